From an optimization exercise on the open Yosys and OpenROAD flow, aimed at small area, a short achievable clock period and few clock cycles per item; shortcuts taken in it are not production practice. The RTL was checked by simulation tests, not by an equivalence proof against the original design. Runs are listed by start time; runs that overlapped did not see each other's results, and the first one shown may already differ from the original design. Not every run is shown, and edits may drop behaviour that the tests do not exercise. No activity file was given, so power comes from the tool's default toggle rates.

$ cat flow/design.v
module sdf_deframer (
    input  wire       clk,
    input  wire       rst,
    input  wire       in_valid,
    input  wire [7:0] in_data,
    output wire       in_ready,
    output wire       out_valid,
    output wire [1:0] out_kind,
    output wire [7:0] out_data,
    output wire       out_last,
    input  wire       out_ready
);
    localparam integer CAP = 260;
    localparam [1:0] KIND_FRAME   = 2'd0;
    localparam [1:0] KIND_LEN_ERR = 2'd1;
    localparam [1:0] KIND_CK_ERR  = 2'd2;
    localparam [2:0] S_SEEK0    = 3'd0;   
    localparam [2:0] S_SEEK1    = 3'd1;   
    localparam [2:0] S_HDR      = 3'd2;   
    localparam [2:0] S_BODY     = 3'd3;   
    localparam [2:0] S_EMIT     = 3'd4;   
    localparam [2:0] S_ERR      = 3'd5;   
    reg  [7:0] mem [0:CAP-1];
    reg  [8:0] head;         
    reg  [8:0] cnt;          
    reg  [2:0] state;
    reg  [8:0] k;            
    reg  [8:0] n;            
    reg [15:0] sum;          
    reg  [7:0] b0;           
    reg  [7:0] ck_hi;        
    reg  [1:0] err_kind;
    function [8:0] wrap_add;
        input [8:0] a;
        input [8:0] b;
        reg   [9:0] s;
        begin
            s = {1'b0, a} + {1'b0, b};
            if (s >= CAP)
                s = s - CAP;
            wrap_add = s[8:0];
        end
    endfunction
    wire [8:0] wr_idx = wrap_add(head, cnt);
    wire [8:0] rd_idx = wrap_add(head, k);
    wire [7:0] cur    = mem[rd_idx];
    wire       have   = (k < cnt);    
    wire push = in_valid && in_ready;
    wire pop  = out_valid && out_ready;
    assign in_ready  = (cnt < CAP);
    assign out_valid = (state == S_EMIT) || (state == S_ERR);
    assign out_kind  = (state == S_ERR) ? err_kind : KIND_FRAME;
    assign out_data  = (state == S_EMIT) ? cur : 8'd0;
    assign out_last  = (state == S_ERR) || (k == n - 9'd1);
    wire is_magic_byte = (cur == 8'h55) || (cur == 8'hAA);
    wire is_magic_pair = ((b0 == 8'h55) && (cur == 8'hAA)) ||
                         ((b0 == 8'hAA) && (cur == 8'h55));
    reg  [8:0] drop;
    reg  [2:0] state_nx;
    reg  [8:0] k_nx;
    reg  [8:0] n_nx;
    reg [15:0] sum_nx;
    reg  [7:0] b0_nx;
    reg  [7:0] ck_hi_nx;
    reg  [1:0] err_kind_nx;
    always @(*) begin
        drop        = 9'd0;
        state_nx    = state;
        k_nx        = k;
        n_nx        = n;
        sum_nx      = sum;
        b0_nx       = b0;
        ck_hi_nx    = ck_hi;
        err_kind_nx = err_kind;
        case (state)
            S_SEEK0: begin
                if (have) begin
                    if (!is_magic_byte) begin
                        drop = 9'd1;
                    end else begin
                        b0_nx    = cur;
                        k_nx     = 9'd1;
                        state_nx = S_SEEK1;
                    end
                end
            end
            S_SEEK1: begin
                if (have) begin
                    if (is_magic_pair) begin
                        sum_nx   = {8'd0, b0} + {8'd0, cur};
                        k_nx     = 9'd2;
                        state_nx = S_HDR;
                    end else begin
                        drop     = 9'd1;
                        k_nx     = 9'd0;
                        state_nx = S_SEEK0;
                    end
                end
            end
            S_HDR: begin
                if (have) begin
                    if (k == 9'd2) begin
                        sum_nx = sum + {8'd0, cur};
                        k_nx   = 9'd3;
                    end else if (cur < 8'd2) begin
                        err_kind_nx = KIND_LEN_ERR;
                        state_nx    = S_ERR;
                    end else begin
                        sum_nx   = sum + {8'd0, cur};
                        n_nx     = {1'b0, cur} + 9'd5;
                        k_nx     = 9'd4;
                        state_nx = S_BODY;
                    end
                end
            end
            S_BODY: begin
                if (have) begin
                    if (k < n - 9'd2) begin
                        sum_nx = sum + {8'd0, cur};
                        k_nx   = k + 9'd1;
                    end else if (k == n - 9'd2) begin
                        ck_hi_nx = cur;
                        k_nx     = k + 9'd1;
                    end else if ({ck_hi, cur} == sum) begin
                        k_nx     = 9'd0;
                        state_nx = S_EMIT;
                    end else begin
                        err_kind_nx = KIND_CK_ERR;
                        state_nx    = S_ERR;
                    end
                end
            end
            S_EMIT: begin
                if (pop) begin
                    if (k == n - 9'd1) begin
                        drop     = n;
                        k_nx     = 9'd0;
                        state_nx = S_SEEK0;
                    end else begin
                        k_nx = k + 9'd1;
                    end
                end
            end
            S_ERR: begin
                if (pop) begin
                    drop     = 9'd1;
                    k_nx     = 9'd0;
                    state_nx = S_SEEK0;
                end
            end
            default: begin
                k_nx     = 9'd0;
                state_nx = S_SEEK0;
            end
        endcase
    end
    always @(posedge clk) begin
        if (push)
            mem[wr_idx] <= in_data;
    end
    always @(posedge clk) begin
        if (rst) begin
            head     <= 9'd0;
            cnt      <= 9'd0;
            state    <= S_SEEK0;
            k        <= 9'd0;
            n        <= 9'd0;
            sum      <= 16'd0;
            b0       <= 8'd0;
            ck_hi    <= 8'd0;
            err_kind <= KIND_FRAME;
        end else begin
            head     <= wrap_add(head, drop);
            cnt      <= cnt + {8'd0, push} - drop;
            state    <= state_nx;
            k        <= k_nx;
            n        <= n_nx;
            sum      <= sum_nx;
            b0       <= b0_nx;
            ck_hi    <= ck_hi_nx;
            err_kind <= err_kind_nx;
        end
    end
endmodule
$ cat flow/run.sh
#!/bin/bash
# synth_recipe.tcl (not shown) runs the flow's synth.tcl, then flattens the netlist and writes it again
# the make line also repeats each setting of config.mk as NAME=value (left out here)
make -C /OpenROAD-flow-scripts/flow DESIGN_CONFIG=/design/flow/config.mk WORK_HOME=/design/flow/orfs CLKGATE_MAP_FILE= SYNTH_SCRIPT=/design/flow/synth_recipe.tcl finish
$ cat flow/config.mk
export PLATFORM = sky130hd
export DESIGN_NAME = sdf_deframer
export DESIGN_NICKNAME = sdf_deframer
export VERILOG_FILES = /design/flow/design.v
export SDC_FILE = /design/flow/constraint.sdc
export NUM_CORES = 4
export LEC_CHECK = 0
export CAP_MARGIN = 20
export CORE_MARGIN = 2
export CORE_UTILIZATION = 30
export PLACE_DENSITY = 0.5
export SLEW_MARGIN = 20
$ cat flow/constraint.sdc
create_clock -name core_clock -period 10.0 [get_ports {clk}]
set_input_delay 2.0000 -clock core_clock [delete_from_list [all_inputs] [get_ports {clk}]]
set_output_delay 2.0000 -clock core_clock [all_outputs]
set_load 0.01 [all_outputs]
==> summary.md, run 1 <==
| Metric | Value |
|---|---|
| Vias/cell | 5.44 |
| Post-Syn Area | 92000 um^2 |
| Seq/Total Area, Yosys | 69.5% |
| CTS buffer count | 232 |
| #FFs+latches synth | 2153 |
| Core Region | 306000 um^2 |
| Max Cap Viol | 0 |
| Via count | 52600 |
| Worst reg2reg path depth | 38 |
| Avg Synthesized Cell Area | 17.4 um^2 |
| Final hold violation count | 0 |
| CP Max Fanout | 39 |
| Placer Congestion | 0.963 |
| Largest stage delay on the critical path | 0.53 ns |
| Main flop type after synthesis | edfxtp_1 |
| Max-slew headroom | 20.8% |
| Port Buf Inserts | 24 |
| Cell mode on critical path | a21oi_1 |
| Final antenna-violating net count | 0 |
| CTS root buffer | clkbuf_16 |
| Design Area, Final | 105000 um^2 |
| Synth top area cells | edfxtp_1, mux4_2, nor2_1 |
| Via count of the first global-routing pass | 51100 |
| Die height | 558 um |
| Drt pass-1 iters | 6 |
| Initial antenna violation count | 20 |
| Min Clock Period, post-route | 9.56 ns |
| GRT Total Usage | 18.9% |
| Layout Area Growth over Synthesis | 14.4% |
| Pwr dens | 317 nW/um^2 |
| Worst hold path depth | 2 |
| Hold Slack | 0.504 ns |
| CP required | 10.68 ns |
| Share of synthesized flip-flops with an asynchronous set or reset | 0% |
| Largest net degree at the start of global routing | 166 |
| Initial Util | 30.1% |
| First-pass GRT wire length | 416000 um |
| End of the worst register-to-register path | head[7] |
| Num rows | 203 |
| Endpoints failing setup | 0 |
| Max clock buf depth | 4 |
| Worst VDD drop | 0.000326 V |
| Mapped Cells | 5288 |
| DR WL/cell | 31.0 um |
| Hold Startpoint | b0[7] |
| Worst skew pair latency | 0.92 ns |
| Number of placed I/O pins | 25 |
| Final worst path period share | 95.6% |
| Worst min path class | register to register |
| Syn Nets | 5385 |
| Nature of the critical path endpoint | register |
| Crit start category | register |
| Worst r2r src | head[1] |
| Total power | 33400 uW |
| DRC | 0 |
| Pins Over Slew Limit | 0 |
| Initial drt markers | 6966 |
| Critical path class | register to register |
| Clock sinks | 2153 |
| Post-DP HPWL | 190000 um |
| CP max stage cell | a32oi_2 |
| Post-Place Cell Area | 97500 um^2 |
| F_max | 0.105 GHz |
| Count of cell types in the netlist | 111 |
| CTS HTree Levels | 4 |
| Remaining Overflow, GRT | 0 |
| Leak pwr | 0.0330 uW |
| WHS Endpoint | b0[7] |
| Clock skew | 0.104 ns |
| Post-synth EDFFs | 2080 |
| Reg clk slew, reported paths | 0.06 ns |
| Slew @ Worst Pin | 1.19 ns |
| Outcome | timing/DRC/antenna clean |
| Synth area leader | edfxtp_1 |
| Share of cells above drive strength 1 | 20.9% |
| Synth warn | 1 |
| Die ar. | 311000 um^2 |
| Worst Path Arrival | 10.24 ns |
| Die width | 558 um |
| CTS tree | built |
| Routed WL | 300000 um |
| Top cell type's share of synthesized area | 67.9% |
| Final #Nets | 5486 |
| R2r setup slk | 0.44 ns |
-- how the worst max path moves through the flow --
stage	cells after the start	from	to	slack, ns
after floorplan	47	head[1]	head[7]	0.37
after global placement	39	head[1]	head[7]	0.25
after detailed placement	43	head[1]	head[7]	0.22
after CTS	43	head[1]	head[7]	0.13
after global routing	43	head[1]	head[7]	-0.007
final	38	head[1]	head[7]	0.44
-- state kept, by name, summed over array words and instances (netlist names) --
| register | cells |
|---|---|
| head | 9 |
| ck_hi | 8 |
| mem | 2080 |
| k | 9 |
| cnt | 9 |
| err_kind | 2 |
| b0 | 8 |
| state | 3 |
| sum | 16 |
| n | 9 |
-- power by group --
part	total (uW)	internal, uW	switching, uW	leakage, uW
combinational	14700	5490	9260	0.0101
sequential	10200	10100	83.8	0.0193
clock	8470	4890	3580	0.00357
total	33400	20400	12900	0.0330
-- per-layer routing --
metal | wire length, um | GRT usage, % | vias to the layer above
li1 | - | - | 21700
met1 | 124000 | 26.1 | 27800
met2 | 136000 | 29.2 | 2536
met3 | 25500 | 3.81 | 599
met4 | 14200 | 7.30 | 0
met5 | 0 | 0 | -
-- final cells by class --
type / instances / area (um^2)
clock buffers: 271 / 5960
flip-flops and latches: 2153 / 63900
inverters: 73 / 284
diodes: 4 / 10.0
clock inverters: 140 / 1420
well taps: 4100 / 5130
repair buffers: 199 / 1920
multi-input cells: 2730 / 26500
fillers: 28800 / 200000
-- repair_timing --
action,CTS,global route
endpoints found under the setup margin,0,8
hold buffers,0,0
gates resized for setup,0,25
setup buffers,0,10
-- stage by stage --
| step | worst slack (ns) | instances | TNS [ns] | util [%] |
|---|---|---|---|---|
| after detailed placement | 0.222 | 9242 | 0 | 31.9 |
| after floorplan | 0.365 | 5288 | 0 | - |
| after global routing | -0.00705 | 9667 | -0.00705 | 34.4 |
| final | 0.440 | 9670 | 0 | 34.4 |
| after global placement | 0.247 | 9242 | 0 | 31.9 |
| after CTS | 0.128 | 9653 | 0 | 34.3 |
-- cell usage after synthesis, drive strengths merged (18+ instances only) --
cell       n
a31oi     24
a21o      18
nand3    103
o22ai     31
o211ai    32
a311oi    21
nor2b     18
dfxtp     73
clkbuf   169
a221o     18
nor4      23
xnor2     63
nor3      67
mux4     557
a21oi    202
mux2i    145
edfxtp  2080
mux2      21
ha        79
and3      48
nor2     442
a211o     19
nand2    301
nand4     25
xor2      27
o21ai     93
inv       72
a211oi    73
buf      163
nand2b    21
-- cell families (layout without fill, tap and decap cells) --
family          after synthesis  count (layout)  share of synthesized area (%)
flops                      2153            2153                           69.5
simple gates               1117            1117                           5.45
mux                         723             723                           15.5
compound gates              707             707                           5.40
buf+inv                     405             683                           2.01
fa+ha+maj                    93              93                           1.30
xor+xnor                     90              90                          0.865
other cells                   0               4                              0
-- worst max-delay path, delay by kind of cell (launching register included) --
| kind | cells | cell delay (ns) |
|---|---|---|
| flip-flops | 1 | 0.44 |
| AO/OA/AOI/OAI | 18 | 4.45 |
| AND/OR/NAND/NOR | 9 | 1.96 |
| multiplexers | 1 | 0.26 |
| adder cells (fa/ha/maj) | 4 | 1.25 |
| buffers and inverters | 4 | 0.66 |
| XOR/XNOR | 2 | 0.33 |
-- cells in the final DEF (no fill, tap or decap), types with 19 or more instances in the layout --
master	count
a31oi_1	23
nand3_1	103
clkinv_1	61
inv_1	69
buf_4	148
nor2_1	438
xnor2_1	60
o211ai_1	31
a211o_1	19
bufinv_16	25
clkbuf_16	234
mux2i_1	135
o22ai_1	30
mux4_2	557
a211oi_1	69
nand4_1	25
ha_1	77
edfxtp_1	2080
nor4_1	21
a21oi_1	197
nand2_1	292
dfxtp_1	73
nor3_1	66
and3_1	47
nand2b_1	21
buf_12	22
clkinv_2	33
clkbuf_1	38
mux2_2	19
xor2_1	26
o21ai_0	84
Testbench counts, summed over its fixed seeds: cycles 63,833, bytes 32,412.
==> inputs of run 2 (changes only) <==
==> flow/design.v (replaced) <==
module sdf_deframer (
    input  wire       clk,
    input  wire       rst,
    input  wire       in_valid,
    input  wire [7:0] in_data,
    output wire       in_ready,
    output wire       out_valid,
    output wire [1:0] out_kind,
    output wire [7:0] out_data,
    output wire       out_last,
    input  wire       out_ready
);
    localparam integer CAP = 260;
    localparam integer QD  = 12;        
    localparam [1:0] KIND_FRAME   = 2'd0;
    localparam [1:0] KIND_LEN_ERR = 2'd1;
    localparam [1:0] KIND_CK_ERR  = 2'd2;
    localparam [2:0] S_SEEK0 = 3'd0;    
    localparam [2:0] S_SEEK1 = 3'd1;    
    localparam [2:0] S_TYPE  = 3'd2;
    localparam [2:0] S_LEN   = 3'd3;
    localparam [2:0] S_BODY  = 3'd4;    
    localparam [2:0] S_CKH   = 3'd5;
    localparam [2:0] S_CKL   = 3'd6;
    function [9:0] pinc;
        input [9:0] p;
        begin
            if (p[8:0] == CAP - 1)
                pinc = {~p[9], 9'd0};
            else
                pinc = {p[9], p[8:0] + 9'd1};
        end
    endfunction
    function [9:0] pdec;
        input [9:0] p;
        begin
            if (p[8:0] == 9'd0)
                pdec = {~p[9], 9'd259};
            else
                pdec = {p[9], p[8:0] - 9'd1};
        end
    endfunction
    function [8:0] pdist;
        input [9:0] a;
        input [9:0] b;
        begin
            if (a[9] == b[9])
                pdist = a[8:0] - b[8:0];
            else
                pdist = a[8:0] + 9'd260 - b[8:0];
        end
    endfunction
    reg  [7:0] mem [0:CAP-1];
    reg        in_rdy_q;
    reg        in_v;            
    reg  [7:0] in_d;
    reg  [9:0] wp;              
    reg  [2:0] st;
    reg  [9:0] sp;              
    reg  [9:0] cs;              
    reg        b0_55;           
    reg [15:0] sum;
    reg  [7:0] rem;
    reg        ckh_ok;          
    reg        pv55, pvAA;      
    reg        tf_ok;           
    reg  [9:0] tf;              
    reg        own_q;           
    reg        pown_q;          
    reg  [9:0] fp;              
    reg        r_v;
    reg  [7:0] r_d;
    reg  [1:0] q_typ [0:QD-1];
    reg  [9:0] q_pos [0:QD-1];
    reg  [4:0] q_cnt;
    reg        e_act;           
    reg  [9:0] ep;              
    reg  [8:0] eo;              
    reg  [8:0] elo;             
    reg        o_v;
    reg  [1:0] o_kind;
    reg  [7:0] o_data;
    reg        o_last;
    assign in_ready  = in_rdy_q;
    assign out_valid = o_v;
    assign out_kind  = o_kind;
    assign out_data  = o_data;
    assign out_last  = o_last;
    reg  [8:0] ra_q;            
    wire [7:0] rbyte = mem[ra_q];
    wire       q_full = (q_cnt == QD);
    wire       s_go   = !q_full && (own_q ? r_v : in_v);
    wire [7:0] b      = own_q ? r_d : in_d;
    wire b55  = (b == 8'h55);
    wire bAA  = (b == 8'hAA);
    wire pair = (pv55 && bAA) || (pvAA && b55);       
    wire tf_hit = !tf_ok && pair;
    wire [9:0] sp_prev = pdec(sp);
    wire       nest_ok  = tf_ok || pair;
    wire [9:0] nest_pos = tf_ok ? tf : sp_prev;
    wire [9:0] sp_inc = pinc(sp);
    wire [9:0] cs_inc = pinc(cs);
    reg  [2:0] st_nx;
    reg  [9:0] sp_nx;
    reg  [9:0] cs_nx;
    reg        b0_55_nx;
    reg [15:0] sum_nx;
    reg  [7:0] rem_nx;
    reg        ckh_ok_nx;
    reg        tf_ok_nx;
    reg  [9:0] tf_nx;
    reg        jump;            
    reg        push;
    reg  [1:0] push_typ;
    reg  [9:0] push_pos;
    always @(*) begin
        st_nx    = st;
        sp_nx    = sp;
        cs_nx    = cs;
        b0_55_nx = b0_55;
        sum_nx   = sum;
        rem_nx   = rem;
        ckh_ok_nx = ckh_ok;
        tf_ok_nx = tf_ok;
        tf_nx    = tf;
        jump     = 1'b0;
        push     = 1'b0;
        push_typ = KIND_FRAME;
        push_pos = cs;
        if (s_go) begin
            sp_nx = sp_inc;
            if (st != S_SEEK0 && st != S_SEEK1 && tf_hit) begin
                tf_ok_nx = 1'b1;
                tf_nx    = sp_prev;
            end
            case (st)
                S_SEEK0: begin
                    if (b55 || bAA) begin
                        cs_nx    = sp;
                        b0_55_nx = b55;
                        st_nx    = S_SEEK1;
                    end
                end
                S_SEEK1: begin
                    if ((b0_55 && bAA) || (!b0_55 && b55)) begin
                        sum_nx   = (b0_55 ? 16'h0055 : 16'h00AA) + {8'd0, b};
                        tf_ok_nx = 1'b0;
                        st_nx    = S_TYPE;
                    end else if (b55 || bAA) begin
                        cs_nx    = sp;
                        b0_55_nx = b55;
                    end else begin
                        st_nx    = S_SEEK0;
                    end
                end
                S_TYPE: begin
                    sum_nx = sum + {8'd0, b};
                    st_nx  = S_LEN;
                end
                S_LEN: begin
                    if (b < 8'd2) begin
                        push     = 1'b1;
                        push_typ = KIND_LEN_ERR;
                        push_pos = cs_inc;
                        if (nest_ok) begin
                            jump  = 1'b1;
                            sp_nx = nest_pos;
                        end
                        st_nx = S_SEEK0;    
                    end else begin
                        sum_nx = sum + {8'd0, b};
                        rem_nx = b - 8'd1;
                        st_nx  = S_BODY;
                    end
                end
                S_BODY: begin
                    sum_nx = sum + {8'd0, b};
                    rem_nx = rem - 8'd1;
                    if (rem == 8'd1)
                        st_nx = S_CKH;
                end
                S_CKH: begin
                    ckh_ok_nx = (b == sum[15:8]);
                    st_nx     = S_CKL;
                end
                S_CKL: begin
                    push = 1'b1;
                    if (ckh_ok && (b == sum[7:0])) begin
                        push_typ = KIND_FRAME;
                        push_pos = cs;
                        st_nx    = S_SEEK0;
                    end else begin
                        push_typ = KIND_CK_ERR;
                        push_pos = cs_inc;
                        if (nest_ok) begin
                            jump  = 1'b1;
                            sp_nx = nest_pos;
                            st_nx = S_SEEK0;
                        end else if (b55 || bAA) begin
                            cs_nx    = sp;
                            b0_55_nx = b55;
                            st_nx    = S_SEEK1;
                        end else begin
                            st_nx    = S_SEEK0;
                        end
                    end
                end
                default: st_nx = S_SEEK0;
            endcase
        end
    end
    wire o_load = !o_v || out_ready;
    wire q_has  = (q_cnt != 5'd0);
    wire h_frame = (q_typ[0] == KIND_FRAME);
    reg        pop;
    reg        o_v_nx;
    reg  [1:0] o_kind_nx;
    reg  [7:0] o_data_nx;
    reg        o_last_nx;
    reg        e_act_nx;
    reg  [9:0] ep_nx;
    reg  [8:0] eo_nx;
    reg  [8:0] elo_nx;
    always @(*) begin
        pop       = 1'b0;
        o_v_nx    = o_v;
        o_kind_nx = o_kind;
        o_data_nx = o_data;
        o_last_nx = o_last;
        e_act_nx  = e_act;
        ep_nx     = ep;
        eo_nx     = eo;
        elo_nx    = elo;
        if (o_load) begin
            o_v_nx = 1'b0;
            if (e_act) begin
                if (!pown_q) begin
                    o_v_nx    = 1'b1;
                    o_kind_nx = KIND_FRAME;
                    o_data_nx = rbyte;
                    o_last_nx = (eo == elo);
                    if (eo == 9'd4)
                        elo_nx = {1'b0, o_data} + 9'd4;    
                    eo_nx = eo + 9'd1;
                    ep_nx = pinc(ep);
                    if (eo == elo)
                        e_act_nx = 1'b0;
                end
            end else if (q_has) begin
                if (h_frame) begin
                    if (!pown_q) begin
                        pop       = 1'b1;
                        o_v_nx    = 1'b1;
                        o_kind_nx = KIND_FRAME;
                        o_data_nx = rbyte;
                        o_last_nx = 1'b0;
                        e_act_nx  = 1'b1;
                        ep_nx     = pinc(q_pos[0]);
                        eo_nx     = 9'd1;
                        elo_nx    = 9'h1FF;
                    end
                end else begin
                    pop       = 1'b1;
                    o_v_nx    = 1'b1;
                    o_kind_nx = q_typ[0];
                    o_data_nx = 8'd0;
                    o_last_nx = 1'b1;
                end
            end
        end
    end
    wire [9:0] s_need = (st == S_SEEK0) ? sp : cs;
    wire [9:0] hp     = e_act ? ep : (q_has ? q_pos[0] : s_need);
    wire       acc    = in_valid && in_rdy_q;
    wire [9:0] wp_nx  = in_v ? pinc(wp) : wp;
    wire [8:0] occ    = pdist(wp_nx, hp);        
    wire [4:0] q_cnt_nx = q_cnt + {4'd0, push} - {4'd0, pop};
    wire       rmode_nx = (sp_nx != wp_nx);
    wire rdy_base = !rmode_nx && (q_cnt_nx <= QD - 2);
    wire rdy_nx   = rdy_base && (acc ? (occ <= 9'd258) : (occ <= 9'd259));
    wire f_room = !r_v || (s_go && own_q);
    wire f_go   = pown_q && !jump && (fp != wp) && f_room;
    wire [9:0] fp_nx = (!own_q || jump) ? sp_nx : (f_go ? pinc(fp) : fp);
    wire       pown_nx = rmode_nx && (q_cnt_nx != QD);
    wire [9:0] qh_nx = pop ? ((q_cnt >= 2) ? q_pos[1] : push_pos)
                           : ((q_cnt >= 1) ? q_pos[0] : push_pos);
    wire [9:0] ra_nx = pown_nx ? fp_nx : (e_act_nx ? ep_nx : qh_nx);
    integer i;
    always @(posedge clk) begin
        if (in_v)
            mem[wp[8:0]] <= in_d;
        in_d <= in_data;
        if (f_go)
            r_d <= rbyte;
        if (!o_v || out_ready) begin
            o_kind <= o_kind_nx;
            o_data <= o_data_nx;
            o_last <= o_last_nx;
        end
        ckh_ok <= ckh_ok_nx;
        sum <= sum_nx;
        rem <= rem_nx;
        b0_55 <= b0_55_nx;
        cs <= cs_nx;
        tf <= tf_nx;
        ep <= ep_nx;
        eo <= eo_nx;
        elo <= elo_nx;
        ra_q <= ra_nx[8:0];
        if (s_go && st != S_SEEK0) begin
            pv55 <= b55;
            pvAA <= bAA;
        end
        for (i = 0; i < QD; i = i + 1) begin
            if (push && ({27'd0, q_cnt} - {31'd0, pop} == i)) begin
                q_typ[i] <= push_typ;
                q_pos[i] <= push_pos;
            end else if (pop) begin
                if (i < QD - 1) begin
                    q_typ[i] <= q_typ[i+1];
                    q_pos[i] <= q_pos[i+1];
                end
            end
        end
    end
    always @(posedge clk) begin
        if (rst) begin
            in_rdy_q <= 1'b0;
            in_v     <= 1'b0;
            wp       <= 10'd0;
            st       <= S_SEEK0;
            sp       <= 10'd0;
            tf_ok    <= 1'b0;
            own_q    <= 1'b0;
            pown_q   <= 1'b0;
            fp       <= 10'd0;
            r_v      <= 1'b0;
            q_cnt    <= 5'd0;
            e_act    <= 1'b0;
            o_v      <= 1'b0;
        end else begin
            in_rdy_q <= rdy_nx;
            in_v     <= acc;
            wp       <= wp_nx;
            st       <= st_nx;
            sp       <= sp_nx;
            tf_ok    <= tf_ok_nx;
            own_q    <= rmode_nx;
            pown_q   <= pown_nx;
            fp       <= fp_nx;
            if (jump || !own_q)
                r_v <= 1'b0;
            else if (f_go)
                r_v <= 1'b1;
            else if (s_go)
                r_v <= 1'b0;
            q_cnt    <= q_cnt_nx;
            e_act    <= e_act_nx;
            o_v      <= o_v_nx;
        end
    end
endmodule
--- a/flow/config.mk
+++ b/flow/config.mk
@@ -8,5 +8,7 @@
 export CAP_MARGIN = 20
 export CORE_MARGIN = 2
-export CORE_UTILIZATION = 30
-export PLACE_DENSITY = 0.5
+export CORE_UTILIZATION = 50
+export PLACE_DENSITY = 0.65
+export SETUP_SLACK_MARGIN = 5
 export SLEW_MARGIN = 20
+export TNS_END_PERCENT = 100
==> summary.md, run 2 <==
| Metric | Value |
|---|---|
| Setup repair after global routing missed its margin | true |
| Worst min path class | register to register |
| Pwr dens | 265 nW/um^2 |
| Layout Area Growth over Synthesis | 11.1% |
| WP buf/inv | 1 |
| Routed WL | 228000 um |
| Outcome | timing/DRC/antenna clean |
| Max clock buf depth | 3 |
| Top cell type's share of synthesized area | 71.2% |
| Count of cell types in the netlist | 84 |
| Initial drt markers | 5216 |
| Syn Nets | 5189 |
| Sw frac | 30.2% |
| CP max stage cell | dfxtp_4 |
| Post-synth EDFFs | 2310 |
| CTS tree | built |
| Most frequent cell after synthesis | edfxtp_1 |
| CTS buffer count | 231 |
| Reg clk slew, reported paths | 0.06 ns |
| Crit start category | register |
| Die ar. | 198000 um^2 |
| #FFs+latches synth | 2382 |
| CP Max Fanout | 154 |
| Synth warn | 3 |
| Most frequent cells in the layout | edfxtp_1, mux4_2, nor2_1, clkbuf_16, nand2_1 |
| Remaining Overflow, GRT | 0 |
| GRT Total Usage | 23.1% |
| Share of synthesized flip-flops with an asynchronous set or reset | 0% |
| Port Buf Inserts | 24 |
| Final worst path period share | 49.1% |
| Largest net degree at the start of global routing | 261 |
| First-pass GRT wire length | 335000 um |
| Worst path top cell family by delay | multiplexers |
| Via count | 48500 |
| Final antenna-violating net count | 0 |
| Part of the power in the clock network | 29.6% |
| Drt pass-1 iters | 5 |
| Top cells by count, synth | edfxtp_1, mux4_2, nor2_1, nand2_1, clkbuf_1 |
| Placer Congestion | 0.875 |
| Sequential fraction of design power | 42.0% |
| Max FFs per register | 2080 |
| CTS HTree Levels | 4 |
| Die height | 445 um |
| Pins Over Slew Limit | 0 |
| Cell mode on critical path | mux4_2 |
| Final hold violation count | 0 |
| Slew @ Worst Pin | 1.19 ns |
| Internal | 20000 uW |
| Setup TNS | 0 ns |
| Nature of the critical path endpoint | register |
| Post-Syn Area | 97400 um^2 |
| Critical path class | register to register |
| Worst skew pair latency | 0.88 ns |
| DR WL/cell | 29.0 um |
| Via count of the first global-routing pass | 48400 |
| Worst Path Arrival | 5.61 ns |
| CP Cell Sequence | buf_12 > mux4_2 > mux4_2 > mux2i_1 > mux4_2 > and2_1 > o31ai_1 > nor2_1 > nor3_1 |
| Commonest non-fill, non-tap cell in the layout | edfxtp_1 |
| Core Region | 193000 um^2 |
| Initial antenna violation count | 7 |
| CTS root buffer | clkbuf_16 |
| Largest stage delay on the critical path | 0.85 ns |
| Number of placed I/O pins | 25 |
| Num rows | 161 |
| Fin cells | 7879 |
| DP Cell Count | 7441 |
| Synth area leader | edfxtp_1 |
| Main flop type after synthesis | edfxtp_1 |
| Share of cells above drive strength 1 | 22.0% |
| Vias/cell | 6.15 |
| Min Clock Period, post-route | 4.91 ns |
| Avg Synthesized Cell Area | 19.1 um^2 |
| Die width | 445 um |
| Mapped Cells | 5103 |
| Max Cap Viol | 0 |
| Worst VDD drop | 0.000233 V |
| Post-DP HPWL | 137000 um |
| Clock sinks | 2382 |
| F_max | 0.204 GHz |
| Seq/Total Area, Yosys | 72.7% |
| Combinational share of power | 28.4% |
| Endpoints failing setup | 0 |
| DRC | 0 |
| Final #Nets | 5240 |
| CP required | 10.70 ns |
| Leak pwr | 0.0340 uW |
| Clock skew | 0.0500 ns |
| Switching pwr | 8640 uW |
| Max-slew headroom | 20.6% |
| Synth top area cells | edfxtp_1, mux4_2, nor2_1 |
| Initial Util | 50.5% |
-- run 2: cells by family (layout without fill, tap and decap cells) --
family	Yosys count	after routing	share of synthesized area, %
muxes	773	773	16.5
AOI/OAI and AO/OA	429	430	2.70
and+or+nand+nor	953	953	4.48
adders and majority gates	74	74	1.02
xor gates and xnor gates	117	117	1.05
buffers and inverters	375	623	1.55
DFF	2382	2382	72.7
other	0	1	0
-- run 2: final cells by class --
class                   instances  area, um^2
fillers                     14400       84800
flip-flops and latches       2382       70900
multi-input cells            2347       25400
clock buffers                 287        6010
well taps                    2526        3160
clock inverters               144        1330
repair buffers                111        1110
inverters                      81         304
diodes                          1        2.50
-- run 2: final timing paths --
check,start,to,slack (ns),depth (start not counted)
worst min register to register,r_v,r_v,0.50,2
worst min-delay path,r_v,r_v,0.50,2
worst max register to register,register,o_data[6],5.09,9
worst max-delay path,register,o_data[6],5.09,9
-- run 2: power groups by stage --
stage | Combinational (uW) | Sequential, uW | Clock, uW
4_1_cts | 8120 | 12000 | 8610
5_1_grt | 8660 | 12100 | 8990
3_3_place_gp | 7960 | 12300 | 0
6_report | 8130 | 12000 | 8470
3_5_place_dp | 8040 | 12300 | 0
2_1_floorplan | 5640 | 12000 | 0
-- run 2: per-layer routing --
metal / wire (um) / up-vias / GRT usage, %
met4: 5700 / 2 / 6.18
met2: 108000 / 1769 / 35.5
met3: 17300 / 329 / 4.11
met5: 16 / - / 0
met1: 97600 / 25600 / 34.6
li1: - / 20700 / -
-- run 2: per-stage QoR --
step	power [uW]	setup WS [ns]	utilization (%)	instance area, um^2	hold WS, ns
2_1_floorplan	17600	5.10	-	97400	0.406
3_3_place_gp	20200	3.73	52.0	100000	0.468
3_5_place_dp	20300	3.74	52.0	100000	0.475
4_1_cts	28800	4.82	55.9	108000	0.490
5_1_grt	29700	4.94	56.0	108000	0.533
6_report	28600	5.09	56.0	108000	0.495
-- run 2: what timing repair did --
| item | 4_1_cts | 5_1_grt |
|---|---|---|
| gates cloned | 0 | 1 |
| hold buffers | 0 | 0 |
| endpoints found under the setup margin | 131 | 234 |
| resized for setup | 19 | 46 |
| setup buffers | 2 | 1 |
| pin swaps | 0 | 0 |
-- run 2: worst reg2reg max path, cell delays in order, from the launching register on --
cell	delay, ns
dfxtp_4	0.85
buf_12	0.67
mux4_2	0.81
mux4_2	0.29
mux2i_1	0.24
mux4_2	0.56
and2_1	0.21
o31ai_1	0.78
nor2_1	0.12
nor3_1	0.22
Testbench counts for the RTL of run 2, summed over its fixed seeds: cycles 33,927, bytes 32,412.
==> inputs of run 3 (changes only) <==
==> flow/flow/run.sh (new file) <==
#!/bin/bash
set -euo pipefail
MARGIN=$(cat flow/margin.txt)
bash standard.sh SETUP_SLACK_MARGIN="$MARGIN" finish > flow_make.log 2>&1
==> flow/flow/margin.txt (new file) <==
6.6
==> flow/standard.sh (new file) <==
#!/bin/bash
# synth_recipe.tcl (not shown) runs the flow's synth.tcl, then flattens the netlist and writes it again
# the make line also repeats each setting of config.mk as NAME=value (left out here)
make -C /OpenROAD-flow-scripts/flow DESIGN_CONFIG=/design/flow/config.mk WORK_HOME=/design/flow/orfs CLKGATE_MAP_FILE= SYNTH_SCRIPT=/design/flow/synth_recipe.tcl "${@:-finish}"
removed: flow/run.sh
==> summary.md, run 3 <==
| Metric | Value |
|---|---|
| Most Crowded Layer GR | met2 |
| CP max stage cell | fa_2 |
| Core Region | 193000 um^2 |
| CTS root buffer | clkbuf_16 |
| Top cell type's share of synthesized area | 71.2% |
| Final worst path period share | 38.8% |
| Initial Util | 50.5% |
| Met2 Use GR | 40.5% |
| Fill cells | 13500 |
| CP Max Fanout | 10 |
| Max clock buf depth | 3 |
| Die width | 445 um |
| CTS buffer count | 232 |
| Max Cap Viol | 0 |
| Remaining Overflow, GRT | 0 |
| Largest stage delay on the critical path | 0.39 ns |
| Multi-input logic area | 28600 um^2 |
| Initial antenna violation count | 10 |
| Avg Synthesized Cell Area | 19.1 um^2 |
| Hold buffers post-CTS | 0 |
| Final antenna-violating net count | 0 |
| Crit start category | input port |
| CTS tree | built |
| Post-Syn Area | 97400 um^2 |
| Post-DP HPWL | 136000 um |
| Pwr dens | 278 nW/um^2 |
| Commonest non-fill, non-tap cell in the layout | edfxtp_1 |
| #FFs+latches synth | 2382 |
| Main flop type after synthesis | edfxtp_1 |
| Synth area leader | edfxtp_1 |
| Leak pwr | 0.0367 uW |
| Register area | 70900 um^2 |
| Mapped Cells | 5103 |
| Setup TNS | 0 ns |
| Count of cell types in the netlist | 84 |
| DRC | 0 |
| Seq/Total Area, Yosys | 72.7% |
| Most frequent cell after synthesis | edfxtp_1 |
| Clock skew | 0.0713 ns |
| Die height | 445 um |
| CP Cell Sequence | buf_4 > nand2b_4 > nand4_1 > buf_12 > inv_12 > ha_4 > inv_2 > ha_4 > fa_2 > a21oi_2 > nor2_1 > nor2_2 > xor2_2 > nor3_4 > a21oi_4 > buf_12 > mux2i_1 |
| CP required | 10.77 ns |
| Top cells by count, synth | edfxtp_1, mux4_2, nor2_1, nand2_1, clkbuf_1 |
| Clock sinks | 2382 |
| Max-slew headroom | 23.2% |
| Port Buf Inserts | 24 |
| Most frequent cells in the layout | edfxtp_1, mux4_2, nor2_1, clkbuf_16, buf_4 |
| Initial drt markers | 6881 |
| Max FFs per register | 2080 |
| Layout Area Growth over Synthesis | 18.7% |
| Met1 GRT Util | 37.3% |
| Vias/cell | 6.34 |
| Worst VDD drop | 0.000205 V |
| Via count | 52000 |
| CTS HTree Levels | 4 |
| Share of cells above drive strength 1 | 34.0% |
| Worst min path class | register to register |
| Slew @ Worst Pin | 1.15 ns |
| Final hold violation count | 0 |
| Outcome | timing/DRC/antenna clean |
| F_max | 0.258 GHz |
| Worst Path Arrival | 4.64 ns |
| Setup repair after global routing missed its margin | true |
| Drt pass-1 iters | 6 |
| First-pass GRT wire length | 366000 um |
| Synth warn | 3 |
| Syn Nets | 5189 |
| Worst setup margin | 6.12 ns |
| DR WL/cell | 31.5 um |
| Nature of the critical path endpoint | register |
| Via count of the first global-routing pass | 50700 |
| Min Clock Period, post-route | 3.88 ns |
| GRT Total Usage | 25.7% |
| Die ar. | 198000 um^2 |
| Setup Slack @ Placement | 3.80 ns |
| Num rows | 161 |
| Post-synth EDFFs | 2310 |
| Reg clk slew, reported paths | 0.06 ns |
| M3 GR Usage | 4.86% |
| Routed WL | 259000 um |
| Worst skew pair latency | 0.90 ns |
| Number of placed I/O pins | 25 |
| Synth top area cells | edfxtp_1, mux4_2, nor2_1 |
| Placer Congestion | 0.851 |
| Share of synthesized flip-flops with an asynchronous set or reset | 0% |
| Pins Over Slew Limit | 0 |
| Final #Nets | 5555 |
| Endpoints failing setup | 0 |
| Critical path class | input port to register |
| Largest net degree at the start of global routing | 203 |
-- run 3: cell type report --
| type | instances | share of cell area [%] |
|---|---|---|
| Inverter | 81 | 0.286 |
| Timing Repair Buffer | 387 | 4.60 |
| Sequential cell | 2382 | 61.3 |
| Tap cell | 2526 | 2.73 |
| Clock buffer | 280 | 5.19 |
| Multi-Input combinational cell | 2385 | 24.7 |
| Antenna cell | 7 | 0.0151 |
| Clock inverter | 153 | 1.19 |
-- run 3: logic make-up (layout without fill, tap and decap cells) --
group                      after synthesis  count (layout)  share of synthesized area (%)
other                                    0               7                              0
AOI/OAI and AO/OA                      429             431                           2.70
xor gates and xnor gates               117             117                           1.05
buffers and inverters                  375             901                           1.55
DFF                                   2382            2382                           72.7
muxes                                  773             773                           16.5
adders and majority gates               74              74                           1.02
and+or+nand+nor                        953             990                           4.48
-- run 3: path summary, 6_finish.rpt --
path	start	end	slack, ns	cells after the start
worst max-delay path	out_ready	register	6.12	17
worst min-delay path	r_v	r_v	0.51	2
worst max register to register	own_q	register	6.16	20
worst min register to register	r_v	r_v	0.51	2
-- run 3: critical path: cells and delay by family --
| family | cells | cell delay (ns) |
|---|---|---|
| simple gates | 5 | 0.57 |
| compound gates | 2 | 0.33 |
| mux | 1 | 0.19 |
| xor+xnor | 1 | 0.23 |
| fa+ha+maj | 3 | 0.79 |
| buf+inv | 5 | 0.51 |
-- run 3: per-stage QoR --
step / total power (uW) / instance area (um^2) / hold WS (ns) / std cells / utilization, %
floorplan: 17700 / 98100 / 0.406 / 5103 / -
global placement: 20300 / 101000 / 0.488 / 7427 / 52.2
detailed placement: 20400 / 101000 / 0.489 / 7428 / 52.2
CTS: 31500 / 114000 / 0.504 / 8111 / 58.9
global route: 33200 / 116000 / 0.531 / 8194 / 59.9
finish: 32200 / 116000 / 0.507 / 8201 / 59.9
-- run 3: routing by layer --
layer,up-vias,part of all wire [%]
met5,-,0.0050
met4,2,2.8
met3,443,8.8
met2,2484,48
met1,27500,40
li1,21500,-
-- run 3: timing repair --
item                                    in CTS  in global routing
gates resized for setup                    544                342
pin swaps                                  105                150
setup buffers                              178                 60
cloned                                      72                 22
endpoints found under the setup margin     434                649
-- run 3: power by group --
part	switching, uW	leakage [uW]	total [uW]	internal, uW
clock network	3810	0.00359	8530	4720
registers	496	0.0215	12100	11600
logic	5970	0.0116	11600	5610
==> inputs of run 4 (changes only) <==
--- a/flow/design.v
+++ b/flow/design.v
@@ -55,5 +55,5 @@
     reg        in_v;            
     reg  [7:0] in_d;
-    reg  [9:0] wp;              
+    reg  [9:0] wn;              
     reg  [2:0] st;
     reg  [9:0] sp;              
@@ -76,10 +76,14 @@
     reg        e_act;           
     reg  [9:0] ep;              
-    reg  [8:0] eo;              
-    reg  [8:0] elo;             
+    reg  [2:0] eph;             
+    reg  [7:0] erem;            
     reg        o_v;
     reg  [1:0] o_kind;
     reg  [7:0] o_data;
     reg        o_last;
+    reg        s_v;
+    reg  [1:0] s_kind;
+    reg  [7:0] s_data;
+    reg        s_last;
     assign in_ready  = in_rdy_q;
     assign out_valid = o_v;
@@ -210,91 +214,97 @@
         end
     end
-    wire o_load = !o_v || out_ready;
+    wire e_go   = !s_v;         
     wire q_has  = (q_cnt != 5'd0);
     wire h_frame = (q_typ[0] == KIND_FRAME);
     reg        pop;
-    reg        o_v_nx;
-    reg  [1:0] o_kind_nx;
-    reg  [7:0] o_data_nx;
-    reg        o_last_nx;
+    reg        bt_v;            
+    reg  [1:0] bt_kind;
+    reg        bt_frame;        
+    reg        bt_last;
     reg        e_act_nx;
     reg  [9:0] ep_nx;
-    reg  [8:0] eo_nx;
-    reg  [8:0] elo_nx;
+    reg  [2:0] eph_nx;
+    reg  [7:0] erem_nx;
     always @(*) begin
         pop       = 1'b0;
-        o_v_nx    = o_v;
-        o_kind_nx = o_kind;
-        o_data_nx = o_data;
-        o_last_nx = o_last;
+        bt_v      = 1'b0;
+        bt_kind   = KIND_FRAME;
+        bt_frame  = 1'b1;
+        bt_last   = 1'b0;
         e_act_nx  = e_act;
         ep_nx     = ep;
-        eo_nx     = eo;
-        elo_nx    = elo;
-        if (o_load) begin
-            o_v_nx = 1'b0;
+        eph_nx    = eph;
+        erem_nx   = erem;
+        if (e_go) begin
             if (e_act) begin
                 if (!pown_q) begin
-                    o_v_nx    = 1'b1;
-                    o_kind_nx = KIND_FRAME;
-                    o_data_nx = rbyte;
-                    o_last_nx = (eo == elo);
-                    if (eo == 9'd4)
-                        elo_nx = {1'b0, o_data} + 9'd4;    
-                    eo_nx = eo + 9'd1;
+                    bt_v  = 1'b1;
                     ep_nx = pinc(ep);
-                    if (eo == elo)
-                        e_act_nx = 1'b0;
+                    if (eph == 3'd4) begin
+                        erem_nx = erem - 8'd1;
+                        if (erem == 8'd0) begin
+                            bt_last  = 1'b1;
+                            e_act_nx = 1'b0;
+                        end
+                    end else begin
+                        eph_nx = eph + 3'd1;
+                        if (eph == 3'd3)
+                            erem_nx = rbyte;       
+                    end
                 end
             end else if (q_has) begin
                 if (h_frame) begin
                     if (!pown_q) begin
-                        pop       = 1'b1;
-                        o_v_nx    = 1'b1;
-                        o_kind_nx = KIND_FRAME;
-                        o_data_nx = rbyte;
-                        o_last_nx = 1'b0;
-                        e_act_nx  = 1'b1;
-                        ep_nx     = pinc(q_pos[0]);
-                        eo_nx     = 9'd1;
-                        elo_nx    = 9'h1FF;
+                        pop      = 1'b1;
+                        bt_v     = 1'b1;
+                        e_act_nx = 1'b1;
+                        ep_nx    = pinc(q_pos[0]);
+                        eph_nx   = 3'd1;
                     end
                 end else begin
-                    pop       = 1'b1;
-                    o_v_nx    = 1'b1;
-                    o_kind_nx = q_typ[0];
-                    o_data_nx = 8'd0;
-                    o_last_nx = 1'b1;
+                    pop      = 1'b1;
+                    bt_v     = 1'b1;
+                    bt_kind  = q_typ[0];
+                    bt_frame = 1'b0;
+                    bt_last  = 1'b1;
                 end
             end
         end
     end
+    wire [7:0] bt_data = bt_frame ? rbyte : 8'd0;
+    wire       a_free  = !o_v || out_ready;
     wire [9:0] s_need = (st == S_SEEK0) ? sp : cs;
     wire [9:0] hp     = e_act ? ep : (q_has ? q_pos[0] : s_need);
     wire       acc    = in_valid && in_rdy_q;
-    wire [9:0] wp_nx  = in_v ? pinc(wp) : wp;
-    wire [8:0] occ    = pdist(wp_nx, hp);        
+    wire [9:0] wn_nx  = in_v ? pinc(wn) : wn;
+    wire [8:0] occ    = pdist(wn_nx, hp);               
     wire [4:0] q_cnt_nx = q_cnt + {4'd0, push} - {4'd0, pop};
-    wire       rmode_nx = (sp_nx != wp_nx);
+    wire       rmode_nx = jump || (s_go ? (sp_inc != wn_nx) : (sp != wn_nx));
     wire rdy_base = !rmode_nx && (q_cnt_nx <= QD - 2);
     wire rdy_nx   = rdy_base && (acc ? (occ <= 9'd258) : (occ <= 9'd259));
     wire f_room = !r_v || (s_go && own_q);
-    wire f_go   = pown_q && !jump && (fp != wp) && f_room;
+    wire f_go   = pown_q && !jump && (fp != wn) && f_room;
     wire [9:0] fp_nx = (!own_q || jump) ? sp_nx : (f_go ? pinc(fp) : fp);
     wire       pown_nx = rmode_nx && (q_cnt_nx != QD);
     wire [9:0] qh_nx = pop ? ((q_cnt >= 2) ? q_pos[1] : push_pos)
                            : ((q_cnt >= 1) ? q_pos[0] : push_pos);
-    wire [9:0] ra_nx = pown_nx ? fp_nx : (e_act_nx ? ep_nx : qh_nx);
+    wire [9:0] ra_pos = pown_nx ? fp_nx : (e_act_nx ? ep_nx : qh_nx);
+    wire [8:0] ra_nx  = ra_pos[8:0];
     integer i;
     always @(posedge clk) begin
-        if (in_v)
-            mem[wp[8:0]] <= in_d;
         in_d <= in_data;
+        if (in_v)
+            mem[wn[8:0]] <= in_d;
         if (f_go)
             r_d <= rbyte;
-        if (!o_v || out_ready) begin
-            o_kind <= o_kind_nx;
-            o_data <= o_data_nx;
-            o_last <= o_last_nx;
+        if (a_free) begin
+            o_kind <= s_v ? s_kind : bt_kind;
+            o_data <= s_v ? s_data : bt_data;
+            o_last <= s_v ? s_last : bt_last;
+        end
+        if (bt_v) begin
+            s_kind <= bt_kind;
+            s_data <= bt_data;
+            s_last <= bt_last;
         end
         ckh_ok <= ckh_ok_nx;
@@ -305,7 +315,7 @@
         tf <= tf_nx;
         ep <= ep_nx;
-        eo <= eo_nx;
-        elo <= elo_nx;
-        ra_q <= ra_nx[8:0];
+        eph <= eph_nx;
+        erem <= erem_nx;
+        ra_q <= ra_nx;
         if (s_go && st != S_SEEK0) begin
             pv55 <= b55;
@@ -328,5 +338,5 @@
             in_rdy_q <= 1'b0;
             in_v     <= 1'b0;
-            wp       <= 10'd0;
+            wn       <= 10'd0;
             st       <= S_SEEK0;
             sp       <= 10'd0;
@@ -339,8 +349,9 @@
             e_act    <= 1'b0;
             o_v      <= 1'b0;
+            s_v      <= 1'b0;
         end else begin
             in_rdy_q <= rdy_nx;
             in_v     <= acc;
-            wp       <= wp_nx;
+            wn       <= wn_nx;
             st       <= st_nx;
             sp       <= sp_nx;
@@ -357,5 +368,7 @@
             q_cnt    <= q_cnt_nx;
             e_act    <= e_act_nx;
-            o_v      <= o_v_nx;
+            if (a_free)
+                o_v <= s_v || bt_v;
+            s_v      <= (s_v || bt_v) && !a_free;
         end
     end
==> summary.md, run 4 <==
| Metric | Value |
|---|---|
| Final hold violation count | 0 |
| Worst min path class | register to register |
| Setup repair after global routing missed its margin | true |
| Min Clock Period, post-route | 3.75 ns |
| Final #Nets | 5830 |
| Synth top area cells | edfxtp_1, mux4_2, mux2i_1 |
| Mapped Cells | 5409 |
| CTS tree | built |
| Via count | 54100 |
| Synth area leader | edfxtp_1 |
| CP Max Fanout | 14 |
| Final antenna-violating net count | 0 |
| Share of synthesized flip-flops with an asynchronous set or reset | 0% |
| Worst skew pair latency | 0.86 ns |
| CP Cell Sequence | ha_1 > nand4_1 > buf_12 > nand2b_4 > xor2_4 > inv_1 > ha_1 > inv_1 > fa_1 > nor2_1 > a211oi_2 > a22oi_2 > nand4_1 > nand2_1 > o211a_1 > o311a_1 |
| Main flop type after synthesis | edfxtp_1 |
| Routed WL | 266000 um |
| Top cells by count, synth | edfxtp_1, mux4_2, nor2_1, nand2_1, clkbuf_1 |
| Hold Slack | 0.523 ns |
| CTS buffer count | 234 |
| Top cell type's share of synthesized area | 71.0% |
| Post-synth EDFFs | 2314 |
| Share of cells above drive strength 1 | 30.2% |
| Crit start category | register |
| Die ar. | 199000 um^2 |
| Port Buf Inserts | 24 |
| Outcome | timing/DRC/antenna clean |
| DRC | 0 |
| Avg Synthesized Cell Area | 18.1 um^2 |
| Hold buffers post-CTS | 0 |
| Syn Nets | 5494 |
| Clock skew | 0.0471 ns |
| Largest stage delay on the critical path | 0.64 ns |
| Num rows | 162 |
| CTS root buffer | clkbuf_16 |
| CTS HTree Levels | 4 |
| Via count of the first global-routing pass | 52900 |
| DR WL/cell | 31.0 um |
| Core Region | 195000 um^2 |
| Post-Syn Area | 97900 um^2 |
| Pins Over Slew Limit | 0 |
| Most frequent cell after synthesis | edfxtp_1 |
| Final worst path period share | 37.5% |
| Nature of the critical path endpoint | register |
| Remaining Overflow, GRT | 0 |
| Vias/cell | 6.31 |
| Leak pwr | 0.0368 uW |
| CP max stage cell | fa_1 |
| Synth warn | 3 |
| Pwr dens | 268 nW/um^2 |
| Max Cap Viol | 0 |
| Max-slew headroom | 14.0% |
| Layout Area Growth over Synthesis | 17.7% |
| Seq/Total Area, Yosys | 72.5% |
| Count of cell types in the netlist | 88 |
| Setup TNS | 0 ns |
| #FFs+latches synth | 2387 |
| Die width | 447 um |
| Most frequent cells in the layout | edfxtp_1, mux4_2, nor2_1, clkbuf_16, buf_4 |
| Max clock buf depth | 3 |
| Die height | 447 um |
| Drt pass-1 iters | 6 |
| GRT Total Usage | 26.0% |
| Slew @ Worst Pin | 1.29 ns |
| Initial Util | 50.3% |
| Clock sinks | 2387 |
| Worst Path Arrival | 4.50 ns |
| Commonest non-fill, non-tap cell in the layout | edfxtp_1 |
| Placer Congestion | 0.886 |
| CP required | 10.75 ns |
| Endpoints failing setup | 0 |
| Max FFs per register | 2080 |
| Initial antenna violation count | 18 |
| Post-DP HPWL | 149000 um |
| Critical path class | register to register |
| Initial drt markers | 7128 |
| Reg clk slew, reported paths | 0.06 ns |
| Number of placed I/O pins | 25 |
| F_max | 0.266 GHz |
| Largest net degree at the start of global routing | 201 |
| Worst VDD drop | 0.000204 V |
| First-pass GRT wire length | 375000 um |
[run 4: cell count changes after synthesis, sizes merged, moves of 28 or more]
cell	change
nand2	-28
mux2	+120
o22ai	+40
mux2i	+67
a22oi	+120
a21oi	-28
buf	+37
mux4	-172
[run 4: path summary, 6_finish.rpt]
| path | startpoint | endpoint | slack, ns | cells past startpoint |
|---|---|---|---|---|
| worst max-delay path | wn[0] | in_rdy_q | 6.25 | 16 |
| worst min-delay path | q_pos[3][2] | q_pos[2][2] | 0.52 | 2 |
| worst max register to register | wn[0] | in_rdy_q | 6.25 | 16 |
| worst min register to register | q_pos[3][2] | q_pos[2][2] | 0.52 | 2 |
[run 4: cell families (layout without fill, tap and decap cells)]
logic type	Yosys count	after routing	share of synthesized area, %
AOI/OAI and AO/OA	650	653	4.54
xor gates and xnor gates	104	105	0.930
adders and majority gates	73	73	1.00
buffers and inverters	401	928	1.70
DFF	2387	2387	72.5
muxes	788	788	14.5
other	0	4	0
and+or+nand+nor	1006	1014	4.86
[run 4: metrics by stage]
stage	power [uW]	instances	utilization [%]	area [um^2]	setup slack (ns)
floorplan	17600	5409	-	98400	5.90
global placement	20200	7839	52.1	101000	5.14
detailed placement	20200	7839	52.1	101000	5.03
CTS	29900	8439	57.7	112000	6.27
global route	31800	8574	59.1	115000	6.09
finish	30900	8576	59.1	115000	6.25
[run 4: layout make-up]
cell class | count | area [um^2]
diodes | 4 | 10.0
inverters | 91 | 367
repair buffers | 398 | 4920
well taps | 2624 | 3280
clock buffers | 289 | 6200
flip-flops and latches | 2387 | 71000
clock inverters | 150 | 1370
fillers | 14000 | 79600
multi-input cells | 2633 | 28000
[run 4: timing repair]
item / in CTS / in global routing
cloned: 25 / 30
setup buffers: 136 / 102
pin swaps: 63 / 92
setup endpoints to repair: 990 / 790
gates resized for setup: 405 / 338
[run 4: critical path, delay by kind of cell (launching register included)]
family | cells | cell delay (ns)
buf+inv | 3 | 0.45
compound gates | 4 | 0.92
fa+ha+maj | 3 | 1.03
xor+xnor | 1 | 0.20
simple gates | 5 | 0.61
flops | 1 | 0.43
[run 4: layer usage]
metal	GRT usage [%]	wire [um]	up-vias
met5	0	13	-
met4	7.39	8620	2
met3	4.60	25000	469
met2	41.0	126000	2786
met1	37.6	106000	28300
li1	-	-	22600
[run 4: power breakdown]
group / internal (uW) / switching, uW / leakage (uW)
logic: 4430 / 5660 / 0.0116
clock network: 4930 / 3790 / 0.00368
registers: 11700 / 406 / 0.0216
total: 21000 / 9860 / 0.0368
Testbench counts for the RTL of run 4, summed over its fixed seeds: cycles 33,927, bytes 32,412.
==> inputs of run 5 (changes only) <==
--- a/flow/design.v
+++ b/flow/design.v
@@ -69,11 +69,13 @@
     reg        pown_q;          
     reg  [9:0] fp;              
+    reg        fv_q;            
     reg        r_v;
     reg  [7:0] r_d;
     reg  [1:0] q_typ [0:QD-1];
     reg  [9:0] q_pos [0:QD-1];
-    reg  [4:0] q_cnt;
+    reg  [QD-1:0] qv;           
     reg        e_act;           
     reg  [9:0] ep;              
+    reg  [8:0] occ_q;           
     reg  [2:0] eph;             
     reg  [7:0] erem;            
@@ -93,5 +95,5 @@
     reg  [8:0] ra_q;            
     wire [7:0] rbyte = mem[ra_q];
-    wire       q_full = (q_cnt == QD);
+    wire       q_full = qv[QD-1];
     wire       s_go   = !q_full && (own_q ? r_v : in_v);
     wire [7:0] b      = own_q ? r_d : in_d;
@@ -215,5 +217,5 @@
     end
     wire e_go   = !s_v;         
-    wire q_has  = (q_cnt != 5'd0);
+    wire q_has  = qv[0];
     wire h_frame = (q_typ[0] == KIND_FRAME);
     reg        pop;
@@ -278,16 +280,19 @@
     wire       acc    = in_valid && in_rdy_q;
     wire [9:0] wn_nx  = in_v ? pinc(wn) : wn;
-    wire [8:0] occ    = pdist(wn_nx, hp);               
-    wire [4:0] q_cnt_nx = q_cnt + {4'd0, push} - {4'd0, pop};
+    wire [8:0] occ    = pdist(wn_nx, hp);
+    wire occ_ok = in_v ? (acc ? (occ_q <= 9'd257) : (occ_q <= 9'd258))
+                       : (acc ? (occ_q <= 9'd258) : (occ_q <= 9'd259));
+    wire q_ok = push ? !qv[QD-3] : !qv[QD-2];
     wire       rmode_nx = jump || (s_go ? (sp_inc != wn_nx) : (sp != wn_nx));
-    wire rdy_base = !rmode_nx && (q_cnt_nx <= QD - 2);
-    wire rdy_nx   = rdy_base && (acc ? (occ <= 9'd258) : (occ <= 9'd259));
+    wire rdy_nx   = !rmode_nx && q_ok && occ_ok;
     wire f_room = !r_v || (s_go && own_q);
-    wire f_go   = pown_q && !jump && (fp != wn) && f_room;
-    wire [9:0] fp_nx = (!own_q || jump) ? sp_nx : (f_go ? pinc(fp) : fp);
-    wire       pown_nx = rmode_nx && (q_cnt_nx != QD);
-    wire [9:0] qh_nx = pop ? ((q_cnt >= 2) ? q_pos[1] : push_pos)
-                           : ((q_cnt >= 1) ? q_pos[0] : push_pos);
-    wire [9:0] ra_pos = pown_nx ? fp_nx : (e_act_nx ? ep_nx : qh_nx);
+    wire f_go   = pown_q && fv_q && (fp != wn) && f_room;
+    wire [9:0] fp_pre = f_go ? pinc(fp) : fp;
+    wire [9:0] fp_nx  = (!own_q || jump) ? sp_nx : fp_pre;
+    wire       pown_nx = own_q && !q_full;
+    wire       fv_nx   = own_q && !jump;
+    wire [9:0] qh_nx = pop ? (qv[1] ? q_pos[1] : cs)
+                           : (qv[0] ? q_pos[0] : cs);
+    wire [9:0] ra_pos = pown_nx ? fp_pre : (e_act_nx ? ep_nx : qh_nx);
     wire [8:0] ra_nx  = ra_pos[8:0];
     integer i;
@@ -323,5 +328,6 @@
         end
         for (i = 0; i < QD; i = i + 1) begin
-            if (push && ({27'd0, q_cnt} - {31'd0, pop} == i)) begin
+            if (push && (pop ? (qv[i] && (i == QD - 1 || !qv[(i+1) % QD]))
+                             : (!qv[i] && (i == 0 || qv[(i+QD-1) % QD])))) begin
                 q_typ[i] <= push_typ;
                 q_pos[i] <= push_pos;
@@ -346,5 +352,7 @@
             fp       <= 10'd0;
             r_v      <= 1'b0;
-            q_cnt    <= 5'd0;
+            qv       <= {QD{1'b0}};
+            fv_q     <= 1'b0;
+            occ_q    <= 9'd0;
             e_act    <= 1'b0;
             o_v      <= 1'b0;
@@ -366,5 +374,10 @@
             else if (s_go)
                 r_v <= 1'b0;
-            q_cnt    <= q_cnt_nx;
+            if (push && !pop)
+                qv <= {qv[QD-2:0], 1'b1};
+            else if (pop && !push)
+                qv <= {1'b0, qv[QD-1:1]};
+            fv_q     <= fv_nx;
+            occ_q    <= occ;
             e_act    <= e_act_nx;
             if (a_free)
==> flow/flow/margin.txt (replaced) <==
6.8
==> summary.md, run 5 <==
| Metric | Value |
|---|---|
| Synth warn | 3 |
| Post-DP HPWL | 149000 um |
| Switching pwr | 6680 uW |
| Seq/Total Area, Yosys | 72.4% |
| Remaining Overflow, GRT | 0 |
| Share of synthesized flip-flops with an asynchronous set or reset | 0% |
| F_max | 0.276 GHz |
| Drt pass-1 iters | 6 |
| CP required | 8.00 ns |
| Worst skew pair latency | 0.90 ns |
| CP Max Fanout | 1 |
| Max Cap Viol | 0 |
| Via count | 54600 |
| Reg clk slew, reported paths | 0.06 ns |
| Core Region | 195000 um^2 |
| Outcome | timing/DRC/antenna clean |
| Worst min path class | register to register |
| Post-Place Cell Area | 102000 um^2 |
| Top cell type's share of synthesized area | 70.6% |
| Part of the power in the clock network | 35.1% |
| Max FFs per register | 2080 |
| Layout Area Growth over Synthesis | 17.1% |
| Final core occ | 59.0% |
| Worst setup path start | o_data[4] |
| Worst Path Arrival | 1.62 ns |
| Die height | 448 um |
| Count of cell types in the netlist | 96 |
| Multi-input logic area | 27300 um^2 |
| Critical path class | register to output port |
| Final hold violation count | 0 |
| Avg Synthesized Cell Area | 17.9 um^2 |
| Most frequent cells in the layout | edfxtp_1, mux4_2, nor2_1, nand2_1, clkbuf_16 |
| Min Clock Period, post-route | 3.62 ns |
| DRC | 0 |
| Port Buf Inserts | 24 |
| Slew @ Worst Pin | 1.11 ns |
| Synth top area cells | edfxtp_1, mux4_2, dfxtp_1 |
| Num rows | 162 |
| Setup repair after global routing missed its margin | true |
| Leak pwr | 0.0368 uW |
| Number of placed I/O pins | 25 |
| Fill cells | 13900 |
| DR WL/cell | 31.4 um |
| Final antenna-violating net count | 0 |
| Internal | 18400 uW |
| Sequential fraction of design power | 44.9% |
| Share of cells above drive strength 1 | 28.4% |
| Pwr dens | 217 nW/um^2 |
| Register area | 71400 um^2 |
| Die width | 448 um |
| Clock skew | 0.0601 ns |
| Vias/cell | 6.33 |
| Syn Nets | 5553 |
| Top cells by count, synth | edfxtp_1, mux4_2, nor2_1, nand2_1, mux2i_1 |
| GRT Total Usage | 26.9% |
| Clock sinks | 2404 |
| Hold Startpoint | q_pos[11][3] |
| Mapped Cells | 5487 |
| #FFs+latches synth | 2404 |
| Post-Syn Area | 98400 um^2 |
| Synth area leader | edfxtp_1 |
| Setup TNS | 0 ns |
| Initial Util | 50.4% |
| Hold buffers post-CTS | 0 |
| Crit start category | register |
| Most frequent cell after synthesis | edfxtp_1 |
| CTS HTree Levels | 4 |
| Largest net degree at the start of global routing | 171 |
| CTS root buffer | clkbuf_16 |
| CTS tree | built |
| Via count of the first global-routing pass | 53200 |
| Largest stage delay on the critical path | 0.53 ns |
| Endpoints failing setup | 0 |
| Main flop type after synthesis | edfxtp_1 |
| Commonest non-fill, non-tap cell in the layout | edfxtp_1 |
| Design Area, Final | 115000 um^2 |
| Post-synth EDFFs | 2314 |
| Max clock buf depth | 3 |
| Nature of the critical path endpoint | output port |
| Worst VDD drop | 0.000196 V |
| Sw frac | 26.7% |
| CP max stage cell | edfxtp_1 |
| Pins Over Slew Limit | 0 |
| R2r setup slk | 6.63 ns |
| Die ar. | 200000 um^2 |
| Worst path top cell family by delay | flip-flops |
| Placer Congestion | 0.860 |
| Routed WL | 270000 um |
| First-pass GRT wire length | 385000 um |
| WP buf/inv | 1 |
| CTS buffer count | 237 |
| Final #Nets | 5851 |
| CP Cell Sequence | buf_2 |
| Initial drt markers | 7758 |
| Final worst path period share | 36.2% |
| Max-slew headroom | 26.1% |
| Combinational share of power | 20.0% |
| Initial antenna violation count | 8 |
[run 5: final timing paths]
kind | end | depth (start not counted)
hold reg to reg | q_pos[10][3] | 2
setup / recovery | out_data[4] | 1
hold / removal | q_pos[10][3] | 2
setup reg to reg | o_data[5] | 10
[run 5: cells by family (layout without fill, tap and decap cells)]
| family | Yosys count | in the layout | synth area share [%] |
|---|---|---|---|
| flops | 2404 | 2404 | 72.4 |
| buf+inv | 404 | 910 | 2.09 |
| simple gates | 1128 | 1129 | 5.17 |
| xor+xnor | 101 | 101 | 0.899 |
| compound gates | 665 | 667 | 4.34 |
| mux | 729 | 729 | 14.3 |
| fa+ha+maj | 56 | 56 | 0.745 |
| other cells | 0 | 4 | 0 |
[run 5: metal layers]
layer | wire length, um | global-route usage [%] | vias to the layer above
li1 | - | - | 22600
met1 | 107000 | 39.0 | 28500
met2 | 129000 | 42.0 | 2994
met3 | 27700 | 4.59 | 432
met4 | 7520 | 8.38 | 4
met5 | 26 | 0 | -
[run 5: final cells by class]
class / count / area share [%]
Sequential cell: 2404 / 62.0
Multi-Input combinational cell: 2682 / 23.7
Clock buffer: 296 / 5.38
Timing Repair Buffer: 376 / 4.56
Tap cell: 2624 / 2.85
Clock inverter: 154 / 1.27
Inverter: 84 / 0.293
Antenna cell: 4 / 0.00869
[run 5: power groups by stage]
stage | Combinational [uW] | Sequential [uW] | Clock (uW)
floorplan | 2600 | 11400 | 0
global placement | 3620 | 11500 | 0
detailed placement | 3650 | 11500 | 0
CTS | 4780 | 11200 | 8880
global route | 5200 | 11200 | 9260
finish | 5000 | 11200 | 8800
[run 5: metrics by stage]
stage / power [uW] / hold WS, ns / worst slack [ns] / cells
CTS: 24900 / 0.526 / 6.34 / 8561
detailed placement: 15200 / 0.508 / 5.00 / 7925
global route: 25700 / 0.537 / 6.37 / 8620
finish: 25000 / 0.517 / 6.38 / 8624
floorplan: 14000 / 0.406 / 6.39 / 5487
global placement: 15100 / 0.499 / 4.78 / 7924
[run 5: timing repair]
item / CTS / global route
gates resized for setup: 427 / 195
pin swaps: 60 / 77
gates cloned: 49 / 8
setup buffers: 137 / 50
endpoints found under the setup margin: 1647 / 984
Testbench counts for the RTL of run 5, summed over its fixed seeds: cycles 33,943, bytes 32,412.
==> inputs of run 6 (changes only) <==
--- a/flow/config.mk
+++ b/flow/config.mk
@@ -8,6 +8,6 @@
 export CAP_MARGIN = 20
 export CORE_MARGIN = 2
-export CORE_UTILIZATION = 50
-export PLACE_DENSITY = 0.65
+export CORE_UTILIZATION = 65
+export PLACE_DENSITY = 0.75
 export SETUP_SLACK_MARGIN = 5
 export SLEW_MARGIN = 20
==> summary.md, run 6 <==
| Metric | Value |
|---|---|
| Outcome | timing/DRC/antenna clean |
| Routed length on met3 | 34900 um |
| Pins Over Slew Limit | 0 |
| Initial antenna violation count | 5 |
| Syn Nets | 5553 |
| Post-Syn Area | 98400 um^2 |
| Max-slew headroom | 9.18% |
| Count of cell types in the netlist | 96 |
| Initial Util | 65.6% |
| Commonest non-fill, non-tap cell in the layout | edfxtp_1 |
| Setup repair after global routing missed its margin | true |
| Total power | 24800 uW |
| Share of cells above drive strength 1 | 29.7% |
| Combinational share of power | 20.0% |
| Layout Area Growth over Synthesis | 15.8% |
| Internal | 18200 uW |
| Hold Startpoint | s_kind[1] |
| Critical path class | register to output port |
| Worst setup margin | 6.44 ns |
| Die ar. | 155000 um^2 |
| CP Max Fanout | 1 |
| Worst reg2reg path depth | 11 |
| Final hold violation count | 0 |
| CP max stage cell | edfxtp_1 |
| WHS Endpoint | o_kind[1] |
| Avg Synthesized Cell Area | 17.9 um^2 |
| Die width | 393 um |
| Initial drt markers | 7915 |
| Top cell type's share of synthesized area | 70.6% |
| Remaining Overflow, GRT | 0 |
| Vias/cell | 7.00 |
| Clock skew | 0.0387 ns |
| First-pass GRT wire length | 383000 um |
| Hold buffers post-CTS | 0 |
| R2r setup slk | 6.48 ns |
| CP required | 8.00 ns |
| CTS HTree Levels | 4 |
| DRC | 0 |
| CTS tree | built |
| Synth area leader | edfxtp_1 |
| Seq/Total Area, Yosys | 72.4% |
| Part of the power in the clock network | 34.6% |
| Placer Congestion | 0.938 |
| Leak pwr | 0.0364 uW |
| CTS buffer count | 226 |
| Endpoints failing setup | 0 |
| Sw frac | 26.6% |
| Most frequent cell after synthesis | edfxtp_1 |
| DR WL/cell | 34.0 um |
| DR WL met2 | 126000 um |
| Sequential fraction of design power | 45.4% |
| Top cells by count, synth | edfxtp_1, mux4_2, nor2_1, nand2_1, mux2i_1 |
| Worst Path Arrival | 1.56 ns |
| Max clock buf depth | 3 |
| Pwr dens | 218 nW/um^2 |
| WP buf/inv | 1 |
| Final antenna-violating net count | 0 |
| Share of synthesized flip-flops with an asynchronous set or reset | 0% |
| Die height | 393 um |
| Nature of the critical path endpoint | output port |
| Max Cap Viol | 0 |
| WL met1 | 94700 um |
| Mapped Cells | 5487 |
| Worst VDD drop | 0.000187 V |
| Core Region | 150000 um^2 |
| Largest stage delay on the critical path | 0.50 ns |
| Max FFs per register | 2080 |
| Main flop type after synthesis | edfxtp_1 |
| GRT Total Usage | 35.1% |
| #FFs+latches synth | 2404 |
| Worst skew pair latency | 0.88 ns |
| Worst hold path depth | 1 |
| Final #Nets | 5795 |
| Port Buf Inserts | 24 |
| Worst path top cell family by delay | flip-flops |
| Slew @ Worst Pin | 1.36 ns |
| Via count | 55600 |
| Synth top area cells | edfxtp_1, mux4_2, dfxtp_1 |
| Reg clk slew, reported paths | 0.06 ns |
| Drt pass-1 iters | 8 |
| Min Clock Period, post-route | 3.56 ns |
| Switching pwr | 6600 uW |
| Most frequent cells in the layout | edfxtp_1, mux4_2, nand2_1, nor2_1, clkbuf_16 |
| Post-Place Cell Area | 101000 um^2 |
| Design Area, Final | 114000 um^2 |
| Largest net degree at the start of global routing | 167 |
| Final worst path period share | 35.6% |
| Routed WL | 270000 um |
| CP Cell Sequence | buf_6 |
| Number of placed I/O pins | 25 |
| Num rows | 142 |
| Post-synth EDFFs | 2314 |
| Synth warn | 3 |
| DR top layer | met5 |
| End of the worst register-to-register path | erem[4] |
| Crit start category | register |
| Post-DP HPWL | 146000 um |
| Clock sinks | 2404 |
| Worst min path class | register to register |
| Setup Slack @ Placement | 4.94 ns |
| Via count of the first global-routing pass | 54200 |
| Setup TNS | 0 ns |
| CTS root buffer | clkbuf_16 |
| F_max | 0.281 GHz |
| Hold Slack | 0.524 ns |
==> run 6: power groups by stage <==
stage / Combinational (uW) / Clock, uW / Sequential [uW]
finish: 4960 / 8580 / 11200
floorplan: 2600 / 0 / 11400
global placement: 3570 / 0 / 11500
CTS: 4650 / 8570 / 11200
detailed placement: 3610 / 0 / 11500
global route: 5100 / 8980 / 11200
==> run 6: worst max path at each step <==
| stage | slack [ns] | from | depth (start not counted) | endpoint |
|---|---|---|---|---|
| floorplan | 6.39 | in_d[0] | 10 | sum[0] |
| global placement | 4.92 | register | 8 | erem[7] |
| detailed placement | 4.94 | register | 8 | erem[7] |
| CTS | 6.40 | o_data[0] | 1 | out_data[0] |
| global route | 6.42 | o_data[0] | 1 | out_data[0] |
| finish | 6.44 | o_data[0] | 1 | out_data[0] |
==> run 6: routing by layer <==
layer  up-vias  global-route usage, %
met5         -                      0
met4         4                   16.2
met3       772                   8.85
met2      4157                   53.5
met1     28200                   48.4
li1      22500                      -
==> run 6: layout make-up <==
cell class | instances | area, um^2
diodes | 1 | 2.50
multi-input cells | 2683 | 27700
well taps | 2016 | 2520
repair buffers | 330 | 4660
fillers | 7942 | 36200
inverters | 84 | 338
flip-flops and latches | 2404 | 71400
clock buffers | 276 | 5910
clock inverters | 145 | 1410
==> run 6: repair_timing <==
item	CTS	global route
cloned	42	9
pin swaps	63	73
gates resized for setup	513	224
setup buffers	108	62
endpoints found under the setup margin	2115	1183
==> run 6: cells by family (layout without fill, tap and decap cells) <==
kind of cell,count (synthesis),in the layout,share of synthesized area [%]
AOI/OAI and AO/OA,665,668,4.34
buffers and inverters,404,835,2.09
muxes,729,729,14.3
and+or+nand+nor,1128,1129,5.17
adders and majority gates,56,56,0.745
DFF,2404,2404,72.4
xor gates and xnor gates,101,101,0.899
other,0,1,0
==> run 6: metrics by stage <==
step,utilization (%),instances
2_1_floorplan,-,5487
5_1_grt,75.9,7938
4_1_cts,74.8,7867
6_report,75.9,7939
3_3_place_gp,67.1,7295
3_5_place_dp,67.1,7296
==> inputs of run 7 (changes only) <==
==> flow/flow/margin.txt (replaced) <==
6.45
--- a/flow/config.mk
+++ b/flow/config.mk
@@ -8,6 +8,6 @@
 export CAP_MARGIN = 20
 export CORE_MARGIN = 2
-export CORE_UTILIZATION = 65
-export PLACE_DENSITY = 0.75
+export CORE_UTILIZATION = 50
+export PLACE_DENSITY = 0.65
 export SETUP_SLACK_MARGIN = 5
 export SLEW_MARGIN = 20
==> summary.md, run 7 <==
| Metric | Value |
|---|---|
| Final #Nets | 5701 |
| Synth top area cells | edfxtp_1, mux4_2, dfxtp_1 |
| CP Max Fanout | 1 |
| Reg clk slew, reported paths | 0.06 ns |
| DRC | 0 |
| Worst skew pair latency | 0.88 ns |
| Hold Slack | 0.522 ns |
| Top cell type's share of synthesized area | 70.6% |
| F_max | 0.278 GHz |
| Count of cell types in the netlist | 96 |
| Critical path class | register to output port |
| Setup repair after global routing missed its margin | true |
| Multi-input logic area | 26100 um^2 |
| Most frequent cells in the layout | edfxtp_1, mux4_2, nor2_1, nand2_1, clkbuf_16 |
| End of the worst register-to-register path | mem[160][3] |
| Drt pass-1 iters | 7 |
| Slew @ Worst Pin | 1.21 ns |
| Commonest non-fill, non-tap cell in the layout | edfxtp_1 |
| Die width | 448 um |
| Worst VDD drop | 0.000204 V |
| Max clock buf depth | 3 |
| Share of synthesized flip-flops with an asynchronous set or reset | 0% |
| Layout Area Growth over Synthesis | 13.2% |
| Avg Synthesized Cell Area | 17.9 um^2 |
| CP Cell Sequence | buf_2 |
| Final hold violation count | 0 |
| Max Cap Viol | 0 |
| Largest net degree at the start of global routing | 205 |
| Initial drt markers | 6625 |
| Via count of the first global-routing pass | 51800 |
| CTS HTree Levels | 4 |
| Worst reg2reg path depth | 3 |
| Setup TNS | 0 ns |
| Main flop type after synthesis | edfxtp_1 |
| CP max stage cell | edfxtp_1 |
| Pwr dens | 216 nW/um^2 |
| Remaining Overflow, GRT | 0 |
| CTS root buffer | clkbuf_16 |
| Max-slew headroom | 19.1% |
| Post-Syn Area | 98400 um^2 |
| Outcome | timing/DRC/antenna clean |
| Share of cells above drive strength 1 | 22.9% |
| Synth area leader | edfxtp_1 |
| Worst min path class | register to register |
| Leak pwr | 0.0352 uW |
| WP buf/inv | 1 |
| Worst r2r src | wn[6] |
| Final worst path period share | 36.0% |
| CTS tree | built |
| Crit start category | register |
| Routed WL | 252000 um |
| Port Buf Inserts | 24 |
| CP required | 8.00 ns |
| Syn Nets | 5553 |
| Post-synth EDFFs | 2314 |
| CTS buffer count | 237 |
| DR WL met2 | 120000 um |
| Mapped Cells | 5487 |
| Register area | 71400 um^2 |
| GRT Total Usage | 25.1% |
| First-pass GRT wire length | 363000 um |
| Initial antenna violation count | 5 |
| Crit path to | out_data[5] |
| Clock sinks | 2404 |
| Max FFs per register | 2080 |
| Num rows | 162 |
| DR top layer | met4 |
| Crit path depth | 1 |
| #FFs+latches synth | 2404 |
| Min Clock Period, post-route | 3.60 ns |
| Vias/cell | 6.28 |
| Nature of the critical path endpoint | output port |
| Placer Congestion | 0.887 |
| Top cells by count, synth | edfxtp_1, mux4_2, nor2_1, nand2_1, mux2i_1 |
| Initial Util | 50.4% |
| Number of placed I/O pins | 25 |
| Core Region | 195000 um^2 |
| Seq/Total Area, Yosys | 72.4% |
| Worst Path Arrival | 1.60 ns |
| Endpoints failing setup | 0 |
| Via count | 53100 |
| Most frequent cell after synthesis | edfxtp_1 |
| Worst setup path start | o_data[5] |
| Largest stage delay on the critical path | 0.52 ns |
| WL met1 | 103000 um |
| Die height | 448 um |
| Worst path top cell family by delay | flip-flops |
| Fill cells | 14600 |
| DR WL/cell | 29.7 um |
| Pins Over Slew Limit | 0 |
| Routed length on met3 | 22500 um |
| Post-DP HPWL | 148000 um |
| Clock skew | 0.0506 ns |
| Die ar. | 200000 um^2 |
| Final antenna-violating net count | 0 |
| R2r setup slk | 6.43 ns |
| Synth warn | 3 |
==> run 7: changes by cell type in the layout (fill, tap and decap cells not counted), moves of 14 or more <==
cell      previous run  this run
clkinv_2            48        34
nor2_2             168        31
inv_1               61        75
clkbuf_1            45        62
o21ai_0             64       140
o21ai_2             33         5
buf_4              155       135
nor2_1             285       429
buf_12              47        14
buf_6               40        19
a21oi_1            105       136
a21oi_2             30         5
buf_16              44        24
o21ai_1             92        47
==> run 7: final cells by class <==
type,instances,area share (%)
Antenna cell,2,0.00449
Clock buffer,302,5.58
Clock inverter,144,1.17
Inverter,84,0.293
Multi-Input combinational cell,2679,23.4
Sequential cell,2404,64.1
Tap cell,2624,2.95
Timing Repair Buffer,229,2.55
==> run 7: kinds of logic (layout without fill, tap and decap cells) <==
group / count (synthesis) / after routing / share of synthesized area, %
AO/OA/AOI/OAI: 665 / 665 / 4.34
XOR/XNOR: 101 / 101 / 0.899
adder cells (fa/ha/maj): 56 / 56 / 0.745
buffers and inverters: 404 / 759 / 2.09
flip-flops: 2404 / 2404 / 72.4
multiplexers: 729 / 729 / 14.3
other: 0 / 2 / 0
AND/OR/NAND/NOR: 1128 / 1128 / 5.17
==> run 7: worst min path at each step <==
stage,startpoint,slack [ns],cells after the start,endpoint
2_1_floorplan,sp[6],0.41,0,cs[6]
3_5_place_dp,q_pos[10][1],0.51,2,q_pos[9][1]
4_1_cts,s_data[7],0.52,2,o_data[7]
5_1_grt,q_typ[10][1],0.54,2,q_typ[9][1]
6_report,q_pos[11][6],0.52,2,q_pos[10][6]
3_3_place_gp,q_pos[11][5],0.50,2,q_pos[10][5]
==> run 7: where the power goes <==
group	internal [uW]	switching (uW)	total, uW	leakage, uW
Combinational	1870	2320	4180	0.0100
Sequential	11100	126	11200	0.0216
Clock	4840	3820	8660	0.00363
Total	17800	6270	24100	0.0352
==> run 7: per-layer routing <==
metal  global-route usage, %  vias up
li1                        -    22300
met1                    36.6    28000
met2                    39.2     2512
met3                    4.73      381
met4                    6.40        0
met5                       0        -
==> run 7: timing repair <==
action	CTS	global route
hold endpoints to repair	0	0
endpoints found under the setup margin	930	626
hold buffers	0	0
pin swaps	9	14
cloned	15	5
resized for setup	215	110
setup buffers	35	45
==> run 7: through the flow <==
stage	cells	util (%)	instance area (um^2)	power, uW	worst slack (ns)
after floorplan	5487	-	98700	14000	6.39
after global placement	7919	52.0	101000	15100	4.91
after detailed placement	7919	52.0	101000	15100	5.09
after CTS	8415	56.6	110000	24000	6.28
after global routing	8468	57.1	111000	24800	6.32
final	8468	57.1	111000	24100	6.40
==> inputs of run 8 (changes only) <==
==> flow/flow/run.sh (replaced) <==
#!/bin/bash
set -euo pipefail
MARGIN=$(cat flow/margin.txt)
CTS="-sink_clustering_enable -repair_clock_nets -dont_use_dummy_load $(cat flow/cts_args.txt)"
bash standard.sh SETUP_SLACK_MARGIN="$MARGIN" CTS_ARGS="$CTS" finish > flow_make.log 2>&1
==> flow/flow/cts_args.txt (new file) <==
-sink_clustering_size 30 -sink_clustering_max_diameter 60
==> flow/flow/margin.txt (replaced) <==
6.5
--- a/flow/config.mk
+++ b/flow/config.mk
@@ -8,6 +8,6 @@
 export CAP_MARGIN = 20
 export CORE_MARGIN = 2
-export CORE_UTILIZATION = 50
-export PLACE_DENSITY = 0.65
+export CORE_UTILIZATION = 65
+export PLACE_DENSITY = 0.75
 export SETUP_SLACK_MARGIN = 5
 export SLEW_MARGIN = 20
==> summary.md, run 8 <==
| Metric | Value |
|---|---|
| Outcome | timing/DRC/antenna clean |
| Post-Place Cell Area | 101000 um^2 |
| Initial antenna violation count | 8 |
| Min Clock Period, post-route | 3.61 ns |
| Syn Nets | 5553 |
| CTS HTree Levels | 4 |
| Internal | 15500 uW |
| Vias/cell | 7.05 |
| Setup repair after global routing missed its margin | true |
| Switching pwr | 5470 uW |
| Fill cells | 9008 |
| Drt pass-1 iters | 8 |
| Count of cell types in the netlist | 96 |
| Num rows | 142 |
| Final hold violation count | 0 |
| Design Area, Final | 107000 um^2 |
| Avg Synthesized Cell Area | 17.9 um^2 |
| Slew @ Worst Pin | 1.27 ns |
| First-pass GRT wire length | 356000 um |
| Die height | 393 um |
| Met2 Use GR | 49.9% |
| Main flop type after synthesis | edfxtp_1 |
| Worst VDD drop | 0.000190 V |
| Max-slew headroom | 15.5% |
| F_max | 0.277 GHz |
| Routed WL | 249000 um |
| Nature of the critical path endpoint | register |
| Via count of the first global-routing pass | 51000 |
| Leak pwr | 0.0333 uW |
| CTS root buffer | clkbuf_16 |
| Final #Nets | 5580 |
| Initial Util | 65.6% |
| Post-synth EDFFs | 2314 |
| Die ar. | 155000 um^2 |
| Layout Area Growth over Synthesis | 8.25% |
| Max FFs per register | 2080 |
| Most Crowded Layer GR | met2 |
| Final worst path period share | 36.1% |
| Port Buf Inserts | 24 |
| Reg clk slew, reported paths | 0.09 ns |
| Register area | 71400 um^2 |
| Share of synthesized flip-flops with an asynchronous set or reset | 0% |
| Die width | 393 um |
| Pins Over Slew Limit | 0 |
| Seq/Total Area, Yosys | 72.4% |
| Core Region | 150000 um^2 |
| Share of cells above drive strength 1 | 20.2% |
| Mapped Cells | 5487 |
| Critical path class | register to register |
| Number of placed I/O pins | 25 |
| Most frequent cell after synthesis | edfxtp_1 |
| Worst Path Arrival | 4.05 ns |
| Clock skew | 0.0795 ns |
| Crit start category | register |
| Sequential fraction of design power | 53.7% |
| Sw frac | 26.1% |
| Final antenna-violating net count | 0 |
| Post-DP HPWL | 145000 um |
| Clock sinks | 2404 |
| DR WL/cell | 33.1 um |
| Setup TNS | 0 ns |
| GRT Total Usage | 32.6% |
| Top cells by count, synth | edfxtp_1, mux4_2, nor2_1, nand2_1, mux2i_1 |
| CTS buffer count | 140 |
| CP required | 10.44 ns |
| Synth warn | 3 |
| DRC | 0 |
| Pwr dens | 197 nW/um^2 |
| Remaining Overflow, GRT | 0 |
| Setup Slack @ Placement | 5.06 ns |
| CTS tree | built |
| Endpoints failing setup | 0 |
| Post-Syn Area | 98400 um^2 |
| Worst min path class | register to register |
| Final core occ | 71.0% |
| #FFs+latches synth | 2404 |
| Worst skew pair latency | 0.82 ns |
| Hold buffers post-CTS | 0 |
| Commonest non-fill, non-tap cell in the layout | edfxtp_1 |
| Via count | 53100 |
| Placer Congestion | 0.892 |
| Part of the power in the clock network | 26.1% |
| Max clock buf depth | 3 |
| CP Max Fanout | 16 |
| Most frequent cells in the layout | edfxtp_1, mux4_2, nor2_1, nand2_1, mux2i_1 |
| Multi-input logic area | 26100 um^2 |
| Synth top area cells | edfxtp_1, mux4_2, dfxtp_1 |
| Max Cap Viol | 0 |
| Initial drt markers | 7635 |
| Largest net degree at the start of global routing | 118 |
| M3 GR Usage | 7.03% |
| Synth area leader | edfxtp_1 |
| Worst setup margin | 6.39 ns |
| Combinational share of power | 20.1% |
| Top cell type's share of synthesized area | 70.6% |
| Met1 GRT Util | 47.5% |
[run 8: cell count changes in the layout (fill, tap and decap cells not counted), sizes merged]
cell           change
clkinv           -105
clkinvlp          -10
o21a               +1
bufinv            -17
clkbuf           -158
diode              -1
inv               -12
dlygate4sd2        +2
clkdlybuf4s15      -1
buf               -30
[run 8: cell type report]
| type | count | area share (%) |
|---|---|---|
| Sequential cell | 2404 | 67.0 |
| Multi-Input combinational cell | 2680 | 24.5 |
| Clock buffer | 140 | 3.29 |
| Timing Repair Buffer | 204 | 2.57 |
| Tap cell | 2016 | 2.37 |
| Inverter | 84 | 0.301 |
| Antenna cell | 1 | 0.00235 |
[run 8: critical path, cell delays in order (launching register included)]
cell and delay (ns):
dfxtp_1 0.62, nor2b_1 0.44, nand3_2 1.03, nor2_1 1.16
[run 8: metal layers]
metal	routed length, um	part of all wire [%]
met3	29100	12
met4	8970	3.6
met1	93600	38
met5	68	0.027
met2	118000	47
[run 8: logic make-up (layout without fill, tap and decap cells)]
family	after synthesis	after routing	synth area share, %
mux	729	729	14.3
compound gates	665	666	4.34
buf+inv	404	428	2.09
fa+ha+maj	56	56	0.745
xor+xnor	101	101	0.899
simple gates	1128	1128	5.17
flops	2404	2404	72.4
other cells	0	1	0
[run 8: timing repair]
action | CTS | global route
gates cloned | 20 | 9
setup buffers | 40 | 19
gates resized for setup | 210 | 77
pin swaps | 6 | 11
endpoints found under the setup margin | 431 | 360
[run 8: final timing paths]
check	startpoint	to	slack (ns)	cells after the start
worst max-delay path	wn[2]	mem[199][1]	6.39	3
worst min-delay path	q_pos[11][6]	q_pos[10][6]	0.50	2
worst max register to register	wn[2]	mem[199][1]	6.39	3
worst min register to register	q_pos[11][6]	q_pos[10][6]	0.50	2
[run 8: power groups by stage]
stage | Clock, uW | Sequential [uW] | Combinational (uW)
finish | 5480 | 11300 | 4210
global route | 5810 | 11300 | 4390
detailed placement | 0 | 11500 | 3530
CTS | 5500 | 11300 | 4000
global placement | 0 | 11500 | 3490
floorplan | 0 | 11400 | 2590
[run 8: through the flow]
step / instances / hold WS (ns) / total power (uW)
after floorplan: 5487 / 0.406 / 14000
after global placement: 7299 / 0.503 / 15000
after detailed placement: 7300 / 0.510 / 15100
after CTS: 7500 / 0.501 / 20800
after global routing: 7528 / 0.501 / 21500
final: 7529 / 0.496 / 20900
==> inputs of run 9 (changes only) <==
==> flow/flow/run.sh (replaced) <==
#!/bin/bash
set -euo pipefail
MARGIN=$(cat flow/margin.txt)
bash standard.sh SETUP_SLACK_MARGIN="$MARGIN" finish > flow_make.log 2>&1
==> flow/flow/margin.txt (replaced) <==
6.8
--- a/flow/config.mk
+++ b/flow/config.mk
@@ -8,6 +8,6 @@
 export CAP_MARGIN = 20
 export CORE_MARGIN = 2
-export CORE_UTILIZATION = 65
-export PLACE_DENSITY = 0.75
+export CORE_UTILIZATION = 72
+export PLACE_DENSITY = 0.82
 export SETUP_SLACK_MARGIN = 5
 export SLEW_MARGIN = 20
removed: flow/flow/cts_args.txt
==> summary.md, run 9 <==
| Metric | Value |
|---|---|
| Syn Nets | 5553 |
| Initial Util | 72.6% |
| CP max stage cell | a21oi_1 |
| CP Cell Sequence | buf_16 > buf_16 > mux4_2 > nand2_1 > a21oi_1 > a21oi_1 > o21ai_2 > a211oi_4 > o2bb2ai_4 > mux2_4 |
| Sequential fraction of design power | 43.8% |
| Die height | 374 um |
| Internal | 18100 uW |
| Layout Area Growth over Synthesis | 15.5% |
| Count of cell types in the netlist | 96 |
| Nature of the critical path endpoint | register |
| Worst path top cell family by delay | compound AO/OA/AOI/OAI gates |
| M3 GR Usage | 16.3% |
| Met1 GRT Util | 57.8% |
| Pwr dens | 226 nW/um^2 |
| Max Cap Viol | 1 |
| Combinational share of power | 21.9% |
| Worst reg2reg path depth | 10 |
| Top cells by count, synth | edfxtp_1, mux4_2, nor2_1, nand2_1, mux2i_1 |
| Critical path class | register to register |
| Largest net degree at the start of global routing | 120 |
| Commonest non-fill, non-tap cell in the layout | edfxtp_1 |
| R2r setup slk | 5.60 ns |
| First-pass GRT wire length | 443000 um |
| Worst Path Arrival | 5.02 ns |
| Worst skew pair latency | 0.93 ns |
| Min Clock Period, post-route | 4.40 ns |
| Placer Congestion | 0.918 |
| Via count of the first global-routing pass | 59300 |
| Crit start category | register |
| Most frequent cell after synthesis | edfxtp_1 |
| DRC | 0 |
| Most Crowded Layer GR | met2 |
| #FFs+latches synth | 2404 |
| Post-DP HPWL | 146000 um |
| Pins Over Slew Limit | 2 |
| Leak pwr | 0.0363 uW |
| Worst VDD drop | 0.000257 V |
| WP buf/inv | 2 |
| Multi-input logic area | 27800 um^2 |
| Total power | 25700 uW |
| Mapped Cells | 5487 |
| GRT Total Usage | 45.4% |
| Main flop type after synthesis | edfxtp_1 |
| Met2 Use GR | 67.5% |
| Seq/Total Area, Yosys | 72.4% |
| Final hold violation count | 0 |
| Vias/cell | 8.16 |
| Number of placed I/O pins | 25 |
| Max FFs per register | 2080 |
| Avg Synthesized Cell Area | 17.9 um^2 |
| Setup TNS | 0 ns |
| Fin cells | 7741 |
| Largest stage delay on the critical path | 0.99 ns |
| Via count | 63200 |
| Most frequent cells in the layout | edfxtp_1, mux4_2, nor2_1, nand2_1, clkbuf_16 |
| Slew @ Worst Pin | 1.52 ns |
| Crit path depth | 10 |
| Final antenna-violating net count | 0 |
| Core Region | 136000 um^2 |
| Post-synth EDFFs | 2314 |
| Max-slew headroom | -2.97% |
| Routed WL | 342000 um |
| Die width | 374 um |
| Initial drt markers | 13700 |
| Remaining Overflow, GRT | 0 |
| Outcome | finished with violations |
| Switching pwr | 7510 uW |
| Setup repair after global routing missed its margin | true |
| Clock skew | 0.0699 ns |
| Fill cells | 5301 |
| Synth area leader | edfxtp_1 |
| CTS HTree Levels | 4 |
| Synth warn | 3 |
| Hold Slack | 0.523 ns |
| Die ar. | 140000 um^2 |
| Drt pass-1 iters | 11 |
| CP Max Fanout | 27 |
| CTS root buffer | clkbuf_16 |
| CTS tree | built |
| Register area | 71400 um^2 |
| Layout check failures | capacitance limit, slew limit |
| Design Area, Final | 114000 um^2 |
| Final worst path period share | 44.0% |
| Max clock buf depth | 3 |
| Port Buf Inserts | 24 |
| Part of the power in the clock network | 34.3% |
| Worst hold path depth | 2 |
| Synth top area cells | edfxtp_1, mux4_2, dfxtp_1 |
| Hold Startpoint | q_pos[8][8] |
| CP required | 10.61 ns |
| Endpoints failing setup | 0 |
| Reg clk slew, reported paths | 0.08 ns |
| DP Cell Count | 7060 |
| DR WL/cell | 44.1 um |
| Top cell type's share of synthesized area | 70.6% |
| Num rows | 135 |
| Share of synthesized flip-flops with an asynchronous set or reset | 0% |
| Sw frac | 29.3% |
| CTS buffer count | 222 |
| F_max | 0.227 GHz |
| Worst min path class | register to register |
| Initial antenna violation count | 29 |
| Clock sinks | 2404 |
| Share of cells above drive strength 1 | 30.1% |
| Post-Place Cell Area | 100000 um^2 |
| Post-Syn Area | 98400 um^2 |
| Final #Nets | 5819 |
| Hold buffers post-CTS | 0 |
-- run 9: cell types whose count changed in the layout (fill, tap and decap cells not counted), sizes merged --
cell,previous run,this run
inv,81,85
bufbuf,11,9
diode,1,19
dlygate4sd2,2,0
buf,170,335
clkdlybuf4s15,2,0
bufinv,0,16
clkbuf,149,307
clkinvlp,1,7
clkinv,2,88
-- run 9: cell families after synthesis --
logic type	Yosys count	synth area share, %
AOI/OAI and AO/OA	665	4.34
muxes	729	14.3
and+or+nand+nor	1128	5.17
DFF	2404	72.4
buffers and inverters	404	2.09
xor gates and xnor gates	101	0.899
adders and majority gates	56	0.745
-- run 9: final timing paths --
| path | to |
|---|---|
| max reg2reg | erem[0] |
| min reg2reg | q_pos[7][8] |
| min | q_pos[7][8] |
| max | erem[0] |
-- run 9: what timing repair did --
item / in CTS / in global routing
pin swaps: 64 / 76
hold endpoints to repair: 0 / 0
setup buffers: 121 / 83
endpoints found under the setup margin: 1963 / 1588
gates resized for setup: 481 / 281
gates cloned: 36 / 9
-- run 9: metrics by stage --
stage,utilization [%],worst slack [ns]
floorplan,-,6.39
global placement,74.0,4.88
detailed placement,74.0,5.20
CTS,82.3,6.43
global route,83.8,5.84
finish,83.8,5.60
-- run 9: power groups by stage --
| stage | sequential (uW) | clock [uW] | combinational (uW) |
|---|---|---|---|
| floorplan | 11400 | 0 | 2600 |
| global placement | 11500 | 0 | 3480 |
| detailed placement | 11500 | 0 | 3550 |
| CTS | 11200 | 8410 | 4670 |
| global route | 11200 | 8980 | 5550 |
| finish | 11200 | 8800 | 5610 |
-- run 9: area by class of cell --
| type | instances | area share, % |
|---|---|---|
| Sequential cell | 2404 | 62.8 |
| Antenna cell | 19 | 0.0418 |
| Inverter | 84 | 0.285 |
| Timing Repair Buffer | 361 | 4.19 |
| Clock buffer | 300 | 5.39 |
| Tap cell | 1781 | 1.96 |
| Clock inverter | 112 | 0.861 |
| Multi-Input combinational cell | 2680 | 24.5 |
-- run 9: layer usage --
metal	share of wire, %	vias to the layer above
met4	10	42
met3	17	2380
met2	44	7756
met1	29	30500
li1	-	22500
met5	0.16	-
-- run 9: worst register-to-register path: stages, from the launching register on --
cell       delay (ns)
dfxtp_4          0.60
buf_16           0.34
buf_16           0.29
mux4_2           0.43
nand2_1          0.15
a21oi_1          0.10
a21oi_1          0.99
o21ai_2          0.29
a211oi_4         0.43
o2bb2ai_4        0.17
mux2_4           0.29
==> inputs of run 10 (changes only) <==
==> flow/flow/run.sh (replaced) <==
#!/bin/bash
set -euo pipefail
MARGIN=$(cat flow/margin.txt)
CTS="-sink_clustering_enable -repair_clock_nets -dont_use_dummy_load $(cat flow/cts_args.txt)"
bash standard.sh SETUP_SLACK_MARGIN="$MARGIN" CTS_ARGS="$CTS" finish > flow_make.log 2>&1
==> flow/flow/cts_args.txt (new file) <==
-sink_clustering_size 30 -sink_clustering_max_diameter 60
--- a/flow/config.mk
+++ b/flow/config.mk
@@ -8,6 +8,6 @@
 export CAP_MARGIN = 20
 export CORE_MARGIN = 2
-export CORE_UTILIZATION = 72
-export PLACE_DENSITY = 0.82
+export CORE_UTILIZATION = 65
+export PLACE_DENSITY = 0.75
 export SETUP_SLACK_MARGIN = 5
 export SLEW_MARGIN = 20
==> summary.md, run 10 <==
| Metric | Value |
|---|---|
| Share of cells above drive strength 1 | 28.9% |
| Register area | 71400 um^2 |
| Routed WL | 262000 um |
| CP Max Fanout | 1 |
| Placer Congestion | 0.938 |
| Clock skew | 0.0953 ns |
| Pwr dens | 197 nW/um^2 |
| WL met1 | 93900 um |
| CTS buffer count | 139 |
| GRT Total Usage | 33.8% |
| Leak pwr | 0.0348 uW |
| WP buf/inv | 1 |
| Synth warn | 3 |
| Layout Area Growth over Synthesis | 12.3% |
| Worst skew pair latency | 0.82 ns |
| Core Region | 150000 um^2 |
| Fill cells | 8455 |
| DR WL/cell | 34.1 um |
| Vias/cell | 7.12 |
| Multi-input logic area | 27800 um^2 |
| Worst min path class | register to register |
| DR top layer | met5 |
| Die ar. | 155000 um^2 |
| Part of the power in the clock network | 25.3% |
| Syn Nets | 5553 |
| F_max | 0.287 GHz |
| CP Cell Sequence | buf_6 |
| Avg Synthesized Cell Area | 17.9 um^2 |
| Nature of the critical path endpoint | output port |
| Slew @ Worst Pin | 1.30 ns |
| Most frequent cell after synthesis | edfxtp_1 |
| Remaining Overflow, GRT | 0 |
| Top cells by count, synth | edfxtp_1, mux4_2, nor2_1, nand2_1, mux2i_1 |
| DR WL met2 | 123000 um |
| Worst Path Arrival | 1.49 ns |
| Switching pwr | 5840 uW |
| Max-slew headroom | 13.3% |
| Worst path top cell family by delay | flip-flops |
| Share of synthesized flip-flops with an asynchronous set or reset | 0% |
| Mapped Cells | 5487 |
| Initial Util | 65.6% |
| Initial antenna violation count | 10 |
| DRC | 0 |
| Post-Syn Area | 98400 um^2 |
| First-pass GRT wire length | 370000 um |
| Pins Over Slew Limit | 0 |
| Post-synth EDFFs | 2314 |
| Final hold violation count | 0 |
| Largest net degree at the start of global routing | 167 |
| Via count of the first global-routing pass | 52400 |
| Clock sinks | 2404 |
| Endpoints failing setup | 0 |
| Outcome | timing/DRC/antenna clean |
| Sw frac | 26.9% |
| CTS tree | built |
| Die height | 393 um |
| Count of cell types in the netlist | 96 |
| Main flop type after synthesis | edfxtp_1 |
| Via count | 54800 |
| Final #Nets | 5741 |
| CP max stage cell | edfxtp_1 |
| Setup repair after global routing missed its margin | true |
| Min Clock Period, post-route | 3.49 ns |
| Max FFs per register | 2080 |
| Final worst path period share | 34.9% |
| Initial drt markers | 8255 |
| Crit start category | register |
| Synth top area cells | edfxtp_1, mux4_2, dfxtp_1 |
| Seq/Total Area, Yosys | 72.4% |
| Setup TNS | 0 ns |
| CP required | 8.00 ns |
| CTS root buffer | clkbuf_16 |
| Combinational share of power | 23.1% |
| Worst VDD drop | 0.000184 V |
| Drt pass-1 iters | 8 |
| Largest stage delay on the critical path | 0.51 ns |
| Critical path class | register to output port |
| Port Buf Inserts | 24 |
| Top cell type's share of synthesized area | 70.6% |
| Final antenna-violating net count | 0 |
| Routed length on met3 | 32400 um |
| Max clock buf depth | 3 |
| Internal | 15900 uW |
| Total power | 21800 uW |
| Num rows | 142 |
| Commonest non-fill, non-tap cell in the layout | edfxtp_1 |
| Hold buffers post-CTS | 0 |
| Reg clk slew, reported paths | 0.09 ns |
| Max Cap Viol | 0 |
| CTS HTree Levels | 4 |
| Most frequent cells in the layout | edfxtp_1, mux4_2, nand2_1, nor2_1, buf_4 |
| Number of placed I/O pins | 25 |
| Sequential fraction of design power | 51.6% |
| #FFs+latches synth | 2404 |
| Post-DP HPWL | 146000 um |
| Synth area leader | edfxtp_1 |
| Die width | 393 um |
[run 10: cell types whose count changed in the layout (fill, tap and decap cells not counted), sizes merged]
cell,delta
o21a,+2
clkinvlp,-5
clkinv,-86
clkbuf,-158
buf,-5
o31a,+1
inv,-5
bufbuf,+4
bufinv,-16
diode,-15
[run 10: kinds of logic (layout without fill, tap and decap cells)]
group / after synthesis / in the layout / synth area share (%)
buffers and inverters: 404 / 586 / 2.09
multiplexers: 729 / 729 / 14.3
flip-flops: 2404 / 2404 / 72.4
adder cells (fa/ha/maj): 56 / 56 / 0.745
XOR/XNOR: 101 / 101 / 0.899
AND/OR/NAND/NOR: 1128 / 1128 / 5.17
other: 0 / 4 / 0
AO/OA/AOI/OAI: 665 / 669 / 4.34
[run 10: per-stage QoR]
| step | setup WS, ns | instances | hold slack [ns] | area (um^2) | utilization (%) |
|---|---|---|---|---|---|
| floorplan | 6.39 | 5487 | 0.406 | 99000 | - |
| global placement | 4.92 | 7295 | 0.497 | 101000 | 67.1 |
| detailed placement | 4.94 | 7296 | 0.507 | 101000 | 67.1 |
| CTS | 6.51 | 7568 | 0.518 | 108000 | 72.1 |
| global route | 6.48 | 7690 | 0.535 | 111000 | 73.6 |
| finish | 6.51 | 7693 | 0.512 | 111000 | 73.6 |
[run 10: layer usage]
metal | GRT usage, % | vias to the layer above
met2 | 51.6 | 3883
met1 | 48.2 | 28100
li1 | - | 22200
met5 | 0 | -
met4 | 14.2 | 8
met3 | 7.36 | 664
[run 10: worst min-delay path: stages, from the launching register on]
cell      delay (ns)
edfxtp_1        0.32
nand2_1         0.04
o21ai_1         0.06
[run 10: repair_timing]
item	CTS	global route
gates resized for setup	493	273
setup buffers	91	106
setup endpoints to repair	1950	1534
cloned	42	14
hold endpoints to repair	0	0
pin swaps	58	75
[run 10: worst paths after layout]
check / cells after the start / startpoint / slack, ns / end
worst max-delay path: 1 / o_data[0] / 6.51 / out_data[0]
worst min-delay path: 2 / q_pos[3][2] / 0.51 / q_pos[2][2]
worst max register to register: 3 / wn[6] / 6.53 / mem[196][2]
worst min register to register: 2 / q_pos[3][2] / 0.51 / q_pos[2][2]
[run 10: power groups by stage]
stage / combinational [uW] / sequential, uW / clock [uW]
after CTS: 4630 / 11200 / 5490
after detailed placement: 3610 / 11500 / 0
after global placement: 3570 / 11500 / 0
final: 5030 / 11200 / 5500
after floorplan: 2600 / 11400 / 0
after global routing: 5180 / 11200 / 5820
[run 10: cell type report]
type / count / area share [%]
Clock buffer: 139 / 3.15
Multi-Input combinational cell: 2683 / 25.2
Antenna cell: 4 / 0.00905
Inverter: 84 / 0.308
Timing Repair Buffer: 363 / 4.52
Sequential cell: 2404 / 64.6
Tap cell: 2016 / 2.28
==> inputs of run 11 (changes only) <==
==> flow/flow/margin.txt (replaced) <==
6.7
==> summary.md, run 11 <==
| Metric | Value |
|---|---|
| Most frequent cell after synthesis | edfxtp_1 |
| DRC | 0 |
| Pwr dens | 198 nW/um^2 |
| Die width | 393 um |
| Worst reg2reg path depth | 9 |
| Initial Util | 65.6% |
| Min Clock Period, post-route | 3.60 ns |
| CP Cell Sequence | buf_2 |
| Slew @ Worst Pin | 1.28 ns |
| Routed WL | 258000 um |
| Total power | 21600 uW |
| DP Cell Count | 7303 |
| Vias/cell | 7.10 |
| Mapped Cells | 5487 |
| Worst Path Arrival | 1.60 ns |
| F_max | 0.277 GHz |
| Die ar. | 155000 um^2 |
| Worst min path class | register to register |
| Multi-input logic area | 26800 um^2 |
| Largest stage delay on the critical path | 0.60 ns |
| Outcome | timing/DRC/antenna clean |
| Die height | 393 um |
| Share of cells above drive strength 1 | 24.4% |
| Seq/Total Area, Yosys | 72.4% |
| Initial drt markers | 8257 |
| Post-Place Cell Area | 101000 um^2 |
| WHS Endpoint | q_pos[8][7] |
| Hold Startpoint | q_pos[9][7] |
| Worst path top cell family by delay | flip-flops |
| Max Cap Viol | 0 |
| Via count of the first global-routing pass | 51900 |
| Crit start category | register |
| CP required | 8.00 ns |
| Fin cells | 7656 |
| Worst VDD drop | 0.000185 V |
| Register area | 71400 um^2 |
| Endpoints failing setup | 0 |
| CP max stage cell | edfxtp_1 |
| R2r setup slk | 6.59 ns |
| CTS HTree Levels | 4 |
| Worst hold path depth | 1 |
| Setup repair after global routing missed its margin | true |
| Post-Syn Area | 98400 um^2 |
| Number of placed I/O pins | 25 |
| Count of cell types in the netlist | 96 |
| Drt pass-1 iters | 8 |
| CTS tree | built |
| Fill cells | 8753 |
| Core Region | 150000 um^2 |
| Num rows | 142 |
| Worst skew pair latency | 0.85 ns |
| Max clock buf depth | 3 |
| Setup TNS | 0 ns |
| #FFs+latches synth | 2404 |
| Via count | 54300 |
| Nature of the critical path endpoint | output port |
| Initial antenna violation count | 6 |
| Synth warn | 3 |
| Clock skew | 0.0825 ns |
| Final hold violation count | 0 |
| Final #Nets | 5707 |
| Synth top area cells | edfxtp_1, mux4_2, dfxtp_1 |
| Top cells by count, synth | edfxtp_1, mux4_2, nor2_1, nand2_1, mux2i_1 |
| Crit path depth | 1 |
| Syn Nets | 5553 |
| Largest net degree at the start of global routing | 255 |
| Placer Congestion | 0.912 |
| Max FFs per register | 2080 |
| Reg clk slew, reported paths | 0.07 ns |
| DR WL/cell | 33.8 um |
| GRT Total Usage | 33.2% |
| Post-synth EDFFs | 2314 |
| Final worst path period share | 36.0% |
| Hold Slack | 0.517 ns |
| Max-slew headroom | 14.8% |
| Layout Area Growth over Synthesis | 10.7% |
| CTS root buffer | clkbuf_16 |
| Critical path class | register to output port |
| CTS buffer count | 144 |
| Remaining Overflow, GRT | 0 |
| Clock sinks | 2404 |
| Pins Over Slew Limit | 0 |
| Leak pwr | 0.0342 uW |
| Commonest non-fill, non-tap cell in the layout | edfxtp_1 |
| Most frequent cells in the layout | edfxtp_1, mux4_2, nor2_1, nand2_1, buf_4 |
| Main flop type after synthesis | edfxtp_1 |
| Final antenna-violating net count | 0 |
| WP buf/inv | 1 |
| End of the worst register-to-register path | erem[4] |
| Post-DP HPWL | 145000 um |
| Hold buffers post-CTS | 0 |
| Design Area, Final | 109000 um^2 |
| Top cell type's share of synthesized area | 70.6% |
| Avg Synthesized Cell Area | 17.9 um^2 |
| First-pass GRT wire length | 365000 um |
| Port Buf Inserts | 24 |
| Synth area leader | edfxtp_1 |
| CP Max Fanout | 1 |
| Share of synthesized flip-flops with an asynchronous set or reset | 0% |
## run 11: kinds of logic after synthesis
logic type / share of synthesized area [%]
buf+inv: 2.09
simple gates: 5.17
fa+ha+maj: 0.745
compound gates: 4.34
flops: 72.4
mux: 14.3
xor+xnor: 0.899
## run 11: repair_timing
item | 4_1_cts | 5_1_grt
setup buffers | 81 | 81
resized for setup | 347 | 159
cloned | 32 | 13
pin swaps | 42 | 75
setup endpoints to repair | 735 | 592
## run 11: area by class of cell
| cell class | count | area share, % |
|---|---|---|
| well taps | 2016 | 2.31 |
| flip-flops and latches | 2404 | 65.5 |
| repair buffers | 326 | 3.97 |
| diodes | 1 | 0.00230 |
| clock buffers | 144 | 3.31 |
| repair inverters | 1 | 0.00459 |
| multi-input cells | 2680 | 24.6 |
| inverters | 84 | 0.307 |
## run 11: worst max path at each step
stage | to | slack (ns) | start
after floorplan | sum[0] | 6.39 | in_d[0]
after detailed placement | erem[0] | 4.99 | register
after global routing | out_data[5] | 6.40 | o_data[5]
after global placement | erem[3] | 4.51 | register
after CTS | out_data[5] | 6.42 | o_data[5]
final | out_data[5] | 6.40 | o_data[5]
## run 11: metal layers
layer	GRT usage [%]	wire length [um]	share of wire, %
met5	0	55	0.021
met4	12.5	11600	4.5
met3	6.50	29900	12
met2	51.1	122000	47
met1	48.1	94900	37
## run 11: stage by stage
stage	setup slack (ns)	utilization [%]
2_1_floorplan	6.39	-
6_report	6.40	72.6
3_3_place_gp	4.51	67.1
3_5_place_dp	4.99	67.1
4_1_cts	6.42	71.5
5_1_grt	6.40	72.6
## run 11: power breakdown
part | switching [uW] | total (uW) | internal [uW]
Sequential | 130 | 11200 | 11100
Combinational | 2590 | 4790 | 2200
Clock | 3040 | 5600 | 2560
Total | 5760 | 21600 | 15900
==> inputs of run 12 (changes only) <==
--- a/flow/design.v
+++ b/flow/design.v
@@ -243,7 +243,7 @@
                     bt_v  = 1'b1;
                     ep_nx = pinc(ep);
-                    if (eph == 3'd4) begin
+                    if (eph == 3'd5) begin
                         erem_nx = erem - 8'd1;
-                        if (erem == 8'd0) begin
+                        if (erem == 8'd1) begin
                             bt_last  = 1'b1;
                             e_act_nx = 1'b0;
@@ -251,6 +251,6 @@
                     end else begin
                         eph_nx = eph + 3'd1;
-                        if (eph == 3'd3)
-                            erem_nx = rbyte;       
+                        if (eph == 3'd4)
+                            erem_nx = s_data;      
                     end
                 end
==> flow/flow/margin.txt (replaced) <==
6.8
==> summary.md, run 12 <==
| Metric | Value |
|---|---|
| Outcome | timing/DRC/antenna clean |
| Vias/cell | 7.15 |
| Leak pwr | 0.0355 uW |
| Critical path class | register to output port |
| CTS tree | built |
| Routed WL | 271000 um |
| Most frequent cells in the layout | edfxtp_1, mux4_2, nor2_1, buf_4, nand2_1 |
| Crit start category | register |
| CP Cell Sequence | buf_2 |
| Max clock buf depth | 3 |
| Endpoints failing setup | 0 |
| Initial drt markers | 7972 |
| Nature of the critical path endpoint | output port |
| Reg clk slew, reported paths | 0.08 ns |
| CP Max Fanout | 1 |
| Pins Over Slew Limit | 0 |
| Fill cells | 8747 |
| Most frequent cell after synthesis | edfxtp_1 |
| Synth top area cells | edfxtp_1, mux4_2, dfxtp_1 |
| Drt pass-1 iters | 6 |
| Setup TNS | 0 ns |
| Main flop type after synthesis | edfxtp_1 |
| Worst min path class | register to register |
| CTS root buffer | clkbuf_16 |
| Post-DP HPWL | 149000 um |
| DRC | 0 |
| Hold buffers post-CTS | 0 |
| Initial Util | 65.2% |
| Via count | 55600 |
| Max FFs per register | 2080 |
| Number of placed I/O pins | 25 |
| Mapped Cells | 5517 |
| Syn Nets | 5585 |
| Commonest non-fill, non-tap cell in the layout | edfxtp_1 |
| Worst VDD drop | 0.000225 V |
| Max-slew headroom | 24.6% |
| Max Cap Viol | 0 |
| Synth area leader | edfxtp_1 |
| Hold Slack | 0.524 ns |
| CTS buffer count | 144 |
| Setup repair after global routing missed its margin | true |
| CP required | 8.00 ns |
| Final antenna-violating net count | 0 |
| Worst skew pair latency | 0.80 ns |
| Slew @ Worst Pin | 1.13 ns |
| WP buf/inv | 1 |
| Port Buf Inserts | 24 |
| Post-synth EDFFs | 2314 |
| CP max stage cell | edfxtp_1 |
| Top cell type's share of synthesized area | 70.4% |
| Count of cell types in the netlist | 104 |
| Share of synthesized flip-flops with an asynchronous set or reset | 0% |
| Num rows | 143 |
| Final core occ | 73.9% |
| Placer Congestion | 0.896 |
| Final #Nets | 5808 |
| Seq/Total Area, Yosys | 72.2% |
| Via count of the first global-routing pass | 54200 |
| Top cells by count, synth | edfxtp_1, mux4_2, nor2_1, nand2_1, mux2i_1 |
| Total power | 23300 uW |
| Avg Synthesized Cell Area | 17.9 um^2 |
| Largest net degree at the start of global routing | 205 |
| Die ar. | 155000 um^2 |
| F_max | 0.282 GHz |
| Synth warn | 3 |
| Worst path top cell family by delay | flip-flops |
| #FFs+latches synth | 2404 |
| Min Clock Period, post-route | 3.55 ns |
| Share of cells above drive strength 1 | 29.3% |
| GRT Total Usage | 34.7% |
| Layout Area Growth over Synthesis | 13.2% |
| Final worst path period share | 35.5% |
| Post-Syn Area | 98800 um^2 |
| Clock skew | 0.0603 ns |
| Worst Path Arrival | 1.55 ns |
| Core Region | 151000 um^2 |
| First-pass GRT wire length | 384000 um |
| Initial antenna violation count | 9 |
| CTS HTree Levels | 4 |
| Final hold violation count | 0 |
| Pwr dens | 208 nW/um^2 |
| Clock sinks | 2404 |
| Die width | 394 um |
| Worst setup margin | 6.45 ns |
| Die height | 394 um |
| Remaining Overflow, GRT | 0 |
| DR WL/cell | 34.9 um |
| Setup Slack @ Placement | 5.09 ns |
| Largest stage delay on the critical path | 0.56 ns |
run 12: cell families after synthesis:
family | synth area share, %
compound gates | 4.76
buf+inv | 1.97
fa+ha+maj | 0.768
flops | 72.2
xor+xnor | 0.929
simple gates | 5.27
mux | 14.1
run 12: final cells by class:
class | count | area (um^2) | share of cell area, %
Inverter | 73 | 288 | 0.257
Timing Repair Buffer | 398 | 5420 | 4.85
Sequential cell | 2404 | 71400 | 63.8
Antenna cell | 6 | 15.0 | 0.0134
Clock buffer | 144 | 3600 | 3.22
Tap cell | 2030 | 2540 | 2.27
Multi-Input combinational cell | 2719 | 28600 | 25.5
run 12: report_power, final:
part | switching (uW) | total, uW | internal, uW
clock | 3050 | 5600 | 2560
sequential | 134 | 11200 | 11100
combinational | 3520 | 6470 | 2950
total | 6700 | 23300 | 16600
run 12: repair_timing:
action,CTS,global route
endpoints found under the setup margin,1292,1085
hold endpoints to repair,0,0
gates resized for setup,517,234
pin swaps,93,75
setup buffers,168,62
cloned,45,8
run 12: path summary, 6_finish.rpt:
kind | cells after the start | slack [ns] | endpoint | from
max | 1 | 6.45 | out_data[3] | o_data[3]
min | 1 | 0.52 | q_pos[8][2] | q_pos[9][2]
max reg2reg | 4 | 6.60 | mem[128][0] | wn[4]
min reg2reg | 1 | 0.52 | q_pos[8][2] | q_pos[9][2]
run 12: stage by stage:
stage	instance area, um^2	std cells
5_1_grt	112000	7768
2_1_floorplan	99400	5517
6_report	112000	7774
4_1_cts	110000	7697
3_5_place_dp	101000	7340
3_3_place_gp	101000	7340
run 12: layer usage:
metal	track usage [%]	routed length (um)	up-vias
met5	0	73	-
met4	17.9	16000	12
met3	7.01	31200	735
met2	53.1	127000	3721
met1	48.2	96600	28600
li1	-	-	22500
Testbench counts for the RTL of run 12, summed over its fixed seeds: cycles 33,943, bytes 32,412.
==> inputs of run 13 (changes only) <==
--- a/flow/design.v
+++ b/flow/design.v
@@ -243,7 +243,7 @@
                     bt_v  = 1'b1;
                     ep_nx = pinc(ep);
-                    if (eph == 3'd5) begin
+                    if (eph == 3'd4) begin
                         erem_nx = erem - 8'd1;
-                        if (erem == 8'd1) begin
+                        if (erem == 8'd0) begin
                             bt_last  = 1'b1;
                             e_act_nx = 1'b0;
@@ -251,6 +251,6 @@
                     end else begin
                         eph_nx = eph + 3'd1;
-                        if (eph == 3'd4)
-                            erem_nx = s_data;      
+                        if (eph == 3'd3)
+                            erem_nx = rbyte;       
                     end
                 end
--- a/flow/config.mk
+++ b/flow/config.mk
@@ -8,6 +8,6 @@
 export CAP_MARGIN = 20
 export CORE_MARGIN = 2
-export CORE_UTILIZATION = 65
-export PLACE_DENSITY = 0.75
+export CORE_UTILIZATION = 60
+export PLACE_DENSITY = 0.7
 export SETUP_SLACK_MARGIN = 5
 export SLEW_MARGIN = 20
==> summary.md, run 13 <==
| Metric | Value |
|---|---|
| Outcome | timing/DRC/antenna clean |
| Vias/cell | 6.84 |
| Num rows | 148 |
| Clock skew | 0.0758 ns |
| CTS buffer count | 142 |
| M3 GR Usage | 5.91% |
| Setup TNS | 0 ns |
| End of the worst register-to-register path | s_data[3] |
| Final hold violation count | 0 |
| CTS HTree Levels | 4 |
| GRT Total Usage | 30.7% |
| CTS tree | built |
| CP Cell Sequence | buf_2 |
| Syn Nets | 5553 |
| Top cell type's share of synthesized area | 70.6% |
| Worst Path Arrival | 1.58 ns |
| Synth warn | 3 |
| Final #Nets | 5765 |
| Internal | 15900 uW |
| Avg Synthesized Cell Area | 17.9 um^2 |
| DRC | 0 |
| Routed WL | 259000 um |
| Final worst path period share | 35.8% |
| Die ar. | 167000 um^2 |
| CP required | 8.00 ns |
| Synth area leader | edfxtp_1 |
| Placer Congestion | 0.893 |
| Die width | 409 um |
| CP max stage cell | edfxtp_1 |
| Initial Util | 60.5% |
| Worst path top cell family by delay | flip-flops |
| Mapped Cells | 5487 |
| Main flop type after synthesis | edfxtp_1 |
| Post-Syn Area | 98400 um^2 |
| Post-DP HPWL | 144000 um |
| Endpoints failing setup | 0 |
| Max clock buf depth | 3 |
| Crit path depth | 1 |
| Synth top area cells | edfxtp_1, mux4_2, dfxtp_1 |
| Worst VDD drop | 0.000212 V |
| Worst setup path start | o_data[1] |
| Count of cell types in the netlist | 96 |
| Multi-input logic area | 27400 um^2 |
| Top cells by count, synth | edfxtp_1, mux4_2, nor2_1, nand2_1, mux2i_1 |
| Nature of the critical path endpoint | output port |
| #FFs+latches synth | 2404 |
| Number of placed I/O pins | 25 |
| Via count | 53800 |
| Critical path class | register to output port |
| Largest stage delay on the critical path | 0.55 ns |
| Worst setup margin | 6.42 ns |
| Max Cap Viol | 0 |
| Pins Over Slew Limit | 0 |
| R2r setup slk | 6.54 ns |
| Post-synth EDFFs | 2314 |
| DR WL/cell | 32.8 um |
| Largest net degree at the start of global routing | 179 |
| Layout Area Growth over Synthesis | 12.3% |
| Commonest non-fill, non-tap cell in the layout | edfxtp_1 |
| Design Area, Final | 111000 um^2 |
| Crit start category | register |
| Fill cells | 10300 |
| Setup Slack @ Placement | 4.89 ns |
| Part of the power in the clock network | 25.6% |
| CP Max Fanout | 1 |
| Most frequent cell after synthesis | edfxtp_1 |
| Drt pass-1 iters | 6 |
| Remaining Overflow, GRT | 0 |
| Final antenna-violating net count | 0 |
| Max-slew headroom | 24.7% |
| Post-Place Cell Area | 101000 um^2 |
| Sequential fraction of design power | 51.7% |
| Core Region | 163000 um^2 |
| First-pass GRT wire length | 368000 um |
| Worst reg2reg path depth | 13 |
| Worst min path class | register to register |
| Port Buf Inserts | 24 |
| Register area | 71400 um^2 |
| Max FFs per register | 2080 |
| Clock sinks | 2404 |
| Switching pwr | 5790 uW |
| Share of cells above drive strength 1 | 26.4% |
| Via count of the first global-routing pass | 51800 |
| Most frequent cells in the layout | edfxtp_1, mux4_2, nor2_1, nand2_1, buf_4 |
| Slew @ Worst Pin | 1.13 ns |
| Met2 Use GR | 47.5% |
| Pwr dens | 197 nW/um^2 |
| CTS root buffer | clkbuf_16 |
| Crit path to | out_data[1] |
| Min Clock Period, post-route | 3.58 ns |
| Leak pwr | 0.0348 uW |
| Seq/Total Area, Yosys | 72.4% |
| Share of synthesized flip-flops with an asynchronous set or reset | 0% |
| Die height | 409 um |
| Met1 GRT Util | 44.7% |
| Combinational share of power | 22.8% |
| Reg clk slew, reported paths | 0.10 ns |
| Initial drt markers | 7890 |
| Setup repair after global routing missed its margin | true |
| Worst skew pair latency | 0.84 ns |
| Sw frac | 26.6% |
| Most Crowded Layer GR | met2 |
| WP buf/inv | 1 |
| F_max | 0.279 GHz |
| Initial antenna violation count | 5 |
-- run 13: cells by family (layout without fill, tap and decap cells) --
kind of cell,count (synthesis),count (layout),share of synthesized area [%]
AOI/OAI and AO/OA,665,666,4.34
xor gates and xnor gates,101,101,0.899
adders and majority gates,56,56,0.745
buffers and inverters,404,612,2.09
DFF,2404,2404,72.4
muxes,729,729,14.3
other,0,5,0
and+or+nand+nor,1128,1129,5.17
-- run 13: layout make-up --
class	instances	area share, %
Sequential cell	2404	64.6
Multi-Input combinational cell	2681	24.8
Timing Repair Buffer	385	4.66
Clock buffer	142	3.21
Tap cell	2175	2.46
Inverter	84	0.296
Antenna cell	5	0.0113
Timing Repair inverter	1	0.00453
-- run 13: layer usage --
| metal | vias to the layer above | share of wire (%) |
|---|---|---|
| met5 | - | 0.0043 |
| met4 | 2 | 3.6 |
| met3 | 482 | 10 |
| met2 | 3192 | 47 |
| met1 | 27900 | 39 |
| li1 | 22200 | - |
-- run 13: power by group through the flow --
stage / Clock [uW] / Combinational, uW / Sequential (uW)
detailed placement: 0 / 3590 / 11500
floorplan: 0 / 2600 / 11400
global placement: 0 / 3560 / 11500
finish: 5560 / 4950 / 11200
CTS: 5610 / 4630 / 11200
global route: 5910 / 5130 / 11200
-- run 13: per-stage QoR --
step,total power [uW],util [%],cells,hold WS [ns]
floorplan,14000,-,5487,0.406
finish,21700,67.9,7877,0.518
global placement,15100,62.1,7461,0.497
global route,22300,67.9,7872,0.529
CTS,21500,66.8,7781,0.520
detailed placement,15100,62.1,7463,0.506
-- run 13: what timing repair did --
item                       in CTS  in global routing
setup buffers                 131                 79
pin swaps                      70                 95
hold buffers                    0                  0
gates cloned                   45                 12
resized for setup             450                175
setup endpoints to repair     980                482
-- run 13: worst min path at each step --
stage / endpoint / depth (start not counted) / start / slack (ns)
after floorplan: cs[6] / 0 / sp[6] / 0.41
after global placement: r_v / 2 / r_v / 0.50
after detailed placement: r_v / 2 / r_v / 0.51
after CTS: q_pos[8][8] / 2 / q_pos[9][8] / 0.52
after global routing: q_pos[8][8] / 2 / q_pos[9][8] / 0.53
final: q_pos[5][1] / 2 / q_pos[6][1] / 0.52
Testbench counts for the RTL of run 13, summed over its fixed seeds: cycles 33,943, bytes 32,412.
==> inputs of run 14 (changes only) <==
--- a/flow/design.v
+++ b/flow/design.v
@@ -80,4 +80,8 @@
     reg  [2:0] eph;             
     reg  [7:0] erem;            
+    reg        c_v;
+    reg  [1:0] c_kind;
+    reg  [7:0] c_data;
+    reg        c_last;
     reg        o_v;
     reg  [1:0] o_kind;
@@ -276,4 +280,8 @@
     wire [7:0] bt_data = bt_frame ? rbyte : 8'd0;
     wire       a_free  = !o_v || out_ready;
+    wire       a_v     = s_v || bt_v;
+    wire [1:0] a_kind  = s_v ? s_kind : bt_kind;
+    wire [7:0] a_data  = s_v ? s_data : bt_data;
+    wire       a_last  = s_v ? s_last : bt_last;
     wire [9:0] s_need = (st == S_SEEK0) ? sp : cs;
     wire [9:0] hp     = e_act ? ep : (q_has ? q_pos[0] : s_need);
@@ -303,8 +311,11 @@
         if (f_go)
             r_d <= rbyte;
-        if (a_free) begin
-            o_kind <= s_v ? s_kind : bt_kind;
-            o_data <= s_v ? s_data : bt_data;
-            o_last <= s_v ? s_last : bt_last;
+        o_kind <= a_free ? a_kind : c_kind;
+        o_data <= a_free ? a_data : c_data;
+        o_last <= a_free ? a_last : c_last;
+        if (!(o_v && !out_ready)) begin
+            c_kind <= a_kind;
+            c_data <= a_data;
+            c_last <= a_last;
         end
         if (bt_v) begin
@@ -357,4 +368,5 @@
             e_act    <= 1'b0;
             o_v      <= 1'b0;
+            c_v      <= 1'b0;
             s_v      <= 1'b0;
         end else begin
@@ -381,6 +393,7 @@
             occ_q    <= occ;
             e_act    <= e_act_nx;
-            if (a_free)
-                o_v <= s_v || bt_v;
+            o_v      <= a_free ? a_v : c_v;
+            if (!(o_v && !out_ready))
+                c_v <= a_v;
             s_v      <= (s_v || bt_v) && !a_free;
         end
==> flow/flow/margin.txt (replaced) <==
7.0
--- a/flow/config.mk
+++ b/flow/config.mk
@@ -8,6 +8,6 @@
 export CAP_MARGIN = 20
 export CORE_MARGIN = 2
-export CORE_UTILIZATION = 60
-export PLACE_DENSITY = 0.7
+export CORE_UTILIZATION = 65
+export PLACE_DENSITY = 0.75
 export SETUP_SLACK_MARGIN = 5
 export SLEW_MARGIN = 20
==> summary.md, run 14 <==
| Metric | Value |
|---|---|
| Total power | 26200 uW |
| Post-DP HPWL | 142000 um |
| Post-Syn Area | 97900 um^2 |
| F_max | 0.299 GHz |
| Crit start category | register |
| Layout Area Growth over Synthesis | 13.3% |
| Synth warn | 3 |
| GRT Total Usage | 33.0% |
| Most frequent cells in the layout | edfxtp_1, mux4_2, nand2_1, nor2_1, nor2_2 |
| Worst setup margin | 6.65 ns |
| Num rows | 142 |
| DRC | 0 |
| Worst min path class | register to register |
| Most frequent cell after synthesis | edfxtp_1 |
| Main flop type after synthesis | edfxtp_1 |
| CTS tree | built |
| Pwr dens | 236 nW/um^2 |
| Critical path class | register to register |
| Share of synthesized flip-flops with an asynchronous set or reset | 0% |
| Pins Over Slew Limit | 0 |
| Via count | 54100 |
| Initial antenna violation count | 2 |
| Share of cells above drive strength 1 | 30.6% |
| Final #Nets | 5717 |
| First-pass GRT wire length | 362000 um |
| Setup Slack @ Placement | 5.04 ns |
| Outcome | timing/DRC/antenna clean |
| Routed WL | 257000 um |
| Syn Nets | 5523 |
| Fill cells | 8426 |
| Initial drt markers | 7913 |
| Max Cap Viol | 0 |
| Synth area leader | edfxtp_1 |
| Post-synth EDFFs | 2314 |
| Nature of the critical path endpoint | register |
| Worst Path Arrival | 3.87 ns |
| CTS HTree Levels | 4 |
| Number of placed I/O pins | 25 |
| Port Buf Inserts | 24 |
| Largest net degree at the start of global routing | 194 |
| CP required | 10.52 ns |
| CTS buffer count | 142 |
| Final hold violation count | 0 |
| Initial Util | 65.4% |
| Die height | 392 um |
| DR WL/cell | 33.5 um |
| Slew @ Worst Pin | 1.21 ns |
| Core Region | 150000 um^2 |
| Final antenna-violating net count | 0 |
| Clock skew | 0.0698 ns |
| Worst VDD drop | 0.000233 V |
| Min Clock Period, post-route | 3.35 ns |
| Seq/Total Area, Yosys | 73.1% |
| Die ar. | 154000 um^2 |
| Hold buffers post-CTS | 0 |
| Worst skew pair latency | 0.83 ns |
| Leak pwr | 0.0349 uW |
| Avg Synthesized Cell Area | 17.9 um^2 |
| #FFs+latches synth | 2416 |
| Remaining Overflow, GRT | 0 |
| Max FFs per register | 2080 |
| Mapped Cells | 5457 |
| Drt pass-1 iters | 6 |
| Vias/cell | 7.05 |
| CTS root buffer | clkbuf_16 |
| Setup TNS | 0 ns |
| Synth top area cells | edfxtp_1, mux4_2, dfxtp_1 |
| Commonest non-fill, non-tap cell in the layout | edfxtp_1 |
| Placer Congestion | 0.904 |
| Top cell type's share of synthesized area | 71.0% |
| Die width | 392 um |
| Final core occ | 74.1% |
| Endpoints failing setup | 0 |
| Register area | 71700 um^2 |
| Max clock buf depth | 3 |
| CP Max Fanout | 8 |
| Top cells by count, synth | edfxtp_1, mux4_2, nor2_1, nand2_1, o21ai_0 |
| Reg clk slew, reported paths | 0.09 ns |
| Via count of the first global-routing pass | 52400 |
| Final worst path period share | 33.5% |
| Multi-input logic area | 27500 um^2 |
| Clock sinks | 2416 |
| Count of cell types in the netlist | 91 |
| Hold Startpoint | c_data[3] |
| Max-slew headroom | 19.4% |
| Setup repair after global routing missed its margin | true |
==> run 14: changes by cell type in the layout (fill, tap and decap cells not counted), sizes merged, moves of 16 or more <==
cell	previous run	this run
a22oi	36	101
mux2i	160	120
o21ai	192	229
mux2	30	6
nand3	68	87
nor2b	35	17
nand2	323	307
==> run 14: logic make-up after synthesis <==
kind of cell / count (synthesis) / synth area share [%]
buffers and inverters: 418 / 1.84
AOI/OAI and AO/OA: 704 / 4.59
muxes: 670 / 13.8
adders and majority gates: 56 / 0.749
and+or+nand+nor: 1088 / 4.97
xor gates and xnor gates: 105 / 0.940
DFF: 2416 / 73.1
==> run 14: power breakdown <==
part           internal [uW]  leakage [uW]  switching [uW]
combinational           4240        0.0115            4800
sequential             11300        0.0217             235
clock                   2520       0.00175            3050
==> run 14: final cells by class <==
class | count | area share [%]
flip-flops and latches | 2416 | 64.6
diodes | 2 | 0.00451
repair buffers | 374 | 4.75
inverters | 91 | 0.330
clock buffers | 142 | 3.20
well taps | 2016 | 2.27
multi-input cells | 2626 | 24.8
==> run 14: stage by stage <==
stage	instances	hold slack, ns	area (um^2)
finish	7667	0.457	111000
global route	7665	0.484	111000
CTS	7570	0.468	109000
detailed placement	7250	0.458	101000
global placement	7244	0.449	100000
floorplan	5457	0.406	98600
==> run 14: final timing paths <==
check / endpoint / slack, ns / cells past startpoint
hold / removal: o_data[3] / 0.46 / 2
setup reg to reg: erem[0] / 6.65 / 13
hold reg to reg: o_data[3] / 0.46 / 2
setup / recovery: erem[0] / 6.65 / 13
==> run 14: timing repair <==
item                                    4_1_cts  5_1_grt
endpoints found under the setup margin     1693     1886
gates cloned                                 39       11
setup buffers                               139       82
pin swaps                                   104      100
resized for setup                           592      341
==> run 14: critical path, cell delays in order, from the launching register on <==
cell     delay [ns]
dfxtp_4        0.38
buf_12         0.13
buf_16         0.16
buf_12         0.16
buf_12         0.11
buf_16         0.12
mux4_2         0.50
mux4_2         0.50
mux2i_2        0.23
nand2_2        0.12
o31ai_2        0.11
nand2_2        0.12
a21oi_4        0.28
mux2i_1        0.12
==> run 14: routing by layer <==
layer | up-vias | track usage [%] | part of all wire [%]
met2 | 3516 | 51.4 | 48
met5 | - | 0 | 0
met4 | 0 | 12.4 | 4.5
li1 | 22100 | - | -
met1 | 27800 | 47.2 | 36
met3 | 605 | 6.71 | 12
Testbench counts for the RTL of run 14, summed over its fixed seeds: cycles 33,943, bytes 32,412.
==> inputs of run 15 (changes only) <==
==> flow/flow/margin.txt (replaced) <==
6.8
==> summary.md, run 15 <==
| Metric | Value |
|---|---|
| Hold Startpoint | c_data[0] |
| Nature of the critical path endpoint | register |
| Share of cells above drive strength 1 | 26.0% |
| Outcome | timing/DRC/antenna clean |
| Port Buf Inserts | 24 |
| Register area | 71700 um^2 |
| Initial antenna violation count | 5 |
| Crit start category | register |
| WHS Endpoint | o_data[0] |
| Post-DP HPWL | 140000 um |
| Avg Synthesized Cell Area | 17.9 um^2 |
| Pwr dens | 236 nW/um^2 |
| Setup Slack @ Placement | 5.05 ns |
| Worst hold path depth | 2 |
| Core Region | 150000 um^2 |
| Worst min path class | register to register |
| Post-synth EDFFs | 2314 |
| DR WL/cell | 32.9 um |
| Most frequent cell after synthesis | edfxtp_1 |
| Reg clk slew, reported paths | 0.08 ns |
| CTS buffer count | 141 |
| Via count of the first global-routing pass | 51700 |
| Diode count | 0 |
| Worst reg2reg path depth | 3 |
| Clock skew | 0.0643 ns |
| End of the worst register-to-register path | mem[62][3] |
| Syn Nets | 5523 |
| Final antenna-violating net count | 0 |
| CP Max Fanout | 16 |
| Post-Syn Area | 97900 um^2 |
| Setup repair after global routing missed its margin | true |
| Die ar. | 154000 um^2 |
| Critical path class | register to register |
| Min Clock Period, post-route | 3.44 ns |
| Number of placed I/O pins | 25 |
| Commonest non-fill, non-tap cell in the layout | edfxtp_1 |
| GRT Total Usage | 32.5% |
| Share of synthesized flip-flops with an asynchronous set or reset | 0% |
| CTS HTree Levels | 4 |
| Max Cap Viol | 0 |
| Worst setup margin | 6.56 ns |
| Initial drt markers | 8194 |
| Clock sinks | 2416 |
| Synth warn | 3 |
| R2r setup slk | 6.56 ns |
| Synth top area cells | edfxtp_1, mux4_2, dfxtp_1 |
| Count of cell types in the netlist | 91 |
| Worst r2r src | wn[5] |
| Max-slew headroom | 16.2% |
| Layout Area Growth over Synthesis | 11.1% |
| Multi-input logic area | 26700 um^2 |
| Worst skew pair latency | 0.82 ns |
| Drt pass-1 iters | 6 |
| DRC | 0 |
| CTS tree | built |
| Synth area leader | edfxtp_1 |
| Top cell type's share of synthesized area | 71.0% |
| First-pass GRT wire length | 358000 um |
| CTS root buffer | clkbuf_16 |
| Worst VDD drop | 0.000200 V |
| Most frequent cells in the layout | edfxtp_1, mux4_2, nor2_1, nand2_1, clkbuf_16 |
| Final hold violation count | 0 |
| Max FFs per register | 2080 |
| Via count | 53400 |
| Leak pwr | 0.0341 uW |
| Top cells by count, synth | edfxtp_1, mux4_2, nor2_1, nand2_1, o21ai_0 |
| Worst Path Arrival | 3.85 ns |
| Mapped Cells | 5457 |
| Routed WL | 249000 um |
| Main flop type after synthesis | edfxtp_1 |
| Final worst path period share | 34.4% |
| Num rows | 142 |
| Die width | 392 um |
| CP required | 10.41 ns |
| Seq/Total Area, Yosys | 73.1% |
| Initial Util | 65.4% |
| Pins Over Slew Limit | 0 |
| Placer Congestion | 0.885 |
| Remaining Overflow, GRT | 0 |
| Design Area, Final | 109000 um^2 |
| F_max | 0.291 GHz |
| Largest net degree at the start of global routing | 261 |
| Max clock buf depth | 3 |
| #FFs+latches synth | 2416 |
| Endpoints failing setup | 0 |
| Post-Place Cell Area | 100000 um^2 |
| Vias/cell | 7.05 |
| Die height | 392 um |
| Fill cells | 8721 |
| Setup TNS | 0 ns |
| Final #Nets | 5622 |
| Slew @ Worst Pin | 1.26 ns |
==> run 15: cell families after synthesis <==
kind of cell,after synthesis,share of synthesized area (%)
compound gates,704,4.59
flops,2416,73.1
xor+xnor,105,0.940
fa+ha+maj,56,0.749
simple gates,1088,4.97
mux,670,13.8
buf+inv,418,1.84
==> run 15: final cells by class <==
type,count,share of cell area [%]
inverter,91,0.327
multi-input combinational,2627,24.5
sequential,2416,65.9
tap,2016,2.32
timing repair buffer,279,3.72
clock buffer,141,3.24
==> run 15: worst max-delay path by stage <==
stage	depth (start not counted)	startpoint	slack (ns)	endpoint
6_report	3	wn[5]	6.56	mem[62][3]
5_1_grt	3	wn[5]	6.52	mem[62][0]
4_1_cts	4	wn[6]	6.62	mem[102][0]
3_5_place_dp	8	register	5.05	erem[7]
3_3_place_gp	8	register	5.01	erem[7]
2_1_floorplan	12	in_d[1]	6.38	q_pos[1][3]
==> run 15: power by group <==
part / switching, uW / internal (uW)
combinational: 4590 / 3980
clock: 3020 / 2510
sequential: 217 / 11300
total: 7830 / 17800
==> run 15: timing repair <==
action	in CTS	in global routing
setup buffers	106	36
resized for setup	453	204
pin swaps	51	54
hold buffers	0	0
setup endpoints to repair	1082	1186
cloned	35	7
hold endpoints to repair	0	0
==> run 15: routing by layer <==
| metal | vias to the layer above | routed length [um] | global-route usage, % |
|---|---|---|---|
| met1 | 27500 | 92800 | 47.5 |
| met4 | 4 | 8460 | 10.2 |
| met5 | - | 23 | 0 |
| li1 | 21900 | - | - |
| met2 | 3506 | 118000 | 50.4 |
| met3 | 503 | 29400 | 6.67 |
==> run 15: through the flow <==
step                utilization [%]  total power (uW)  std cells  hold WS (ns)
finish                         72.7             25600       7570         0.464
global placement               67.1             18300       7242         0.450
CTS                            71.9             25100       7524         0.475
global route                   72.7             26300       7570         0.486
detailed placement             67.1             18400       7242         0.460
floorplan                         -             16400       5457         0.406
==> run 15: worst max-delay path: stages, from the launching register on <==
cell and delay (ns):
dfxtp_1 0.67, nor2b_1 0.44, nand3_1 0.86, nor2_1 1.09
==> inputs of run 16 (changes only) <==
--- a/flow/design.v
+++ b/flow/design.v
@@ -247,7 +247,7 @@
                     bt_v  = 1'b1;
                     ep_nx = pinc(ep);
-                    if (eph == 3'd4) begin
+                    if (eph == 3'd5) begin
                         erem_nx = erem - 8'd1;
-                        if (erem == 8'd0) begin
+                        if (erem == 8'd1) begin
                             bt_last  = 1'b1;
                             e_act_nx = 1'b0;
@@ -255,6 +255,6 @@
                     end else begin
                         eph_nx = eph + 3'd1;
-                        if (eph == 3'd3)
-                            erem_nx = rbyte;       
+                        if (eph == 3'd4)
+                            erem_nx = s_data;      
                     end
                 end
==> flow/flow/margin.txt (replaced) <==
7.0
==> summary.md, run 16 <==
| Metric | Value |
|---|---|
| Critical path class | register to register |
| Final hold violation count | 0 |
| Mapped Cells | 5704 |
| Final worst path period share | 34.7% |
| Leak pwr | 0.0367 uW |
| Setup repair after global routing missed its margin | true |
| Post-Syn Area | 98800 um^2 |
| Max FFs per register | 2080 |
| Clock skew | 0.0634 ns |
| Fill cells | 8043 |
| Routed WL | 298000 um |
| CP Max Fanout | 16 |
| Reg clk slew, reported paths | 0.09 ns |
| Num rows | 143 |
| CTS tree | built |
| CP required | 10.41 ns |
| Via count of the first global-routing pass | 56000 |
| Post-synth EDFFs | 2314 |
| Core Region | 151000 um^2 |
| Remaining Overflow, GRT | 0 |
| Final #Nets | 6143 |
| Worst Path Arrival | 3.88 ns |
| Number of placed I/O pins | 25 |
| Commonest non-fill, non-tap cell in the layout | edfxtp_1 |
| Switching pwr | 5040 uW |
| Via count | 59200 |
| Syn Nets | 5772 |
| Nature of the critical path endpoint | register |
| Avg Synthesized Cell Area | 17.3 um^2 |
| Multi-input logic area | 29400 um^2 |
| Die height | 394 um |
| Main flop type after synthesis | edfxtp_1 |
| Port Buf Inserts | 24 |
| CTS buffer count | 140 |
| Clock sinks | 2416 |
| Worst r2r src | wn[6] |
| Min Clock Period, post-route | 3.47 ns |
| Die ar. | 155000 um^2 |
| DRC | 0 |
| Pins Over Slew Limit | 17 |
| Initial Util | 65.2% |
| Pwr dens | 175 nW/um^2 |
| Largest net degree at the start of global routing | 213 |
| Vias/cell | 7.31 |
| Most frequent cells in the layout | edfxtp_1, mux4_2, nand2_1, buf_4, nor2_1 |
| Max-slew headroom | -0.596% |
| Post-DP HPWL | 162000 um |
| Part of the power in the clock network | 27.6% |
| Hold Slack | 0.474 ns |
| F_max | 0.288 GHz |
| Initial drt markers | 10000 |
| Endpoints failing setup | 0 |
| Crit start category | register |
| Worst min path class | register to register |
| Placer Congestion | 0.928 |
| Count of cell types in the netlist | 103 |
| DR WL/cell | 36.7 um |
| Die width | 394 um |
| Slew @ Worst Pin | 1.50 ns |
| Max Cap Viol | 1 |
| Top cell type's share of synthesized area | 70.4% |
| Top cells by count, synth | edfxtp_1, mux4_2, nor2_1, nand2_1, o21ai_0 |
| First-pass GRT wire length | 412000 um |
| Sw frac | 25.0% |
| Worst skew pair latency | 0.83 ns |
| Setup TNS | 0 ns |
| Share of synthesized flip-flops with an asynchronous set or reset | 0% |
| Sequential fraction of design power | 55.6% |
| Final antenna-violating net count | 0 |
| Hold Startpoint | c_data[3] |
| Synth area leader | edfxtp_1 |
| Initial antenna violation count | 5 |
| GRT Total Usage | 37.7% |
| Layout check failures | capacitance limit, slew limit |
| Max clock buf depth | 3 |
| Internal | 15100 uW |
| CTS HTree Levels | 4 |
| Synth top area cells | edfxtp_1, mux4_2, dfxtp_1 |
| Worst setup path start | wn[6] |
| Total power | 20100 uW |
| Layout Area Growth over Synthesis | 16.3% |
| Seq/Total Area, Yosys | 72.4% |
| Most frequent cell after synthesis | edfxtp_1 |
| Synth warn | 3 |
| CTS root buffer | clkbuf_16 |
| Combinational share of power | 16.7% |
| Register area | 71700 um^2 |
| Drt pass-1 iters | 8 |
| Outcome | finished with violations |
| #FFs+latches synth | 2416 |
| Share of cells above drive strength 1 | 33.5% |
| Worst VDD drop | 0.000244 V |
[run 16: cell count changes after synthesis, sizes merged, moves of 18 or more]
| cell | previous run | this run |
|---|---|---|
| nand2 | 307 | 388 |
| mux4 | 544 | 488 |
| a22oi | 101 | 60 |
| mux2 | 6 | 45 |
| buf | 141 | 166 |
| mux2i | 120 | 142 |
| nor3 | 45 | 67 |
| nor2b | 17 | 37 |
| a21oi | 127 | 146 |
| clkbuf | 186 | 168 |
[run 16: metal layers]
layer	part of all wire, %	up-vias	global-route usage (%)
met2	45	5031	55.9
met1	34	30000	52.0
met4	6.2	6	18.5
met5	0.025	-	0
met3	15	980	11.1
li1	-	23300	-
[run 16: kinds of logic (layout without fill, tap and decap cells)]
| kind of cell | Yosys count | in the layout | share of synthesized area, % |
|---|---|---|---|
| compound gates | 747 | 747 | 4.84 |
| mux | 675 | 675 | 13.1 |
| buf+inv | 424 | 792 | 1.99 |
| fa+ha+maj | 57 | 57 | 0.758 |
| other cells | 0 | 3 | 0 |
| xor+xnor | 109 | 110 | 0.993 |
| simple gates | 1276 | 1276 | 5.91 |
| flops | 2416 | 2416 | 72.4 |
[run 16: power groups by stage]
| stage | Combinational (uW) | Clock (uW) | Sequential [uW] |
|---|---|---|---|
| 5_1_grt | 3410 | 5870 | 11200 |
| 3_5_place_dp | 2180 | 0 | 11400 |
| 2_1_floorplan | 1420 | 0 | 11400 |
| 3_3_place_gp | 2150 | 0 | 11400 |
| 6_report | 3370 | 5560 | 11200 |
| 4_1_cts | 3030 | 5530 | 11200 |
[run 16: timing repair]
item                       in CTS  in global routing
setup buffers                 218                137
gates resized for setup       849                457
setup endpoints to repair    1963               1672
cloned                         64                  9
pin swaps                     163                180
hold buffers                    0                  0
[run 16: cell type report]
class                           count  share of cell area [%]
Timing Repair inverter              1                 0.00654
Inverter                           90                   0.320
Sequential cell                  2416                    62.4
Clock buffer                      140                    3.05
Timing Repair Buffer              561                    6.37
Antenna cell                        3                 0.00654
Multi-Input combinational cell   2865                    25.6
Tap cell                         2030                    2.21
[run 16: critical path: stages (launching register included)]
cell and delay [ns]:
dfxtp_4 0.36, buf_4 0.17, nor2b_1 0.43, nor2b_1 0.45, nand2_1 0.73, nor2_1 0.93
[run 16: path summary, 6_finish.rpt]
check	endpoint	slack (ns)	cells after the start
worst max-delay path	mem[98][4]	6.53	5
worst min-delay path	o_data[3]	0.47	2
worst max register to register	mem[98][4]	6.53	5
worst min register to register	o_data[3]	0.47	2
[run 16: stage by stage]
stage	cells	setup WS [ns]	cell area (um^2)	utilization, %
2_1_floorplan	5704	6.47	99300	-
3_3_place_gp	7531	4.89	101000	66.9
3_5_place_dp	7535	5.13	101000	67.0
4_1_cts	7957	6.62	112000	73.7
5_1_grt	8103	6.48	115000	75.9
6_report	8106	6.53	115000	75.9
Testbench counts for the RTL of run 16, summed over its fixed seeds: cycles 33,943, bytes 32,412.
==> inputs of run 17 (changes only) <==
==> flow/flow/cts_args.txt (replaced) <==
-sink_clustering_size 25 -sink_clustering_max_diameter 70
==> flow/flow/margin.txt (replaced) <==
7.1
==> summary.md, run 17 <==
| Metric | Value |
|---|---|
| Setup repair after global routing missed its margin | true |
| Worst VDD drop | 0.000193 V |
| Commonest non-fill, non-tap cell in the layout | edfxtp_1 |
| Outcome | timing/DRC/antenna clean |
| CP max stage cell | o21ai_0 |
| Syn Nets | 5772 |
| Max clock buf depth | 3 |
| First-pass GRT wire length | 409000 um |
| WP buf/inv | 2 |
| Final core occ | 75.9% |
| Nature of the critical path endpoint | register |
| Post-Syn Area | 98800 um^2 |
| Reg clk slew, reported paths | 0.10 ns |
| Die ar. | 155000 um^2 |
| Critical path class | register to register |
| CTS root buffer | clkbuf_16 |
| M3 GR Usage | 11.1% |
| CTS tree | built |
| DP Cell Count | 7537 |
| Count of cell types in the netlist | 103 |
| Setup Slack @ Placement | 4.73 ns |
| Share of cells above drive strength 1 | 34.1% |
| Mapped Cells | 5704 |
| Met1 GRT Util | 52.2% |
| Final hold violation count | 0 |
| Final antenna-violating net count | 0 |
| Worst skew pair latency | 0.80 ns |
| Worst setup margin | 6.57 ns |
| Largest stage delay on the critical path | 0.77 ns |
| Pwr dens | 173 nW/um^2 |
| Via count | 59500 |
| Die width | 394 um |
| Max-slew headroom | 14.3% |
| Core Region | 151000 um^2 |
| Min Clock Period, post-route | 3.43 ns |
| Crit start category | register |
| F_max | 0.292 GHz |
| DRC | 0 |
| Routed WL | 298000 um |
| Most Crowded Layer GR | met2 |
| Cell mode on critical path | mux2i_1 |
| CTS HTree Levels | 4 |
| Initial Util | 65.2% |
| Clock sinks | 2416 |
| GRT Total Usage | 37.2% |
| Endpoints failing setup | 0 |
| Final worst path period share | 34.3% |
| Worst Path Arrival | 4.06 ns |
| Largest net degree at the start of global routing | 153 |
| Clock skew | 0.0628 ns |
| Most frequent cells in the layout | edfxtp_1, mux4_2, nand2_1, buf_4, nor2_1 |
| Final #Nets | 6106 |
| Post-synth EDFFs | 2314 |
| Worst path top cell family by delay | compound AO/OA/AOI/OAI gates |
| CTS buffer count | 131 |
| DR WL/cell | 37.0 um |
| Via count of the first global-routing pass | 56300 |
| Top cell type's share of synthesized area | 70.4% |
| Worst min path class | register to register |
| Most frequent cell after synthesis | edfxtp_1 |
| Port Buf Inserts | 24 |
| #FFs+latches synth | 2416 |
| Main flop type after synthesis | edfxtp_1 |
| Setup TNS | 0 ns |
| Max Cap Viol | 0 |
| Max FFs per register | 2080 |
| Drt pass-1 iters | 7 |
| Slew @ Worst Pin | 1.27 ns |
| Vias/cell | 7.37 |
| CP Cell Sequence | nand2b_2 > a211oi_2 > buf_4 > inv_8 > o21ai_0 > nand2_1 > nand3_1 > mux2i_1 > mux2i_1 |
| Leak pwr | 0.0365 uW |
| Initial drt markers | 9853 |
| Layout Area Growth over Synthesis | 16.4% |
| Avg Synthesized Cell Area | 17.3 um^2 |
| CP required | 10.63 ns |
| Post-DP HPWL | 162000 um |
| CP Max Fanout | 36 |
| Met2 Use GR | 54.7% |
| Number of placed I/O pins | 25 |
| Fin cells | 8070 |
| Synth top area cells | edfxtp_1, mux4_2, dfxtp_1 |
| Num rows | 143 |
| Placer Congestion | 0.912 |
| Pins Over Slew Limit | 0 |
| Share of synthesized flip-flops with an asynchronous set or reset | 0% |
| Initial antenna violation count | 5 |
| Top cells by count, synth | edfxtp_1, mux4_2, nor2_1, nand2_1, o21ai_0 |
| Seq/Total Area, Yosys | 72.4% |
| Synth area leader | edfxtp_1 |
| Synth warn | 3 |
| Die height | 394 um |
| Remaining Overflow, GRT | 0 |
run 17: cell counts after synthesis:
No cell type changed its count.
run 17: power by group:
group / total [uW] / switching, uW / leakage, uW / internal, uW
sequential: 11200 / 97.0 / 0.0217 / 11100
combinational: 3280 / 1840 / 0.0132 / 1430
clock: 5380 / 3040 / 0.00161 / 2340
run 17: worst min-delay path, cell delays in order, from the launching register on:
cell and delay (ns):
edfxtp_1 0.33, a21oi_1 0.07, o31ai_2 0.06
run 17: per-stage QoR:
step | power (uW) | hold WS, ns | area (um^2)
2_1_floorplan | 12800 | 0.406 | 99400
3_3_place_gp | 13600 | 0.441 | 101000
3_5_place_dp | 13600 | 0.459 | 101000
4_1_cts | 19500 | 0.464 | 112000
5_1_grt | 20200 | 0.500 | 115000
6_report | 19900 | 0.476 | 115000
run 17: kinds of logic after synthesis:
| family | Yosys count | share of synthesized area (%) |
|---|---|---|
| AOI/OAI and AO/OA | 747 | 4.84 |
| xor gates and xnor gates | 109 | 0.993 |
| adders and majority gates | 57 | 0.758 |
| buffers and inverters | 424 | 1.99 |
| DFF | 2416 | 72.4 |
| muxes | 675 | 13.1 |
| and+or+nand+nor | 1276 | 5.91 |
run 17: path summary, 6_finish.rpt:
check,from,end,slack [ns],cells after the start
hold reg to reg,c_data[3],o_data[3],0.48,2
hold / removal,c_data[3],o_data[3],0.48,2
setup reg to reg,e_act,register,6.57,9
setup / recovery,e_act,register,6.57,9
run 17: cell type report:
class	instances	area, um^2
timing repair buffer	516	6900
inverter	90	364
fill	7926	36500
clock buffer	131	3280
multi-input combinational	2883	30200
tap	2030	2540
sequential	2416	71700
antenna	4	10.0
run 17: layer usage:
metal	vias to the layer above	routed length, um
li1	23200	-
met1	30200	102000
met2	5062	135000
met3	979	44700
met4	10	16900
met5	-	89
run 17: what timing repair did:
| item | in CTS | in global routing |
|---|---|---|
| resized for setup | 1025 | 409 |
| pin swaps | 147 | 165 |
| hold buffers | 0 | 0 |
| setup buffers | 226 | 88 |
| endpoints found under the setup margin | 2260 | 2138 |
| gates cloned | 51 | 31 |
==> inputs of run 18 (changes only) <==
--- a/flow/design.v
+++ b/flow/design.v
@@ -247,7 +247,7 @@
                     bt_v  = 1'b1;
                     ep_nx = pinc(ep);
-                    if (eph == 3'd5) begin
+                    if (eph == 3'd4) begin
                         erem_nx = erem - 8'd1;
-                        if (erem == 8'd1) begin
+                        if (erem == 8'd0) begin
                             bt_last  = 1'b1;
                             e_act_nx = 1'b0;
@@ -255,6 +255,6 @@
                     end else begin
                         eph_nx = eph + 3'd1;
-                        if (eph == 3'd4)
-                            erem_nx = s_data;      
+                        if (eph == 3'd3)
+                            erem_nx = rbyte;       
                     end
                 end
==> summary.md, run 18 <==
| Metric | Value |
|---|---|
| Synth warn | 3 |
| Clock sinks | 2416 |
| WP buf/inv | 8 |
| CTS HTree Levels | 3 |
| Syn Nets | 5523 |
| Worst VDD drop | 0.000205 V |
| Die ar. | 154000 um^2 |
| Share of synthesized flip-flops with an asynchronous set or reset | 0% |
| Top cells by count, synth | edfxtp_1, mux4_2, nor2_1, nand2_1, o21ai_0 |
| Final core occ | 75.7% |
| Die width | 392 um |
| Share of cells above drive strength 1 | 34.8% |
| Crit start category | register |
| Port Buf Inserts | 24 |
| Reg clk slew, reported paths | 0.09 ns |
| Setup Slack @ Placement | 5.02 ns |
| Vias/cell | 7.13 |
| Final #Nets | 5802 |
| Drt pass-1 iters | 6 |
| Post-DP HPWL | 144000 um |
| CP required | 10.54 ns |
| Slew @ Worst Pin | 1.27 ns |
| Multi-input logic area | 29600 um^2 |
| Min Clock Period, post-route | 3.35 ns |
| XOR/XNOR Fraction of Synth Area | 0.940% |
| Largest net degree at the start of global routing | 104 |
| Pwr dens | 229 nW/um^2 |
| Pins Over Slew Limit | 0 |
| Synth area leader | edfxtp_1 |
| Most frequent cells in the layout | edfxtp_1, mux4_2, nand2_1, nor2_1, nor2_2 |
| Worst Path Arrival | 3.88 ns |
| Top cell type's share of synthesized area | 71.0% |
| Via count of the first global-routing pass | 53400 |
| Core Region | 150000 um^2 |
| DR WL/cell | 34.2 um |
| Synth top area cells | edfxtp_1, mux4_2, dfxtp_1 |
| Seq/Total Area, Yosys | 73.1% |
| Initial antenna violation count | 9 |
| DRC | 0 |
| Final antenna-violating net count | 0 |
| Num rows | 142 |
| CP max stage cell | dfxtp_4 |
| Hold buffers post-CTS | 0 |
| Nature of the critical path endpoint | register |
| Initial Util | 65.4% |
| Count of cell types in the netlist | 91 |
| Max FFs per register | 2080 |
| #FFs+latches synth | 2416 |
| CTS tree | built |
| Avg Synthesized Cell Area | 17.9 um^2 |
| Layout Area Growth over Synthesis | 15.7% |
| Number of placed I/O pins | 25 |
| Post-synth EDFFs | 2314 |
| Final hold violation count | 0 |
| Commonest non-fill, non-tap cell in the layout | edfxtp_1 |
| Post-Place Cell Area | 101000 um^2 |
| Placer Congestion | 0.915 |
| Outcome | timing/DRC/antenna clean |
| Critical path class | register to register |
| CTS root buffer | clkbuf_16 |
| Fill cells | 7984 |
| Clock skew | 0.0777 ns |
| Max-slew headroom | 14.9% |
| Endpoints failing setup | 0 |
| Simple-Gate Fraction of Synth Area | 4.97% |
| Via count | 55300 |
| Routed WL | 265000 um |
| Dominant combinational cell family by area after synthesis | multiplexers |
| F_max | 0.299 GHz |
| Worst skew pair latency | 0.81 ns |
| Register area | 71600 um^2 |
| Max Cap Viol | 0 |
| GRT Total Usage | 33.6% |
| Mux contribution to synthesized area | 13.8% |
| Worst setup margin | 6.65 ns |
| CTS buffer count | 121 |
| Design Area, Final | 113000 um^2 |
| Leak pwr | 0.0356 uW |
| Setup TNS | 0 ns |
| Cell mode on critical path | buf_12 |
| Final worst path period share | 33.5% |
| First-pass GRT wire length | 369000 um |
| Mapped Cells | 5457 |
| CP Cell Sequence | buf_12 > mux2i_4 > inv_4 > ha_4 > nor4b_4 > a31oi_4 > o21a_4 > and4_4 > buf_12 > buf_8 > a22oi_2 > buf_6 > buf_12 > buf_6 > inv_2 |
| CP Max Fanout | 6 |
| Worst min path class | register to register |
| Die height | 392 um |
| Worst path top cell family by delay | buffers and inverters |
| Adder-Cell Fraction of Synth Area | 0.749% |
| Largest stage delay on the critical path | 0.42 ns |
| Most frequent cell after synthesis | edfxtp_1 |
| Setup repair after global routing missed its margin | true |
| Compound-Gate Fraction of Synth Area | 4.59% |
| Post-Syn Area | 97900 um^2 |
| Remaining Overflow, GRT | 0 |
| Main flop type after synthesis | edfxtp_1 |
| Initial drt markers | 7593 |
| Max clock buf depth | 3 |
run 18: cell count changes after synthesis, moves of 22 or more:
cell / delta
nand2_1: -81
mux4_2: +56
a22oi_1: +41
mux2_2: -38
buf_4: -29
a21oi_1: -26
mux2i_1: -24
nor3_1: -22
run 18: cells by family (layout without fill, tap and decap cells):
logic type                 count (synthesis)  count (layout)
adders and majority gates                 56              56
xor gates and xnor gates                 105             105
and+or+nand+nor                         1088            1128
buffers and inverters                    418             654
other                                      0               4
DFF                                     2416            2416
AOI/OAI and AO/OA                        704             705
muxes                                    670             670
run 18: worst min-delay path: cells and delay by family, from the launching register on:
family | cells | cell delay [ns]
compound gates | 2 | 0.11
flops | 1 | 0.34
run 18: repair_timing:
item                                    4_1_cts  5_1_grt
endpoints found under the setup margin     2261     1813
gates cloned                                 56       28
gates resized for setup                     886      432
setup buffers                               217       77
pin swaps                                   183      172
endpoints found under the hold margin         0        0
run 18: where the power goes:
part	internal, uW	switching [uW]
Combinational	4370	4960
Clock	2140	2970
Sequential	11300	186
run 18: routing by layer:
| layer | global-route usage [%] | share of wire (%) | vias to the layer above | routed length (um) |
|---|---|---|---|---|
| met2 | 52.3 | 48 | 3729 | 128000 |
| met4 | 11.8 | 4.3 | 4 | 11400 |
| met1 | 47.7 | 36 | 28600 | 94800 |
| met3 | 7.50 | 12 | 640 | 31700 |
| li1 | - | - | 22300 | - |
| met5 | 0 | 0.0094 | - | 25 |
run 18: cell type report:
class / instances / area share [%]
repair buffers: 442 / 5.37
flip-flops and latches: 2416 / 63.3
diodes: 4 / 0.00884
inverters: 91 / 0.338
well taps: 2016 / 2.23
multi-input cells: 2664 / 26.1
clock buffers: 121 / 2.67
run 18: worst paths after layout:
path	slack [ns]	depth (start not counted)	end	start
setup reg to reg	6.65	15	q_pos[11][2]	own_q
hold / removal	0.47	2	o_data[4]	c_data[4]
hold reg to reg	0.47	2	o_data[4]	c_data[4]
setup / recovery	6.65	15	q_pos[11][2]	own_q
run 18: stage by stage:
step | total power, uW | hold slack [ns] | std cells
2_1_floorplan | 16400 | 0.406 | 5457
3_3_place_gp | 18300 | 0.447 | 7250
3_5_place_dp | 18400 | 0.455 | 7250
4_1_cts | 25200 | 0.472 | 7644
5_1_grt | 26600 | 0.494 | 7751
6_report | 25900 | 0.471 | 7754
Testbench counts for the RTL of run 18, summed over its fixed seeds: cycles 33,943, bytes 32,412.
==> inputs of run 19 (changes only) <==
==> flow/flow/cts_args.txt (replaced) <==
-sink_clustering_size 30 -sink_clustering_max_diameter 60
==> flow/flow/margin.txt (replaced) <==
7.0
--- a/flow/config.mk
+++ b/flow/config.mk
@@ -8,6 +8,6 @@
 export CAP_MARGIN = 20
 export CORE_MARGIN = 2
-export CORE_UTILIZATION = 65
-export PLACE_DENSITY = 0.75
+export CORE_UTILIZATION = 68
+export PLACE_DENSITY = 0.78
 export SETUP_SLACK_MARGIN = 5
 export SLEW_MARGIN = 20
==> summary.md, run 19 <==
| Metric | Value |
|---|---|
| Commonest non-fill, non-tap cell in the layout | edfxtp_1 |
| Crit start category | register |
| Max FFs per register | 2080 |
| Final hold violation count | 0 |
| CP Max Fanout | 6 |
| Avg Synthesized Cell Area | 17.9 um^2 |
| Remaining Overflow, GRT | 0 |
| Share of synthesized flip-flops with an asynchronous set or reset | 0% |
| Num rows | 139 |
| Adder-Cell Fraction of Synth Area | 0.749% |
| Worst VDD drop | 0.000237 V |
| Post-Syn Area | 97900 um^2 |
| Main flop type after synthesis | edfxtp_1 |
| Internal | 17800 uW |
| Vias/cell | 7.34 |
| Clock sinks | 2416 |
| Worst hold path depth | 2 |
| Initial antenna violation count | 9 |
| Most frequent cells in the layout | edfxtp_1, mux4_2, nor2_1, nand2_1, buf_4 |
| #FFs+latches synth | 2416 |
| Final core occ | 76.9% |
| Nature of the critical path endpoint | register |
| GRT Total Usage | 36.3% |
| Final antenna-violating net count | 0 |
| Die height | 383 um |
| Met1 GRT Util | 50.2% |
| Hold Slack | 0.476 ns |
| WHS Endpoint | o_data[4] |
| Syn Nets | 5523 |
| CP required | 10.55 ns |
| Number of placed I/O pins | 25 |
| Final worst path period share | 33.9% |
| Drt pass-1 iters | 10 |
| Initial drt markers | 8857 |
| Part of the power in the clock network | 21.3% |
| Worst path top cell family by delay | multiplexers |
| Share of cells above drive strength 1 | 29.0% |
| Outcome | timing/DRC/antenna clean |
| Worst min path class | register to register |
| M3 GR Usage | 8.12% |
| Most Crowded Layer GR | met2 |
| Largest net degree at the start of global routing | 110 |
| Top cell type's share of synthesized area | 71.0% |
| DRC | 0 |
| Via count of the first global-routing pass | 53700 |
| CTS tree | built |
| Combinational share of power | 34.0% |
| Max clock buf depth | 3 |
| End of the worst register-to-register path | erem[1] |
| Hold buffers post-CTS | 0 |
| Placer Congestion | 0.912 |
| Met2 Use GR | 57.5% |
| Cell mode on critical path | buf_12 |
| Synth warn | 3 |
| Die ar. | 147000 um^2 |
| Clock skew | 0.0633 ns |
| Synth area leader | edfxtp_1 |
| F_max | 0.295 GHz |
| Setup repair after global routing missed its margin | true |
| Critical path class | register to register |
| Layout Area Growth over Synthesis | 12.5% |
| XOR/XNOR Fraction of Synth Area | 0.940% |
| Initial Util | 68.3% |
| Most frequent cell after synthesis | edfxtp_1 |
| CP Cell Sequence | buf_12 > buf_12 > buf_16 > buf_16 > buf_12 > buf_8 > buf_16 > buf_12 > mux4_2 > mux4_2 > o21ai_2 > nor2_4 > a21oi_4 > mux2i_1 |
| Via count | 55200 |
| Core Region | 143000 um^2 |
| Seq/Total Area, Yosys | 73.1% |
| CTS HTree Levels | 4 |
| Leak pwr | 0.0347 uW |
| Setup TNS | 0 ns |
| Hold Startpoint | c_data[4] |
| CP max stage cell | mux4_2 |
| Routed WL | 269000 um |
| Compound-Gate Fraction of Synth Area | 4.59% |
| Total power | 25900 uW |
| R2r setup slk | 6.61 ns |
| Simple-Gate Fraction of Synth Area | 4.97% |
| Sequential fraction of design power | 44.7% |
| Pins Over Slew Limit | 0 |
| CTS buffer count | 139 |
| Switching pwr | 8130 uW |
| Final #Nets | 5679 |
| Worst Path Arrival | 3.95 ns |
| Post-DP HPWL | 141000 um |
| Mapped Cells | 5457 |
| First-pass GRT wire length | 378000 um |
| Reg clk slew, reported paths | 0.10 ns |
| Max-slew headroom | 11.4% |
| Die width | 383 um |
| Pwr dens | 236 nW/um^2 |
| Synth top area cells | edfxtp_1, mux4_2, dfxtp_1 |
| Max Cap Viol | 0 |
| Mux contribution to synthesized area | 13.8% |
| Min Clock Period, post-route | 3.39 ns |
| Post-synth EDFFs | 2314 |
| Dominant combinational cell family by area after synthesis | multiplexers |
| Worst skew pair latency | 0.82 ns |
| Largest stage delay on the critical path | 0.59 ns |
| Top cells by count, synth | edfxtp_1, mux4_2, nor2_1, nand2_1, o21ai_0 |
| DR WL/cell | 35.8 um |
| Sw frac | 31.3% |
| WP buf/inv | 8 |
| Worst reg2reg path depth | 14 |
| Count of cell types in the netlist | 91 |
| CTS root buffer | clkbuf_16 |
| Port Buf Inserts | 24 |
| Slew @ Worst Pin | 1.32 ns |
| Endpoints failing setup | 0 |
run 19: cell counts after synthesis:
Identical to the previous run, type by type.
run 19: tightest hold or removal path, stage by stage, from the launching register on:
cell and delay [ns]:
edfxtp_1 0.34, a21oi_1 0.07, o21ai_1 0.06
run 19: kinds of logic after synthesis:
logic type | count (synthesis)
buf+inv | 418
xor+xnor | 105
mux | 670
compound gates | 704
flops | 2416
fa+ha+maj | 56
simple gates | 1088
run 19: per-stage QoR:
stage	cell area [um^2]	setup WS, ns	cells
after floorplan	98600	6.45	5457
after global placement	100000	5.27	7138
after detailed placement	100000	5.32	7138
after CTS	108000	6.59	7455
after global routing	110000	6.53	7514
final	110000	6.61	7516
run 19: final cells by class:
type                            count  area (um^2)
Tap cell                         1903         2380
Clock buffer                      139         3480
Multi-Input combinational cell   2626        27600
Fill cell                        7358        33200
Sequential cell                  2416        71700
Timing Repair Buffer              339         4660
Antenna cell                        2         5.00
Inverter                           91          374
run 19: per-layer routing:
metal | up-vias | routed length (um)
met5 | - | 46
met1 | 28000 | 92100
met3 | 790 | 34300
li1 | 22000 | -
met2 | 4405 | 129000
met4 | 8 | 13800
run 19: timing repair:
action | CTS | global route
setup buffers | 136 | 52
gates cloned | 42 | 6
endpoints found under the hold margin | 0 | 0
setup endpoints to repair | 1611 | 1244
gates resized for setup | 575 | 308
pin swaps | 86 | 77
run 19: worst max path at each step:
stage	to	slack, ns	cells past startpoint
6_report	erem[1]	6.61	14
5_1_grt	mem[76][5]	6.53	4
4_1_cts	out_data[6]	6.59	1
3_5_place_dp	c_data[6]	5.32	8
3_3_place_gp	c_data[6]	5.27	8
2_1_floorplan	q_pos[8][8]	6.45	13
run 19: power by group through the flow:
stage / clock (uW) / combinational, uW / sequential (uW)
after floorplan: 0 / 4730 / 11700
after global placement: 0 / 6380 / 11800
after detailed placement: 0 / 6460 / 11900
after CTS: 5480 / 8350 / 11600
after global routing: 5820 / 9070 / 11600
final: 5540 / 8820 / 11600
==> inputs of run 20 (changes only) <==
--- a/flow/design.v
+++ b/flow/design.v
@@ -51,5 +51,9 @@
         end
     endfunction
-    reg  [7:0] mem [0:CAP-1];
+    reg  [7:0] mb0 [0:63];
+    reg  [7:0] mb1 [0:63];
+    reg  [7:0] mb2 [0:63];
+    reg  [7:0] mb3 [0:63];
+    reg  [7:0] mb4 [0:CAP-257];
     reg        in_rdy_q;
     reg        in_v;            
@@ -97,6 +101,10 @@
     assign out_data  = o_data;
     assign out_last  = o_last;
-    reg  [8:0] ra_q;            
-    wire [7:0] rbyte = mem[ra_q];
+    reg  [4:0] ra_bk;
+    reg  [5:0] ra_o0, ra_o1, ra_o2, ra_o3;
+    reg  [1:0] ra_o4;
+    wire [7:0] rbyte = ({8{ra_bk[0]}} & mb0[ra_o0]) | ({8{ra_bk[1]}} & mb1[ra_o1]) |
+                       ({8{ra_bk[2]}} & mb2[ra_o2]) | ({8{ra_bk[3]}} & mb3[ra_o3]) |
+                       ({8{ra_bk[4]}} & mb4[ra_o4]);
     wire       q_full = qv[QD-1];
     wire       s_go   = !q_full && (own_q ? r_v : in_v);
@@ -308,5 +316,11 @@
         in_d <= in_data;
         if (in_v)
-            mem[wn[8:0]] <= in_d;
+            case (wn[8:6])
+                3'd0:    mb0[wn[5:0]] <= in_d;
+                3'd1:    mb1[wn[5:0]] <= in_d;
+                3'd2:    mb2[wn[5:0]] <= in_d;
+                3'd3:    mb3[wn[5:0]] <= in_d;
+                default: mb4[wn[1:0]] <= in_d;
+            endcase
         if (f_go)
             r_d <= rbyte;
@@ -333,5 +347,10 @@
         eph <= eph_nx;
         erem <= erem_nx;
-        ra_q <= ra_nx;
+        ra_bk <= 5'd1 << ra_nx[8:6];
+        ra_o0 <= (ra_nx[8:6] == 3'd0) ? ra_nx[5:0] : 6'd0;
+        ra_o1 <= (ra_nx[8:6] == 3'd1) ? ra_nx[5:0] : 6'd0;
+        ra_o2 <= (ra_nx[8:6] == 3'd2) ? ra_nx[5:0] : 6'd0;
+        ra_o3 <= (ra_nx[8:6] == 3'd3) ? ra_nx[5:0] : 6'd0;
+        ra_o4 <= (ra_nx[8:6] == 3'd4) ? ra_nx[1:0] : 2'd0;
         if (s_go && st != S_SEEK0) begin
             pv55 <= b55;
--- a/flow/config.mk
+++ b/flow/config.mk
@@ -8,6 +8,6 @@
 export CAP_MARGIN = 20
 export CORE_MARGIN = 2
-export CORE_UTILIZATION = 68
-export PLACE_DENSITY = 0.78
+export CORE_UTILIZATION = 65
+export PLACE_DENSITY = 0.75
 export SETUP_SLACK_MARGIN = 5
 export SLEW_MARGIN = 20
==> summary.md, run 20 <==
| Metric | Value |
|---|---|
| Outcome | timing/DRC/antenna clean |
| Core Region | 152000 um^2 |
| Final worst path period share | 36.2% |
| Crit start category | register |
| DR WL met2 | 126000 um |
| DR top layer | met5 |
| F_max | 0.276 GHz |
| Routed WL | 272000 um |
| GRT Total Usage | 34.2% |
| Drt pass-1 iters | 6 |
| Total power | 20100 uW |
| CP Max Fanout | 7 |
| Slew @ Worst Pin | 1.17 ns |
| Initial antenna violation count | 7 |
| Synth top area cells | edfxtp_1, mux4_2, dfxtp_1 |
| Pins Over Slew Limit | 0 |
| Most frequent cells in the layout | edfxtp_1, mux4_2, nor2_1, nand2_1, buf_4 |
| Initial Util | 65.4% |
| Die height | 395 um |
| Top cells by count, synth | edfxtp_1, mux4_2, nor2_1, nand2_1, o21ai_0 |
| CTS root buffer | clkbuf_16 |
| Setup repair after global routing missed its margin | true |
| Post-Syn Area | 99400 um^2 |
| Most frequent cell after synthesis | edfxtp_1 |
| Max Cap Viol | 0 |
| Max-slew headroom | 21.9% |
| CTS HTree Levels | 4 |
| Final antenna-violating net count | 0 |
| First-pass GRT wire length | 380000 um |
| Worst Path Arrival | 4.18 ns |
| Max clock buf depth | 3 |
| Hold buffers post-CTS | 0 |
| Share of synthesized flip-flops with an asynchronous set or reset | 0% |
| Worst VDD drop | 0.000218 V |
| Final hold violation count | 0 |
| CTS buffer count | 140 |
| Synth warn | 3 |
| Final #Nets | 5868 |
| Top cell type's share of synthesized area | 69.9% |
| Largest net degree at the start of global routing | 202 |
| Post-synth EDFFs | 2314 |
| Fill cells | 8461 |
| Die ar. | 156000 um^2 |
| Number of placed I/O pins | 25 |
| Worst min path class | register to register |
| Worst skew pair latency | 0.81 ns |
| Vias/cell | 7.14 |
| Clock skew | 0.0917 ns |
| Endpoints failing setup | 0 |
| Min Clock Period, post-route | 3.62 ns |
| Die width | 395 um |
| Avg Synthesized Cell Area | 17.8 um^2 |
| Final core occ | 73.6% |
| Leak pwr | 0.0345 uW |
| DRC | 0 |
| Pwr dens | 180 nW/um^2 |
| Layout Area Growth over Synthesis | 12.4% |
| CP required | 10.56 ns |
| Remaining Overflow, GRT | 0 |
| Count of cell types in the netlist | 100 |
| Commonest non-fill, non-tap cell in the layout | edfxtp_1 |
| Via count | 55900 |
| Critical path class | register to register |
| Placer Congestion | 0.945 |
| Port Buf Inserts | 24 |
| Share of cells above drive strength 1 | 30.0% |
| CTS tree | built |
| Routed length on met3 | 34300 um |
| DR WL/cell | 34.7 um |
| Synth area leader | edfxtp_1 |
| Via count of the first global-routing pass | 53100 |
| Syn Nets | 5655 |
| Main flop type after synthesis | edfxtp_1 |
| Worst setup margin | 6.38 ns |
| WL met1 | 97200 um |
| #FFs+latches synth | 2438 |
| Initial drt markers | 8276 |
| Mapped Cells | 5588 |
| Post-DP HPWL | 157000 um |
| Setup TNS | 0 ns |
| Reg clk slew, reported paths | 0.10 ns |
| Setup Slack @ Placement | 4.97 ns |
| Hold Slack | 0.448 ns |
| Clock sinks | 2438 |
| Num rows | 143 |
| Nature of the critical path endpoint | register |
| Seq/Total Area, Yosys | 72.4% |
-- run 20: final timing paths --
| check | from | endpoint | slack [ns] | depth (start not counted) |
|---|---|---|---|---|
| min | c_data[5] | o_data[5] | 0.45 | 2 |
| max reg2reg | register | erem[2] | 6.38 | 9 |
| min reg2reg | c_data[5] | o_data[5] | 0.45 | 2 |
| max | register | erem[2] | 6.38 | 9 |
-- run 20: final cells by class --
cell class / instances / area, um^2 / share of cell area [%]
Multi-Input combinational cell: 2749 / 28500 / 25.5
Tap cell: 2030 / 2540 / 2.27
Antenna cell: 6 / 15.0 / 0.0134
Clock buffer: 140 / 3500 / 3.14
Inverter: 88 / 350 / 0.314
Sequential cell: 2438 / 72100 / 64.5
Timing Repair Buffer: 384 / 4720 / 4.22
-- run 20: cell families (layout without fill, tap and decap cells) --
group	after synthesis	in the layout	synth area share [%]
other	0	6	0
buffers and inverters	408	612	1.93
xor gates and xnor gates	98	98	0.877
AOI/OAI and AO/OA	664	671	4.33
muxes	709	709	14.2
DFF	2438	2438	72.4
adders and majority gates	56	56	0.748
and+or+nand+nor	1215	1215	5.57
-- run 20: power breakdown --
group          internal (uW)  switching (uW)
Combinational           1330            1690
Clock                   2490            3070
Sequential             11300             157
-- run 20: through the flow --
step | cell area [um^2] | cells
CTS | 110000 | 7762
detailed placement | 102000 | 7410
global route | 112000 | 7830
finish | 112000 | 7835
global placement | 102000 | 7408
floorplan | 99900 | 5588
-- run 20: per-layer routing --
metal | up-vias | track usage [%]
li1 | 22600 | -
met4 | 4 | 14.9
met5 | - | 0
met2 | 3946 | 51.4
met3 | 661 | 8.40
met1 | 28700 | 48.7
-- run 20: repair_timing --
action	CTS	global route
resized for setup	663	400
cloned	35	7
setup endpoints to repair	2149	1494
pin swaps	130	180
setup buffers	177	60
-- run 20: worst max-delay path, cell delays in order (launching register included) --
cell	delay (ns)
dfxtp_4	0.42
buf_16	0.16
buf_12	0.16
mux4_2	0.56
a22oi_2	0.21
nand4_1	0.39
a222oi_1	0.75
nand4_1	0.25
buf_6	0.21
mux2_4	0.25
Testbench counts for the RTL of run 20, summed over its fixed seeds: cycles 33,943, bytes 32,412.

-- port drivers added, routing unchanged --
In the flow no input, the clock included, has a driving cell. The finished layouts below were timed again as built, in two steps. Step 1 sets driving cells, clkbuf_16 on the clock port and buf_2 on the other inputs (assumed; they add their load-dependent delay and slew). Step 2 adds t to the input delays and takes it off the output delays; t is the mean of the earliest and latest rising clock arrival at the registers after step 1. Input paths then give back, and output paths get back, about the clock's delay inside the block. Three values: no drivers, after step 1, after step 2; two values: the first two.
| run | t, ns | setup WS [ns] | hold slack, ns | worst setup path at the end | slew at the worst register clock pin (ns) |
|---|---|---|---|---|---|
| run 1 | 0.966 | 0.440 / 0.348 / 0.440 | 0.504 / 0.504 / 0.504 | register to register | 0.07 / 0.07 |
| run 2 | 0.932 | 5.088 / 5.088 / 4.263 | 0.495 / 0.495 / 0.495 | input to register | 0.07 / 0.07 |
| run 3 | 0.958 | 6.124 / 6.161 / 5.232 | 0.507 / 0.507 / 0.507 | input to register | 0.07 / 0.07 |
| run 4 | 0.931 | 6.248 / 6.248 / 5.946 | 0.523 / 0.523 / 0.523 | input to register | 0.07 / 0.07 |
| run 5 | 0.963 | 6.377 / 6.285 / 6.401 | 0.517 / 0.517 / 0.517 | input to register | 0.07 / 0.07 |
| run 6 | 0.951 | 6.441 / 6.353 / 6.111 | 0.524 / 0.524 / 0.524 | input to register | 0.07 / 0.07 |
| run 7 | 0.942 | 6.404 / 6.316 / 6.435 | 0.522 / 0.522 / 0.522 | register to register | 0.07 / 0.07 |
| run 8 | 0.865 | 6.389 / 6.328 / 6.384 | 0.496 / 0.496 / 0.496 | input to register | 0.11 / 0.11 |
| run 9 | 0.985 | 5.596 / 5.596 / 5.596 | 0.523 / 0.523 / 0.523 | register to register | 0.09 / 0.09 |
| run 10 | 0.855 | 6.514 / 6.427 / 6.069 | 0.512 / 0.512 / 0.512 | input to register | 0.11 / 0.11 |
| run 11 | 0.899 | 6.395 / 6.303 / 6.260 | 0.517 / 0.517 / 0.517 | input to register | 0.10 / 0.10 |
| run 12 | 0.863 | 6.452 / 6.368 / 6.095 | 0.524 / 0.524 / 0.524 | input to register | 0.11 / 0.11 |
| run 13 | 0.879 | 6.420 / 6.338 / 6.279 | 0.518 / 0.518 / 0.518 | input to register | 0.11 / 0.11 |
| run 14 | 0.869 | 6.652 / 6.577 / 6.257 | 0.457 / 0.457 / 0.457 | input to register | 0.11 / 0.11 |
| run 15 | 0.856 | 6.559 / 6.559 / 6.112 | 0.464 / 0.464 / 0.464 | input to register | 0.11 / 0.11 |
| run 16 | 0.877 | 6.532 / 6.532 / 6.032 | 0.474 / 0.474 / 0.474 | input to register | 0.10 / 0.10 |
| run 17 | 0.866 | 6.570 / 6.554 / 6.235 | 0.476 / 0.476 / 0.476 | input to register | 0.10 / 0.10 |
| run 18 | 0.852 | 6.650 / 6.638 / 6.234 | 0.471 / 0.471 / 0.471 | input to register | 0.10 / 0.10 |
| run 19 | 0.887 | 6.606 / 6.536 / 6.172 | 0.476 / 0.476 / 0.476 | input to register | 0.11 / 0.11 |
| run 20 | 0.845 | 6.378 / 6.378 / 6.151 | 0.448 / 0.448 / 0.448 | input to register | 0.11 / 0.11 |
For run 3, which loses most, drivers alone change the setup slack by +0.037 ns; drivers and shift together by -0.892 ns.
